Background: an optimization exercise with open tools, aiming at small area, a short achievable clock period and few clock cycles per item. Do not read the settings as production practice.
RTL that was checked went through simulation tests only; none was proved equivalent to the original.
The runs stand in the order in which they began. Some may have run side by side, so a run need not build on the results above it, and the first need not be the original design.
The series may have gaps, and a smaller design here may also do less where the tests do not look.
For runs 7 to 10, 15 to 17, 22, 26 and 27, only the layout was checked, not whether the RTL still works.
The clock input has no modelled driver; a real chip could not lean on it and would need a root buffer or a full tree.
Power is estimated from default activity; no workload was simulated.

==> flow/design.v <==
module p286_enc (
    input  wire [7:0] d,
    output wire [9:0] code
);
    wire [3:0] n1 = d[0] + d[1] + d[2] + d[3] + d[4] + d[5] + d[6] + d[7];
    wire       inv = (n1 > 4'd4) || (n1 == 4'd4 && !d[0]);
    reg [7:0] q;
    integer i;
    always @(*) begin
        q[0] = d[0];
        for (i = 1; i < 8; i = i + 1)
            q[i] = inv ? ~(q[i-1] ^ d[i]) : (q[i-1] ^ d[i]);
    end
    assign code = inv ? {2'b10, ~q} : {2'b01, q};
endmodule
module p286_ser (
    input  wire [9:0]  r,
    input  wire [9:0]  g,
    input  wire [9:0]  b,
    output reg  [63:0] w
);
    integer n;
    always @(*) begin
        w = 64'd0;
        for (n = 0; n < 10; n = n + 1) begin
            if (n >= 5)
                w[6*n+2 +: 6] = {~r[n], r[n], ~g[n], g[n], ~b[n], b[n]};
            else
                w[6*n +: 6]   = {~r[n], r[n], ~g[n], g[n], ~b[n], b[n]};
        end
    end
endmodule
module p286_tmds_ser (
    input  wire        clk,
    input  wire        rst,         
    input  wire        in_valid,
    output wire        in_ready,
    input  wire        in_ctl,      
    input  wire        in_hsync,    
    input  wire        in_vsync,    
    input  wire [23:0] in_rgb,      
    output wire        out_valid,
    output wire [5:0]  out_unit
);
    localparam [63:0] INV_MASK = 64'h3FFF_FFFF_3FFF_FFFF;
    localparam [9:0]  CTL_IDLE = 10'h354;
    wire [9:0] enc_r, enc_g, enc_b;
    p286_enc u_enc_r (.d(in_rgb[23:16]), .code(enc_r));
    p286_enc u_enc_g (.d(in_rgb[15:8]),  .code(enc_g));
    p286_enc u_enc_b (.d(in_rgb[7:0]),   .code(enc_b));
    reg [9:0] ctl_code;
    always @(*) begin
        case ({~in_vsync, ~in_hsync})
            2'b00:   ctl_code = 10'h354;
            2'b01:   ctl_code = 10'h0AB;
            2'b10:   ctl_code = 10'h154;
            default: ctl_code = 10'h2AB;
        endcase
    end
    wire [9:0] code_r = in_ctl ? CTL_IDLE : enc_r;
    wire [9:0] code_g = in_ctl ? CTL_IDLE : enc_g;
    wire [9:0] code_b = in_ctl ? ctl_code : enc_b;
    wire [63:0] word0;
    p286_ser u_ser (.r(code_r), .g(code_g), .b(code_b), .w(word0));
    wire [63:0] word1 = in_ctl ? word0 : (word0 ^ INV_MASK);
    reg [63:0] w0_q, w1_q;
    reg [4:0]  cnt_q;       
    reg        busy_q;
    wire last   = busy_q && (cnt_q == 5'd19);
    assign in_ready = !busy_q || last;
    wire accept = in_valid && in_ready;
    always @(posedge clk) begin
        if (rst) begin
            busy_q <= 1'b0;
            cnt_q  <= 5'd0;
        end else if (accept) begin
            busy_q <= 1'b1;
            cnt_q  <= 5'd0;
        end else if (busy_q) begin
            busy_q <= !last;
            cnt_q  <= cnt_q + 5'd1;
        end
    end
    always @(posedge clk) begin
        if (accept) begin
            w0_q <= word0;
            w1_q <= word1;
        end
    end
    wire [63:0] cur_word = (cnt_q < 5'd10) ? w0_q : w1_q;
    wire [4:0]  kk       = (cnt_q < 5'd10) ? cnt_q : (cnt_q - 5'd10);
    wire [3:0]  k        = kk[3:0];
    reg  [5:0]  unit;
    always @(*) begin
        case (k)
            4'd0: unit = cur_word[5:0];
            4'd1: unit = cur_word[11:6];
            4'd2: unit = cur_word[17:12];
            4'd3: unit = cur_word[23:18];
            4'd4: unit = cur_word[29:24];
            4'd5: unit = cur_word[37:32];
            4'd6: unit = cur_word[43:38];
            4'd7: unit = cur_word[49:44];
            4'd8: unit = cur_word[55:50];
            default: unit = cur_word[61:56];
        endcase
    end
    assign out_valid = busy_q;
    assign out_unit  = unit;
endmodule
==> flow/run.sh <==
#!/bin/bash
# synth_recipe.tcl (not shown) runs the flow's synth.tcl, then flattens the netlist and writes it again
# the make line also repeats each setting of config.mk as NAME=value (left out here)
make -C /OpenROAD-flow-scripts/flow DESIGN_CONFIG=/design/flow/config.mk WORK_HOME=/design/flow/orfs CLKGATE_MAP_FILE= SYNTH_SCRIPT=/design/flow/synth_recipe.tcl finish
==> flow/config.mk <==
export PLATFORM = sky130hd
export DESIGN_NAME = p286_tmds_ser
export DESIGN_NICKNAME = p286_tmds_ser
export VERILOG_FILES = /design/flow/design.v
export SDC_FILE = /design/flow/constraint.sdc
export NUM_CORES = 4
export LEC_CHECK = 0
export CAP_MARGIN = 20
export CORE_MARGIN = 2
export CORE_UTILIZATION = 40
export SLEW_MARGIN = 20
==> flow/constraint.sdc <==
create_clock -name core_clock -period 5.0 [get_ports {clk}]
set_input_delay 1.0000 -clock core_clock [delete_from_list [all_inputs] [get_ports {clk}]]
set_output_delay 1.0000 -clock core_clock [all_outputs]
set_load 0.01 [all_outputs]
==> impl_results.md, run 1 <==
* Endpoints failing setup at 0
* H-tree depth at 4
* CTS tree: built
* Xor/xnor cell area share of the yosys netlist at 5.836%
* Slew of the pin with the lowest slew margin at 0.8510 ns
* Main synth FF type: edfxtp_1
* Area grow syn2layout at 17.60%
* ANT nets after route at 0
* Critical-path maximum fanout at 8
* Die Span Y at 132.7 µm
* Crit path time final at 4.642 ns
* Cells after synthesis at 565
* Commonest cells post-synth: 116 x edfxtp_1, 77 x inv_1, 62 x nand2_1
* Simple-Gate Fraction of Synth Area at 12.28%
* Die Wd at 132.7 µm
* Post-synthesis compound-gate area fraction at 8.196%
* Non-Filler Instances at 842
* Startpoint class of the critical path: input pin
* Top Ports at 38
* Slew Viols, Final at 0
* Sink Count at 122
* Ys Warns at 3
* Port Buf Inserts at 37
* Antenna violations before repair at 0
* Clock tree buffer depth at 2
* Final Wtd Congestion at 0.8350
* Row count at 47
* TritonCTS Buffers at 17
* Element type at the critical path end: flip-flop
* Worst-Skew Late Latency at 0.41 ns
* R2r setup slk at 1.95 ns
* Ys async rst share at 0%
* Reg clk slew, reported paths at 0.05 ns
* GRT Overall Usage at 17.57%
* Sequential area share after synthesis at 54.39%
* Synth Area per Inst at 11.73 µm²
* Dpl hpwl at 10.18 mm
* Vias per cell at 5.186
* Routed length per instance at 17.12 µm
* Leakage at 3.100 nW
* Dpl cell area at 0.007249 mm²
* Hold_sp: busy_q$_SDFF_PP0_
* Number of synthesized register bits at 122
* Max Freq at 215.4 MHz
* Grt ovf at 0
* Remaining DRCs at 0
* R2r worst-path depth at 6
* Initial Util at 40.38%
* Final period util at 92.85%
* Largest family of logic cells by synthesized area: simple AND/OR/NAND/NOR gates
* DR pass1 iterations at 5
* Final instance area at 0.007791 mm²
* Area share of fa/ha/maj cells after synthesis at 7.214%
* Antenna Cells at 0
* Max-Cap Viols at 0
* DP Cell Count at 811
* Vias in the first global route at 4566
* Post-synth top area cell: edfxtp_1
* Class of the worst hold path: reg2reg
* Final WL at 14.42 mm
* Netlist Area Pre-Place at 0.006625 mm²
* Run status: complete, no violations
* Crit Path Category: in2reg
* R2R Path End: w0_q[52]$_DFFE_PP_
* Clk root buf: clkbuf_16
* VDD IR max at 0.2370 mV
* Layout net count at 671
* Worst r2r src: cnt_q[1]$_SDFFE_PP0P_
* Cts hold-fix bufs at 0
* Overall Power at 3.096 mW
* Syn nets at 626
* DR vias at 4367
* Hold path depth at 2
* First-pass GRT wire length at 23.54 mm
* Cell Pwr Density at 397.4 mW/mm²
* Relative slew slack at 42.53%
* Fin util at 47.49%
* Core Area at 0.01641 mm²
* Hold Fails Final Rpt at 0
* RSZ-0062 raised after global routing: no
* Arrival @ worst endpoint at 4.79 ns
* Layout filler cell count at 1470
* Die area at 0.01761 mm²
* Hold EP: cnt_q[0]$_SDFFE_PP0P_
* CP required at 5.15 ns
* Post-synth top area share at 52.58%
* DR iter-0 viols at 365
* Share of post-route cells with drive strength above 1 at 12.22%
* Largest net degree at the start of global routing at 64
* Synth cell types at 58
* Clk_skew at 0.005207 ns
* Post-synth EDFFs at 116
* Multiplexer share of the synthesized area at 5.703%
* Largest cells by area after synthesis: edfxtp_1 53%, inv_1 4.4%, mux4_2 3.7%, fa_1 3.6%, ha_1 3.6%
* Most numerous cell in the Yosys netlist: edfxtp_1
worst max path at each step:
stage | end | from | cells after the start | slack [ns]
2_1_floorplan | w1_q[38]$_DFFE_PP_ | in_rgb[0] | 13 | 0.65
3_3_place_gp | w0_q[41]$_DFFE_PP_ | in_rgb[8] | 14 | 0.17
3_5_place_dp | w0_q[14]$_DFFE_PP_ | in_rgb[8] | 13 | -0.05
4_1_cts | out_unit[2] | cnt_q[2]$_SDFFE_PP0P_ | 10 | 0.25
5_1_grt | out_unit[4] | cnt_q[2]$_SDFFE_PP0P_ | 8 | 0.15
6_report | w0_q[14]$_DFFE_PP_ | in_rgb[8] | 13 | 0.36
kinds of logic after synthesis:
family / Yosys count
compound gates: 83
xor+xnor: 34
fa+ha+maj: 31
buf+inv: 103
flops: 122
mux: 19
simple gates: 173
worst max-delay path, cell delays in order:
cell and delay (ns):
clkdlybuf4s50_1 0.47, ha_1 0.33, inv_1 0.05, fa_1 0.47, fa_1 0.50, inv_1 0.05, fa_1 0.41, fa_1 0.42
xnor2_1 0.21, a21oi_1 0.08, a21oi_2 0.36, xnor2_1 0.14, or2_2 0.30
flip-flops by register name, indices dropped and copies added (netlist names):
name,cells
w1_q,60
busy_q,1
cnt_q,5
w0_q,56
through the flow:
step / setup slack, ns / hold WS, ns / TNS [ns]
after floorplan: 0.6496 / 0.5931 / 0
final: 0.3577 / 0.6289 / 0
after global placement: 0.1744 / 0.6130 / 0
after global routing: 0.1466 / 0.6722 / 0
after CTS: 0.2502 / 0.6316 / 0
after detailed placement: -0.04529 / 0.6109 / -0.04529
timing repair:
action                                  in CTS  in global routing
endpoints found under the setup margin       0                  1
setup buffers                                0                  0
resized for setup                            0                  1
where the power goes:
| group | total, mW | internal (mW) | switching (mW) |
|---|---|---|---|
| Combinational | 0.640 | 0.281 | 0.359 |
| Clock | 1.12 | 0.713 | 0.407 |
| Sequential | 1.34 | 1.30 | 0.0331 |
per-layer routing:
metal	vias to the layer above	global-route usage [%]	share of wire, %
met2	130	28.73	48
met3	33	3.333	4.8
li1	2064	-	-
met1	2140	22.39	44
met5	-	0	0
met4	0	9.020	2.8
cell usage in the layout, fill, tap and decap left out, types with 10 or more instances in the layout:
master           instances
inv_1                   77
xnor2_1                 19
ha_1                    19
nor2_1                  42
nand2_1                 61
buf_4                   14
mux4_2                  11
a32oi_1                 10
o21ai_0                 19
a21oi_1                 22
and2_1                  14
edfxtp_1               116
clkbuf_16               17
fa_1                    12
nand3_1                 18
clkdlybuf4s50_1         37
layout make-up:
type                       instances  area [µm²]  area share [%]
tap                              220       275.3           3.533
inverter                          78       292.8           3.758
multi-input combinational        340        2604           33.42
clock buffer                      18       429.2           5.508
sequential                       122        3605           46.27
clock inverter                    13       110.1           1.413
timing repair buffer              51       475.5           6.102
Testbench counts, summed over its fixed seeds: cycles 48,008, items 2,400.
==> run 2, diff against run 1 <==
==> flow/design.v (replaced) <==
module p286_tmds_ser (
    input  wire        clk,
    input  wire        rst,         
    input  wire        in_valid,
    output wire        in_ready,
    input  wire        in_ctl,      
    input  wire        in_hsync,    
    input  wire        in_vsync,    
    input  wire [23:0] in_rgb,      
    output wire        out_valid,
    output wire [5:0]  out_unit
);
    reg  [4:0] t_q;         
    reg        run_q;       
    reg        rdy_q;       
    reg        last_q;      
    reg        ov_q;        
    reg        pix_q;       
    reg        m0_q;        
    reg        m9_q;        
    reg  [9:0] ring_q [0:2];
    reg  [2:0] inv_q;
    reg  [2:0] o_q;
    wire accept = in_valid && rdy_q;
    wire t0    = (t_q == 5'd0);
    wire pass1 = (t_q >= 5'd1) && (t_q <= 5'd10);
    wire t9    = (t_q == 5'd9);
    wire t10   = (t_q == 5'd10);
    wire k354  = (t_q == 5'd3) || (t_q == 5'd5) || (t_q == 5'd7) || (t_q == 5'd9) || (t_q == 5'd10);
    always @(posedge clk) begin
        if (rst) begin
            run_q  <= 1'b0;
            t_q    <= 5'd0;
            rdy_q  <= 1'b1;
            last_q <= 1'b0;
            ov_q   <= 1'b0;
        end else begin
            run_q  <= accept || (run_q && t_q != 5'd19);
            t_q    <= (!accept && run_q && t_q != 5'd19) ? t_q + 5'd1 : 5'd0;
            rdy_q  <= !accept && (!run_q || t_q == 5'd18 || t_q == 5'd19);
            last_q <= run_q && t_q == 5'd19;
            ov_q   <= (run_q && !t0) || last_q;
        end
    end
    always @(posedge clk) begin
        if (rdy_q) begin
            pix_q <= !in_ctl;
            m0_q  <= !in_hsync;
            m9_q  <= in_hsync ^ in_vsync;
        end
    end
    genvar c;
    generate
        for (c = 0; c < 3; c = c + 1) begin : ch
            wire [9:0] r = ring_q[c];
            wire [7:0] din = in_rgb[8*c +: 8];
            wire a1 = r[2], a2 = r[3], a3 = r[4], a4 = r[5], a5 = r[6], a6 = r[7], a7 = r[8];
            wire c1 = (a1 & a2) | (a1 & a3) | (a2 & a3);
            wire c2 = (a4 & a5) | (a4 & a6) | (a5 & a6);
            wire s1 = a1 ^ a2 ^ a3;
            wire s2 = a4 ^ a5 ^ a6;
            wire c3 = (s1 & s2) | (s1 & a7) | (s2 & a7);
            wire maj = (c1 & c2) | (c1 & c3) | (c2 & c3);
            wire inv = inv_q[c];
            wire fbp = t0 ? 1'b1 : t9 ? inv : t10 ? !inv : (r[9] ^ r[0] ^ inv);
            wire mk  = (c == 0) ? (t10 ? m9_q : m0_q) : 1'b0;
            wire fbc = k354 ^ mk;
            wire fb  = pix_q ? fbp : fbc;
            always @(posedge clk) begin
                if (rdy_q)
                    ring_q[c] <= {fb, din, r[1]};
                else
                    ring_q[c] <= {fb, r[9:1]};
                if (t0)
                    inv_q[c] <= maj;
                o_q[c] <= pass1 ? (fb ^ pix_q) : r[0];
            end
        end
    endgenerate
    assign in_ready  = rdy_q;
    assign out_valid = ov_q;
    assign out_unit  = {~o_q[2], o_q[2], ~o_q[1], o_q[1], ~o_q[0], o_q[0]};
endmodule
==> run 2 against run 1 <==
  * Cell count shrank 65%
  * Still clean on timing, DRC and antenna
  * Core utilization up 4.1 points
  * Die area is 67% lower
  * Worst setup slack better by 2.5 ns
==> impl_results.md, run 2 <==
* Largest net degree at the start of global routing at 38
* Syn nets at 228
* Final Wtd Congestion at 0.7177
* Worst-Skew Late Latency at 0.30 ns
* CP required at 4.00 ns
* Non-Filler Instances at 297
* H-tree depth at 2
* Antenna violations before repair at 0
* Most frequent cells in the layout: 42 x dfxtp_1, 37 x clkdlybuf4s50_1, 26 x inv_1, 15 x mux2_2, 13 x o21ai_0
* Area grow syn2layout at 25.94%
* Max reg flops at 30
* Crit path time final at 2.184 ns
* DR vias at 1327
* R2r worst-path depth at 5
* Biggest regs: ring_q (30), t_q (5)
* Critical-path maximum fanout at 2
* Most common cell after layout, fill and taps aside: dfxtp_1
* Remaining DRCs at 0
* Cts hold-fix bufs at 0
* Sink Count at 48
* Hold path depth at 0
* Post-cts sizing count at 0
* Layout net count at 266
* Share of post-route cells with drive strength above 1 at 14.10%
* Hold Fails Final Rpt at 0
* Sequential area share after synthesis at 49.45%
* ANT nets after route at 0
* GRT Overall Usage at 12.64%
* Relative slew slack at 61.94%
* Max-Cap Viols at 0
* Slowest stage delay, CP at 0.52 ns
* Initial Util at 40.94%
* Crit path max-delay cell type: clkdlybuf4s50_1
* Number of synthesized register bits at 48
* Top Ports at 38
* Slew of the pin with the lowest slew margin at 0.5684 ns
* DP Cell Count at 289
* Crit path to: out_unit[5]
* Die area at 0.005752 mm²
* Area of the multi-input gates at 899.6 µm²
* Run status: complete, no violations
* Cells after synthesis at 188
* WHS at 0.3344 ns
* Vias in the first global route at 1240
* Row count at 26
* Crit path launch: o_q[2]$_DFF_P_
* Grt ovf at 0
* Final period util at 43.68%
* RSZ-0062 raised after global routing: no
* Clk_skew at 0.006924 ns
* Synth cell types at 35
* Final Worst Setup Slack at 2.816 ns
* Ys Warns at 2
* Post-route setup TNS at 0 ns
* Die Span Y at 75.84 µm
* Layout filler cell count at 491
* DR pass1 iterations at 4
* Overall Power at 0.9417 mW
* Cell Pwr Density at 362.2 mW/mm²
* Worst r2r src: ring_q[2][2]$_DFF_P_
* Post-synth EDFFs at 6
* Post-synth top area share at 40.73%
* Critical-path cell list: inv_1 > clkdlybuf4s50_1
* Clock tree buffer depth at 2
* Reg with most FFs: ring_q
* R2r setup slk at 3.11 ns
* Arrival @ worst endpoint at 1.18 ns
* Startpoint class of the critical path: flip-flop
* Reg clk slew, reported paths at 0.09 ns
* Post-synth top area cell: dfxtp_1
* Final WL at 3.204 mm
* Fin util at 51.56%
* Worst Path Buf+Inv at 2
* Clk root buf: clkbuf_8
* Endpoints failing setup at 0
* Synth Area per Inst at 10.98 µm²
* Leakage at 1.062 nW
* Main synth FF type: dfxtp_1
* Netlist Area Pre-Place at 0.002064 mm²
* Ys async rst share at 0%
* Vias per cell at 4.468
* Max Freq at 457.9 MHz
* Die Wd at 75.84 µm
* Reg area at 0.001021 mm²
* Crit Path Category: reg2out
* Class of the worst hold path: reg2reg
* Commonest cells post-synth: 42 x dfxtp_1, 26 x inv_1, 15 x mux2_2
* Most numerous cell in the Yosys netlist: dfxtp_1
* TritonCTS Buffers at 5
* First-pass GRT wire length at 5.347 mm
* Largest cells by area after synthesis: dfxtp_1 41%, edfxtp_1 8.7%, mux2_2 8.2%, fa_1 5.8%, inv_1 4.7%
* R2R Path End: inv_q[2]$_DFFE_PP_
* Routed length per instance at 10.79 µm
* Hold_sp: ring_q[1][1]$_DFF_P_
* CTS tree: built
* Final instance area at 0.002600 mm²
* Dpl cell area at 0.002484 mm²
* Antenna Cells at 0
* Port Buf Inserts at 37
* CP delay by family, top: buffers and inverters
* DR iter-0 viols at 77
* Levels on crit path at 2
* Pre-CTS WS at 2.942 ns
* VDD IR max at 0.2228 mV
* Element type at the critical path end: output port
* Core Area at 0.005042 mm²
* Slew Viols, Final at 0
* Post-CTS setup buffers at 0
* Dpl hpwl at 2.380 mm
==> run 2: cell count changes after synthesis, sizes merged, moves of 18 or more <==
cell / delta
nand2: -50
edfxtp: -110
dfxtp: +36
nor2: -31
xnor2: -23
a21oi: -18
inv: -52
==> run 2: how the worst min path moves through the flow <==
stage,to,slack [ns]
2_1_floorplan,ring_q[0][0]$_DFF_P_,0.31
3_3_place_gp,ring_q[2][0]$_DFF_P_,0.31
3_5_place_dp,ring_q[1][0]$_DFF_P_,0.31
4_1_cts,ring_q[1][0]$_DFF_P_,0.34
5_1_grt,ring_q[2][0]$_DFF_P_,0.34
6_report,ring_q[1][0]$_DFF_P_,0.33
==> run 2: power breakdown <==
group          internal [mW]  switching [mW]
combinational          0.112          0.0809
sequential             0.449          0.0272
clock                  0.143           0.129
==> run 2: worst register-to-register path, stage by stage (launching register included) <==
cell and delay, ns:
dfxtp_1 0.31, inv_1 0.05, fa_1 0.54, inv_1 0.04, maj3_1 0.35, maj3_1 0.35
==> run 2: layout make-up <==
cell class,instances,area share [%]
flip-flops and latches,48,39.27
multi-input cells,107,34.60
repair buffers,38,14.53
clock buffers,7,4.139
inverters,26,3.754
well taps,70,3.369
clock inverters,1,0.3369
==> run 2: metal layers <==
metal	vias up	track usage, %	share of wire [%]
met2	27	18.87	45
met4	0	5.263	0.97
li1	689	-	-
met5	-	0	0
met1	607	16.89	49
met3	4	4.101	4.1
==> run 2: cell families after synthesis <==
family | Yosys count | share of synthesized area (%)
AO/OA/AOI/OAI | 27 | 8.667
adder cells (fa/ha/maj) | 16 | 11.15
multiplexers | 16 | 8.667
buffers and inverters | 33 | 6.969
AND/OR/NAND/NOR | 37 | 10.42
flip-flops | 48 | 49.45
XOR/XNOR | 11 | 4.667
Testbench counts for the RTL of run 2, summed over its fixed seeds: cycles 48,024, items 2,400.
==> run 3, diff against run 2 <==
--- a/flow/config.mk
+++ b/flow/config.mk
@@ -8,4 +8,5 @@
 export CAP_MARGIN = 20
 export CORE_MARGIN = 2
 export CORE_UTILIZATION = 40
+export SETUP_SLACK_MARGIN = 3.6
 export SLEW_MARGIN = 20
==> run 3 against run 2 <==
  * Synthesized cell count unchanged
  * Global-route usage grew 3.0 points
  * Via count up 8.7%
  * Area after synthesis unchanged
  * Maximum frequency increased by 22%
  * First-iteration DRC count up 1.3%
  * Cell count is 5.4% higher
  * Sequential share of layout area is 2.9 points lower
  * Still clean on timing, DRC and antenna
==> impl_results.md, run 3 <==
* Run status: complete, no violations
* Die Span Y at 75.84 µm
* Remaining DRCs at 0
* Antenna violations before repair at 0
* Clk_skew at 0.006661 ns
* Synth Area per Inst at 10.98 µm²
* Sink Count at 48
* Largest cells by area after synthesis: dfxtp_1 41%, edfxtp_1 8.7%, mux2_2 8.2%, fa_1 5.8%, inv_1 4.7%
* Crit Path Category: reg2out
* Port Buf Inserts at 37
* Post-route setup TNS at 0 ns
* Relative slew slack at 75.08%
* R2r setup slk at 3.23 ns
* Post-synth top area cell: dfxtp_1
* Post-synthesis compound-gate area fraction at 8.667%
* DP Cell Count at 288
* Endpoints failing setup at 0
* GRT Overall Usage at 15.64%
* Post-synth EDFFs at 6
* Slew of the pin with the lowest slew margin at 0.3732 ns
* Cells after synthesis at 188
* GR Util met1 at 19.59%
* Cell Pwr Density at 347.2 mW/mm²
* Final period util at 35.87%
* Share of post-route cells with drive strength above 1 at 42.39%
* Core Area at 0.005042 mm²
* H-tree depth at 2
* Number of synthesized register bits at 48
* Overall Power at 1.002 mW
* DR iter-0 viols at 78
* Vias per cell at 4.610
* Commonest cells post-synth: 42 x dfxtp_1, 26 x inv_1, 15 x mux2_2
* Max-Cap Viols at 0
* Cts hold-fix bufs at 0
* Final Wtd Congestion at 0.8177
* Die area at 0.005752 mm²
* VDD IR max at 0.2111 mV
* Multiplexer share of the synthesized area at 8.667%
* Routed length per instance at 13.15 µm
* Grt peak-use layer: met2
* Dpl hpwl at 2.612 mm
* Post-synth top area share at 40.73%
* Antenna Cells at 0
* Synth cell types at 35
* Hold Fails Final Rpt at 0
* Simple-Gate Fraction of Synth Area at 10.42%
* Most frequent cells in the layout: 26 x dfxtp_1, 19 x dlygate4sd2_1, 15 x buf_6, 14 x inv_1, 13 x dfxtp_2
* DR pass1 iterations at 5
* Arrival @ worst endpoint at 0.79 ns
* TritonCTS Buffers at 5
* Class of the worst hold path: reg2reg
* Clk root buf: clkbuf_8
* Main synth FF type: dfxtp_1
* CTS tree: built
* First-pass GRT wire length at 6.582 mm
* Area grow syn2layout at 39.82%
* Sequential area share after synthesis at 49.45%
* Grt ovf at 0
* Largest family of logic cells by synthesized area: adder cells
* Reg with most FFs: ring_q
* Die Wd at 75.84 µm
* Layout filler cell count at 440
* Critical-path maximum fanout at 2
* Final WL at 4.116 mm
* Max Freq at 557.6 MHz
* Max reg flops at 30
* M2 GR Usage at 25.67%
* Non-Filler Instances at 313
* Vias in the first global route at 1425
* Biggest regs: ring_q (30), t_q (5)
* M3 GR Usage at 4.101%
* DR vias at 1443
* Leakage at 1.272 nW
* Layout net count at 282
* Reg clk slew, reported paths at 0.09 ns
* Worst-Skew Late Latency at 0.30 ns
* Largest net degree at the start of global routing at 20
* Element type at the critical path end: output port
* Slew Viols, Final at 0
* Top Ports at 38
* Clock tree buffer depth at 2
* ANT nets after route at 0
* Most numerous cell in the Yosys netlist: dfxtp_1
* RSZ-0062 raised after global routing: yes
* Most common cell after layout, fill and taps aside: dfxtp_1
* Ys async rst share at 0%
* Netlist Area Pre-Place at 0.002064 mm²
* Startpoint class of the critical path: flip-flop
* Xor/xnor cell area share of the yosys netlist at 4.667%
* Area share of fa/ha/maj cells after synthesis at 11.15%
* Ys Warns at 2
* CP required at 4.00 ns
* Syn nets at 228
* Row count at 26
* Crit path time final at 1.793 ns
* Initial Util at 40.94%
## run 3: cell counts after synthesis
Identical to the previous run, type by type.
## run 3: stage by stage
step | hold slack, ns | worst slack [ns] | utilization, % | area, µm²
floorplan | 0.3096 | 3.287 | - | 2143
global placement | 0.3163 | 2.555 | 50.67 | 2555
detailed placement | 0.3121 | 2.526 | 50.67 | 2555
CTS | 0.3319 | 3.212 | 56.20 | 2834
global route | 0.3397 | 3.160 | 57.25 | 2887
finish | 0.3307 | 3.207 | 57.25 | 2887
## run 3: area by class of cell
cell class / instances / area [µm²] / area share (%)
Sequential cell: 48 / 1049 / 36.32
Multi-Input combinational cell: 107 / 1028 / 35.63
Timing Repair Buffer: 54 / 508.0 / 17.60
Inverter: 26 / 102.6 / 3.554
Tap cell: 70 / 87.58 / 3.034
Clock buffer: 5 / 68.82 / 2.384
Clock inverter: 3 / 42.54 / 1.474
## run 3: what timing repair did
item                       CTS  global route
setup endpoints to repair   49            29
resized for setup           84            15
setup buffers               15             2
pin swaps                   11            10
## run 3: critical path: stages (launching register included)
cell and delay (ns):
dfxtp_2 0.35, inv_2 0.03, buf_6 0.11
## run 3: path summary, 6_finish.rpt
check,from,to,depth (start not counted)
worst max register to register,ring_q[0][4]$_DFF_P_,inv_q[0]$_DFFE_PP_,5
worst max-delay path,o_q[1]$_DFF_P_,out_unit[3],2
worst min-delay path,ring_q[0][1]$_DFF_P_,ring_q[0][0]$_DFF_P_,0
worst min register to register,ring_q[0][1]$_DFF_P_,ring_q[0][0]$_DFF_P_,0
## run 3: cell families after synthesis
logic type                 after synthesis
buffers and inverters                   33
muxes                                   16
AOI/OAI and AO/OA                       27
DFF                                     48
xor gates and xnor gates                11
adders and majority gates               16
and+or+nand+nor                         37
## run 3: power by group
group / internal, mW / switching [mW] / total, mW
logic: 0.136 / 0.101 / 0.237
registers: 0.452 / 0.0337 / 0.486
clock network: 0.148 / 0.131 / 0.279
## run 3: metal layers
layer	up-vias	routed length, µm
li1	720	-
met1	682	1744
met2	30	2097
met3	11	171
met4	0	104
met5	-	0
==> run 4, diff against run 3 <==
--- a/flow/config.mk
+++ b/flow/config.mk
@@ -8,5 +8,5 @@
 export CAP_MARGIN = 20
 export CORE_MARGIN = 2
 export CORE_UTILIZATION = 40
-export SETUP_SLACK_MARGIN = 3.6
+export SETUP_SLACK_MARGIN = 3.0
 export SLEW_MARGIN = 20
==> run 4 against run 3 <==
  * Critical path depth stayed put
  * Maximum frequency is 7.1% lower
  * Clock-buffer cell count is 2 higher
  * Synthesized cell count stayed put
  * Area after synthesis stayed put
  * Critical endpoint unchanged
  * Highest routed layer unchanged
==> impl_results.md, run 4 <==
* Main synth FF type: dfxtp_1
* Share of post-route cells with drive strength above 1 at 14.98%
* Cts hold-fix bufs at 0
* Crit Path Category: reg2out
* Biggest regs: ring_q (30), t_q (5)
* Hold_sp: ring_q[1][1]$_DFF_P_
* Crit path time final at 1.931 ns
* Cells after synthesis at 188
* Element type at the critical path end: output port
* Netlist Area Pre-Place at 0.002064 mm²
* Final instance area at 0.002592 mm²
* Final Wtd Congestion at 0.7177
* Layout filler cell count at 489
* GRT Overall Usage at 12.67%
* Crit path max-delay cell type: dfxtp_1
* Post-route setup TNS at 0 ns
* Critical-path maximum fanout at 2
* Pre-CTS WS at 2.942 ns
* Remaining DRCs at 0
* Sink Count at 48
* Max reg flops at 30
* Slowest stage delay, CP at 0.33 ns
* H-tree depth at 2
* Crit path launch: o_q[1]$_DFF_P_
* RSZ-0062 raised after global routing: yes
* DR vias at 1326
* Routed length per instance at 10.79 µm
* Hold Fails Final Rpt at 0
* Top Ports at 38
* Initial Util at 40.94%
* Largest cells by area after synthesis: dfxtp_1 41%, edfxtp_1 8.7%, mux2_2 8.2%, fa_1 5.8%, inv_1 4.7%
* Most numerous cell in the Yosys netlist: dfxtp_1
* Port Buf Inserts at 37
* Layout net count at 266
* Max Freq at 517.9 MHz
* Slew Viols, Final at 0
* CP required at 4.00 ns
* Startpoint class of the critical path: flip-flop
* Post-synth top area share at 40.73%
* Arrival @ worst endpoint at 0.93 ns
* Post-synth top area cell: dfxtp_1
* TritonCTS Buffers at 5
* Critical-path cell list: inv_1 > dlygate4sd2_1
* CTS tree: built
* Clk root buf: clkbuf_8
* Endpoints failing setup at 0
* Reg area at 0.001023 mm²
* Synth cell types at 35
* Slew of the pin with the lowest slew margin at 0.5683 ns
* Cell Pwr Density at 360.3 mW/mm²
* Most common cell after layout, fill and taps aside: dfxtp_1
* ANT nets after route at 0
* Number of synthesized register bits at 48
* Final period util at 38.62%
* Reg clk slew, reported paths at 0.09 ns
* Clk_skew at 0.007004 ns
* Largest net degree at the start of global routing at 38
* Syn nets at 228
* Antenna violations before repair at 0
* Area of the multi-input gates at 899.6 µm²
* Worst r2r src: ring_q[2][2]$_DFF_P_
* Die area at 0.005752 mm²
* DR iter-0 viols at 77
* Antenna Cells at 0
* Area grow syn2layout at 25.58%
* Relative slew slack at 61.96%
* Row count at 26
* Final Worst Setup Slack at 3.069 ns
* Core Area at 0.005042 mm²
* Vias per cell at 4.465
* Overall Power at 0.9340 mW
* Dpl hpwl at 2.380 mm
* First-pass GRT wire length at 5.361 mm
* Leakage at 1.075 nW
* Clock tree buffer depth at 2
* Die Wd at 75.84 µm
* Max-Cap Viols at 0
* Reg with most FFs: ring_q
* Ys async rst share at 0%
* Worst-Skew Late Latency at 0.30 ns
* Synth Area per Inst at 10.98 µm²
* Final WL at 3.206 mm
* Commonest cells post-synth: 42 x dfxtp_1, 26 x inv_1, 15 x mux2_2
* Post-synth EDFFs at 6
* Dpl cell area at 0.002484 mm²
* Run status: complete, no violations
* Vias in the first global route at 1246
* VDD IR max at 0.2228 mV
* Die Span Y at 75.84 µm
* Class of the worst hold path: reg2reg
* Ys Warns at 2
* DR pass1 iterations at 4
* Sequential area share after synthesis at 49.45%
* Most frequent cells in the layout: 40 x dfxtp_1, 29 x clkdlybuf4s50_1, 26 x inv_1, 15 x mux2_2, 13 x o21ai_0
* Grt ovf at 0
run 4: cell counts after synthesis:
Identical to the previous run, type by type.
run 4: path summary, 6_finish.rpt:
path              depth (start not counted)  slack (ns)              endpoint
setup / recovery                          2        3.07           out_unit[3]
hold reg to reg                           0        0.33  ring_q[1][0]$_DFF_P_
setup reg to reg                          5        3.11    inv_q[2]$_DFFE_PP_
hold / removal                            0        0.33  ring_q[1][0]$_DFF_P_
run 4: cells by family after synthesis:
kind of cell,share of synthesized area (%)
AOI/OAI and AO/OA,8.667
xor gates and xnor gates,4.667
adders and majority gates,11.15
buffers and inverters,6.969
DFF,49.45
muxes,8.667
and+or+nand+nor,10.42
run 4: layout make-up:
cell class,count,share of cell area (%)
Multi-Input combinational cell,107,34.70
Sequential cell,48,39.48
Clock buffer,7,4.151
Clock inverter,1,0.3378
Inverter,26,3.764
Timing Repair Buffer,38,14.19
Tap cell,70,3.378
run 4: metal layers:
layer	up-vias	global-route usage [%]	routed length [µm]
li1	689	-	-
met1	606	16.89	1585
met2	27	18.97	1453
met3	4	4.101	135
met4	0	5.263	31
met5	-	0	0
run 4: worst max-delay path, delay by kind of cell, from the launching register on:
kind	cells	cell delay [ns]
DFF	1	0.33
buffers and inverters	2	0.30
run 4: power breakdown:
| group | internal [mW] | switching [mW] |
|---|---|---|
| Combinational | 0.104 | 0.0807 |
| Clock | 0.143 | 0.129 |
| Sequential | 0.450 | 0.0270 |
run 4: timing repair:
item | 4_1_cts | 5_1_grt
gates resized for setup | 8 | 2
endpoints found under the hold margin | 0 | 0
setup endpoints to repair | 8 | 3
setup buffers | 0 | 0
run 4: stage by stage:
| stage | hold WS, ns | utilization [%] | instances |
|---|---|---|---|
| detailed placement | 0.3147 | 49.26 | 289 |
| floorplan | 0.3096 | - | 188 |
| CTS | 0.3374 | 51.36 | 297 |
| global route | 0.3413 | 51.41 | 297 |
| global placement | 0.3122 | 49.26 | 289 |
| finish | 0.3344 | 51.41 | 297 |
==> run 5, diff against run 4 <==
==> flow/flow/run.sh (new file) <==
#!/bin/bash
export BUFFER_PORTS_ARGS="-buffer_cell sky130_fd_sc_hd__buf_1"
bash standard.sh > standard.log 2>&1
==> flow/standard.sh (new file) <==
#!/bin/bash
# synth_recipe.tcl (not shown) runs the flow's synth.tcl, then flattens the netlist and writes it again
# the make line also repeats each setting of config.mk as NAME=value (left out here)
make -C /OpenROAD-flow-scripts/flow DESIGN_CONFIG=/design/flow/config.mk WORK_HOME=/design/flow/orfs CLKGATE_MAP_FILE= SYNTH_SCRIPT=/design/flow/synth_recipe.tcl "${@:-finish}"
removed: flow/run.sh
==> run 5 against run 4 <==
  * Maximum frequency rose by 1.4%
  * Critical path type unchanged
  * Sequential share of layout area rose by 3.2 points
  * Non-clock buffer count up 2
  * Still clean on timing, DRC and antenna
  * Global-route usage rose by 1.7 points
  * Wire length grew 7.8%
  * Largest cell class unchanged
==> impl_results.md, run 5 <==
* Slew of the pin with the lowest slew margin at 0.5363 ns
* Sink Count at 48
* Sequential area share after synthesis at 49.45%
* DP Cell Count at 289
* CTS tree: built
* VDD IR max at 0.2232 mV
* GR Util met1 at 19.07%
* Most common cell after layout, fill and taps aside: dfxtp_1
* Run status: complete, no violations
* Endpoints failing setup at 0
* Arrival @ worst endpoint at 0.90 ns
* Max reg flops at 30
* Die area at 0.005752 mm²
* DR iter-0 viols at 60
* RSZ-0062 raised after global routing: no
* Clock tree buffer depth at 2
* Worst Path Buf+Inv at 2
* Pre-CTS WS at 3.101 ns
* Ys Warns at 2
* Hold_sp: ring_q[0][1]$_DFF_P_
* Fin util at 47.67%
* Row count at 26
* Initial Util at 40.94%
* Number of synthesized register bits at 48
* Port Buf Inserts at 37
* Final Wtd Congestion at 0.7197
* Dpl cell area at 0.002252 mm²
* Layout net count at 268
* Ys async rst share at 0%
* Largest net degree at the start of global routing at 20
* Overall Power at 0.8727 mW
* Die Span Y at 75.84 µm
* Slew Viols, Final at 0
* Netlist Area Pre-Place at 0.002064 mm²
* Crit path time final at 1.904 ns
* Synth cell types at 35
* Final period util at 38.08%
* CP required at 4.00 ns
* Main synth FF type: dfxtp_1
* Critical-path cell list: buf_12 > buf_2
* Hold Fails Final Rpt at 0
* Class of the worst hold path: reg2reg
* Slowest stage delay, CP at 0.37 ns
* Core Area at 0.005042 mm²
* H-tree depth at 2
* Relative slew slack at 64.09%
* Biggest regs: ring_q (30), t_q (5)
* Max-Cap Viols at 0
* Antenna Cells at 0
* Antenna violations before repair at 0
* Crit path max-delay cell type: dfxtp_4
* Critical-path maximum fanout at 2
* Non-Filler Instances at 299
* DR vias at 1339
* Final WL at 3.456 mm
* Cells after synthesis at 188
* Most frequent cells in the layout: 40 x dfxtp_1, 36 x buf_1, 26 x inv_1, 15 x mux2_2, 13 x o21ai_0
* Worst-Skew Late Latency at 0.29 ns
* Commonest cells post-synth: 42 x dfxtp_1, 26 x inv_1, 15 x mux2_2
* Syn nets at 228
* WHS at 0.3323 ns
* Most numerous cell in the Yosys netlist: dfxtp_1
* Synth Area per Inst at 10.98 µm²
* Grt peak-use layer: met2
* Element type at the critical path end: output port
* Cell Pwr Density at 363.1 mW/mm²
* DR pass1 iterations at 2
* M3 GR Usage at 4.101%
* Die Wd at 75.84 µm
* Reg clk slew, reported paths at 0.09 ns
* Grt ovf at 0
* GRT Overall Usage at 14.33%
* M2 GR Usage at 22.22%
* Vias per cell at 4.478
* Worst r2r src: ring_q[2][2]$_DFF_P_
* Final instance area at 0.002404 mm²
* Routed length per instance at 11.56 µm
* Dpl hpwl at 2.506 mm
* TritonCTS Buffers at 5
* Leakage at 0.9789 nW
* Remaining DRCs at 0
* Share of post-route cells with drive strength above 1 at 15.28%
* Post-synth top area share at 40.73%
* Startpoint class of the critical path: flip-flop
* CP delay by family, top: flip-flops
* Crit path launch: rdy_q$_SDFF_PP1_
* Final Worst Setup Slack at 3.096 ns
* First-pass GRT wire length at 6.003 mm
* Area grow syn2layout at 16.42%
* Vias in the first global route at 1328
* Reg with most FFs: ring_q
* Clk_skew at 0.008307 ns
* Post-route setup TNS at 0 ns
* Max Freq at 525.2 MHz
* ANT nets after route at 0
* Largest cells by area after synthesis: dfxtp_1 41%, edfxtp_1 8.7%, mux2_2 8.2%, fa_1 5.8%, inv_1 4.7%
* Clk root buf: clkbuf_8
* Crit Path Category: reg2out
* Top Ports at 38
* Post-synth EDFFs at 6
* Post-synth top area cell: dfxtp_1
[run 5: layout make-up]
type	count	area, µm²
multi-input combinational	107	910.9
clock inverter	1	5.005
sequential	48	1026
inverter	26	97.59
timing repair buffer	40	200.2
tap	70	87.58
fill	486	2639
clock buffer	7	76.32
[run 5: cells by family after synthesis]
logic type	share of synthesized area, %
AOI/OAI and AO/OA	8.667
xor gates and xnor gates	4.667
adders and majority gates	11.15
buffers and inverters	6.969
DFF	49.45
muxes	8.667
and+or+nand+nor	10.42
[run 5: path summary, 6_finish.rpt]
check | slack [ns] | to | cells after the start
max | 3.10 | in_ready | 2
min | 0.33 | ring_q[0][0]$_DFF_P_ | 0
max reg2reg | 3.12 | inv_q[2]$_DFFE_PP_ | 5
min reg2reg | 0.33 | ring_q[0][0]$_DFF_P_ | 0
[run 5: repair_timing]
action	4_1_cts	5_1_grt
setup buffers	1	0
resized for setup	6	2
hold buffers	0	0
endpoints found under the setup margin	1	1
gates cloned	1	0
[run 5: routing by layer]
metal / part of all wire [%] / up-vias / wire [µm]
met5: 0 / - / 0
met1: 49 / 615 / 1683
li1: - / 693 / -
met4: 1.5 / 0 / 53
met2: 46 / 26 / 1581
met3: 4.0 / 5 / 138
[run 5: power by group]
part           switching (mW)  leakage (nW)  internal [mW]
Sequential             0.0286         0.414          0.450
Combinational          0.0825         0.523         0.0937
Clock                   0.120        0.0422         0.0983
==> run 6, diff against run 5 <==
==> flow/run.sh (new file) <==
#!/bin/bash
# synth_recipe.tcl (not shown) runs the flow's synth.tcl, then flattens the netlist and writes it again
# the make line also repeats each setting of config.mk as NAME=value (left out here)
make -C /OpenROAD-flow-scripts/flow DESIGN_CONFIG=/design/flow/config.mk WORK_HOME=/design/flow/orfs CLKGATE_MAP_FILE= SYNTH_SCRIPT=/design/flow/synth_recipe.tcl finish
--- a/flow/config.mk
+++ b/flow/config.mk
@@ -5,6 +5,7 @@
 export SDC_FILE = /design/flow/constraint.sdc
 export NUM_CORES = 4
 export LEC_CHECK = 0
+export ABC_CLOCK_PERIOD_IN_PS = 1500
 export CAP_MARGIN = 20
 export CORE_MARGIN = 2
 export CORE_UTILIZATION = 40
removed: flow/flow/run.sh
removed: flow/standard.sh
==> run 6 against run 5 <==
  * Critical endpoint is now out_unit[3]
  * Worst setup slack worse by 0.027 ns
  * Highest routed layer unchanged
  * Critical path type unchanged
  * Combinational power up 5%
  * Largest power group unchanged
  * Still clean
  * Maximum frequency down 1.4%
  * Largest cell class unchanged
==> impl_results.md, run 6 <==
* Final period util at 38.62%
* Dpl hpwl at 2.380 mm
* Antenna violations before repair at 0
* DP Cell Count at 289
* Hold path depth at 0
* Vias per cell at 4.465
* Reg clk slew, reported paths at 0.09 ns
* Critical-path maximum fanout at 2
* Initial Util at 40.94%
* Max Freq at 517.9 MHz
* Synth Area per Inst at 10.98 µm²
* Final Wtd Congestion at 0.7177
* Final Worst Setup Slack at 3.069 ns
* Post-synth top area share at 40.73%
* Slew Viols, Final at 0
* R2r worst-path depth at 5
* Syn nets at 228
* Crit path launch: o_q[1]$_DFF_P_
* Arrival @ worst endpoint at 0.93 ns
* Max-Cap Viols at 0
* Routed length per instance at 10.79 µm
* Remaining DRCs at 0
* Crit Path Category: reg2out
* Final instance area at 0.002592 mm²
* Cell Pwr Density at 360.3 mW/mm²
* Sink Count at 48
* Final WL at 3.206 mm
* Port Buf Inserts at 37
* Layout net count at 266
* Crit path time final at 1.931 ns
* Class of the worst hold path: reg2reg
* Largest net degree at the start of global routing at 38
* Die Span Y at 75.84 µm
* Startpoint class of the critical path: flip-flop
* Biggest regs: ring_q (30), t_q (5)
* Synth cell types at 35
* Top Ports at 38
* Area of the multi-input gates at 899.6 µm²
* Most frequent cells in the layout: 40 x dfxtp_1, 29 x clkdlybuf4s50_1, 26 x inv_1, 15 x mux2_2, 13 x o21ai_0
* Largest cells by area after synthesis: dfxtp_1 41%, edfxtp_1 8.7%, mux2_2 8.2%, fa_1 5.8%, inv_1 4.7%
* Ys async rst share at 0%
* Netlist Area Pre-Place at 0.002064 mm²
* CP required at 4.00 ns
* CTS tree: built
* Reg with most FFs: ring_q
* Commonest cells post-synth: 42 x dfxtp_1, 26 x inv_1, 15 x mux2_2
* Element type at the critical path end: output port
* R2R Path End: inv_q[2]$_DFFE_PP_
* Row count at 26
* H-tree depth at 2
* DR pass1 iterations at 4
* Clk root buf: clkbuf_8
* Relative slew slack at 61.96%
* Share of post-route cells with drive strength above 1 at 14.98%
* Crit path to: out_unit[3]
* RSZ-0062 raised after global routing: yes
* Cts hold-fix bufs at 0
* Number of synthesized register bits at 48
* Sequential area share after synthesis at 49.45%
* Worst r2r src: ring_q[2][2]$_DFF_P_
* Most common cell after layout, fill and taps aside: dfxtp_1
* Clk_skew at 0.007004 ns
* Max reg flops at 30
* Most numerous cell in the Yosys netlist: dfxtp_1
* Die area at 0.005752 mm²
* DR vias at 1326
* Cells after synthesis at 188
* DR iter-0 viols at 77
* Main synth FF type: dfxtp_1
* Pre-CTS WS at 2.942 ns
* Hold Fails Final Rpt at 0
* ANT nets after route at 0
* Reg area at 0.001023 mm²
* Leakage at 1.075 nW
* Endpoints failing setup at 0
* Ys Warns at 2
* Grt ovf at 0
* Clock tree buffer depth at 2
* First-pass GRT wire length at 5.361 mm
* Area grow syn2layout at 25.58%
* Non-Filler Instances at 297
* Antenna Cells at 0
* TritonCTS Buffers at 5
* Layout filler cell count at 489
* VDD IR max at 0.2228 mV
* Run status: complete, no violations
* Post-synth EDFFs at 6
* Vias in the first global route at 1246
* Die Wd at 75.84 µm
* Dpl cell area at 0.002484 mm²
* R2r setup slk at 3.11 ns
* Post-synth top area cell: dfxtp_1
* Post-route setup TNS at 0 ns
* WHS at 0.3344 ns
* Core Area at 0.005042 mm²
* Worst-Skew Late Latency at 0.30 ns
* Slew of the pin with the lowest slew margin at 0.5683 ns
* Post-CTS setup buffers at 0
* GRT Overall Usage at 12.67%
## run 6: repair_timing
item / CTS / global route
gates cloned: 0 / 0
resized for setup: 8 / 2
endpoints found under the hold margin: 0 / 0
endpoints found under the setup margin: 8 / 3
## run 6: cells by family after synthesis
group	count (synthesis)	share of synthesized area, %
compound gates	27	8.667
buf+inv	33	6.969
flops	48	49.45
simple gates	37	10.42
mux	16	8.667
xor+xnor	11	4.667
fa+ha+maj	16	11.15
## run 6: report_power, final
part | switching, mW | internal, mW | total (mW)
combinational | 0.0807 | 0.104 | 0.185
clock | 0.129 | 0.143 | 0.273
sequential | 0.0270 | 0.450 | 0.477
total | 0.237 | 0.697 | 0.934
## run 6: how the worst min path moves through the flow
stage	startpoint	endpoint	slack (ns)
floorplan	ring_q[0][1]$_DFF_P_	ring_q[0][0]$_DFF_P_	0.31
global placement	ring_q[2][1]$_DFF_P_	ring_q[2][0]$_DFF_P_	0.31
detailed placement	ring_q[1][1]$_DFF_P_	ring_q[1][0]$_DFF_P_	0.31
CTS	ring_q[1][1]$_DFF_P_	ring_q[1][0]$_DFF_P_	0.34
global route	ring_q[2][1]$_DFF_P_	ring_q[2][0]$_DFF_P_	0.34
finish	ring_q[1][1]$_DFF_P_	ring_q[1][0]$_DFF_P_	0.33
## run 6: layout make-up
| cell class | count | area share, % |
|---|---|---|
| well taps | 70 | 3.378 |
| clock inverters | 1 | 0.3378 |
| repair buffers | 38 | 14.19 |
| clock buffers | 7 | 4.151 |
| multi-input cells | 107 | 34.70 |
| inverters | 26 | 3.764 |
| flip-flops and latches | 48 | 39.48 |
## run 6: metal layers
metal | vias up | share of wire (%) | GRT usage, % | wire [µm]
met2 | 27 | 45 | 18.97 | 1453
met1 | 606 | 49 | 16.89 | 1585
met3 | 4 | 4.2 | 4.101 | 135
met5 | - | 0 | 0 | 0
met4 | 0 | 0.97 | 5.263 | 31
li1 | 689 | - | - | -
## run 6: worst max-delay path: stages, from the launching register on
cell and delay (ns):
dfxtp_1 0.33, inv_1 0.03, dlygate4sd2_1 0.27
## run 6: stage by stage
step | util, % | total power [mW]
6_report | 51.41 | 0.9340
5_1_grt | 51.41 | 0.9900
4_1_cts | 51.36 | 0.9485
3_5_place_dp | 49.26 | 0.6820
3_3_place_gp | 49.26 | 0.6792
2_1_floorplan | - | 0.6103
==> run 7, diff against run 6 <==
==> flow/design.v (replaced) <==
module p286_tmds_ser (
    input  wire        clk,
    input  wire        rst,         
    input  wire        in_valid,
    output wire        in_ready,
    input  wire        in_ctl,      
    input  wire        in_hsync,    
    input  wire        in_vsync,    
    input  wire [23:0] in_rgb,      
    output wire        out_valid,
    output wire [5:0]  out_unit
);
    reg  [4:0] t_q;         
    reg        run_q;       
    reg        rdy_q;       
    reg        ld_q;        
    reg        last_q;      
    reg        ov_q;        
    reg        pix_q;       
    reg        m0_q;        
    reg        m9_q;        
    reg        mid_q;       
    reg        pass1_q;     
    reg  [9:0] ring_q [0:2];
    reg  [2:0] inv_q;
    reg  [2:0] k_q;         
    reg  [2:0] o_q;
    wire accept = in_valid && ld_q;
    wire t0     = (t_q == 5'd0);
    wire tend   = !run_q || (t_q == 5'd19);    
    wire k354n  = (t_q == 5'd2) || (t_q == 5'd4) || (t_q == 5'd6) || (t_q == 5'd8) || (t_q == 5'd9);
    wire t8     = (t_q == 5'd8);
    wire t9     = (t_q == 5'd9);
    always @(posedge clk) begin
        if (rst) begin
            run_q  <= 1'b0;
            t_q    <= 5'd0;
            rdy_q  <= 1'b1;
            ld_q   <= 1'b1;
            last_q <= 1'b0;
            ov_q   <= 1'b0;
        end else begin
            run_q  <= accept || (run_q && t_q != 5'd19);
            t_q    <= (!accept && run_q && t_q != 5'd19) ? t_q + 5'd1 : 5'd0;
            rdy_q  <= !(in_valid && rdy_q) && (!run_q || t_q == 5'd18 || t_q == 5'd19);
            ld_q   <= !accept && (!run_q || t_q[4:1] == 4'd9);
            last_q <= run_q && t_q == 5'd19;
            ov_q   <= (run_q && !t0) || last_q;
        end
    end
    always @(posedge clk) begin
        mid_q   <= run_q && pix_q && (t_q <= 5'd7);
        pass1_q <= run_q && (t_q <= 5'd9);
        if (ld_q) begin
            pix_q <= !in_ctl;
            m0_q  <= !in_hsync;
            m9_q  <= in_hsync ^ in_vsync;
        end
    end
    genvar c;
    generate
        for (c = 0; c < 3; c = c + 1) begin : ch
            wire [9:0] r = ring_q[c];
            wire [7:0] din = in_rgb[8*c +: 8];
            wire a1 = r[2], a2 = r[3], a3 = r[4], a4 = r[5], a5 = r[6], a6 = r[7], a7 = r[8];
            wire p12 = a1 & a2, p34 = a3 & a4, o12 = a1 | a2, o34 = a3 | a4;
            wire ge1a = o12 | o34;
            wire ge2a = p12 | p34 | (o12 & o34);
            wire ge3a = (p12 & o34) | (p34 & o12);
            wire ge4a = p12 & p34;
            wire ge1b = a5 | a6 | a7;
            wire ge2b = (a5 & a6) | (a5 & a7) | (a6 & a7);
            wire ge3b = a5 & a6 & a7;
            wire maj = ge4a | (ge3a & ge1b) | (ge2a & ge2b) | (ge1a & ge3b);
            wire inv = inv_q[c];
            wire x   = r[9] ^ r[0] ^ inv;
            wire fb  = mid_q ? x : k_q[c];
            wire mk  = (c == 0) ? (t9 ? m9_q : m0_q) : 1'b0;
            wire kn  = tend ? 1'b1 :
                       pix_q ? (t8 ? inv : !inv) :
                       (k354n ^ mk);
            always @(posedge clk) begin
                if (ld_q)
                    ring_q[c] <= {fb, din, r[1]};
                else
                    ring_q[c] <= {fb, r[9:1]};
                if (t0)
                    inv_q[c] <= maj;
                k_q[c] <= kn;
                o_q[c] <= mid_q ? !x : pass1_q ? (k_q[c] ^ pix_q) : r[0];
            end
        end
    endgenerate
    assign in_ready  = rdy_q;
    assign out_valid = ov_q;
    assign out_unit  = {~o_q[2], o_q[2], ~o_q[1], o_q[1], ~o_q[0], o_q[0]};
endmodule
==> flow/flow/run.sh (new file) <==
#!/bin/bash
export BUFFER_PORTS_ARGS="-buffer_cell sky130_fd_sc_hd__buf_1"
bash standard.sh > standard.log 2>&1
==> flow/standard.sh (new file) <==
#!/bin/bash
# synth_recipe.tcl (not shown) runs the flow's synth.tcl, then flattens the netlist and writes it again
# the make line also repeats each setting of config.mk as NAME=value (left out here)
make -C /OpenROAD-flow-scripts/flow DESIGN_CONFIG=/design/flow/config.mk WORK_HOME=/design/flow/orfs CLKGATE_MAP_FILE= SYNTH_SCRIPT=/design/flow/synth_recipe.tcl "${@:-finish}"
--- a/flow/config.mk
+++ b/flow/config.mk
@@ -5,9 +5,8 @@
 export SDC_FILE = /design/flow/constraint.sdc
 export NUM_CORES = 4
 export LEC_CHECK = 0
-export ABC_CLOCK_PERIOD_IN_PS = 1500
 export CAP_MARGIN = 20
 export CORE_MARGIN = 2
 export CORE_UTILIZATION = 40
-export SETUP_SLACK_MARGIN = 3.0
+export SETUP_SLACK_MARGIN = 3.3
 export SLEW_MARGIN = 20
removed: flow/run.sh
==> run 7 against run 6 <==
  * Still clean
  * Die area rose by 14%
  * Maximum frequency is 8.7% higher
  * Cell area increased by 5.1%
  * Sequential cell count up 6
  * Combinational power fell by 5%
  * Area after synthesis grew 14%
  * Clock power grew 5%
  * Worst setup slack improved by 0.15 ns
  * Power is 8.1% higher
  * Critical endpoint is now out_unit[1]
  * Largest cell class unchanged
  * Highest routed layer unchanged
==> impl_results.md, run 7 <==
* VDD IR max at 0.2180 mV
* Startpoint class of the critical path: flip-flop
* Final instance area at 0.002724 mm²
* Synth cell types at 44
* Largest net degree at the start of global routing at 29
* Initial Util at 42.08%
* Clk root buf: clkbuf_8
* DR iter-0 viols at 62
* Most numerous cell in the Yosys netlist: dfxtp_1
* Top Ports at 38
* Max reg flops at 30
* Run status: complete, no violations
* Cells after synthesis at 220
* Core Area at 0.005608 mm²
* Worst-Skew Late Latency at 0.31 ns
* Class of the worst hold path: reg2reg
* DR pass1 iterations at 4
* Relative slew slack at 67.08%
* H-tree depth at 2
* Die Span Y at 80.81 µm
* Vias per cell at 5.024
* CTS tree: built
* Antenna Cells at 0
* Routed length per instance at 12.39 µm
* Max Freq at 562.7 MHz
* Crit Path Category: reg2out
* Reg clk slew, reported paths at 0.09 ns
* Commonest cells post-synth: 48 x dfxtp_1, 26 x mux2_2, 14 x nor2_1
* R2r setup slk at 3.45 ns
* Port Buf Inserts at 37
* CP required at 4.00 ns
* Ys Warns at 2
* Post-synth top area cell: dfxtp_1
* Synth Area per Inst at 10.73 µm²
* Final period util at 35.54%
* Netlist Area Pre-Place at 0.002360 mm²
* Post-route setup TNS at 0 ns
* Remaining DRCs at 0
* Die Wd at 80.81 µm
* TritonCTS Buffers at 5
* Share of post-route cells with drive strength above 1 at 22.69%
* Biggest regs: ring_q (30), t_q (5)
* Leakage at 1.038 nW
* Arrival @ worst endpoint at 0.78 ns
* Antenna violations before repair at 0
* Vias in the first global route at 1594
* Max-Cap Viols at 0
* Sink Count at 54
* Sequential area share after synthesis at 48.36%
* Post-synth EDFFs at 6
* Die area at 0.006529 mm²
* Element type at the critical path end: output port
* ANT nets after route at 0
* Grt ovf at 0
* Largest cells by area after synthesis: dfxtp_1 41%, mux2_2 12%, edfxtp_1 7.6%, xnor2_1 4.1%, nor2_1 2.2%
* First-pass GRT wire length at 6.865 mm
* Endpoints failing setup at 0
* Pre-CTS WS at 3.196 ns
* Ys async rst share at 0%
* Final Wtd Congestion at 0.8142
* Most common cell after layout, fill and taps aside: dfxtp_1
* Most frequent cells in the layout: 43 x dfxtp_1, 29 x buf_1, 26 x mux2_2, 14 x nor2_1
* Final WL at 4.113 mm
* DR vias at 1668
* Slew of the pin with the lowest slew margin at 0.4876 ns
* Clock tree buffer depth at 2
* Reg with most FFs: ring_q
* Crit path time final at 1.777 ns
* Cell Pwr Density at 370.5 mW/mm²
* Syn nets at 254
* Dpl cell area at 0.002552 mm²
* Crit path max-delay cell type: dfxtp_2
* Clk_skew at 0.008739 ns
* Post-synth top area share at 40.72%
* Area grow syn2layout at 15.43%
* Dpl hpwl at 2.978 mm
* GRT Overall Usage at 13.73%
* RSZ-0062 raised after global routing: yes
* Critical-path maximum fanout at 2
* Hold Fails Final Rpt at 0
* WHS at 0.3337 ns
* Slew Viols, Final at 0
* Slowest stage delay, CP at 0.34 ns
* Row count at 27
* Main synth FF type: dfxtp_1
* Number of synthesized register bits at 54
* Critical-path cell list: inv_2 > buf_6
* Final Worst Setup Slack at 3.223 ns
* Fin util at 48.57%
* Layout net count at 293
## run 7: cell families (layout without fill, tap and decap cells)
group                      after synthesis  count (layout)  synth area share (%)
DFF                                     54              54                 48.36
adders and majority gates                7               7                 3.394
buffers and inverters                   19              59                 3.764
AOI/OAI and AO/OA                       47              47                 13.95
muxes                                   29              29                 13.68
xor gates and xnor gates                17              17                 6.310
and+or+nand+nor                         47              47                 10.55
## run 7: critical path: cells and delay by family (launching register included)
kind,cells,cell delay [ns]
buf+inv,2,0.13
flops,1,0.34
## run 7: what timing repair did
| item | 4_1_cts | 5_1_grt |
|---|---|---|
| resized for setup | 16 | 6 |
| hold buffers | 0 | 0 |
| endpoints found under the setup margin | 12 | 8 |
| endpoints found under the hold margin | 0 | 0 |
| setup buffers | 1 | 0 |
## run 7: power by group
group / internal, mW / switching, mW / total (mW)
clock: 0.150 / 0.139 / 0.288
combinational: 0.103 / 0.0727 / 0.176
sequential: 0.494 / 0.0506 / 0.545
## run 7: layout make-up
type	instances	area (µm²)
clock buffer	6	72.57
clock inverter	2	37.54
fill	542	2884
inverter	12	45.04
multi-input combinational	147	1136
sequential	54	1147
tap	72	90.09
timing repair buffer	39	195.2
## run 7: path summary, 6_finish.rpt
check | startpoint | to | cells past startpoint
setup / recovery | o_q[0]$_DFF_P_ | out_unit[1] | 2
hold / removal | ring_q[2][1]$_DFF_P_ | ring_q[2][0]$_DFF_P_ | 0
setup reg to reg | t_q[1]$_SDFF_PP0_ | k_q[0]$_SDFF_PN1_ | 6
hold reg to reg | ring_q[2][1]$_DFF_P_ | ring_q[2][0]$_DFF_P_ | 0
## run 7: stage by stage
step	total power, mW	std cells
final	1.009	332
after global routing	1.066	332
after CTS	1.012	332
after detailed placement	0.7170	323
after global placement	0.7140	323
after floorplan	0.6696	220
## run 7: metal layers
metal	global-route usage, %	routed length (µm)
met4	6.780	82
met3	3.111	163
met1	16.47	1925
met5	0	0
met2	23.14	1941
==> run 8, diff against run 7 <==
--- a/flow/config.mk
+++ b/flow/config.mk
@@ -8,5 +8,5 @@
 export CAP_MARGIN = 20
 export CORE_MARGIN = 2
 export CORE_UTILIZATION = 40
-export SETUP_SLACK_MARGIN = 3.3
+export SETUP_SLACK_MARGIN = 3.0
 export SLEW_MARGIN = 20
==> run 8 against run 7 <==
  * Still clean on timing, DRC and antenna
  * Critical path depth rose by 3
  * Power is 1.7% lower
  * Cell count is 0.30% lower
  * Worst hold slack barely moved
  * Largest power group unchanged
  * Highest routed layer unchanged
==> impl_results.md, run 8 <==
* Run status: complete, no violations
* Crit path time final at 1.830 ns
* Worst Path Buf+Inv at 1
* Vias in the first global route at 1552
* Reg area at 0.001141 mm²
* M3 GR Usage at 3.000%
* Die area at 0.006529 mm²
* Grt ovf at 0
* Syn nets at 254
* Endpoints failing setup at 0
* Most common cell after layout, fill and taps aside: dfxtp_1
* Ys Warns at 2
* M2 GR Usage at 22.40%
* Synth Area per Inst at 10.73 µm²
* Main synth FF type: dfxtp_1
* Final WL at 4.053 mm
* Sequential Power Share at 54.6%
* Antenna violations before repair at 0
* Relative slew slack at 42.79%
* Comb pwr share at 16.4%
* Netlist Area Pre-Place at 0.002360 mm²
* Die Wd at 80.81 µm
* Sw Ratio at 26.04%
* Cell Pwr Density at 372.7 mW/mm²
* Critical-path cell list: inv_1 > ha_1 > nor4b_1 > nor2b_1 > o21ba_2
* Clk root buf: clkbuf_8
* Reg with most FFs: ring_q
* DR iter-0 viols at 52
* Initial Util at 42.08%
* P_int at 0.7339 mW
* Antenna Cells at 0
* Share of post-route cells with drive strength above 1 at 15.83%
* Area grow syn2layout at 12.83%
* DR vias at 1647
* Post-synth top area share at 40.72%
* Clk_skew at 0.009352 ns
* Die Span Y at 80.81 µm
* Slowest stage delay, CP at 0.71 ns
* Class of the worst hold path: reg2reg
* Slew Viols, Final at 0
* Most numerous cell in the Yosys netlist: dfxtp_1
* Largest net degree at the start of global routing at 29
* Final Wtd Congestion at 0.8142
* Post-cts sizing count at 0
* TritonCTS Buffers at 5
* Arrival @ worst endpoint at 2.03 ns
* Fin util at 47.48%
* Sequential area share after synthesis at 48.36%
* Row count at 27
* Number of synthesized register bits at 54
* ANT nets after route at 0
* Reg clk slew, reported paths at 0.09 ns
* H-tree depth at 2
* Sink Count at 54
* Final Worst Setup Slack at 3.170 ns
* Dpl hpwl at 2.978 mm
* Top Ports at 38
* Crit path max-delay cell type: nor4b_1
* Port Buf Inserts at 37
* Commonest cells post-synth: 48 x dfxtp_1, 26 x mux2_2, 14 x nor2_1
* VDD IR max at 0.2179 mV
* Crit Path Category: reg2reg
* Ys async rst share at 0%
* Element type at the critical path end: flip-flop
* Clk network pwr share at 29.0%
* Vias per cell at 4.976
* Max Freq at 546.3 MHz
* CP delay by family, top: simple AND/OR/NAND/NOR gates
* Max-Cap Viols at 0
* Max reg flops at 30
* Layout net count at 292
* Startpoint class of the critical path: flip-flop
* Area of the multi-input gates at 0.001130 mm²
* First-pass GRT wire length at 6.734 mm
* GRT Overall Usage at 13.52%
* Routed length per instance at 12.24 µm
* Synth cell types at 44
* Layout filler cell count at 550
* Post-route setup TNS at 0 ns
* Hold Fails Final Rpt at 0
* Cells after synthesis at 220
* Net Sw Power at 0.2584 mW
* Most frequent cells in the layout: 48 x dfxtp_1, 37 x buf_1, 26 x mux2_2, 14 x nor2_1, 12 x inv_1
* RSZ-0062 raised after global routing: no
* CP required at 5.20 ns
* Grt peak-use layer: met2
* Pre-CTS WS at 3.196 ns
* Final period util at 36.61%
* Critical-path maximum fanout at 5
* Clock tree buffer depth at 2
* Biggest regs: ring_q (30), t_q (5)
* Cts hold-fix bufs at 0
* Remaining DRCs at 0
* Leakage at 1.001 nW
* Slew of the pin with the lowest slew margin at 0.8462 ns
* DR pass1 iterations at 4
* CTS tree: built
* Post-synth EDFFs at 6
* Post-synth top area cell: dfxtp_1
* Largest cells by area after synthesis: dfxtp_1 41%, mux2_2 12%, edfxtp_1 7.6%, xnor2_1 4.1%, nor2_1 2.2%
* Core Area at 0.005608 mm²
* GR Util met1 at 16.61%
* Worst-Skew Late Latency at 0.31 ns
* Post-CTS setup buffers at 0
run 8: cell counts after synthesis:
No cell type changed its count.
run 8: worst paths after layout:
path	depth (start not counted)	to	slack, ns	start
worst min-delay path	0	ring_q[2][0]$_DFF_P_	0.33	ring_q[2][1]$_DFF_P_
worst max register to register	5	ov_q$_SDFF_PP0_	3.17	t_q[1]$_SDFF_PP0_
worst max-delay path	5	ov_q$_SDFF_PP0_	3.17	t_q[1]$_SDFF_PP0_
worst min register to register	0	ring_q[2][0]$_DFF_P_	0.33	ring_q[2][1]$_DFF_P_
run 8: cell type report:
class	count	area share, %
well taps	72	3.383
clock inverters	2	1.410
repair buffers	38	5.498
inverters	12	1.692
multi-input cells	147	42.43
clock buffers	6	2.726
flip-flops and latches	54	42.86
run 8: layer usage:
metal	share of wire, %	wire length (µm)
met5	0	0
met4	2.0	82
met3	4.7	192
met2	46	1880
met1	47	1897
run 8: stage by stage:
| step | instances | hold WS, ns | instance area, µm² | total power, mW |
|---|---|---|---|---|
| after floorplan | 220 | 0.3096 | 2360 | 0.6696 |
| after global placement | 323 | 0.3101 | 2552 | 0.7140 |
| after detailed placement | 323 | 0.3132 | 2552 | 0.7170 |
| after CTS | 331 | 0.3362 | 2663 | 1.006 |
| after global routing | 331 | 0.3423 | 2663 | 1.049 |
| final | 331 | 0.3337 | 2663 | 0.9923 |
run 8: logic make-up after synthesis:
family / count (synthesis) / synth area share (%)
AOI/OAI and AO/OA: 47 / 13.95
xor gates and xnor gates: 17 / 6.310
adders and majority gates: 7 / 3.394
buffers and inverters: 19 / 3.764
DFF: 54 / 48.36
muxes: 29 / 13.68
and+or+nand+nor: 47 / 10.55
run 8: power groups by stage:
stage / clock [mW] / combinational [mW] / sequential, mW
after global placement: 0 / 0.162 / 0.552
after detailed placement: 0 / 0.164 / 0.553
after CTS: 0.298 / 0.165 / 0.543
final: 0.288 / 0.162 / 0.542
after global routing: 0.315 / 0.183 / 0.552
after floorplan: 0 / 0.128 / 0.542
==> run 9, diff against run 8 <==
==> flow/design.v (replaced) <==
module p286_tmds_ser (
    input  wire        clk,
    input  wire        rst,         
    input  wire        in_valid,
    output wire        in_ready,
    input  wire        in_ctl,      
    input  wire        in_hsync,    
    input  wire        in_vsync,    
    input  wire [23:0] in_rgb,      
    output wire        out_valid,
    output wire [5:0]  out_unit
);
    reg  [4:0] j_q;         
    reg        h_q;         
    reg        act_q;       
    reg        rdy_q;       
    reg        last_q;      
    reg        ov_q;        
    reg        pix_q;       
    reg        m0_q;        
    reg        m9_q;        
    reg  [9:0] ring_q [0:2];
    reg  [2:0] inv_q;
    reg  [2:0] o_q;
    wire i0   = !j_q[4] && !j_q[0];
        wire i9   =  j_q[4] && !j_q[3];
    wire i89  =  j_q[4] && !j_q[2];
    wire k354 = (j_q[2] && !j_q[3]) || (j_q[4] && j_q[0]) || (j_q[2] && !j_q[1]) || i9 || i0;
    wire t0     = !h_q && i0;
    wire t19    =  h_q && i9;
    wire pass1  = !h_q ? !i0 : i0;              
    wire mid    = pix_q && !h_q && !i0 && !i9;  
    wire ld     = !act_q || t19;                
    wire accept = in_valid && rdy_q;
    wire idle_n = !accept && ld;                
    always @(posedge clk) begin
        if (rst || idle_n) begin
            j_q <= 5'b10000;
            h_q <= 1'b1;
        end else begin
            j_q <= {j_q[3:0], !j_q[4]};
            h_q <= h_q ^ i9;
        end
        if (rst) begin
            act_q  <= 1'b0;
            rdy_q  <= 1'b1;
            last_q <= 1'b0;
            ov_q   <= 1'b0;
        end else begin
            act_q  <= accept || (act_q && !t19);
            rdy_q  <= !accept && (!act_q || (h_q && i89));
            last_q <= act_q && t19;
            ov_q   <= (act_q && !t0) || last_q;
        end
        if (ld) begin
            pix_q <= !in_ctl;
            m0_q  <= !in_hsync;
            m9_q  <= in_hsync ^ in_vsync;
        end
    end
    genvar c;
    generate
        for (c = 0; c < 3; c = c + 1) begin : ch
            wire [9:0] r = ring_q[c];
            wire [7:0] din = in_rgb[8*c +: 8];
            wire a1 = r[2], a2 = r[3], a3 = r[4], a4 = r[5], a5 = r[6], a6 = r[7], a7 = r[8];
            wire p12 = a1 & a2, p34 = a3 & a4, o12 = a1 | a2, o34 = a3 | a4;
            wire ge1a = o12 | o34;
            wire ge2a = p12 | p34 | (o12 & o34);
            wire ge3a = (p12 & o34) | (p34 & o12);
            wire ge4a = p12 & p34;
            wire ge1b = a5 | a6 | a7;
            wire ge2b = (a5 & a6) | (a5 & a7) | (a6 & a7);
            wire ge3b = a5 & a6 & a7;
            wire maj = ge4a | (ge3a & ge1b) | (ge2a & ge2b) | (ge1a & ge3b);
            wire inv = inv_q[c];
            wire x   = r[9] ^ r[0] ^ inv;
            wire mk  = (c == 0) ? (i0 ? m9_q : m0_q) : 1'b0;
            wire k   = t0 ? 1'b1 : pix_q ? (i9 ? inv : !inv) : (k354 ^ mk);
            wire fb  = mid ? x : k;
            always @(posedge clk) begin
                if (ld)
                    ring_q[c] <= {fb, din, r[1]};
                else
                    ring_q[c] <= {fb, r[9:1]};
                if (!pass1)
                    inv_q[c] <= maj;
                o_q[c] <= mid ? !x : pass1 ? (k ^ pix_q) : r[0];
            end
        end
    endgenerate
    assign in_ready  = rdy_q;
    assign out_valid = ov_q;
    assign out_unit  = {~o_q[2], o_q[2], ~o_q[1], o_q[1], ~o_q[0], o_q[0]};
endmodule
==> run 9 against run 8 <==
  * Largest power group unchanged
  * Critical path depth rose by 1
  * Cell area shrank 9.4%
  * Die area fell by 11%
  * Global-route usage increased by 1.5 points
  * Sequential cell count is 5 lower
  * Cell count increased by 10%
  * Wire length grew 0.22%
  * Synthesized cell count up 16%
  * Worst setup slack lost 0.0023 ns
  * Clock skew is 0.0047 ns lower
  * Critical endpoint is now o_q[0]$_DFF_P_
  * Via count rose by 5.5%
  * Still clean
==> impl_results.md, run 9 <==
* P_int at 0.6295 mW
* Most common cell after layout, fill and taps aside: nand2_1
* Share of post-route cells with drive strength above 1 at 5.102%
* Reg clk slew, reported paths at 0.08 ns
* Antenna Cells at 0
* Sw Ratio at 27.49%
* Endpoints failing setup at 0
* Number of synthesized register bits at 49
* Most numerous cell in the Yosys netlist: nand2_1
* DR pass1 iterations at 4
* Reg with most FFs: ring_q
* First-pass GRT wire length at 7.162 mm
* Final instance area at 0.002414 mm²
* Final Wtd Congestion at 0.8025
* ANT nets after route at 0
* Vias per cell at 4.775
* Slowest stage delay, CP at 0.42 ns
* Crit path max-delay cell type: a2111oi_1
* Top Ports at 38
* Remaining DRCs at 0
* Sequential area share after synthesis at 49.64%
* Clock tree buffer depth at 2
* VDD IR max at 0.1903 mV
* Simple-Gate Fraction of Synth Area at 25.66%
* Largest net degree at the start of global routing at 28
* Pre-CTS WS at 2.520 ns
* Fin util at 47.56%
* Routed length per instance at 11.16 µm
* Slew Viols, Final at 0
* Commonest cells post-synth: 84 x nand2_1, 43 x dfxtp_1, 18 x nor2_1
* Max Freq at 545.6 MHz
* Overall Power at 0.8682 mW
* Crit Path Category: reg2reg
* Most frequent cells in the layout: 84 x nand2_1, 42 x dfxtp_1, 37 x buf_1, 18 x nor2_1, 15 x a21oi_1
* Run status: complete, no violations
* Arrival @ worst endpoint at 1.99 ns
* Clk_skew at 0.004619 ns
* Synth Area per Inst at 8.224 µm²
* Cell Pwr Density at 359.7 mW/mm²
* Die Span Y at 76.41 µm
* Layout net count at 325
* Area grow syn2layout at 15.10%
* Startpoint class of the critical path: flip-flop
* H-tree depth at 2
* Ys Warns at 2
* Post-CTS setup buffers at 0
* Crit path time final at 1.833 ns
* Syn nets at 287
* Die area at 0.005838 mm²
* Sink Count at 49
* Core Area at 0.005075 mm²
* Antenna violations before repair at 0
* Leakage at 0.9884 nW
* Post-route setup TNS at 0 ns
* Area share of fa/ha/maj cells after synthesis at 3.580%
* Sequential Power Share at 55.6%
* Slew of the pin with the lowest slew margin at 0.5692 ns
* Largest cells by area after synthesis: dfxtp_1 41%, nand2_1 15%, edfxtp_1 8.6%, a21oi_1 3.8%, xnor2_1 3.8%
* Vias in the first global route at 1622
* Post-synthesis compound-gate area fraction at 11.87%
* Die Wd at 76.41 µm
* Hold Fails Final Rpt at 0
* Max reg flops at 30
* Cells after synthesis at 255
* Ys async rst share at 0%
* GRT Overall Usage at 15.01%
* CTS tree: built
* Main synth FF type: dfxtp_1
* Port Buf Inserts at 37
* Element type at the critical path end: flip-flop
* Relative slew slack at 61.88%
* Final Worst Setup Slack at 3.167 ns
* Post-synth top area cell: dfxtp_1
* Biggest regs: ring_q (30), j_q (5)
* Synth cell types at 38
* Initial Util at 41.32%
* Final period util at 36.66%
* Multiplexer share of the synthesized area at 1.193%
* Clk root buf: clkbuf_8
* Dpl hpwl at 2.762 mm
* TritonCTS Buffers at 5
* Netlist Area Pre-Place at 0.002097 mm²
* Critical-path cell list: nor2_1 > ha_1 > inv_1 > nor4_1 > a2111oi_1 > o21ai_1
* RSZ-0062 raised after global routing: no
* Worst-Skew Late Latency at 0.29 ns
* Grt ovf at 0
* Clk network pwr share at 26.8%
* Largest family of logic cells by synthesized area: simple AND/OR/NAND/NOR gates
* Cts hold-fix bufs at 0
* Max-Cap Viols at 0
* DR vias at 1738
* Critical-path maximum fanout at 7
* DR iter-0 viols at 95
* Row count at 26
* Class of the worst hold path: reg2reg
* Xor/xnor cell area share of the yosys netlist at 4.594%
* Post-synth EDFFs at 6
* Net Sw Power at 0.2386 mW
* Post-synth top area share at 41.05%
* Dpl cell area at 0.002298 mm²
* Comb pwr share at 17.6%
* Final WL at 4.062 mm
* CP required at 5.16 ns
run 9: stage by stage:
stage / std cells / hold WS, ns
2_1_floorplan: 255 / 0.3096
3_3_place_gp: 355 / 0.3100
3_5_place_dp: 355 / 0.3132
4_1_cts: 364 / 0.3325
5_1_grt: 364 / 0.3386
6_report: 364 / 0.3281
run 9: layer usage:
| metal | GRT usage [%] | up-vias | wire length [µm] | share of wire, % |
|---|---|---|---|---|
| met4 | 5.091 | 0 | 27 | 0.66 |
| li1 | - | 931 | - | - |
| met1 | 19.66 | 772 | 2066 | 51 |
| met5 | 0 | - | 0 | 0 |
| met2 | 24.25 | 33 | 1831 | 45 |
| met3 | 3.673 | 2 | 136 | 3.3 |
run 9: final timing paths:
check | startpoint | to | slack (ns) | cells past startpoint
worst max-delay path | j_q[4]$_SDFF_PP1_ | o_q[0]$_DFF_P_ | 3.17 | 6
worst min-delay path | ring_q[1][1]$_DFF_P_ | ring_q[1][0]$_DFF_P_ | 0.33 | 0
worst max register to register | j_q[4]$_SDFF_PP1_ | o_q[0]$_DFF_P_ | 3.17 | 6
worst min register to register | ring_q[1][1]$_DFF_P_ | ring_q[1][0]$_DFF_P_ | 0.33 | 0
run 9: cell type report:
cell class	instances	area, µm²
Multi-Input combinational cell	188	1007
Sequential cell	49	1042
Timing Repair Buffer	37	138.9
Inverter	12	47.55
Fill cell	549	2661
Tap cell	70	87.58
Clock buffer	8	90.09
run 9: power groups by stage:
stage	combinational, mW	clock, mW	sequential [mW]
floorplan	0.113	0	0.486
global placement	0.149	0	0.492
detailed placement	0.150	0	0.492
CTS	0.154	0.242	0.483
global route	0.176	0.259	0.492
finish	0.153	0.232	0.483
run 9: worst max-delay path: cells and delay by family, from the launching register on:
kind                     cells  cell delay, ns
buffers and inverters        1            0.19
flip-flops                   1            0.36
AND/OR/NAND/NOR              2            0.30
AO/OA/AOI/OAI                2            0.55
adder cells (fa/ha/maj)      1            0.31
run 9: logic make-up after synthesis:
group | Yosys count
and+or+nand+nor | 128
DFF | 49
AOI/OAI and AO/OA | 39
buffers and inverters | 19
xor gates and xnor gates | 11
adders and majority gates | 7
muxes | 2
run 9: repair_timing:
action                                  4_1_cts  5_1_grt
endpoints found under the setup margin       34       31
cloned                                        1        0
resized for setup                             2        5
==> run 10, diff against run 9 <==
--- a/flow/config.mk
+++ b/flow/config.mk
@@ -8,5 +8,5 @@
 export CAP_MARGIN = 20
 export CORE_MARGIN = 2
 export CORE_UTILIZATION = 40
-export SETUP_SLACK_MARGIN = 3.0
+export SETUP_SLACK_MARGIN = 3.2
 export SLEW_MARGIN = 20
==> run 10 against run 9 <==
  * Still clean
  * Non-clock buffer count is 1 higher
  * Power is 3.0% higher
  * Via count grew 1.7%
  * Wire length down 3.6%
  * Register-to-register slack better by 0.13 ns
  * Maximum frequency is 2.9% higher
  * Area after synthesis is the same
  * Critical path type is now reg2out
  * Critical endpoint is now in_ready
==> impl_results.md, run 10 <==
* Routed length per instance at 10.76 µm
* Dpl cell area at 0.002303 mm²
* Sink Count at 49
* Startpoint class of the critical path: flip-flop
* Pre-CTS WS at 2.903 ns
* Endpoints failing setup at 0
* Port Buf Inserts at 37
* Relative slew slack at 75.88%
* Cells after synthesis at 255
* Number of synthesized register bits at 49
* Worst Path Buf+Inv at 1
* Commonest cells post-synth: 84 x nand2_1, 43 x dfxtp_1, 18 x nor2_1
* ANT nets after route at 0
* Slowest stage delay, CP at 0.37 ns
* Core Area at 0.005075 mm²
* Fin util at 48.50%
* Synth Area per Inst at 8.224 µm²
* Post-synth top area share at 41.05%
* CTS tree: built
* Non-Filler Instances at 364
* Clock tree buffer depth at 2
* Element type at the critical path end: output port
* CP delay by family, top: flip-flops
* Max Freq at 561.3 MHz
* WHS at 0.3323 ns
* Remaining DRCs at 0
* Dpl hpwl at 2.737 mm
* Crit path max-delay cell type: dfxtp_4
* Final instance area at 0.002461 mm²
* First-pass GRT wire length at 6.913 mm
* Clk root buf: clkbuf_8
* Ys Warns at 2
* Layout net count at 325
* Most common cell after layout, fill and taps aside: nand2_1
* Slew of the pin with the lowest slew margin at 0.3527 ns
* Crit Path Category: reg2out
* DR iter-0 viols at 115
* Post-synth top area cell: dfxtp_1
* Ys async rst share at 0%
* Vias in the first global route at 1612
* Die area at 0.005838 mm²
* Netlist Area Pre-Place at 0.002097 mm²
* DR vias at 1768
* Row count at 26
* Cell Pwr Density at 363.4 mW/mm²
* Antenna violations before repair at 0
* Reg with most FFs: ring_q
* Leakage at 1.030 nW
* Final Worst Setup Slack at 3.218 ns
* Grt ovf at 0
* Main synth FF type: dfxtp_1
* Vias per cell at 4.857
* TritonCTS Buffers at 5
* Die Span Y at 76.41 µm
* Sequential area share after synthesis at 49.64%
* Post-synth EDFFs at 6
* Die Wd at 76.41 µm
* Initial Util at 41.32%
* Worst-Skew Late Latency at 0.30 ns
* Critical-path cell list: buf_6
* H-tree depth at 2
* Largest net degree at the start of global routing at 28
* Synth cell types at 38
* Final period util at 35.63%
* Syn nets at 287
* Biggest regs: ring_q (30), j_q (5)
* Class of the worst hold path: reg2reg
* Critical-path maximum fanout at 3
* DR pass1 iterations at 4
* Crit path time final at 1.782 ns
* Top Ports at 38
* Final Wtd Congestion at 0.7939
* Slew Viols, Final at 0
* Clk_skew at 0.006352 ns
* DP Cell Count at 356
* Reg clk slew, reported paths at 0.09 ns
* Run status: complete, no violations
* VDD IR max at 0.1731 mV
* Final WL at 3.915 mm
* GRT Overall Usage at 14.24%
* Antenna Cells at 0
* Area grow syn2layout at 17.36%
* CP required at 4.00 ns
* Post-route setup TNS at 0 ns
* Overall Power at 0.8943 mW
* Max-Cap Viols at 0
* Largest cells by area after synthesis: dfxtp_1 41%, nand2_1 15%, edfxtp_1 8.6%, a21oi_1 3.8%, xnor2_1 3.8%
* Most frequent cells in the layout: 84 x nand2_1, 38 x dfxtp_1, 30 x buf_1, 17 x nor2_1, 15 x a21oi_1
* Arrival @ worst endpoint at 0.78 ns
* RSZ-0062 raised after global routing: yes
* Cts hold-fix bufs at 0
* Share of post-route cells with drive strength above 1 at 10.20%
* Most numerous cell in the Yosys netlist: nand2_1
* Max reg flops at 30
* Hold Fails Final Rpt at 0
## run 10: final cells by class
type	instances	area, µm²
Fill cell	522	2614
Sequential cell	49	1050
Multi-Input combinational cell	187	1005
Timing Repair Buffer	38	167.7
Clock buffer	7	96.34
Tap cell	70	87.58
Inverter	12	50.05
Clock inverter	1	5.005
## run 10: kinds of logic after synthesis
| family | synth area share, % |
|---|---|
| compound gates | 11.87 |
| xor+xnor | 4.595 |
| fa+ha+maj | 3.580 |
| buf+inv | 3.460 |
| flops | 49.64 |
| mux | 1.193 |
| simple gates | 25.66 |
## run 10: repair_timing
action / in CTS / in global routing
pin swaps: 0 / 1
gates resized for setup: 11 / 13
endpoints found under the setup margin: 39 / 14
setup buffers: 0 / 0
## run 10: worst paths after layout
kind / from / to / slack [ns] / cells after the start
worst max-delay path: rdy_q$_SDFF_PP1_ / in_ready / 3.22 / 1
worst min-delay path: ring_q[0][1]$_DFF_P_ / ring_q[0][0]$_DFF_P_ / 0.33 / 0
worst max register to register: j_q[3]$_SDFF_PP0_ / h_q$_SDFF_PP1_ / 3.30 / 6
worst min register to register: ring_q[0][1]$_DFF_P_ / ring_q[0][0]$_DFF_P_ / 0.33 / 0
## run 10: routing by layer
layer	wire length (µm)	vias to the layer above	part of all wire, %	track usage [%]
met5	0	-	0	0
met4	44	0	1.1	4.909
met3	201	5	5.1	3.199
met2	1838	51	47	23.45
met1	1830	785	47	18.42
li1	-	927	-	-
## run 10: report_power, final
part	switching, mW	total, mW	leakage, nW	internal [mW]
Combinational	0.0803	0.159	0.555	0.0785
Sequential	0.0394	0.485	0.421	0.445
Clock	0.126	0.251	0.0542	0.125
==> run 11, diff against run 10 <==
--- a/flow/design.v
+++ b/flow/design.v
@@ -14,6 +14,7 @@
     reg        h_q;         
     reg        act_q;       
     reg        rdy_q;       
+    reg        ld_q;        
     reg        last_q;      
     reg        ov_q;        
     reg        pix_q;       
@@ -30,9 +31,8 @@
     wire t19    =  h_q && i9;
     wire pass1  = !h_q ? !i0 : i0;              
     wire mid    = pix_q && !h_q && !i0 && !i9;  
-    wire ld     = !act_q || t19;                
-    wire accept = in_valid && rdy_q;
-    wire idle_n = !accept && ld;                
+    wire accept = in_valid && ld_q;
+    wire idle_n = !accept && ld_q;                
     always @(posedge clk) begin
         if (rst || idle_n) begin
             j_q <= 5'b10000;
@@ -44,15 +44,17 @@
         if (rst) begin
             act_q  <= 1'b0;
             rdy_q  <= 1'b1;
+            ld_q   <= 1'b1;
             last_q <= 1'b0;
             ov_q   <= 1'b0;
         end else begin
             act_q  <= accept || (act_q && !t19);
-            rdy_q  <= !accept && (!act_q || (h_q && i89));
+            rdy_q  <= !(in_valid && rdy_q) && (!act_q || (h_q && i89));
+            ld_q   <= !(accept || (act_q && !(h_q && j_q[4] && !j_q[2])));
             last_q <= act_q && t19;
             ov_q   <= (act_q && !t0) || last_q;
         end
-        if (ld) begin
+        if (ld_q) begin
             pix_q <= !in_ctl;
             m0_q  <= !in_hsync;
             m9_q  <= in_hsync ^ in_vsync;
@@ -79,7 +81,7 @@
             wire k   = t0 ? 1'b1 : pix_q ? (i9 ? inv : !inv) : (k354 ^ mk);
             wire fb  = mid ? x : k;
             always @(posedge clk) begin
-                if (ld)
+                if (ld_q)
                     ring_q[c] <= {fb, din, r[1]};
                 else
                     ring_q[c] <= {fb, r[9:1]};
--- a/flow/config.mk
+++ b/flow/config.mk
@@ -8,5 +8,7 @@
 export CAP_MARGIN = 20
 export CORE_MARGIN = 2
 export CORE_UTILIZATION = 40
+export CTS_CLUSTER_DIAMETER = 500
+export CTS_CLUSTER_SIZE = 100
 export SETUP_SLACK_MARGIN = 3.2
 export SLEW_MARGIN = 20
==> run 11 against run 10 <==
  * Worst setup slack lost 0.0015 ns
  * Power rose by 6.7%
  * Combinational power grew 8%
  * Clock power grew 13%
  * Clock-buffer cell count fell by 1
  * Non-clock buffer count stayed put
  * First-iteration DRC count fell by 16%
  * Sequential power grew 3%
  * Worst hold slack better by 0.0011 ns
  * Cell area up 0.15%
  * Synthesized cell count down 23%
  * Critical path depth grew 1
  * Highest routed layer unchanged
==> impl_results.md, run 11 <==
* Run status: complete, no violations
* Most common cell after layout, fill and taps aside: dfxtp_1
* Final instance area at 0.002465 mm²
* Clk root buf: clkbuf_8
* CP required at 4.00 ns
* Sequential area share after synthesis at 49.91%
* Vias per cell at 4.964
* ANT nets after route at 0
* Final WL at 3.627 mm
* GRT Overall Usage at 13.08%
* DR iter-0 viols at 97
* Vias in the first global route at 1379
* Relative slew slack at 74.11%
* Worst-Skew Late Latency at 0.29 ns
* Max-Cap Viols at 0
* Port Buf Inserts at 37
* Layout net count at 269
* Synth cell types at 45
* Most numerous cell in the Yosys netlist: dfxtp_1
* Class of the worst hold path: reg2reg
* Cts hold-fix bufs at 0
* Final period util at 35.66%
* Antenna violations before repair at 0
* DR vias at 1524
* Most frequent cells in the layout: 41 x dfxtp_1, 31 x buf_1, 24 x mux2_2, 12 x nand2_1, 10 x a21oi_1
* Post-synth top area share at 41.44%
* Remaining DRCs at 0
* Netlist Area Pre-Place at 0.002126 mm²
* Pre-CTS WS at 3.237 ns
* Startpoint class of the critical path: flip-flop
* Comb pwr share at 18.0%
* Largest cells by area after synthesis: dfxtp_1 41%, mux2_2 13%, edfxtp_1 8.5%, xnor2_1 3.7%, a21oi_1 2.4%
* Area grow syn2layout at 15.95%
* Critical-path maximum fanout at 2
* Die Span Y at 76.90 µm
* Grt ovf at 0
* Cells after synthesis at 196
* RSZ-0062 raised after global routing: yes
* Post-route setup TNS at 0 ns
* First-pass GRT wire length at 6.182 mm
* P_int at 0.7139 mW
* Dpl cell area at 0.002335 mm²
* Max Freq at 560.8 MHz
* Antenna Cells at 0
* Cell Pwr Density at 387.2 mW/mm²
* Dpl hpwl at 2.662 mm
* WHS at 0.3334 ns
* Clock tree buffer depth at 2
* Main synth FF type: dfxtp_1
* Core Area at 0.005107 mm²
* Crit path time final at 1.783 ns
* Slew Viols, Final at 0
* Crit Path Category: reg2out
* DR pass1 iterations at 4
* Share of post-route cells with drive strength above 1 at 23.21%
* Reg with most FFs: ring_q
* Synth Area per Inst at 10.85 µm²
* Leakage at 0.9699 nW
* Post-synth top area cell: dfxtp_1
* Number of synthesized register bits at 50
* Slew of the pin with the lowest slew margin at 0.3860 ns
* Largest net degree at the start of global routing at 29
* Clk_skew at 0.003530 ns
* Final Worst Setup Slack at 3.217 ns
* Final Wtd Congestion at 0.8864
* Syn nets at 228
* H-tree depth at 2
* Sw Ratio at 25.20%
* Die area at 0.005914 mm²
* Biggest regs: ring_q (30), j_q (5)
* Arrival @ worst endpoint at 0.78 ns
* Top Ports at 38
* Ys Warns at 2
* Routed length per instance at 11.81 µm
* Sequential Power Share at 52.4%
* Ys async rst share at 0%
* Clk network pwr share at 29.6%
* Post-cts sizing count at 6
* Post-synth EDFFs at 6
* Initial Util at 41.62%
* Hold Fails Final Rpt at 0
* CTS tree: built
* Max reg flops at 30
* Element type at the critical path end: output port
* Row count at 26
* VDD IR max at 0.1766 mV
* Overall Power at 0.9545 mW
* TritonCTS Buffers at 5
* Commonest cells post-synth: 44 x dfxtp_1, 24 x mux2_2, 12 x nand2_1
* Endpoints failing setup at 0
* Net Sw Power at 0.2406 mW
* Post-CTS setup buffers at 0
* Reg clk slew, reported paths at 0.08 ns
* Die Wd at 76.90 µm
* Sink Count at 50
[run 11: cell families after synthesis]
group,share of synthesized area (%)
adder cells (fa/ha/maj),2.590
XOR/XNOR,4.532
multiplexers,13.89
flip-flops,49.91
AND/OR/NAND/NOR,11.54
buffers and inverters,3.119
AO/OA/AOI/OAI,14.42
[run 11: routing by layer]
layer | up-vias | GRT usage, % | part of all wire, %
met5 | - | 0 | 0
met4 | 0 | 4.909 | 1.2
met3 | 4 | 3.765 | 4.9
met2 | 34 | 20.18 | 46
met1 | 698 | 17.33 | 48
li1 | 788 | - | -
[run 11: layout make-up]
class                      instances  area (µm²)
multi-input combinational        131       998.5
sequential                        50        1065
tap                               70       87.58
inverter                          11       41.29
timing repair buffer              38       160.2
clock buffer                       6       82.58
clock inverter                     1       30.03
fill                             511        2643
[run 11: power by group through the flow]
stage	sequential, mW	clock [mW]	combinational, mW
2_1_floorplan	0.502	0	0.128
3_3_place_gp	0.507	0	0.166
3_5_place_dp	0.509	0	0.166
4_1_cts	0.501	0.295	0.169
5_1_grt	0.509	0.311	0.193
6_report	0.500	0.283	0.172
[run 11: critical path, stage by stage, from the launching register on]
cell and delay, ns:
dfxtp_2 0.34, inv_1 0.03, buf_2 0.12
[run 11: path summary, 6_finish.rpt]
path / from / end / slack, ns / cells after the start
min reg2reg: ring_q[2][1]$_DFF_P_ / ring_q[2][0]$_DFF_P_ / 0.33 / 0
min: ring_q[2][1]$_DFF_P_ / ring_q[2][0]$_DFF_P_ / 0.33 / 0
max: o_q[1]$_DFF_P_ / out_unit[3] / 3.22 / 2
max reg2reg: j_q[4]$_SDFF_PP1_ / o_q[0]$_DFF_P_ / 3.33 / 6
[run 11: metrics by stage]
stage	utilization, %	cells
6_report	48.26	307
3_3_place_gp	45.71	300
2_1_floorplan	-	196
5_1_grt	48.26	307
3_5_place_dp	45.71	300
4_1_cts	48.06	307
Testbench counts for the RTL of run 11, summed over its fixed seeds: cycles 48,024, items 2,400.
==> run 12, diff against run 11 <==
--- a/flow/config.mk
+++ b/flow/config.mk
@@ -8,7 +8,5 @@
 export CAP_MARGIN = 20
 export CORE_MARGIN = 2
 export CORE_UTILIZATION = 40
-export CTS_CLUSTER_DIAMETER = 500
-export CTS_CLUSTER_SIZE = 100
 export SETUP_SLACK_MARGIN = 3.2
 export SLEW_MARGIN = 20
==> run 12 against run 11 <==
  * Clock power about the same
  * Cell area stayed put
  * Via count unchanged
  * Core utilization unchanged
  * Non-clock buffer count unchanged
  * Power is the same
  * Sequential power about the same
  * Critical path type unchanged
==> impl_results.md, run 12 <==
* Run status: complete, no violations
* Syn nets at 228
* R2r worst-path depth at 6
* Antenna Cells at 0
* Synth cell types at 45
* Top Ports at 38
* Post-synth EDFFs at 6
* Netlist Area Pre-Place at 0.002126 mm²
* Cells after synthesis at 196
* Final WL at 3.627 mm
* Post-synth top area share at 41.44%
* DR pass1 iterations at 4
* GRT Overall Usage at 13.08%
* Slew Viols, Final at 0
* Initial Util at 41.62%
* Levels on crit path at 2
* Largest net degree at the start of global routing at 29
* Critical-path cell list: inv_1 > buf_2
* Die Span Y at 76.90 µm
* Vias per cell at 4.964
* Fin util at 48.26%
* CP delay by family, top: flip-flops
* Post-synth top area cell: dfxtp_1
* Crit path max-delay cell type: dfxtp_2
* Element type at the critical path end: output port
* Max reg flops at 30
* Sequential area share after synthesis at 49.91%
* Most common cell after layout, fill and taps aside: dfxtp_1
* Post-route setup TNS at 0 ns
* First-pass GRT wire length at 6.182 mm
* Area grow syn2layout at 15.95%
* Most frequent cells in the layout: 41 x dfxtp_1, 31 x buf_1, 24 x mux2_2, 12 x nand2_1, 10 x a21oi_1
* TritonCTS Buffers at 5
* Slowest stage delay, CP at 0.34 ns
* Crit path to: out_unit[3]
* H-tree depth at 2
* Max-Cap Viols at 0
* Reg clk slew, reported paths at 0.08 ns
* Number of synthesized register bits at 50
* Slew of the pin with the lowest slew margin at 0.3860 ns
* Main synth FF type: dfxtp_1
* Reg with most FFs: ring_q
* Antenna violations before repair at 0
* Grt ovf at 0
* Crit Path Category: reg2out
* R2R Path End: o_q[0]$_DFF_P_
* Critical-path maximum fanout at 2
* CTS tree: built
* Clk root buf: clkbuf_8
* Clk_skew at 0.003530 ns
* R2r setup slk at 3.33 ns
* Row count at 26
* Commonest cells post-synth: 44 x dfxtp_1, 24 x mux2_2, 12 x nand2_1
* Worst Path Buf+Inv at 2
* Worst r2r src: j_q[4]$_SDFF_PP1_
* Arrival @ worst endpoint at 0.78 ns
* DR vias at 1524
* Die area at 0.005914 mm²
* Cell Pwr Density at 387.2 mW/mm²
* Layout net count at 269
* Relative slew slack at 74.11%
* Class of the worst hold path: reg2reg
* Startpoint class of the critical path: flip-flop
* Clock tree buffer depth at 2
* Crit path time final at 1.783 ns
* WHS at 0.3334 ns
* Sink Count at 50
* RSZ-0062 raised after global routing: yes
* Final Wtd Congestion at 0.8864
* Dpl hpwl at 2.662 mm
* Post-CTS setup buffers at 0
* Leakage at 0.9699 nW
* Overall Power at 0.9545 mW
* Synth Area per Inst at 10.85 µm²
* Largest cells by area after synthesis: dfxtp_1 41%, mux2_2 13%, edfxtp_1 8.5%, xnor2_1 3.7%, a21oi_1 2.4%
* ANT nets after route at 0
* Share of post-route cells with drive strength above 1 at 23.21%
* Remaining DRCs at 0
* VDD IR max at 0.1766 mV
* CP required at 4.00 ns
* Endpoints failing setup at 0
* Port Buf Inserts at 37
* Max Freq at 560.8 MHz
* Die Wd at 76.90 µm
* DR iter-0 viols at 97
* Ys Warns at 2
* Worst-Skew Late Latency at 0.29 ns
* Core Area at 0.005107 mm²
* Most numerous cell in the Yosys netlist: dfxtp_1
* Hold Fails Final Rpt at 0
* Ys async rst share at 0%
* Routed length per instance at 11.81 µm
* Vias in the first global route at 1379
* Biggest regs: ring_q (30), j_q (5)
* Crit path launch: o_q[1]$_DFF_P_
* Final period util at 35.66%
-- run 12: per-layer routing --
layer  routed length (µm)  GRT usage (%)
met4                   42          4.909
met2                 1656          20.18
met3                  176          3.765
met5                    0              0
met1                 1751          17.33
-- run 12: stage by stage --
step	area [µm²]	setup slack (ns)	cells
after floorplan	2126	3.502	196
final	2465	3.217	307
after CTS	2455	3.205	307
after global placement	2335	3.248	300
after global routing	2465	3.171	307
after detailed placement	2335	3.237	300
-- run 12: power by group --
group / switching (mW) / internal, mW
combinational: 0.0776 / 0.0940
sequential: 0.0405 / 0.460
clock: 0.122 / 0.160
-- run 12: cell type report --
class,count,area [µm²]
timing repair buffer,38,160.2
sequential,50,1065
clock buffer,6,82.58
clock inverter,1,30.03
fill,511,2643
inverter,11,41.29
tap,70,87.58
multi-input combinational,131,998.5
-- run 12: worst min-delay path by stage --
| stage | from | to | slack, ns | cells after the start |
|---|---|---|---|---|
| after floorplan | ring_q[0][1]$_DFF_P_ | ring_q[0][0]$_DFF_P_ | 0.31 | 0 |
| after global placement | ring_q[0][1]$_DFF_P_ | ring_q[0][0]$_DFF_P_ | 0.31 | 0 |
| after detailed placement | ring_q[2][1]$_DFF_P_ | ring_q[2][0]$_DFF_P_ | 0.32 | 0 |
| after CTS | ring_q[2][1]$_DFF_P_ | ring_q[2][0]$_DFF_P_ | 0.34 | 0 |
| after global routing | ring_q[2][1]$_DFF_P_ | ring_q[2][0]$_DFF_P_ | 0.34 | 0 |
| final | ring_q[2][1]$_DFF_P_ | ring_q[2][0]$_DFF_P_ | 0.33 | 0 |
-- run 12: what timing repair did --
item,in CTS,in global routing
hold buffers,0,0
pin swaps,0,0
setup endpoints to repair,3,7
resized for setup,6,5
-- run 12: cell families after synthesis --
group | share of synthesized area, %
flip-flops | 49.91
adder cells (fa/ha/maj) | 2.590
multiplexers | 13.89
AO/OA/AOI/OAI | 14.42
AND/OR/NAND/NOR | 11.54
buffers and inverters | 3.119
XOR/XNOR | 4.532
==> run 13, diff against run 12 <==
==> flow/flow/run.sh (replaced) <==
#!/bin/bash
export BUFFER_PORTS_ARGS="-buffer_cell sky130_fd_sc_hd__buf_1"
export CTS_ARGS="-repair_clock_nets -root_buf sky130_fd_sc_hd__clkbuf_16 -buf_list sky130_fd_sc_hd__clkbuf_16"
bash standard.sh > standard.log 2>&1
==> run 13 against run 12 <==
  * Wire length up 2.6%
  * Largest cell class unchanged
  * Critical path depth unchanged
  * Register-to-register slack barely moved
  * Worst hold slack worse by 0.0052 ns
==> impl_results.md, run 13 <==
* Reg clk slew, reported paths at 0.06 ns
* Die Span Y at 76.90 µm
* Most frequent cells in the layout: 43 x dfxtp_1, 34 x buf_1, 24 x mux2_2, 12 x nand2_1
* Cells after synthesis at 196
* Hold Fails Final Rpt at 0
* Die Wd at 76.90 µm
* Arrival @ worst endpoint at 0.76 ns
* Routed length per instance at 12.13 µm
* DR iter-0 viols at 80
* DR vias at 1547
* Comb pwr share at 16.3%
* Run status: complete, no violations
* GR Util met1 at 17.70%
* Final instance area at 0.002499 mm²
* Vias in the first global route at 1388
* Cts hold-fix bufs at 0
* Top Ports at 38
* Max Freq at 566.8 MHz
* Crit Path Category: reg2out
* Crit path launch: o_q[2]$_DFF_P_
* Critical-path maximum fanout at 2
* Port Buf Inserts at 37
* Post-synth top area share at 41.44%
* Cell Pwr Density at 414.2 mW/mm²
* Grt peak-use layer: met2
* Sink Count at 50
* M3 GR Usage at 3.765%
* Biggest regs: ring_q (30), j_q (5)
* Crit path time final at 1.764 ns
* Ys async rst share at 0%
* Ys Warns at 2
* Most numerous cell in the Yosys netlist: dfxtp_1
* Clk network pwr share at 35.4%
* Netlist Area Pre-Place at 0.002126 mm²
* Share of post-route cells with drive strength above 1 at 20.25%
* ANT nets after route at 0
* Hold_sp: ring_q[2][1]$_DFF_P_
* Final period util at 35.28%
* Dpl hpwl at 2.662 mm
* WHS at 0.3282 ns
* Clock tree buffer depth at 2
* Max-Cap Viols at 0
* Net Sw Power at 0.2537 mW
* Post-synth EDFFs at 6
* Class of the worst hold path: reg2reg
* VDD IR max at 0.2756 mV
* Worst-Skew Late Latency at 0.28 ns
* RSZ-0062 raised after global routing: yes
* Endpoints failing setup at 0
* Layout net count at 269
* Slew of the pin with the lowest slew margin at 0.3768 ns
* DR pass1 iterations at 4
* Commonest cells post-synth: 44 x dfxtp_1, 24 x mux2_2, 12 x nand2_1
* M2 GR Usage at 20.09%
* Row count at 26
* P_int at 0.7812 mW
* Sequential Power Share at 48.3%
* Antenna Cells at 0
* GRT Overall Usage at 13.25%
* Largest cells by area after synthesis: dfxtp_1 41%, mux2_2 13%, edfxtp_1 8.5%, xnor2_1 3.7%, a21oi_1 2.4%
* Largest net degree at the start of global routing at 29
* Core Area at 0.005107 mm²
* Synth Area per Inst at 10.85 µm²
* Main synth FF type: dfxtp_1
* Grt ovf at 0
* Relative slew slack at 74.73%
* Startpoint class of the critical path: flip-flop
* Layout filler cell count at 508
* Remaining DRCs at 0
* Most common cell after layout, fill and taps aside: dfxtp_1
* Overall Power at 1.035 mW
* CP required at 4.00 ns
* Leakage at 0.9806 nW
* Final WL at 3.723 mm
* Syn nets at 228
* H-tree depth at 2
* Clk_skew at 0.005478 ns
* Dpl cell area at 0.002335 mm²
* Slew Viols, Final at 0
* Antenna violations before repair at 0
* Area grow syn2layout at 17.54%
* Element type at the critical path end: output port
* Final Wtd Congestion at 0.8864
* CTS tree: built
* Max reg flops at 30
* Post-synth top area cell: dfxtp_1
* Clk root buf: clkbuf_16
* Initial Util at 41.62%
* First-pass GRT wire length at 6.237 mm
* Reg area at 0.001062 mm²
* Reg with most FFs: ring_q
* Die area at 0.005914 mm²
* Number of synthesized register bits at 50
* Worst r2r src: j_q[4]$_SDFF_PP1_
* Area of the multi-input gates at 998.5 µm²
* Sw Ratio at 24.52%
* Vias per cell at 5.039
* Post-route setup TNS at 0 ns
* Sequential area share after synthesis at 49.91%
* Synth cell types at 45
* TritonCTS Buffers at 5
run 13: changes by cell type in the layout (fill, tap and decap cells not counted), sizes merged:
cell / before / now
clkinv: 0 / 1
clkbuf: 9 / 8
run 13: critical path, cell delays in order, from the launching register on:
cell and delay (ns):
dfxtp_1 0.33, inv_1 0.04, clkbuf_2 0.11
run 13: cells by family after synthesis:
group / count (synthesis) / synth area share, %
AOI/OAI and AO/OA: 42 / 14.42
adders and majority gates: 5 / 2.590
muxes: 26 / 13.89
buffers and inverters: 15 / 3.119
DFF: 50 / 49.91
and+or+nand+nor: 47 / 11.54
xor gates and xnor gates: 11 / 4.532
run 13: cell type report:
| class | instances | share of cell area [%] |
|---|---|---|
| multi-input combinational | 131 | 39.96 |
| clock buffer | 5 | 5.008 |
| clock inverter | 2 | 1.352 |
| timing repair buffer | 38 | 6.009 |
| sequential | 50 | 42.51 |
| inverter | 11 | 1.652 |
| tap | 70 | 3.505 |
run 13: path summary, 6_finish.rpt:
| kind | endpoint | slack [ns] | cells after the start |
|---|---|---|---|
| min reg2reg | ring_q[2][0]$_DFF_P_ | 0.33 | 0 |
| min | ring_q[2][0]$_DFF_P_ | 0.33 | 0 |
| max reg2reg | o_q[0]$_DFF_P_ | 3.34 | 6 |
| max | out_unit[5] | 3.24 | 2 |
run 13: repair_timing:
item	CTS	global route
gates resized for setup	0	4
setup endpoints to repair	0	5
endpoints found under the hold margin	0	0
setup buffers	0	0
run 13: power groups by stage:
stage,registers [mW],logic (mW),clock network (mW)
2_1_floorplan,0.502,0.128,0
3_5_place_dp,0.509,0.166,0
6_report,0.500,0.169,0.366
4_1_cts,0.500,0.168,0.376
3_3_place_gp,0.507,0.166,0
5_1_grt,0.508,0.189,0.392
run 13: per-layer routing:
metal  vias up  wire, µm
met1       720      1845
met3         5       152
met2        33      1668
li1        789         -
met5         -         0
met4         0        56
run 13: stage by stage:
| step | utilization, % | setup slack, ns | cells |
|---|---|---|---|
| 2_1_floorplan | - | 3.502 | 196 |
| 3_3_place_gp | 45.71 | 3.248 | 300 |
| 3_5_place_dp | 45.71 | 3.237 | 300 |
| 4_1_cts | 48.82 | 3.213 | 307 |
| 5_1_grt | 48.92 | 3.192 | 307 |
| 6_report | 48.92 | 3.236 | 307 |
==> run 14, diff against run 13 <==
==> flow/flow/run.sh (replaced) <==
#!/bin/bash
export BUFFER_PORTS_ARGS="-buffer_cell sky130_fd_sc_hd__buf_1"
export CTS_ARGS="-sink_clustering_enable -repair_clock_nets -root_buf sky130_fd_sc_hd__clkbuf_16 -buf_list sky130_fd_sc_hd__clkbuf_16 -sink_clustering_size 100 -sink_clustering_max_diameter 500"
bash standard.sh > standard.log 2>&1
==> run 14 against run 13 <==
  * Sequential share of layout area is the same
  * Cell count unchanged
  * Clock skew unchanged
  * Core utilization stayed put
  * Wire length unchanged
  * Area after synthesis stayed put
  * Critical path type unchanged
  * Still clean
==> impl_results.md, run 14 <==
* Cells after synthesis at 196
* Synth Area per Inst at 10.85 µm²
* Final Wtd Congestion at 0.8864
* R2r worst-path depth at 6
* Antenna Cells at 0
* TritonCTS Buffers at 5
* Metal2 WL at 1.668 mm
* DR iter-0 viols at 80
* DR pass1 iterations at 4
* Initial Util at 41.62%
* Final instance area at 0.002499 mm²
* CP delay by family, top: flip-flops
* Row count at 26
* H-tree depth at 2
* Dpl cell area at 0.002335 mm²
* ANT nets after route at 0
* Overall Power at 1.035 mW
* Layout net count at 269
* Largest net degree at the start of global routing at 29
* Post-synth top area cell: dfxtp_1
* Cts hold-fix bufs at 0
* Final WL at 3.723 mm
* Slew of the pin with the lowest slew margin at 0.3768 ns
* WL met1 at 1.845 mm
* R2r setup slk at 3.34 ns
* Routed length per instance at 12.13 µm
* Max layer used: met4
* Port Buf Inserts at 37
* Commonest cells post-synth: 44 x dfxtp_1, 24 x mux2_2, 12 x nand2_1
* DP Cell Count at 300
* Endpoints failing setup at 0
* Critical-path maximum fanout at 2
* Hold Fails Final Rpt at 0
* Die Wd at 76.90 µm
* Synth cell types at 45
* Leakage at 0.9806 nW
* Clk root buf: clkbuf_16
* DR vias at 1547
* Vias per cell at 5.039
* WHS at 0.3282 ns
* Met3 Wirelength at 152 µm
* Element type at the critical path end: output port
* Relative slew slack at 74.73%
* Dpl hpwl at 2.662 mm
* Layout filler cell count at 508
* Remaining DRCs at 0
* Worst-Skew Late Latency at 0.28 ns
* Clock tree buffer depth at 2
* Top Ports at 38
* Number of synthesized register bits at 50
* Ys async rst share at 0%
* Post-route setup TNS at 0 ns
* Sequential area share after synthesis at 49.91%
* Clk_skew at 0.005478 ns
* Non-Filler Instances at 307
* Grt ovf at 0
* Max Freq at 566.8 MHz
* Post-synth top area share at 41.44%
* Area grow syn2layout at 17.54%
* Run status: complete, no violations
* Post-synth EDFFs at 6
* CP required at 4.00 ns
* Most frequent cells in the layout: 43 x dfxtp_1, 34 x buf_1, 24 x mux2_2, 12 x nand2_1
* Worst Path Buf+Inv at 2
* Syn nets at 228
* VDD IR max at 0.2756 mV
* Main synth FF type: dfxtp_1
* Final period util at 35.28%
* Post-cts sizing count at 0
* Cell Pwr Density at 414.2 mW/mm²
* Max-Cap Viols at 0
* Sink Count at 50
* Startpoint class of the critical path: flip-flop
* RSZ-0062 raised after global routing: yes
* Die Span Y at 76.90 µm
* First-pass GRT wire length at 6.237 mm
* Slew Viols, Final at 0
* Vias in the first global route at 1388
* Core Area at 0.005107 mm²
* Worst r2r src: j_q[4]$_SDFF_PP1_
* Max reg flops at 30
* Share of post-route cells with drive strength above 1 at 20.25%
* Reg clk slew, reported paths at 0.06 ns
* Slowest stage delay, CP at 0.33 ns
* Reg with most FFs: ring_q
* Critical-path cell list: inv_1 > clkbuf_2
* Arrival @ worst endpoint at 0.76 ns
* Die area at 0.005914 mm²
* Antenna violations before repair at 0
* Biggest regs: ring_q (30), j_q (5)
* R2R Path End: o_q[0]$_DFF_P_
* Most common cell after layout, fill and taps aside: dfxtp_1
* Crit path launch: o_q[2]$_DFF_P_
* Ys Warns at 2
* Largest cells by area after synthesis: dfxtp_1 41%, mux2_2 13%, edfxtp_1 8.5%, xnor2_1 3.7%, a21oi_1 2.4%
* Most numerous cell in the Yosys netlist: dfxtp_1
* GRT Overall Usage at 13.25%
* Netlist Area Pre-Place at 0.002126 mm²
* Crit path max-delay cell type: dfxtp_1
* Crit path time final at 1.764 ns
* Crit Path Category: reg2out
* CTS tree: built
* Class of the worst hold path: reg2reg
* Post-CTS setup buffers at 0
* Levels on crit path at 2
* Crit path to: out_unit[5]
==> run 14: cell families (layout without fill, tap and decap cells) <==
kind of cell | Yosys count | after routing | synth area share [%]
AO/OA/AOI/OAI | 42 | 42 | 14.42
XOR/XNOR | 11 | 11 | 4.532
AND/OR/NAND/NOR | 47 | 47 | 11.54
multiplexers | 26 | 26 | 13.89
flip-flops | 50 | 50 | 49.91
buffers and inverters | 15 | 56 | 3.119
adder cells (fa/ha/maj) | 5 | 5 | 2.590
==> run 14: power breakdown <==
part | total, mW | leakage, nW | switching [mW] | internal [mW]
combinational | 0.169 | 0.474 | 0.0783 | 0.0903
sequential | 0.500 | 0.429 | 0.0404 | 0.460
clock | 0.366 | 0.0773 | 0.135 | 0.231
total | 1.03 | 0.981 | 0.254 | 0.781
==> run 14: cell type report <==
| type | count | area [µm²] | area share (%) |
|---|---|---|---|
| flip-flops and latches | 50 | 1062 | 42.51 |
| multi-input cells | 131 | 998.5 | 39.96 |
| repair buffers | 38 | 150.1 | 6.009 |
| clock buffers | 5 | 125.1 | 5.008 |
| well taps | 70 | 87.58 | 3.505 |
| inverters | 11 | 41.29 | 1.652 |
| clock inverters | 2 | 33.78 | 1.352 |
==> run 14: through the flow <==
step                      worst slack (ns)  util, %
final                                3.236    48.92
after global routing                 3.192    48.92
after CTS                            3.213    48.82
after detailed placement             3.237    45.71
after global placement               3.248    45.71
after floorplan                      3.502        -
==> run 14: worst min-delay path by stage <==
stage          slack (ns)                   end  depth (start not counted)                 start
4_1_cts              0.33  ring_q[2][0]$_DFF_P_                          0  ring_q[2][1]$_DFF_P_
5_1_grt              0.33  ring_q[2][0]$_DFF_P_                          0  ring_q[2][1]$_DFF_P_
3_3_place_gp         0.31  ring_q[0][0]$_DFF_P_                          0  ring_q[0][1]$_DFF_P_
6_report             0.33  ring_q[2][0]$_DFF_P_                          0  ring_q[2][1]$_DFF_P_
2_1_floorplan        0.31  ring_q[0][0]$_DFF_P_                          0  ring_q[0][1]$_DFF_P_
3_5_place_dp         0.32  ring_q[2][0]$_DFF_P_                          0  ring_q[2][1]$_DFF_P_
==> run 14: metal layers <==
layer | up-vias | global-route usage, %
met1 | 720 | 17.70
met5 | - | 0
met2 | 33 | 20.09
met3 | 5 | 3.765
li1 | 789 | -
met4 | 0 | 5.455
==> run 15, diff against run 14 <==
--- a/flow/design.v
+++ b/flow/design.v
@@ -15,7 +15,7 @@
     reg        act_q;       
     reg        rdy_q;       
     reg        ld_q;        
-    reg        last_q;      
+    reg        act1_q;      
     reg        ov_q;        
     reg        pix_q;       
     reg        m0_q;        
@@ -45,14 +45,14 @@
             act_q  <= 1'b0;
             rdy_q  <= 1'b1;
             ld_q   <= 1'b1;
-            last_q <= 1'b0;
+            act1_q <= 1'b0;
             ov_q   <= 1'b0;
         end else begin
             act_q  <= accept || (act_q && !t19);
             rdy_q  <= !(in_valid && rdy_q) && (!act_q || (h_q && i89));
             ld_q   <= !(accept || (act_q && !(h_q && j_q[4] && !j_q[2])));
-            last_q <= act_q && t19;
-            ov_q   <= (act_q && !t0) || last_q;
+            act1_q <= act_q;
+            ov_q   <= act1_q;
         end
         if (ld_q) begin
             pix_q <= !in_ctl;
==> flow/flow/run.sh (replaced) <==
#!/bin/bash
export BUFFER_PORTS_ARGS="-buffer_cell sky130_fd_sc_hd__buf_1"
bash standard.sh > standard.log 2>&1
==> run 15 against run 14 <==
  * Still clean on timing, DRC and antenna
  * Global-route usage decreased by 0.087 points
  * Combinational power rose by 6%
  * Sequential power increased by 1%
  * Sequential cell count stayed put
  * Maximum frequency fell by 1.6%
  * Critical path depth stayed put
  * Area after synthesis unchanged
  * Largest power group unchanged
==> impl_results.md, run 15 <==
* Run status: complete, no violations
* CP delay by family, top: flip-flops
* Row count at 26
* Synth Area per Inst at 10.42 µm²
* Vias in the first global route at 1431
* Critical-path maximum fanout at 2
* Hold path depth at 0
* Comb pwr share at 19.5%
* Sw Ratio at 28.23%
* Clk network pwr share at 25.3%
* First-pass GRT wire length at 6.299 mm
* Main synth FF type: dfxtp_1
* Overall Power at 0.9180 mW
* Sink Count at 50
* Cells after synthesis at 204
* Initial Util at 41.62%
* Antenna violations before repair at 0
* Die area at 0.005914 mm²
* Layout filler cell count at 487
* Syn nets at 236
* Worst-Skew Late Latency at 0.30 ns
* Clk_skew at 0.006474 ns
* Ys Warns at 2
* Largest cells by area after synthesis: dfxtp_1 41%, mux2_2 13%, edfxtp_1 8.5%, a21oi_1 4.0%, xnor2_1 3.7%
* Reg clk slew, reported paths at 0.09 ns
* Slew Viols, Final at 0
* DR vias at 1542
* Layout net count at 277
* Max Freq at 558.0 MHz
* Leakage at 0.9427 nW
* Slew of the pin with the lowest slew margin at 0.6093 ns
* Number of synthesized register bits at 50
* Net Sw Power at 0.2592 mW
* Post-synth top area share at 41.44%
* H-tree depth at 2
* VDD IR max at 0.1787 mV
* Commonest cells post-synth: 44 x dfxtp_1, 24 x mux2_2, 17 x a21oi_1, 17 x nor2_1, 11 x nand2_1
* Final period util at 35.84%
* TritonCTS Buffers at 5
* R2r worst-path depth at 6
* Area grow syn2layout at 14.66%
* Hold Fails Final Rpt at 0
* Crit Path Category: reg2out
* Netlist Area Pre-Place at 0.002126 mm²
* Post-CTS setup buffers at 0
* Remaining DRCs at 0
* Class of the worst hold path: reg2reg
* Reg with most FFs: ring_q
* Crit path max-delay cell type: dfxtp_2
* Most common cell after layout, fill and taps aside: dfxtp_1
* Worst Path Buf+Inv at 2
* DR pass1 iterations at 4
* CTS tree: built
* Critical-path cell list: inv_1 > buf_2
* Largest net degree at the start of global routing at 18
* GRT Overall Usage at 13.16%
* Sequential area share after synthesis at 49.91%
* P_int at 0.6588 mW
* Clock tree buffer depth at 2
* Post-synth EDFFs at 6
* Most frequent cells in the layout: 40 x dfxtp_1, 31 x buf_1, 24 x mux2_2, 17 x nor2_1, 17 x a21oi_1
* Core Area at 0.005107 mm²
* Max reg flops at 30
* Top Ports at 38
* Routed length per instance at 11.43 µm
* Die Wd at 76.90 µm
* Post-route setup TNS at 0 ns
* DR iter-0 viols at 113
* Clk root buf: clkbuf_8
* Post-synth top area cell: dfxtp_1
* Max-Cap Viols at 0
* Vias per cell at 4.880
* Hold EP: ring_q[1][0]$_DFF_P_
* Startpoint class of the critical path: flip-flop
* Share of post-route cells with drive strength above 1 at 19.51%
* Relative slew slack at 59.32%
* Slowest stage delay, CP at 0.34 ns
* R2r setup slk at 3.41 ns
* Arrival @ worst endpoint at 0.79 ns
* Grt ovf at 0
* Cell Pwr Density at 376.6 mW/mm²
* Crit path time final at 1.792 ns
* Element type at the critical path end: output port
* Synth cell types at 37
* Final Wtd Congestion at 0.7718
* R2R Path End: o_q[0]$_DFF_P_
* Port Buf Inserts at 37
* Worst r2r src: j_q[0]$_SDFF_PP0_
* CP required at 4.00 ns
* Hold_sp: ring_q[1][1]$_DFF_P_
* Cts hold-fix bufs at 0
* Endpoints failing setup at 0
* ANT nets after route at 0
* Final WL at 3.611 mm
* RSZ-0062 raised after global routing: yes
* Die Span Y at 76.90 µm
* Sequential Power Share at 55.3%
* Dpl hpwl at 2.680 mm
* Ys async rst share at 0%
* Antenna Cells at 0
* Biggest regs: ring_q (30), j_q (5)
* Most numerous cell in the Yosys netlist: dfxtp_1
==> run 15: changes by cell type after synthesis, moves of 3 or more <==
cell     change
a21o_1       -4
a21oi_1      +7
nor2_1       +8
nor2b_1      +4
and2_1       +3
or3_1        -4
==> run 15: cell type report <==
type	count	area, µm²	area share [%]
repair buffers	38	153.9	6.314
clock buffers	6	72.57	2.977
well taps	70	87.58	3.593
clock inverters	2	13.76	0.5647
inverters	10	37.54	1.540
multi-input cells	140	1006	41.27
flip-flops and latches	50	1066	43.74
==> run 15: power by group through the flow <==
| stage | logic (mW) | registers [mW] | clock network, mW |
|---|---|---|---|
| 6_report | 0.179 | 0.507 | 0.232 |
| 5_1_grt | 0.202 | 0.516 | 0.261 |
| 4_1_cts | 0.178 | 0.507 | 0.242 |
| 3_5_place_dp | 0.176 | 0.516 | 0 |
| 3_3_place_gp | 0.175 | 0.515 | 0 |
| 2_1_floorplan | 0.139 | 0.506 | 0 |
==> run 15: worst register-to-register path, delay by kind of cell (launching register included) <==
family / cells / cell delay [ns]
AO/OA/AOI/OAI: 3 / 0.50
buffers and inverters: 1 / 0.13
flip-flops: 1 / 0.42
AND/OR/NAND/NOR: 1 / 0.10
adder cells (fa/ha/maj): 1 / 0.36
==> run 15: cell families after synthesis <==
kind of cell | Yosys count | synth area share (%)
xor gates and xnor gates | 11 | 4.532
buffers and inverters | 14 | 2.767
and+or+nand+nor | 55 | 12.71
DFF | 50 | 49.91
muxes | 26 | 13.89
AOI/OAI and AO/OA | 41 | 12.66
adders and majority gates | 7 | 3.531
==> run 15: worst max-delay path by stage <==
stage	start	end	slack [ns]	cells past startpoint
floorplan	in_valid	j_q[0]$_SDFF_PP0_	3.51	3
global placement	in_valid	j_q[2]$_SDFF_PP0_	3.29	4
detailed placement	in_valid	j_q[2]$_SDFF_PP0_	3.25	4
CTS	o_q[0]$_DFF_P_	out_unit[1]	3.20	2
global route	o_q[2]$_DFF_P_	out_unit[5]	3.16	2
finish	o_q[0]$_DFF_P_	out_unit[1]	3.21	2
==> run 15: per-stage QoR <==
| stage | instance area, µm² | hold slack [ns] | util [%] | std cells | worst slack, ns |
|---|---|---|---|---|---|
| floorplan | 2126 | 0.3096 | - | 204 | 3.510 |
| global placement | 2338 | 0.3121 | 45.79 | 308 | 3.291 |
| detailed placement | 2338 | 0.3121 | 45.79 | 308 | 3.255 |
| CTS | 2429 | 0.3348 | 47.55 | 316 | 3.201 |
| global route | 2437 | 0.3418 | 47.72 | 316 | 3.164 |
| finish | 2437 | 0.3333 | 47.72 | 316 | 3.208 |
==> run 15: timing repair <==
| action | CTS | global route |
|---|---|---|
| endpoints found under the setup margin | 3 | 8 |
| gates resized for setup | 3 | 7 |
| endpoints found under the hold margin | 0 | 0 |
==> run 15: per-layer routing <==
metal / GRT usage [%] / vias to the layer above / share of wire (%)
met4: 4.909 / 0 / 1.9
met5: 0 / - / 0
li1: - / 803 / -
met3: 3.882 / 8 / 4.9
met1: 18.20 / 690 / 52
met2: 19.39 / 41 / 41
==> run 16, diff against run 15 <==
--- a/flow/config.mk
+++ b/flow/config.mk
@@ -5,6 +5,7 @@
 export SDC_FILE = /design/flow/constraint.sdc
 export NUM_CORES = 4
 export LEC_CHECK = 0
+export ABC_AREA = 1
 export CAP_MARGIN = 20
 export CORE_MARGIN = 2
 export CORE_UTILIZATION = 40
==> run 16 against run 15 <==
  * Clock-buffer cell count down 1
  * Sequential power down 1%
  * Die area down 0.73%
  * Sequential share of layout area up 0.27 points
  * Critical path depth unchanged
  * Still clean on timing, DRC and antenna
  * Maximum frequency about the same
  * Synthesized cell count up 38%
  * Global-route usage up 1.5 points
  * Core utilization down 0.12 points
==> impl_results.md, run 16 <==
* Hold Fails Final Rpt at 0
* Slew Viols, Final at 0
* Remaining DRCs at 0
* Die Wd at 76.62 µm
* Metal2 WL at 1.684 mm
* Core Area at 0.005107 mm²
* Pre-CTS WS at 2.272 ns
* Most numerous cell in the Yosys netlist: nand2_1
* Vias in the first global route at 1628
* Worst-Skew Late Latency at 0.31 ns
* Top Ports at 38
* Overall Power at 0.8958 mW
* Layout net count at 354
* Row count at 26
* Ys async rst share at 0%
* Leakage at 1.194 nW
* Die area at 0.005871 mm²
* Most frequent cells in the layout: 123 x nand2_1, 39 x dfxtp_1, 31 x inv_1, 30 x buf_1
* Net Sw Power at 0.2646 mW
* Sequential area share after synthesis at 50.30%
* Crit Path Category: reg2out
* Comb pwr share at 18.6%
* Arrival @ worst endpoint at 0.79 ns
* Sink Count at 50
* Class of the worst hold path: reg2reg
* Cell Pwr Density at 368.5 mW/mm²
* Synth cell types at 28
* First-pass GRT wire length at 6.865 mm
* GRT Overall Usage at 14.62%
* Final period util at 35.85%
* WHS at 0.3330 ns
* Final Worst Setup Slack at 3.207 ns
* Post-CTS setup buffers at 0
* Antenna violations before repair at 0
* Slew of the pin with the lowest slew margin at 0.4274 ns
* Cells after synthesis at 282
* Hold_sp: ring_q[0][1]$_DFF_P_
* Met3 Wirelength at 185 µm
* Max layer used: met4
* Clk_skew at 0.004115 ns
* Startpoint class of the critical path: flip-flop
* RSZ-0062 raised after global routing: yes
* Commonest cells post-synth: 123 x nand2_1, 44 x dfxtp_1, 32 x inv_1
* Port Buf Inserts at 37
* Number of synthesized register bits at 50
* Post-synth EDFFs at 6
* Reg clk slew, reported paths at 0.09 ns
* Largest net degree at the start of global routing at 36
* H-tree depth at 2
* Max reg flops at 30
* Syn nets at 314
* P_int at 0.6313 mW
* DR vias at 1742
* VDD IR max at 0.1685 mV
* Clock tree buffer depth at 2
* CTS tree: built
* Element type at the critical path end: output port
* Post-synth top area cell: dfxtp_1
* Clk network pwr share at 25.3%
* Final Wtd Congestion at 0.7313
* Grt ovf at 0
* Antenna Cells at 0
* Largest cells by area after synthesis: dfxtp_1 42%, nand2_1 22%, edfxtp_1 8.5%, inv_1 5.7%, o21ai_0 3.6%
* Final WL at 3.856 mm
* Biggest regs: ring_q (30), j_q (5)
* Sequential Power Share at 56.1%
* Critical-path maximum fanout at 2
* DR pass1 iterations at 4
* Synth Area per Inst at 7.481 µm²
* Endpoints failing setup at 0
* Main synth FF type: dfxtp_1
* Dpl hpwl at 2.813 mm
* R2r setup slk at 3.42 ns
* Max Freq at 557.9 MHz
* Cts hold-fix bufs at 0
* ANT nets after route at 0
* Reg with most FFs: ring_q
* Netlist Area Pre-Place at 0.002110 mm²
* Share of post-route cells with drive strength above 1 at 9.907%
* Sw Ratio at 29.53%
* Clk root buf: clkbuf_8
* Initial Util at 41.30%
* Routed length per instance at 9.812 µm
* Vias per cell at 4.433
* Run status: complete, no violations
* TritonCTS Buffers at 5
* CP required at 4.00 ns
* Area grow syn2layout at 15.24%
* Most common cell after layout, fill and taps aside: nand2_1
* Post-route setup TNS at 0 ns
* Worst r2r src: ld_q$_SDFF_PP1_
* Crit path time final at 1.793 ns
* Ys Warns at 2
* Die Span Y at 76.62 µm
* Max-Cap Viols at 0
* Relative slew slack at 71.31%
* WL met1 at 1.911 mm
* DR iter-0 viols at 58
* Post-synth top area share at 41.76%
* Crit path launch: o_q[0]$_DFF_P_
* Fin util at 47.60%
==> run 16: routing by layer <==
metal | track usage, % | vias to the layer above
li1 | - | 951
met1 | 18.28 | 742
met2 | 23.63 | 40
met3 | 3.555 | 9
met4 | 7.091 | 0
met5 | 0 | -
==> run 16: cells by family (layout without fill, tap and decap cells) <==
kind of cell	after synthesis	after routing	synth area share [%]
simple gates	156	156	30.66
buf+inv	39	80	6.939
xor+xnor	7	7	2.906
fa+ha+maj	2	2	1.186
compound gates	28	28	8.007
flops	50	50	50.30
==> run 16: critical path, cell delays in order (launching register included) <==
cell,delay (ns)
dfxtp_2,0.33
inv_1,0.03
buf_2,0.12
==> run 16: area by class of cell <==
class                   instances  area [µm²]
inverters                      35       132.6
multi-input cells             193       902.1
clock buffers                   5       68.82
fillers                       545        2676
clock inverters                 3       16.27
repair buffers                 37       153.9
flip-flops and latches         50        1070
well taps                      70       87.58
==> run 16: path summary, 6_finish.rpt <==
path,end,cells past startpoint
worst max-delay path,out_unit[1],2
worst min-delay path,ring_q[0][0]$_DFF_P_,0
worst max register to register,j_q[4]$_SDFF_PP1_,3
worst min register to register,ring_q[0][0]$_DFF_P_,0
==> run 16: stage by stage <==
stage               cells  cell area (µm²)
floorplan             282             2110
CTS                   393             2420
detailed placement    385             2321
global placement      385             2321
global route          393             2431
finish                393             2431
==> run 16: power groups by stage <==
stage               clock [mW]  sequential [mW]  combinational (mW)
global placement             0            0.508               0.160
global route             0.256            0.511               0.194
floorplan                    0            0.501               0.124
detailed placement           0            0.510               0.162
finish                   0.227            0.502               0.167
CTS                      0.236            0.502               0.165
==> run 16: timing repair <==
item	in CTS	in global routing
endpoints found under the setup margin	29	8
gates resized for setup	10	7
gates cloned	0	0
==> run 17, diff against run 16 <==
==> flow/flow/run.sh (replaced) <==
#!/bin/bash
export BUFFER_PORTS_ARGS="-buffer_cell sky130_fd_sc_hd__buf_1"
export CTS_ARGS="-sink_clustering_enable -repair_clock_nets -root_buf sky130_fd_sc_hd__clkbuf_16 -buf_list sky130_fd_sc_hd__clkbuf_16 -dont_use_dummy_load"
export POST_CTS_TCL="$PWD/flow/drop_root.tcl"
bash standard.sh > standard.log 2>&1
==> flow/flow/drop_root.tcl (new file) <==
set block [ord::get_db_block]
set port_net [$block findNet clk]
set root ""
set nroot 0
foreach it [$port_net getITerms] { set root [$it getInst]; incr nroot }
if {$nroot != 1} { puts "drop_root: clock port drives $nroot pins, tree kept"; return }
set root_out ""
foreach it [$root getITerms] {
  if {[[$it getMTerm] getIoType] eq "OUTPUT"} { set root_out [$it getNet] }
}
set loads {}
set ok 1
foreach it [$root_out getITerms] {
  if {[$it getInst] eq $root} continue
  if {![string match "sky130_fd_sc_hd__clkbuf_*" [[[$it getInst] getMaster] getName]]} { set ok 0 }
  lappend loads $it
}
if {!$ok || [llength $loads] > 4} { puts "drop_root: root drives [llength $loads] pins, tree kept"; return }
puts "drop_root: removing [$root getName], port drives [llength $loads] buffers"
foreach it $loads { $it disconnect; $it connect $port_net }
foreach it [$root getITerms] { $it disconnect }
odb::dbInst_destroy $root
odb::dbNet_destroy $root_out
estimate_parasitics -placement
report_checks -path_delay max -format end
==> run 17 against run 16 <==
  * Still clean on timing, DRC and antenna
  * Die area is the same
  * Critical path depth grew 2
  * Synthesized cell count is the same
  * Non-clock buffer count is the same
  * Power grew 0.32%
  * Worst setup slack gained 0.11 ns
  * Cell count shrank 1.0%
  * Global-route usage shrank 0.46 points
  * Sequential power is essentially flat
  * Wire length shrank 2.4%
  * Cell area shrank 0.21%
  * Critical path type is now in2reg
  * Highest routed layer unchanged
==> impl_results.md, run 17 <==
* Vias per cell at 4.442
* Most common cell after layout, fill and taps aside: nand2_1
* Worst r2r src: ld_q$_SDFF_PP1_
* Row count at 26
* Port Buf Inserts at 37
* Worst Path Buf+Inv at 2
* Crit path time final at 1.683 ns
* CP required at 5.02 ns
* Slew of the pin with the lowest slew margin at 0.4270 ns
* Hold path depth at 0
* Main synth FF type: dfxtp_1
* R2r worst-path depth at 3
* Layout filler cell count at 546
* Slew Viols, Final at 0
* Worst-Skew Late Latency at 0.13 ns
* Net Sw Power at 0.2267 mW
* Max-Cap Viols at 0
* Post-synth top area share at 41.76%
* Reg clk slew, reported paths at 0.06 ns
* Remaining DRCs at 0
* Sequential area share after synthesis at 50.30%
* Endpoints failing setup at 0
* Ys async rst share at 0%
* Die Wd at 76.62 µm
* Crit path max-delay cell type: or2_2
* RSZ-0062 raised after global routing: no
* Hold Fails Final Rpt at 0
* Clk network pwr share at 26.3%
* DP Cell Count at 385
* VDD IR max at 0.2044 mV
* Post-synth EDFFs at 6
* Vias in the first global route at 1611
* Layout net count at 353
* Overall Power at 0.8987 mW
* GRT Overall Usage at 14.16%
* Post-synth top area cell: dfxtp_1
* Area grow syn2layout at 15.01%
* Core Area at 0.005107 mm²
* Crit Path Category: in2reg
* Grt ovf at 0
* DR iter-0 viols at 44
* Most frequent cells in the layout: 123 x nand2_1, 43 x dfxtp_1, 37 x buf_1, 32 x inv_1
* Reg with most FFs: ring_q
* Class of the worst hold path: reg2reg
* Cells after synthesis at 282
* Largest net degree at the start of global routing at 36
* Comb pwr share at 17.9%
* Number of synthesized register bits at 50
* CP delay by family, top: simple AND/OR/NAND/NOR gates
* P_int at 0.6720 mW
* Element type at the critical path end: flip-flop
* Final period util at 33.66%
* Largest cells by area after synthesis: dfxtp_1 42%, nand2_1 22%, edfxtp_1 8.5%, inv_1 5.7%, o21ai_0 3.6%
* Biggest regs: ring_q (30), j_q (5)
* Arrival @ worst endpoint at 1.70 ns
* Clk_skew at 0.01234 ns
* Sw Ratio at 25.23%
* Critical-path maximum fanout at 6
* Crit path launch: rst
* Initial Util at 41.30%
* Dpl hpwl at 2.813 mm
* Relative slew slack at 71.34%
* ANT nets after route at 0
* Final WL at 3.763 mm
* Antenna violations before repair at 0
* Die area at 0.005871 mm²
* DR pass1 iterations at 4
* Die Span Y at 76.62 µm
* Netlist Area Pre-Place at 0.002110 mm²
* Sink Count at 50
* Max Freq at 594.1 MHz
* Levels on crit path at 4
* Most numerous cell in the Yosys netlist: nand2_1
* Max reg flops at 30
* Final Wtd Congestion at 0.7313
* Sequential Power Share at 55.8%
* Top Ports at 38
* First-pass GRT wire length at 6.803 mm
* Commonest cells post-synth: 123 x nand2_1, 44 x dfxtp_1, 32 x inv_1
* Antenna Cells at 0
* Post-route setup TNS at 0 ns
* Routed length per instance at 9.674 µm
* Critical-path cell list: buf_1 > inv_1 > o21ai_1 > or2_2
* Share of post-route cells with drive strength above 1 at 5.329%
* Leakage at 1.182 nW
* Cell Pwr Density at 370.4 mW/mm²
* Synth Area per Inst at 7.481 µm²
* Run status: complete, no violations
* Startpoint class of the critical path: input pin
* Ys Warns at 2
* Hold_sp: ring_q[2][1]$_DFF_P_
* WHS at 0.3229 ns
* Slowest stage delay, CP at 0.31 ns
* DR vias at 1728
* Non-Filler Instances at 389
* Syn nets at 314
* Synth cell types at 28
run 17: cell counts after synthesis:
Identical to the previous run, type by type.
run 17: metal layers:
layer | GRT usage, % | wire length (µm)
met1 | 18.27 | 1868
met3 | 3.199 | 140
met5 | 0 | 0
met2 | 23.36 | 1692
met4 | 4.909 | 62
run 17: logic make-up after synthesis:
group / synth area share [%]
adder cells (fa/ha/maj): 1.186
flip-flops: 50.30
XOR/XNOR: 2.906
AO/OA/AOI/OAI: 8.007
AND/OR/NAND/NOR: 30.66
buffers and inverters: 6.939
run 17: worst reg2reg max path: cells and delay by family, from the launching register on:
kind,cells,cell delay [ns]
buffers and inverters,1,0.34
DFF,1,0.56
AOI/OAI and AO/OA,1,0.45
and+or+nand+nor,1,0.18
run 17: per-stage QoR:
stage / instance area (µm²) / setup slack (ns) / utilization (%)
final: 2426 / 3.317 / 47.50
after global routing: 2426 / 3.245 / 47.50
after detailed placement: 2321 / 2.272 / 45.44
after global placement: 2321 / 2.443 / 45.44
after floorplan: 2110 / 3.407 / -
run 17: cell type report:
| cell class | instances | area, µm² | share of cell area (%) |
|---|---|---|---|
| sequential | 50 | 1065 | 43.89 |
| inverter | 35 | 132.6 | 5.467 |
| timing repair buffer | 37 | 138.9 | 5.725 |
| multi-input combinational | 193 | 902.1 | 37.18 |
| tap | 70 | 87.58 | 3.610 |
| clock buffer | 4 | 100.1 | 4.126 |
run 17: worst paths after layout:
check | endpoint | slack (ns)
hold / removal | ring_q[2][0]$_DFF_P_ | 0.32
setup / recovery | j_q[4]$_SDFF_PP1_ | 3.32
hold reg to reg | ring_q[2][0]$_DFF_P_ | 0.32
setup reg to reg | j_q[4]$_SDFF_PP1_ | 3.42
run 17: power by group through the flow:
stage	logic [mW]	registers, mW	clock network [mW]
after global placement	0.160	0.508	0
after global routing	0.189	0.510	0.264
final	0.161	0.501	0.237
after floorplan	0.124	0.501	0
after detailed placement	0.162	0.510	0
==> run 18, diff against run 17 <==
--- a/flow/design.v
+++ b/flow/design.v
@@ -87,7 +87,7 @@
                     ring_q[c] <= {fb, r[9:1]};
                 if (!pass1)
                     inv_q[c] <= maj;
-                o_q[c] <= mid ? !x : pass1 ? (k ^ pix_q) : r[0];
+                o_q[c] <= pass1 ? (fb ^ pix_q) : r[0];
             end
         end
     endgenerate
==> flow/flow/run.sh (replaced) <==
#!/bin/bash
export BUFFER_PORTS_ARGS="-buffer_cell sky130_fd_sc_hd__buf_1"
bash standard.sh > standard.log 2>&1
removed: flow/flow/drop_root.tcl
==> run 18 against run 17 <==
  * Worst hold slack gained 0.010 ns
  * Wire length shrank 4.8%
  * Core utilization grew 0.45 points
  * Global-route usage shrank 0.36 points
  * Cell area shrank 0.98%
  * Clock skew shrank 0.0031 ns
  * Sequential power is essentially flat
  * Power grew 4.0%
==> impl_results.md, run 18 <==
* Commonest cells post-synth: 107 x nand2_1, 44 x dfxtp_1, 34 x inv_1
* Biggest regs: ring_q (30), j_q (5)
* Reg clk slew, reported paths at 0.09 ns
* ANT nets after route at 0
* Top Ports at 38
* Post-synth top area share at 43.14%
* Max Freq at 563.4 MHz
* Post-route setup TNS at 0 ns
* Arrival @ worst endpoint at 0.77 ns
* Startpoint class of the critical path: flip-flop
* Netlist Area Pre-Place at 0.002042 mm²
* Post-CTS setup buffers at 0
* Reg with most FFs: ring_q
* Antenna violations before repair at 0
* Clk root buf: clkbuf_8
* WHS at 0.3334 ns
* Slew of the pin with the lowest slew margin at 0.3715 ns
* Worst r2r src: ld_q$_SDFF_PP1_
* Initial Util at 40.76%
* Area grow syn2layout at 17.65%
* Post-synth EDFFs at 6
* Final period util at 35.50%
* Most numerous cell in the Yosys netlist: nand2_1
* Run status: complete, no violations
* Die Span Y at 75.45 µm
* Crit Path Category: reg2out
* GRT Overall Usage at 13.81%
* Worst-Skew Late Latency at 0.30 ns
* Hold path depth at 0
* CP required at 4.00 ns
* Grt ovf at 0
* Slew Viols, Final at 0
* Die Wd at 75.45 µm
* Leakage at 1.162 nW
* Most common cell after layout, fill and taps aside: nand2_1
* Crit path launch: o_q[1]$_DFF_P_
* Most frequent cells in the layout: 107 x nand2_1, 39 x dfxtp_1, 31 x inv_1, 29 x buf_1, 18 x nor2_1
* Vias per cell at 4.363
* Largest net degree at the start of global routing at 36
* DR iter-0 viols at 81
* Routed length per instance at 9.355 µm
* Synth Area per Inst at 7.507 µm²
* Dpl hpwl at 2.657 mm
* Max-Cap Viols at 0
* Hold Fails Final Rpt at 0
* Row count at 26
* Final Wtd Congestion at 0.7265
* Endpoints failing setup at 0
* Main synth FF type: dfxtp_1
* Largest cells by area after synthesis: dfxtp_1 43%, nand2_1 20%, edfxtp_1 8.8%, inv_1 6.3%, o21ai_0 3.9%
* Number of synthesized register bits at 50
* Share of post-route cells with drive strength above 1 at 10.22%
* Core Area at 0.005010 mm²
* Cell Pwr Density at 388.9 mW/mm²
* Ys Warns at 2
* Layout net count at 344
* Critical-path maximum fanout at 2
* H-tree depth at 2
* Clk_skew at 0.009216 ns
* Final WL at 3.583 mm
* Antenna Cells at 0
* First-pass GRT wire length at 5.982 mm
* Class of the worst hold path: reg2reg
* DR pass1 iterations at 4
* Max reg flops at 30
* Cts hold-fix bufs at 0
* Synth cell types at 23
* CTS tree: built
* TritonCTS Buffers at 5
* Cells after synthesis at 272
* Element type at the critical path end: output port
* Remaining DRCs at 0
* Sink Count at 50
* RSZ-0062 raised after global routing: yes
* Crit path time final at 1.775 ns
* Die area at 0.005693 mm²
* Ys async rst share at 0%
* Hold_sp: ring_q[0][1]$_DFF_P_
* Relative slew slack at 75.07%
* Vias in the first global route at 1439
* VDD IR max at 0.1817 mV
* R2r worst-path depth at 3
* DR vias at 1671
* Clock tree buffer depth at 2
* Layout filler cell count at 527
* Port Buf Inserts at 37
* Sequential area share after synthesis at 51.96%
* Post-synth top area cell: dfxtp_1
* Syn nets at 304
run 18: changes by cell type after synthesis, moves of 3 or more:
cell / change
nand3_1: +4
a21oi_1: +4
xor2_1: -3
nor2_1: +3
o21a_1: -3
nand2_1: -16
run 18: final cells by class:
cell class | count | area (µm²) | share of cell area, %
Sequential cell | 50 | 1070 | 44.53
Multi-Input combinational cell | 183 | 834.6 | 34.74
Clock inverter | 2 | 37.54 | 1.563
Timing Repair Buffer | 37 | 167.7 | 6.979
Tap cell | 70 | 87.58 | 3.646
Clock buffer | 6 | 72.57 | 3.021
Inverter | 35 | 132.6 | 5.521
run 18: stage by stage:
stage	instance area [µm²]	worst slack (ns)	std cells	utilization [%]	power, mW
after floorplan	2042	3.455	272	-	0.6096
after global placement	2253	2.441	375	44.98	0.6523
after detailed placement	2253	2.348	375	44.98	0.6551
after CTS	2377	3.203	383	47.45	0.9362
after global routing	2402	3.177	383	47.95	0.9965
final	2402	3.225	383	47.95	0.9343
run 18: cells by family after synthesis:
family          share of synthesized area (%)
simple gates                            28.37
fa+ha+maj                               1.225
compound gates                          9.559
xor+xnor                                1.716
buf+inv                                 7.169
flops                                   51.96
run 18: power breakdown:
group | leakage [nW] | internal [mW] | switching [mW]
registers | 0.430 | 0.462 | 0.0397
clock network | 0.0514 | 0.149 | 0.127
logic | 0.681 | 0.0702 | 0.0863
total | 1.16 | 0.681 | 0.253
run 18: per-layer routing:
metal | GRT usage (%) | share of wire, % | up-vias
met5 | 0 | 0 | -
met4 | 5.848 | 1.8 | 0
met3 | 3.968 | 4.5 | 7
met2 | 21.55 | 44 | 33
met1 | 17.95 | 50 | 702
li1 | - | - | 929
run 18: worst paths after layout:
path	to	slack, ns
setup reg to reg	h_q$_SDFF_PP1_	3.50
hold reg to reg	ring_q[0][0]$_DFF_P_	0.33
hold / removal	ring_q[0][0]$_DFF_P_	0.33
setup / recovery	out_unit[3]	3.23
run 18: timing repair:
| item | in CTS | in global routing |
|---|---|---|
| endpoints found under the hold margin | 0 | 0 |
| gates cloned | 0 | 0 |
| endpoints found under the setup margin | 28 | 8 |
| gates resized for setup | 10 | 14 |
run 18: worst max-delay path: stages (launching register included):
cell	delay (ns)
dfxtp_2	0.34
inv_2	0.03
buf_6	0.10
Testbench counts for the RTL of run 18, summed over its fixed seeds: cycles 48,024, items 2,400.
==> run 19, diff against run 18 <==
==> flow/flow/run.sh (replaced) <==
#!/bin/bash
export BUFFER_PORTS_ARGS="-buffer_cell sky130_fd_sc_hd__buf_1"
export CTS_ARGS="-sink_clustering_enable -repair_clock_nets -root_buf sky130_fd_sc_hd__clkbuf_16 -buf_list sky130_fd_sc_hd__clkbuf_16 -dont_use_dummy_load"
export POST_CTS_TCL="$PWD/flow/drop_root.tcl"
bash standard.sh > standard.log 2>&1
==> flow/flow/drop_root.tcl (new file) <==
set block [ord::get_db_block]
set port_net [$block findNet clk]
set root ""
set nroot 0
foreach it [$port_net getITerms] { set root [$it getInst]; incr nroot }
if {$nroot != 1} { puts "drop_root: clock port drives $nroot pins, tree kept"; return }
set root_out ""
foreach it [$root getITerms] {
  if {[[$it getMTerm] getIoType] eq "OUTPUT"} { set root_out [$it getNet] }
}
set loads {}
set ok 1
foreach it [$root_out getITerms] {
  if {[$it getInst] eq $root} continue
  if {![string match "sky130_fd_sc_hd__clkbuf_*" [[[$it getInst] getMaster] getName]]} { set ok 0 }
  lappend loads $it
}
if {!$ok || [llength $loads] > 4} { puts "drop_root: root drives [llength $loads] pins, tree kept"; return }
puts "drop_root: removing [$root getName], port drives [llength $loads] buffers"
foreach it $loads { $it disconnect; $it connect $port_net }
foreach it [$root getITerms] { $it disconnect }
odb::dbInst_destroy $root
odb::dbNet_destroy $root_out
estimate_parasitics -placement
report_checks -path_delay max -format end
==> run 19 against run 18 <==
  * Clock-buffer cell count down 2
  * Power down 5.0%
  * Clock power down 13%
  * Sequential power about the same
  * Area after synthesis unchanged
  * Maximum frequency up 8.7%
  * Critical path depth down 1
  * Combinational power down 7%
  * Worst setup slack better by 0.14 ns
  * Register-to-register slack worse by 0.03 ns
  * Global-route usage down 0.33 points
  * Synthesized cell count unchanged
  * Largest cell class unchanged
  * Largest power group unchanged
==> impl_results.md, run 19 <==
* Run status: complete, no violations
* Fin util at 47.08%
* Top Ports at 38
* Leakage at 1.134 nW
* Hold_sp: ring_q[0][1]$_DFF_P_
* Layout net count at 343
* Slew of the pin with the lowest slew margin at 0.3770 ns
* RSZ-0062 raised after global routing: no
* Port Buf Inserts at 37
* Grt ovf at 0
* R2R Path End: o_q[2]$_DFF_P_
* Ys async rst share at 0%
* Worst-Skew Late Latency at 0.13 ns
* Syn nets at 304
* Die Wd at 75.45 µm
* Synth Area per Inst at 7.507 µm²
* Die Span Y at 75.45 µm
* Slew Viols, Final at 0
* CP required at 4.00 ns
* Most common cell after layout, fill and taps aside: nand2_1
* Area of the multi-input gates at 834.6 µm²
* Largest net degree at the start of global routing at 36
* Cells after synthesis at 272
* Hold path depth at 0
* Element type at the critical path end: output port
* Hold Fails Final Rpt at 0
* Most numerous cell in the Yosys netlist: nand2_1
* Remaining DRCs at 0
* Crit path max-delay cell type: dfxtp_1
* Largest cells by area after synthesis: dfxtp_1 43%, nand2_1 20%, edfxtp_1 8.8%, inv_1 6.3%, o21ai_0 3.9%
* Antenna violations before repair at 0
* Ys Warns at 2
* Initial Util at 40.76%
* Post-synth top area share at 43.14%
* Layout filler cell count at 536
* Critical-path maximum fanout at 2
* Worst Path Buf+Inv at 1
* Antenna Cells at 0
* Netlist Area Pre-Place at 0.002042 mm²
* Endpoints failing setup at 0
* Reg with most FFs: ring_q
* VDD IR max at 0.2037 mV
* DR pass1 iterations at 5
* GRT Overall Usage at 13.48%
* WHS at 0.3271 ns
* Share of post-route cells with drive strength above 1 at 4.531%
* Arrival @ worst endpoint at 0.63 ns
* Slowest stage delay, CP at 0.34 ns
* Row count at 26
* Crit path time final at 1.632 ns
* Clk_skew at 0.01437 ns
* CP delay by family, top: flip-flops
* DR vias at 1679
* Max Freq at 612.6 MHz
* DP Cell Count at 375
* Final period util at 32.65%
* Post-synth EDFFs at 6
* Non-Filler Instances at 379
* DR iter-0 viols at 101
* R2r worst-path depth at 9
* ANT nets after route at 0
* Sequential area share after synthesis at 51.96%
* Commonest cells post-synth: 107 x nand2_1, 44 x dfxtp_1, 34 x inv_1
* Synth cell types at 23
* Critical-path cell list: buf_1
* Die area at 0.005693 mm²
* Startpoint class of the critical path: flip-flop
* Hold EP: ring_q[0][0]$_DFF_P_
* Area grow syn2layout at 15.50%
* R2r setup slk at 3.47 ns
* First-pass GRT wire length at 6.030 mm
* Reg clk slew, reported paths at 0.07 ns
* Final WL at 3.622 mm
* Number of synthesized register bits at 50
* Vias per cell at 4.430
* Vias in the first global route at 1455
* Relative slew slack at 74.70%
* Worst r2r src: j_q[3]$_SDFF_PP0_
* Sink Count at 50
* Post-route setup TNS at 0 ns
* Most frequent cells in the layout: 107 x nand2_1, 43 x dfxtp_1, 37 x buf_1, 34 x inv_1, 18 x nor2_1
* Main synth FF type: dfxtp_1
* Class of the worst hold path: reg2reg
* Post-synth top area cell: dfxtp_1
* Max-Cap Viols at 0
* Reg area at 0.001065 mm²
* Crit Path Category: reg2out
* Routed length per instance at 9.557 µm
* Max reg flops at 30
* Final Wtd Congestion at 0.7265
* Biggest regs: ring_q (30), j_q (5)
* Dpl hpwl at 2.657 mm
* Cell Pwr Density at 376.5 mW/mm²
* Core Area at 0.005010 mm²
## run 19: kinds of logic (layout without fill, tap and decap cells)
logic type | after synthesis | count (layout) | share of synthesized area [%]
XOR/XNOR | 4 | 4 | 1.716
AO/OA/AOI/OAI | 33 | 33 | 9.559
AND/OR/NAND/NOR | 144 | 144 | 28.37
buffers and inverters | 39 | 76 | 7.169
flip-flops | 50 | 50 | 51.96
adder cells (fa/ha/maj) | 2 | 2 | 1.225
## run 19: how the worst max path moves through the flow
stage                     cells past startpoint               from                end  slack (ns)
after global placement                        3    ld_q$_SDFF_PP1_  j_q[4]$_SDFF_PP1_        2.44
after floorplan                               3                rst  j_q[4]$_SDFF_PP1_        3.45
after global routing                          9  j_q[3]$_SDFF_PP0_     o_q[0]$_DFF_P_        3.29
after detailed placement                      3    ld_q$_SDFF_PP1_  j_q[4]$_SDFF_PP1_        2.35
final                                         1   rdy_q$_SDFF_PP1_           in_ready        3.37
## run 19: stage by stage
stage | instance area (µm²) | power (mW) | setup WS (ns)
2_1_floorplan | 2042 | 0.6096 | 3.455
3_3_place_gp | 2253 | 0.6523 | 2.441
3_5_place_dp | 2253 | 0.6551 | 2.348
5_1_grt | 2359 | 0.9441 | 3.292
6_report | 2359 | 0.8879 | 3.368
## run 19: final cells by class
class / instances / share of cell area (%)
Timing Repair Buffer: 37 / 5.889
Tap cell: 70 / 3.714
Multi-Input combinational cell: 183 / 35.38
Inverter: 35 / 5.623
Sequential cell: 50 / 45.15
Clock buffer: 4 / 4.244
## run 19: per-layer routing
layer / routed length, µm / share of wire (%) / GRT usage (%)
met5: 0 / 0 / 0
met4: 54 / 1.5 / 4.873
met3: 127 / 3.5 / 2.381
met2: 1633 / 45 / 22.42
met1: 1806 / 50 / 17.63
## run 19: where the power goes
group / leakage [nW] / total [mW] / switching (mW) / internal, mW
clock network: 0.0493 / 0.241 / 0.0983 / 0.143
registers: 0.430 / 0.501 / 0.0396 / 0.461
logic: 0.655 / 0.146 / 0.0863 / 0.0598
==> run 20, diff against run 19 <==
==> flow/flow/run.sh (replaced) <==
#!/bin/bash
export BUFFER_PORTS_ARGS="-buffer_cell sky130_fd_sc_hd__buf_1"
export CTS_ARGS="-sink_clustering_enable -repair_clock_nets -root_buf sky130_fd_sc_hd__clkbuf_8 -buf_list sky130_fd_sc_hd__clkbuf_8 -dont_use_dummy_load"
export POST_CTS_TCL="$PWD/flow/drop_root.tcl"
bash standard.sh > standard.log 2>&1
==> run 20 against run 19 <==
  * Area after synthesis unchanged
  * Clock skew increased by 0.0017 ns
  * Register-to-register slack improved by 0.02 ns
  * Non-clock buffer count unchanged
  * First-iteration DRC count decreased by 0.99%
  * Largest power group unchanged
==> impl_results.md, run 20 <==
* Run status: complete, no violations
* DR pass1 iterations at 4
* Routed length per instance at 9.296 µm
* Most numerous cell in the Yosys netlist: nand2_1
* Dpl hpwl at 2.657 mm
* Top Ports at 38
* Number of synthesized register bits at 50
* Netlist Area Pre-Place at 0.002042 mm²
* Ys async rst share at 0%
* Share of post-route cells with drive strength above 1 at 6.149%
* Sequential area share after synthesis at 51.96%
* Slowest stage delay, CP at 0.36 ns
* Layout net count at 343
* Crit path time final at 1.637 ns
* Overall Power at 0.8148 mW
* Synth Area per Inst at 7.507 µm²
* Worst-Skew Late Latency at 0.15 ns
* Most frequent cells in the layout: 107 x nand2_1, 42 x dfxtp_1, 34 x inv_1, 33 x buf_1, 18 x nor2_1
* Vias in the first global route at 1418
* Class of the worst hold path: reg2reg
* CP delay by family, top: flip-flops
* Largest net degree at the start of global routing at 36
* ANT nets after route at 0
* Synth cell types at 23
* Critical-path maximum fanout at 2
* Vias per cell at 4.372
* Final Worst Setup Slack at 3.363 ns
* Endpoints failing setup at 0
* Syn nets at 304
* Biggest regs: ring_q (30), j_q (5)
* Max Freq at 610.8 MHz
* Die area at 0.005693 mm²
* Slew of the pin with the lowest slew margin at 0.3826 ns
* DR iter-0 viols at 100
* Initial Util at 40.76%
* DR vias at 1657
* Most common cell after layout, fill and taps aside: nand2_1
* CP required at 4.00 ns
* Final Wtd Congestion at 0.7265
* Element type at the critical path end: output port
* Max reg flops at 30
* VDD IR max at 0.1654 mV
* Crit path max-delay cell type: dfxtp_1
* Port Buf Inserts at 37
* Cell Pwr Density at 351.3 mW/mm²
* Final WL at 3.523 mm
* Reg clk slew, reported paths at 0.09 ns
* Startpoint class of the critical path: flip-flop
* Main synth FF type: dfxtp_1
* Dpl cell area at 0.002253 mm²
* Max-Cap Viols at 0
* GRT Overall Usage at 13.37%
* Area grow syn2layout at 13.60%
* Clk_skew at 0.01610 ns
* DP Cell Count at 375
* First-pass GRT wire length at 5.920 mm
* Post-synth EDFFs at 6
* Post-synth top area share at 43.14%
* Cells after synthesis at 272
* Die Span Y at 75.45 µm
* Arrival @ worst endpoint at 0.64 ns
* Pre-CTS WS at 2.348 ns
* Final instance area at 0.002320 mm²
* Critical-path cell list: buf_2
* Commonest cells post-synth: 107 x nand2_1, 44 x dfxtp_1, 34 x inv_1
* Non-Filler Instances at 379
* Hold Fails Final Rpt at 0
* Die Wd at 75.45 µm
* Post-synth top area cell: dfxtp_1
* Grt ovf at 0
* Reg with most FFs: ring_q
* Worst Path Buf+Inv at 1
* Relative slew slack at 74.32%
* Core Area at 0.005010 mm²
* Post-route setup TNS at 0 ns
* Remaining DRCs at 0
* Crit Path Category: reg2out
* Leakage at 1.123 nW
* Largest cells by area after synthesis: dfxtp_1 43%, nand2_1 20%, edfxtp_1 8.8%, inv_1 6.3%, o21ai_0 3.9%
* Ys Warns at 2
* Sink Count at 50
* Slew Viols, Final at 0
* RSZ-0062 raised after global routing: no
* Antenna Cells at 0
* Row count at 26
* Final period util at 32.74%
* Antenna violations before repair at 0
==> run 20: worst paths after layout <==
check,end,from,cells after the start,slack (ns)
max,in_ready,rdy_q$_SDFF_PP1_,1,3.36
min,ring_q[0][0]$_DFF_P_,ring_q[0][1]$_DFF_P_,0,0.33
max reg2reg,h_q$_SDFF_PP1_,ld_q$_SDFF_PP1_,3,3.49
min reg2reg,ring_q[0][0]$_DFF_P_,ring_q[0][1]$_DFF_P_,0,0.33
==> run 20: power breakdown <==
group	internal (mW)	switching, mW
Sequential	0.461	0.0388
Clock	0.0733	0.0955
Combinational	0.0616	0.0846
Total	0.596	0.219
==> run 20: through the flow <==
step / hold WS, ns / util [%]
floorplan: 0.3096 / -
global placement: 0.3101 / 44.98
detailed placement: 0.3121 / 44.98
global route: 0.3351 / 46.30
finish: 0.3308 / 46.30
==> run 20: per-layer routing <==
layer / up-vias / part of all wire, % / global-route usage, %
met5: - / 0 / 0
met2: 29 / 44 / 21.84
met4: 0 / 1.4 / 4.094
li1: 925 / - / -
met3: 5 / 4.1 / 3.175
met1: 698 / 50 / 17.63
==> run 20: final cells by class <==
class | instances | area, µm²
inverter | 35 | 132.6
clock buffer | 4 | 55.05
fill | 536 | 2690
multi-input combinational | 183 | 834.6
tap | 70 | 87.58
sequential | 50 | 1066
timing repair buffer | 37 | 143.9
==> run 20: cells by family (layout without fill, tap and decap cells) <==
family / after synthesis / count (layout) / share of synthesized area (%)
AO/OA/AOI/OAI: 33 / 33 / 9.559
XOR/XNOR: 4 / 4 / 1.716
adder cells (fa/ha/maj): 2 / 2 / 1.225
buffers and inverters: 39 / 76 / 7.169
flip-flops: 50 / 50 / 51.96
AND/OR/NAND/NOR: 144 / 144 / 28.37
==> run 21, diff against run 20 <==
--- a/flow/config.mk
+++ b/flow/config.mk
@@ -5,7 +5,6 @@
 export SDC_FILE = /design/flow/constraint.sdc
 export NUM_CORES = 4
 export LEC_CHECK = 0
-export ABC_AREA = 1
 export CAP_MARGIN = 20
 export CORE_MARGIN = 2
 export CORE_UTILIZATION = 40
==> run 21 against run 20 <==
  * Still clean
  * Wire length grew 2.0%
  * Clock power is essentially flat
  * Sequential power is essentially flat
  * Critical path depth grew 4
  * Worst setup slack lost 0.019 ns
  * Cell area grew 4.2%
  * Highest routed layer unchanged
==> impl_results.md, run 21 <==
* Routed length per instance at 11.19 µm
* Startpoint class of the critical path: flip-flop
* Top Ports at 38
* Final WL at 3.592 mm
* Share of post-route cells with drive strength above 1 at 14.34%
* Reg area at 0.001065 mm²
* Grt ovf at 0
* Post-synth top area cell: dfxtp_1
* Max reg flops at 30
* Crit path max-delay cell type: dfxtp_1
* VDD IR max at 0.1406 mV
* Biggest regs: ring_q (30), j_q (5)
* Commonest cells post-synth: 44 x dfxtp_1, 22 x mux2_2, 19 x nand2_1
* Cells after synthesis at 215
* R2r setup slk at 3.34 ns
* Initial Util at 41.58%
* Clk_skew at 0.01981 ns
* Remaining DRCs at 0
* Critical-path maximum fanout at 7
* Sequential area share after synthesis at 49.65%
* Dpl hpwl at 2.645 mm
* Vias in the first global route at 1483
* Post-route setup TNS at 0 ns
* Die Span Y at 77.10 µm
* Grt peak-use layer: met2
* Critical-path cell list: inv_1 > ha_1 > inv_1 > nor4_1 > nor2_1
* Layout net count at 285
* Most numerous cell in the Yosys netlist: dfxtp_1
* Area of the multi-input gates at 0.001013 mm²
* Most frequent cells in the layout: 41 x dfxtp_1, 34 x buf_1, 22 x mux2_2, 19 x nand2_1, 16 x o21ai_0
* Worst Path Buf+Inv at 2
* Crit path to: o_q[1]$_DFF_P_
* Area grow syn2layout at 13.06%
* Class of the worst hold path: reg2reg
* Sink Count at 50
* Core Area at 0.005140 mm²
* Slew of the pin with the lowest slew margin at 0.4044 ns
* R2R Path End: o_q[1]$_DFF_P_
* Largest net degree at the start of global routing at 33
* Slowest stage delay, CP at 0.44 ns
* Final period util at 33.12%
* Layout filler cell count at 515
* Element type at the critical path end: flip-flop
* Final Worst Setup Slack at 3.344 ns
* Synth Area per Inst at 9.940 µm²
* Relative slew slack at 73.04%
* Worst-Skew Late Latency at 0.15 ns
* Synth cell types at 42
* Crit path time final at 1.656 ns
* GRT Overall Usage at 12.92%
* Endpoints failing setup at 0
* Antenna violations before repair at 0
* Reg with most FFs: ring_q
* Row count at 26
* Die Wd at 77.10 µm
* M2 GR Usage at 21.58%
* RSZ-0062 raised after global routing: no
* Final instance area at 0.002416 mm²
* DR pass1 iterations at 4
* Post-synth top area share at 41.22%
* Port Buf Inserts at 37
* Most common cell after layout, fill and taps aside: dfxtp_1
* Final Wtd Congestion at 0.7926
* GR Util met1 at 16.51%
* R2r worst-path depth at 5
* M3 GR Usage at 2.941%
* Max Freq at 603.8 MHz
* Netlist Area Pre-Place at 0.002137 mm²
* Main synth FF type: dfxtp_1
* Crit path launch: h_q$_SDFF_PP1_
* Cell Pwr Density at 352.4 mW/mm²
* CP required at 5.03 ns
* Syn nets at 247
* Pre-CTS WS at 3.260 ns
* Slew Viols, Final at 0
* Antenna Cells at 0
* DR iter-0 viols at 113
* Vias per cell at 5.025
* Arrival @ worst endpoint at 1.69 ns
* Crit Path Category: reg2reg
* Reg clk slew, reported paths at 0.09 ns
* Ys async rst share at 0%
* WHS at 0.3326 ns
* Worst r2r src: h_q$_SDFF_PP1_
* Largest cells by area after synthesis: dfxtp_1 41%, mux2_2 12%, edfxtp_1 8.4%, o21ai_0 3.7%, nand2_1 3.3%
* DR vias at 1613
* Crit path top cell by count: inv_1
* Dpl cell area at 0.002345 mm²
* Hold Fails Final Rpt at 0
* First-pass GRT wire length at 6.258 mm
* Max-Cap Viols at 0
* Overall Power at 0.8515 mW
* Ys Warns at 2
* Die area at 0.005944 mm²
* Run status: complete, no violations
* CP delay by family, top: simple AND/OR/NAND/NOR gates
* Number of synthesized register bits at 50
* Levels on crit path at 5
* ANT nets after route at 0
* Post-synth EDFFs at 6
* Leakage at 0.9613 nW
run 21: worst register-to-register path, cell delays in order, from the launching register on:
cell     delay [ns]
dfxtp_1        0.44
inv_1          0.10
ha_1           0.40
inv_1          0.16
nor4_1         0.35
nor2_1         0.10
run 21: per-layer routing:
layer,share of wire (%),vias to the layer above
li1,-,834
met1,46,732
met2,47,41
met3,5.1,6
met4,1.5,0
met5,0,-
run 21: how the worst min path moves through the flow:
stage                                    start                   end  slack, ns  cells after the start
final                     ring_q[0][1]$_DFF_P_  ring_q[0][0]$_DFF_P_       0.33                      0
after global placement    ring_q[0][1]$_DFF_P_  ring_q[0][0]$_DFF_P_       0.31                      0
after detailed placement  ring_q[0][1]$_DFF_P_  ring_q[0][0]$_DFF_P_       0.31                      0
after floorplan           ring_q[0][1]$_DFF_P_  ring_q[0][0]$_DFF_P_       0.31                      0
after global routing      ring_q[2][1]$_DFF_P_  ring_q[2][0]$_DFF_P_       0.35                      0
run 21: logic make-up after synthesis:
logic type,after synthesis,share of synthesized area [%]
AO/OA/AOI/OAI,49,14.11
XOR/XNOR,10,4.098
adder cells (fa/ha/maj),6,3.044
buffers and inverters,18,3.337
flip-flops,50,49.65
multiplexers,24,12.53
AND/OR/NAND/NOR,58,13.23
run 21: power by group:
group | leakage, nW | switching [mW] | internal [mW]
Combinational | 0.505 | 0.0858 | 0.0911
Clock | 0.0288 | 0.0985 | 0.0734
Sequential | 0.427 | 0.0414 | 0.461
Total | 0.961 | 0.226 | 0.626
run 21: layout make-up:
type,count,area share [%]
sequential,50,44.07
multi-input combinational,147,41.95
timing repair buffer,38,6.214
tap,70,3.625
clock buffer,4,2.279
inverter,12,1.864
run 21: through the flow:
step / util, % / cells
after floorplan: - / 215
after global placement: 45.62 / 317
after detailed placement: 45.62 / 317
after global routing: 47.01 / 321
final: 47.01 / 321
==> run 22, diff against run 21 <==
--- a/flow/design.v
+++ b/flow/design.v
@@ -14,7 +14,6 @@
     reg        h_q;         
     reg        act_q;       
     reg        rdy_q;       
-    reg        ld_q;        
     reg        act1_q;      
     reg        ov_q;        
     reg        pix_q;       
@@ -31,8 +30,8 @@
     wire t19    =  h_q && i9;
     wire pass1  = !h_q ? !i0 : i0;              
     wire mid    = pix_q && !h_q && !i0 && !i9;  
-    wire accept = in_valid && ld_q;
-    wire idle_n = !accept && ld_q;                
+    wire accept = in_valid && rdy_q;
+    wire idle_n = !accept && rdy_q;                
     always @(posedge clk) begin
         if (rst || idle_n) begin
             j_q <= 5'b10000;
@@ -44,17 +43,15 @@
         if (rst) begin
             act_q  <= 1'b0;
             rdy_q  <= 1'b1;
-            ld_q   <= 1'b1;
             act1_q <= 1'b0;
             ov_q   <= 1'b0;
         end else begin
             act_q  <= accept || (act_q && !t19);
-            rdy_q  <= !(in_valid && rdy_q) && (!act_q || (h_q && i89));
-            ld_q   <= !(accept || (act_q && !(h_q && j_q[4] && !j_q[2])));
+            rdy_q  <= !accept && (!act_q || (h_q && i89));
             act1_q <= act_q;
             ov_q   <= act1_q;
         end
-        if (ld_q) begin
+        if (rdy_q) begin
             pix_q <= !in_ctl;
             m0_q  <= !in_hsync;
             m9_q  <= in_hsync ^ in_vsync;
@@ -78,13 +75,10 @@
             wire inv = inv_q[c];
             wire x   = r[9] ^ r[0] ^ inv;
             wire mk  = (c == 0) ? (i0 ? m9_q : m0_q) : 1'b0;
-            wire k   = t0 ? 1'b1 : pix_q ? (i9 ? inv : !inv) : (k354 ^ mk);
+            wire k   = t0 ? 1'b1 : !pass1 ? 1'b0 : pix_q ? (i9 ? inv : !inv) : (k354 ^ mk);
             wire fb  = mid ? x : k;
             always @(posedge clk) begin
-                if (ld_q)
-                    ring_q[c] <= {fb, din, r[1]};
-                else
-                    ring_q[c] <= {fb, r[9:1]};
+                ring_q[c] <= {fb, ({8{act_q}} & r[9:2]) | ({8{rdy_q}} & din), r[1]};
                 if (!pass1)
                     inv_q[c] <= maj;
                 o_q[c] <= pass1 ? (fb ^ pix_q) : r[0];
--- a/flow/config.mk
+++ b/flow/config.mk
@@ -5,6 +5,7 @@
 export SDC_FILE = /design/flow/constraint.sdc
 export NUM_CORES = 4
 export LEC_CHECK = 0
+export ABC_AREA = 1
 export CAP_MARGIN = 20
 export CORE_MARGIN = 2
 export CORE_UTILIZATION = 40
==> run 22 against run 21 <==
  * Still clean
  * Register-to-register slack improved by 0.07 ns
  * Sequential cell count fell by 1
  * Area after synthesis fell by 2.7%
  * Sequential share of layout area rose by 0.16 points
  * Synthesized cell count rose by 27%
  * Global-route usage rose by 1.4 points
  * Critical path type is now reg2out
==> impl_results.md, run 22 <==
* Run status: complete, no violations
* Row count at 26
* Grt ovf at 0
* Vias in the first global route at 1566
* Post-synth top area cell: dfxtp_1
* Main synth FF type: dfxtp_1
* Largest net degree at the start of global routing at 20
* Hold EP: ring_q[0][0]$_DFF_P_
* Crit Path Category: reg2out
* Syn nets at 306
* Area grow syn2layout at 13.72%
* Largest cells by area after synthesis: dfxtp_1 41%, nand2_1 17%, edfxtp_1 8.7%, inv_1 6.3%, nand3_1 3.9%
* Layout filler cell count at 545
* Hold path depth at 0
* Arrival @ worst endpoint at 0.64 ns
* Cell Pwr Density at 359.0 mW/mm²
* Layout net count at 345
* Routed length per instance at 10.10 µm
* Startpoint class of the critical path: flip-flop
* DP Cell Count at 375
* Vias per cell at 4.501
* Sequential area share after synthesis at 50.06%
* Most numerous cell in the Yosys netlist: nand2_1
* Most frequent cells in the layout: 93 x nand2_1, 41 x dfxtp_1, 35 x inv_1, 35 x buf_1, 20 x nor2_1
* Critical-path maximum fanout at 2
* Ys async rst share at 0%
* Non-Filler Instances at 381
* RSZ-0062 raised after global routing: no
* Synth cell types at 29
* Top Ports at 38
* VDD IR max at 0.2025 mV
* Worst r2r src: j_q[4]$_SDFF_PP1_
* Die Span Y at 76.10 µm
* Most common cell after layout, fill and taps aside: nand2_1
* First-pass GRT wire length at 6.734 mm
* DR iter-0 viols at 102
* Antenna violations before repair at 0
* Sink Count at 49
* Commonest cells post-synth: 93 x nand2_1, 43 x dfxtp_1, 35 x inv_1
* GRT Overall Usage at 14.27%
* Final period util at 32.76%
* Final Wtd Congestion at 0.7689
* Post-route setup TNS at 0 ns
* Cells after synthesis at 274
* Clk_skew at 0.02386 ns
* R2r setup slk at 3.41 ns
* Element type at the critical path end: output port
* DR vias at 1715
* Max reg flops at 30
* Core Area at 0.005075 mm²
* Biggest regs: ring_q (30), j_q (5)
* CP required at 4.00 ns
* Netlist Area Pre-Place at 0.002079 mm²
* Die Wd at 76.10 µm
* Max Freq at 610.5 MHz
* Reg clk slew, reported paths at 0.09 ns
* Port Buf Inserts at 37
* Remaining DRCs at 0
* Area of the multi-input gates at 865.8 µm²
* R2r worst-path depth at 8
* Post-synth top area share at 41.40%
* Ys Warns at 2
* ANT nets after route at 0
* R2R Path End: o_q[2]$_DFF_P_
* Class of the worst hold path: reg2reg
* Final WL at 3.849 mm
* Slew of the pin with the lowest slew margin at 0.6685 ns
* Die area at 0.005791 mm²
* Relative slew slack at 55.37%
* Reg area at 0.001046 mm²
* Leakage at 1.129 nW
* Hold Fails Final Rpt at 0
* Hold_sp: ring_q[0][1]$_DFF_P_
* Reg with most FFs: ring_q
* Slew Viols, Final at 0
* Crit path time final at 1.638 ns
* Antenna Cells at 0
* Worst-Skew Late Latency at 0.15 ns
* Share of post-route cells with drive strength above 1 at 9.325%
* Number of synthesized register bits at 49
* Endpoints failing setup at 0
* Synth Area per Inst at 7.589 µm²
* Post-synth EDFFs at 6
* DR pass1 iterations at 4
* Max-Cap Viols at 0
* Dpl hpwl at 2.768 mm
* Initial Util at 40.98%
==> run 22: cell types whose count changed in the layout (fill, tap and decap cells not counted), moves of 5 or more <==
cell     change
mux2_2      -22
nand2_1     +74
nand3_1     +13
inv_1       +23
nand2_2      +8
a21oi_1     -11
o21ai_0      -5
and2_1       -6
nor2_1       +6
==> run 22: area by class of cell <==
class / instances / area share, %
sequential: 49 / 44.23
multi-input combinational: 179 / 36.61
tap: 70 / 3.704
inverter: 40 / 6.349
clock buffer: 4 / 2.328
timing repair buffer: 39 / 6.772
==> run 22: cell families (layout without fill, tap and decap cells) <==
kind of cell | count (synthesis) | in the layout | synth area share [%]
AOI/OAI and AO/OA | 28 | 28 | 8.844
xor gates and xnor gates | 5 | 5 | 2.106
adders and majority gates | 2 | 2 | 1.203
buffers and inverters | 46 | 83 | 8.423
DFF | 49 | 49 | 50.06
and+or+nand+nor | 144 | 144 | 29.36
==> run 22: worst max-delay path, cell delays in order (launching register included) <==
cell     delay [ns]
dfxtp_2        0.33
inv_1          0.03
buf_2          0.12
==> run 22: power by group <==
part	switching, mW	internal (mW)
logic	0.106	0.0756
clock network	0.0997	0.0734
registers	0.0384	0.456
==> run 22: worst max path at each step <==
| stage | start | end | slack [ns] | cells past startpoint |
|---|---|---|---|---|
| 2_1_floorplan | in_valid | h_q$_SDFF_PP1_ | 3.41 | 4 |
| 3_5_place_dp | rdy_q$_SDFF_PP1_ | in_ready | 2.78 | 1 |
| 5_1_grt | j_q[4]$_SDFF_PP1_ | o_q[0]$_DFF_P_ | 3.25 | 10 |
| 3_3_place_gp | rdy_q$_SDFF_PP1_ | in_ready | 2.76 | 1 |
| 6_report | o_q[0]$_DFF_P_ | out_unit[1] | 3.36 | 2 |
==> run 22: per-layer routing <==
layer / vias up / share of wire (%) / global-route usage [%]
li1: 928 / - / -
met2: 40 / 47 / 24.38
met1: 743 / 47 / 18.75
met4: 0 / 0.91 / 3.273
met3: 4 / 4.8 / 2.844
met5: - / 0 / 0
==> run 22: through the flow <==
step / cell area [µm²] / setup WS, ns / hold WS (ns) / power (mW) / util (%)
5_1_grt: 2365 / 3.254 / 0.3264 / 0.9068 / 46.60
6_report: 2365 / 3.362 / 0.3251 / 0.8490 / 46.60
2_1_floorplan: 2079 / 3.407 / 0.3096 / 0.6327 / -
3_5_place_dp: 2281 / 2.778 / 0.3121 / 0.6822 / 44.95
3_3_place_gp: 2281 / 2.762 / 0.3109 / 0.6791 / 44.95
==> run 23, diff against run 22 <==
--- a/flow/design.v
+++ b/flow/design.v
@@ -75,10 +75,13 @@
             wire inv = inv_q[c];
             wire x   = r[9] ^ r[0] ^ inv;
             wire mk  = (c == 0) ? (i0 ? m9_q : m0_q) : 1'b0;
-            wire k   = t0 ? 1'b1 : !pass1 ? 1'b0 : pix_q ? (i9 ? inv : !inv) : (k354 ^ mk);
+            wire k   = t0 ? 1'b1 : pix_q ? (i9 ? inv : !inv) : (k354 ^ mk);
             wire fb  = mid ? x : k;
             always @(posedge clk) begin
-                ring_q[c] <= {fb, ({8{act_q}} & r[9:2]) | ({8{rdy_q}} & din), r[1]};
+                if (rdy_q)
+                    ring_q[c] <= {fb, din, r[1]};
+                else
+                    ring_q[c] <= {fb, r[9:1]};
                 if (!pass1)
                     inv_q[c] <= maj;
                 o_q[c] <= pass1 ? (fb ^ pix_q) : r[0];
==> run 23 against run 22 <==
  * Global-route usage hardly changed
  * Combinational power decreased by 4%
  * Die area down 2.5%
  * Clock-buffer cell count is the same
  * First-iteration DRC count shrank 21%
  * Cell area shrank 2.8%
  * Clock skew is 0.020 ns lower
  * Critical path type unchanged
  * Critical endpoint is now out_unit[5]
  * Largest cell class unchanged
  * Highest routed layer unchanged
==> impl_results.md, run 23 <==
* Crit path launch: o_q[2]$_DFF_P_
* Remaining DRCs at 0
* Sink Count at 49
* R2r setup slk at 3.54 ns
* Non-Filler Instances at 375
* Die Wd at 75.14 µm
* Hold Fails Final Rpt at 0
* Clk_skew at 0.004339 ns
* Synth Area per Inst at 7.498 µm²
* DR iter-0 viols at 81
* Post-synth EDFFs at 6
* Max Freq at 614.7 MHz
* Die Span Y at 75.14 µm
* Antenna violations before repair at 0
* Max reg flops at 30
* Port Buf Inserts at 37
* R2r worst-path depth at 3
* Startpoint class of the critical path: flip-flop
* Biggest regs: ring_q (30), j_q (5)
* Reg with most FFs: ring_q
* Slew of the pin with the lowest slew margin at 0.3659 ns
* Final Wtd Congestion at 0.7170
* Layout filler cell count at 501
* Layout net count at 342
* Worst-Skew Late Latency at 0.14 ns
* Area grow syn2layout at 13.53%
* ANT nets after route at 0
* Slowest stage delay, CP at 0.33 ns
* Post-synth top area share at 42.52%
* Run status: complete, no violations
* Most common cell after layout, fill and taps aside: nand2_1
* Element type at the critical path end: output port
* Netlist Area Pre-Place at 0.002024 mm²
* DR vias at 1652
* DP Cell Count at 371
* Crit Path Category: reg2out
* Post-synth top area cell: dfxtp_1
* Grt ovf at 0
* Syn nets at 302
* Crit path to: out_unit[5]
* Die area at 0.005646 mm²
* Cells after synthesis at 270
* Largest net degree at the start of global routing at 37
* Final WL at 3.458 mm
* Vias per cell at 4.405
* Dpl hpwl at 2.621 mm
* GRT Overall Usage at 14.25%
* Top Ports at 38
* Class of the worst hold path: reg2reg
* Reg clk slew, reported paths at 0.07 ns
* Crit path max-delay cell type: dfxtp_1
* CP required at 4.00 ns
* Cell Pwr Density at 361.6 mW/mm²
* Relative slew slack at 75.44%
* Sequential area share after synthesis at 51.42%
* Critical-path cell list: inv_1 > buf_2
* Crit path time final at 1.627 ns
* Initial Util at 42.03%
* Largest cells by area after synthesis: dfxtp_1 43%, nand2_1 19%, edfxtp_1 8.9%, inv_1 5.9%, nand3_1 4.0%
* Share of post-route cells with drive strength above 1 at 5.844%
* Commonest cells post-synth: 104 x nand2_1, 43 x dfxtp_1, 32 x inv_1
* Vias in the first global route at 1423
* First-pass GRT wire length at 6.120 mm
* Core Area at 0.004817 mm²
* Worst r2r src: j_q[4]$_SDFF_PP1_
* Row count at 25
* Most numerous cell in the Yosys netlist: nand2_1
* Most frequent cells in the layout: 104 x nand2_1, 42 x dfxtp_1, 35 x buf_1, 32 x inv_1, 17 x nor2_1
* Post-route setup TNS at 0 ns
* Critical-path maximum fanout at 2
* Synth cell types at 24
* Antenna Cells at 0
* Leakage at 1.115 nW
* Ys Warns at 2
* RSZ-0062 raised after global routing: no
* VDD IR max at 0.1339 mV
* Number of synthesized register bits at 49
* Max-Cap Viols at 0
* Routed length per instance at 9.221 µm
* R2R Path End: inv_q[1]$_DFFE_PP_
* Arrival @ worst endpoint at 0.63 ns
* Main synth FF type: dfxtp_1
* Slew Viols, Final at 0
* Endpoints failing setup at 0
* DR pass1 iterations at 4
* Ys async rst share at 0%
* Final period util at 32.53%
==> run 23: cell types whose count changed in the layout (fill, tap and decap cells not counted), moves of 2 or more <==
cell     delta
a22o_1      -4
inv_1       -3
nand2_1    +11
nand2_2     -5
nor2_1      -3
nor2_2      -2
o21ai_0     +2
o21ai_1     +2
or2_1       +2
==> run 23: power by group <==
part           total [mW]  leakage [nW]  internal, mW  switching (mW)
combinational       0.174         0.665        0.0720           0.102
sequential          0.491         0.421         0.457          0.0344
clock               0.167        0.0288        0.0732          0.0934
==> run 23: kinds of logic after synthesis <==
| group | after synthesis | synth area share [%] |
|---|---|---|
| flip-flops | 49 | 51.42 |
| adder cells (fa/ha/maj) | 2 | 1.236 |
| AO/OA/AOI/OAI | 29 | 8.467 |
| buffers and inverters | 39 | 7.231 |
| XOR/XNOR | 5 | 2.164 |
| AND/OR/NAND/NOR | 146 | 29.48 |
==> run 23: worst max-delay path, delay by kind of cell, from the launching register on <==
kind / cells / cell delay [ns]
DFF: 1 / 0.33
buffers and inverters: 2 / 0.17
==> run 23: worst min-delay path by stage <==
| stage | from | to | slack (ns) | depth (start not counted) |
|---|---|---|---|---|
| floorplan | ring_q[0][1]$_DFF_P_ | ring_q[0][0]$_DFF_P_ | 0.31 | 0 |
| global placement | ring_q[0][1]$_DFF_P_ | ring_q[0][0]$_DFF_P_ | 0.31 | 0 |
| detailed placement | ring_q[0][1]$_DFF_P_ | ring_q[0][0]$_DFF_P_ | 0.31 | 0 |
| global route | ring_q[0][1]$_DFF_P_ | ring_q[0][0]$_DFF_P_ | 0.34 | 0 |
| finish | ring_q[2][1]$_DFF_P_ | ring_q[2][0]$_DFF_P_ | 0.33 | 0 |
==> run 23: final cells by class <==
cell class	instances	area, µm²	share of cell area, %
sequential	49	1042	45.35
multi-input combinational	182	837.1	36.42
timing repair buffer	38	148.9	6.478
inverter	35	131.4	5.716
tap	67	83.83	3.647
clock buffer	4	55.05	2.395
==> run 23: stage by stage <==
step	utilization, %	hold WS (ns)	power (mW)	area, µm²	setup WS (ns)
after detailed placement	46.49	0.3136	0.6744	2240	3.325
final	47.71	0.3288	0.8312	2298	3.373
after floorplan	-	0.3096	0.6254	2024	3.505
after global routing	47.71	0.3391	0.8934	2298	3.319
after global placement	46.49	0.3104	0.6717	2240	3.334
==> run 23: routing by layer <==
layer  routed length [µm]  track usage, %  up-vias
met1                 1819           19.50      696
met5                    0               0        -
met2                 1480           22.51       26
met3                  119           3.748        4
li1                     -               -      926
met4                   38           3.704        0
Testbench counts for the RTL of run 23, summed over its fixed seeds: cycles 48,024, items 2,400.
==> run 24, diff against run 23 <==
--- a/flow/config.mk
+++ b/flow/config.mk
@@ -9,5 +9,5 @@
 export CAP_MARGIN = 20
 export CORE_MARGIN = 2
 export CORE_UTILIZATION = 40
-export SETUP_SLACK_MARGIN = 3.2
+export SETUP_SLACK_MARGIN = 2.5
 export SLEW_MARGIN = 20
==> run 24 against run 23 <==
  * Combinational power barely moved
  * Largest cell class unchanged
  * Synthesized cell count did not move
  * Non-clock buffer count did not move
  * Register-to-register slack barely moved
  * Still clean
  * Clock-buffer cell count did not move
  * Critical path type unchanged
==> impl_results.md, run 24 <==
* Max reg flops at 30
* Ys Warns at 2
* Die Span Y at 75.14 µm
* Area grow syn2layout at 13.35%
* Worst-Skew Late Latency at 0.14 ns
* Reg with most FFs: ring_q
* Vias in the first global route at 1423
* Antenna Cells at 0
* ANT nets after route at 0
* Die Wd at 75.14 µm
* Most common cell after layout, fill and taps aside: nand2_1
* Simple-Gate Fraction of Synth Area at 29.48%
* Initial Util at 42.03%
* Ys async rst share at 0%
* Layout net count at 342
* Class of the worst hold path: reg2reg
* Post-route setup TNS at 0 ns
* Final WL at 3.458 mm
* Antenna violations before repair at 0
* Cells after synthesis at 270
* Net Sw Power at 0.2296 mW
* Remaining DRCs at 0
* Most numerous cell in the Yosys netlist: nand2_1
* Biggest regs: ring_q (30), j_q (5)
* Cell Pwr Density at 361.6 mW/mm²
* R2r setup slk at 3.54 ns
* Post-synthesis compound-gate area fraction at 8.467%
* Final period util at 32.78%
* WL met1 at 1.820 mm
* Sink Count at 49
* Vias per cell at 4.405
* Overall Power at 0.8298 mW
* DR iter-0 viols at 81
* Max layer used: met4
* Dpl hpwl at 2.621 mm
* First-pass GRT wire length at 6.120 mm
* Reg clk slew, reported paths at 0.08 ns
* Post-synth EDFFs at 6
* Arrival @ worst endpoint at 0.64 ns
* Largest net degree at the start of global routing at 37
* Max Freq at 610.1 MHz
* Max-Cap Viols at 0
* Main synth FF type: dfxtp_1
* Synth cell types at 24
* Grt ovf at 0
* Crit Path Category: reg2out
* Run status: complete, no violations
* Multiplexer share of the synthesized area at 0%
* Startpoint class of the critical path: flip-flop
* DR vias at 1652
* Port Buf Inserts at 37
* Syn nets at 302
* Routed length per instance at 9.221 µm
* Area share of fa/ha/maj cells after synthesis at 1.236%
* RSZ-0062 raised after global routing: no
* Hold Fails Final Rpt at 0
* P_int at 0.6002 mW
* Sw Ratio at 27.67%
* Critical-path maximum fanout at 2
* Slew of the pin with the lowest slew margin at 0.3659 ns
* Netlist Area Pre-Place at 0.002024 mm²
* Sequential Power Share at 59.1%
* Core Area at 0.004817 mm²
* Die area at 0.005646 mm²
* Element type at the critical path end: output port
* Slowest stage delay, CP at 0.32 ns
* VDD IR max at 0.1338 mV
* Comb pwr share at 20.8%
* DR pass1 iterations at 4
* Share of post-route cells with drive strength above 1 at 4.870%
* Synth Area per Inst at 7.498 µm²
* Slew Viols, Final at 0
* Number of synthesized register bits at 49
* Clk network pwr share at 20.1%
* CP required at 4.00 ns
* Most frequent cells in the layout: 104 x nand2_1, 43 x dfxtp_1, 37 x buf_1, 32 x inv_1, 17 x nor2_1
* Row count at 25
* Top Ports at 38
* Metal2 WL at 1.480 mm
* Leakage at 1.110 nW
* Clk_skew at 0.004339 ns
* GRT Overall Usage at 14.25%
* Crit path max-delay cell type: dfxtp_1
* Crit path time final at 1.639 ns
* Xor/xnor cell area share of the yosys netlist at 2.163%
* Sequential area share after synthesis at 51.42%
* Largest family of logic cells by synthesized area: simple AND/OR/NAND/NOR gates
* Largest cells by area after synthesis: dfxtp_1 43%, nand2_1 19%, edfxtp_1 8.9%, inv_1 5.9%, nand3_1 4.0%
* Met3 Wirelength at 119 µm
* Post-synth top area cell: dfxtp_1
* Post-synth top area share at 42.52%
* Critical-path cell list: inv_1 > buf_1
* Commonest cells post-synth: 104 x nand2_1, 43 x dfxtp_1, 32 x inv_1
* Endpoints failing setup at 0
* Relative slew slack at 75.44%
* Final Wtd Congestion at 0.7170
## run 24: area by class of cell
class	count	area, µm²
timing repair buffer	38	146.4
fill	503	2522
tap	67	83.83
inverter	35	131.4
clock buffer	4	55.05
sequential	49	1041
multi-input combinational	182	837.1
## run 24: path summary, 6_finish.rpt
check | depth (start not counted) | start | to
max | 2 | o_q[0]$_DFF_P_ | out_unit[1]
min | 0 | ring_q[2][1]$_DFF_P_ | ring_q[2][0]$_DFF_P_
max reg2reg | 3 | j_q[4]$_SDFF_PP1_ | inv_q[1]$_DFFE_PP_
min reg2reg | 0 | ring_q[2][1]$_DFF_P_ | ring_q[2][0]$_DFF_P_
## run 24: power groups by stage
stage	clock network [mW]	registers [mW]	logic, mW
after global placement	0	0.499	0.173
after global routing	0.188	0.499	0.205
after detailed placement	0	0.500	0.174
final	0.167	0.490	0.173
after floorplan	0	0.498	0.128
## run 24: kinds of logic (layout without fill, tap and decap cells)
kind of cell | Yosys count | in the layout
DFF | 49 | 49
and+or+nand+nor | 146 | 146
xor gates and xnor gates | 5 | 5
AOI/OAI and AO/OA | 29 | 29
buffers and inverters | 39 | 77
adders and majority gates | 2 | 2
## run 24: per-layer routing
metal | vias up | track usage, %
li1 | 926 | -
met1 | 696 | 19.50
met2 | 26 | 22.51
met3 | 4 | 3.748
met4 | 0 | 3.704
met5 | - | 0
## run 24: critical path: cells and delay by family, from the launching register on
family	cells	cell delay, ns
buf+inv	2	0.18
flops	1	0.32
## run 24: per-stage QoR
stage	area (µm²)	utilization [%]	cells	hold WS, ns	setup WS (ns)
3_5_place_dp	2240	46.49	371	0.3136	3.325
2_1_floorplan	2024	-	270	0.3096	3.505
6_report	2295	47.64	375	0.3288	3.361
3_3_place_gp	2240	46.49	371	0.3104	3.334
5_1_grt	2295	47.64	375	0.3391	3.293
==> run 25, diff against run 24 <==
--- a/flow/config.mk
+++ b/flow/config.mk
@@ -9,5 +9,5 @@
 export CAP_MARGIN = 20
 export CORE_MARGIN = 2
 export CORE_UTILIZATION = 40
-export SETUP_SLACK_MARGIN = 2.5
+export SETUP_SLACK_MARGIN = 3.45
 export SLEW_MARGIN = 20
==> run 25 against run 24 <==
  * Still clean
  * Cell count did not move
  * Core utilization rose by 1.1 points
  * Clock power barely moved
  * Critical path depth did not move
  * First-iteration DRC count fell by 19%
  * Sequential share of layout area fell by 0.74 points
  * Area after synthesis did not move
  * Critical endpoint unchanged
  * Largest cell class unchanged
  * Highest routed layer unchanged
==> impl_results.md, run 25 <==
* Area grow syn2layout at 16.07%
* Ys Warns at 2
* Vias per cell at 4.413
* Pre-CTS WS at 3.325 ns
* Most frequent cells in the layout: 104 x nand2_1, 37 x dfxtp_1, 29 x inv_1, 29 x buf_1
* Net Sw Power at 0.2332 mW
* Synth Area per Inst at 7.498 µm²
* DR vias at 1655
* Largest family of logic cells by synthesized area: simple AND/OR/NAND/NOR gates
* GRT Overall Usage at 14.22%
* Die area at 0.005646 mm²
* Critical-path cell list: inv_2 > buf_6
* Die Wd at 75.14 µm
* Slowest stage delay, CP at 0.34 ns
* Largest cells by area after synthesis: dfxtp_1 43%, nand2_1 19%, edfxtp_1 8.9%, inv_1 5.9%, nand3_1 4.0%
* Synth cell types at 24
* Run status: complete, no violations
* Post-synth EDFFs at 6
* Slew of the pin with the lowest slew margin at 0.3330 ns
* Startpoint class of the critical path: flip-flop
* Final Worst Setup Slack at 3.385 ns
* Most common cell after layout, fill and taps aside: nand2_1
* Sw Ratio at 27.52%
* Crit path time final at 1.615 ns
* ANT nets after route at 0
* DR iter-0 viols at 66
* VDD IR max at 0.1349 mV
* Cells after synthesis at 270
* Sink Count at 49
* Crit Path Category: reg2out
* Max Freq at 619.3 MHz
* Element type at the critical path end: output port
* Grt ovf at 0
* Initial Util at 42.03%
* Reg area at 0.001049 mm²
* Final WL at 3.474 mm
* Leakage at 1.142 nW
* First-pass GRT wire length at 6.127 mm
* Max reg flops at 30
* Max-Cap Viols at 0
* Sequential Power Share at 58.2%
* Antenna Cells at 0
* Largest net degree at the start of global routing at 37
* Commonest cells post-synth: 104 x nand2_1, 43 x dfxtp_1, 32 x inv_1
* Post-synth top area share at 42.52%
* Share of post-route cells with drive strength above 1 at 11.04%
* Post-synth top area cell: dfxtp_1
* Row count at 25
* CP required at 4.00 ns
* Crit path max-delay cell type: dfxtp_2
* Arrival @ worst endpoint at 0.61 ns
* Critical-path maximum fanout at 2
* Remaining DRCs at 0
* Reg with most FFs: ring_q
* Dpl hpwl at 2.621 mm
* Core Area at 0.004817 mm²
* Xor/xnor cell area share of the yosys netlist at 2.163%
* Comb pwr share at 22.0%
* Endpoints failing setup at 0
* Simple-Gate Fraction of Synth Area at 29.48%
* Main synth FF type: dfxtp_1
* Netlist Area Pre-Place at 0.002024 mm²
* Worst-Skew Late Latency at 0.14 ns
* Ys async rst share at 0%
* Slew Viols, Final at 0
* RSZ-0062 raised after global routing: yes
* Class of the worst hold path: reg2reg
* Layout filler cell count at 493
* Area of the multi-input gates at 843.3 µm²
* P_int at 0.6143 mW
* Number of synthesized register bits at 49
* Port Buf Inserts at 37
* Multiplexer share of the synthesized area at 0%
* Syn nets at 302
* Final Wtd Congestion at 0.7170
* Clk_skew at 0.004076 ns
* Die Span Y at 75.14 µm
* Cell Pwr Density at 360.7 mW/mm²
* Final period util at 32.30%
* Clk network pwr share at 19.8%
* Top Ports at 38
* Layout net count at 342
* Biggest regs: ring_q (30), j_q (5)
* Vias in the first global route at 1444
* Post-route setup TNS at 0 ns
* DR pass1 iterations at 4
* Relative slew slack at 77.80%
* Antenna violations before repair at 0
* Hold Fails Final Rpt at 0
* Most numerous cell in the Yosys netlist: nand2_1
* Area share of fa/ha/maj cells after synthesis at 1.236%
* Routed length per instance at 9.264 µm
* Post-synthesis compound-gate area fraction at 8.467%
* Sequential area share after synthesis at 51.42%
* Reg clk slew, reported paths at 0.08 ns
run 25: layer usage:
metal	part of all wire [%]	wire length, µm	vias up	global-route usage, %
met5	0	0	-	0
met4	1.2	40	0	3.704
li1	-	-	924	-
met2	44	1530	27	22.81
met3	3.9	134	4	3.748
met1	51	1769	700	19.17
run 25: per-stage QoR:
step	instance area (µm²)	util [%]	hold WS [ns]	cells	total power [mW]
detailed placement	2240	46.49	0.3136	371	0.6744
global route	2350	48.78	0.3398	375	0.9092
global placement	2240	46.49	0.3104	371	0.6717
finish	2350	48.78	0.3291	375	0.8475
floorplan	2024	-	0.3096	270	0.6254
run 25: power by group through the flow:
stage | registers, mW | logic (mW) | clock network, mW
detailed placement | 0.500 | 0.174 | 0
floorplan | 0.498 | 0.128 | 0
global placement | 0.499 | 0.173 | 0
global route | 0.502 | 0.220 | 0.187
finish | 0.494 | 0.186 | 0.168
run 25: layout make-up:
class / instances / share of cell area [%]
timing repair buffer: 38 / 7.987
inverter: 35 / 5.591
clock buffer: 4 / 2.343
sequential: 49 / 44.62
tap: 67 / 3.568
multi-input combinational: 182 / 35.89
run 25: kinds of logic (layout without fill, tap and decap cells):
logic type / after synthesis / count (layout)
AOI/OAI and AO/OA: 29 / 29
xor gates and xnor gates: 5 / 5
adders and majority gates: 2 / 2
buffers and inverters: 39 / 77
DFF: 49 / 49
and+or+nand+nor: 146 / 146
run 25: worst max-delay path: cells and delay by family (launching register included):
family	cells	cell delay [ns]
buffers and inverters	2	0.13
DFF	1	0.34
run 25: path summary, 6_finish.rpt:
| kind | startpoint | end | slack (ns) | cells after the start |
|---|---|---|---|---|
| min reg2reg | ring_q[2][1]$_DFF_P_ | ring_q[2][0]$_DFF_P_ | 0.33 | 0 |
| max | o_q[0]$_DFF_P_ | out_unit[1] | 3.39 | 2 |
| max reg2reg | j_q[4]$_SDFF_PP1_ | inv_q[1]$_DFFE_PP_ | 3.65 | 3 |
| min | ring_q[2][1]$_DFF_P_ | ring_q[2][0]$_DFF_P_ | 0.33 | 0 |
==> run 26, diff against run 25 <==
--- a/flow/design.v
+++ b/flow/design.v
@@ -17,19 +17,20 @@
     reg        act1_q;      
     reg        ov_q;        
     reg        pix_q;       
+    reg        pix2_q;      
     reg        m0_q;        
     reg        m9_q;        
     reg  [9:0] ring_q [0:2];
     reg  [2:0] inv_q;
-    reg  [2:0] o_q;
     wire i0   = !j_q[4] && !j_q[0];
         wire i9   =  j_q[4] && !j_q[3];
     wire i89  =  j_q[4] && !j_q[2];
     wire k354 = (j_q[2] && !j_q[3]) || (j_q[4] && j_q[0]) || (j_q[2] && !j_q[1]) || i9 || i0;
     wire t0     = !h_q && i0;
     wire t19    =  h_q && i9;
-    wire pass1  = !h_q ? !i0 : i0;              
     wire mid    = pix_q && !h_q && !i0 && !i9;  
+    wire t1     = !h_q && j_q[0] && !j_q[1];
+    wire rot    = h_q ? !i0 : i0;               
     wire accept = in_valid && rdy_q;
     wire idle_n = !accept && rdy_q;                
     always @(posedge clk) begin
@@ -51,6 +52,7 @@
             act1_q <= act_q;
             ov_q   <= act1_q;
         end
+        pix2_q <= pix_q;
         if (rdy_q) begin
             pix_q <= !in_ctl;
             m0_q  <= !in_hsync;
@@ -73,22 +75,21 @@
             wire ge3b = a5 & a6 & a7;
             wire maj = ge4a | (ge3a & ge1b) | (ge2a & ge2b) | (ge1a & ge3b);
             wire inv = inv_q[c];
-            wire x   = r[9] ^ r[0] ^ inv;
+            wire x   = (r[9] && !t1) ^ r[0] ^ inv;
             wire mk  = (c == 0) ? (i0 ? m9_q : m0_q) : 1'b0;
-            wire k   = t0 ? 1'b1 : pix_q ? (i9 ? inv : !inv) : (k354 ^ mk);
-            wire fb  = mid ? x : k;
+            wire k   = pix_q ? (i9 ? !inv : inv) : (k354 ^ mk);
+            wire fb  = rot ? (r[0] ^ pix2_q) : mid ? x : k;
             always @(posedge clk) begin
                 if (rdy_q)
                     ring_q[c] <= {fb, din, r[1]};
                 else
                     ring_q[c] <= {fb, r[9:1]};
-                if (!pass1)
+                if (rot)
                     inv_q[c] <= maj;
-                o_q[c] <= pass1 ? (fb ^ pix_q) : r[0];
             end
         end
     endgenerate
     assign in_ready  = rdy_q;
     assign out_valid = ov_q;
-    assign out_unit  = {~o_q[2], o_q[2], ~o_q[1], o_q[1], ~o_q[0], o_q[0]};
+    assign out_unit  = {~ring_q[2][9], ring_q[2][9], ~ring_q[1][9], ring_q[1][9], ~ring_q[0][9], ring_q[0][9]};
 endmodule
--- a/flow/config.mk
+++ b/flow/config.mk
@@ -9,5 +9,5 @@
 export CAP_MARGIN = 20
 export CORE_MARGIN = 2
 export CORE_UTILIZATION = 40
-export SETUP_SLACK_MARGIN = 3.45
+export SETUP_SLACK_MARGIN = 3.2
 export SLEW_MARGIN = 20
==> run 26 against run 25 <==
  * Largest power group unchanged
  * Sequential power is 4.5% lower
  * Synthesized cell count is 2.2% higher
  * Clock skew is 0.0064 ns higher
  * Maximum frequency is 4.3% lower
  * Still clean
  * Global-route usage is 1.8 points higher
  * Clock-buffer cell count stayed put
  * Wire length is 11% higher
  * Critical path depth stayed put
  * Core utilization is 0.58 points higher
==> impl_results.md, run 26 <==
* Overall Power at 0.8421 mW
* Post-route setup TNS at 0 ns
* Net Sw Power at 0.2380 mW
* Reg with most FFs: ring_q
* Layout filler cell count at 520
* CP required at 4.00 ns
* Die area at 0.005639 mm²
* Arrival @ worst endpoint at 0.69 ns
* VDD IR max at 0.1777 mV
* Most numerous cell in the Yosys netlist: nand2_1
* Syn nets at 307
* Final Wtd Congestion at 0.7404
* Antenna Cells at 0
* RSZ-0062 raised after global routing: no
* Die Span Y at 75.10 µm
* Synth Area per Inst at 7.326 µm²
* GRT Overall Usage at 16.01%
* Reg clk slew, reported paths at 0.08 ns
* Share of post-route cells with drive strength above 1 at 10.66%
* Comb pwr share at 24.5%
* Routed length per instance at 10.02 µm
* Synth cell types at 24
* Biggest regs: ring_q (30), j_q (5), inv_q (3)
* Clk network pwr share at 19.4%
* Die Wd at 75.10 µm
* Core Area at 0.004786 mm²
* Critical-path maximum fanout at 3
* Startpoint class of the critical path: flip-flop
* Antenna violations before repair at 0
* Vias per cell at 4.500
* Largest cells by area after synthesis: dfxtp_1 41%, nand2_1 19%, edfxtp_1 8.9%, inv_1 6.7%, nand3_1 5.0%
* Sink Count at 47
* Most frequent cells in the layout: 102 x nand2_1, 37 x dfxtp_1, 33 x inv_1, 30 x buf_1, 20 x nand3_1
* Endpoints failing setup at 0
* Row count at 25
* Leakage at 1.163 nW
* Top Ports at 38
* Max reg flops at 30
* Sequential Power Share at 56.0%
* Hold Fails Final Rpt at 0
* Cells after synthesis at 276
* Max-Cap Viols at 0
* Ys Warns at 2
* First-pass GRT wire length at 6.858 mm
* Relative slew slack at 74.27%
* Grt ovf at 0
* DP Cell Count at 373
* Ys async rst share at 0%
* Sequential area share after synthesis at 49.50%
* Non-Filler Instances at 386
* Largest net degree at the start of global routing at 25
* Remaining DRCs at 0
* Sw Ratio at 28.26%
* Port Buf Inserts at 37
* Crit path time final at 1.688 ns
* Cell Pwr Density at 356.5 mW/mm²
* Layout net count at 352
* Dpl hpwl at 2.864 mm
* Pre-CTS WS at 2.928 ns
* Final Worst Setup Slack at 3.312 ns
* Post-synth top area cell: dfxtp_1
* Slew of the pin with the lowest slew margin at 0.3834 ns
* Worst-Skew Late Latency at 0.14 ns
* Slew Viols, Final at 0
* Post-synth EDFFs at 6
* Most common cell after layout, fill and taps aside: nand2_1
* Netlist Area Pre-Place at 0.002022 mm²
* Final period util at 33.75%
* Area grow syn2layout at 16.83%
* Crit Path Category: reg2out
* Run status: complete, no violations
* P_int at 0.6041 mW
* Final WL at 3.867 mm
* Clk_skew at 0.01045 ns
* Number of synthesized register bits at 47
* Vias in the first global route at 1567
* Max Freq at 592.6 MHz
* ANT nets after route at 0
* DR vias at 1737
* Main synth FF type: dfxtp_1
* Element type at the critical path end: output port
* DR iter-0 viols at 81
* Initial Util at 42.25%
* Post-synth top area share at 40.59%
* Class of the worst hold path: reg2reg
* DR pass1 iterations at 4
* Commonest cells post-synth: 102 x nand2_1, 41 x dfxtp_1, 36 x inv_1
## run 26: area by class of cell
type                       count  area (µm²)  share of cell area, %
tap                           67       83.83                  3.549
timing repair buffer          47       239.0                  10.12
multi-input combinational    184       837.1                  35.43
clock buffer                   4       55.05                  2.331
sequential                    47        1008                  42.69
inverter                      37       138.9                  5.879
## run 26: worst max-delay path, stage by stage, from the launching register on
cell and delay (ns):
dfxtp_2 0.37, inv_2 0.06, buf_6 0.12
## run 26: kinds of logic (layout without fill, tap and decap cells)
logic type                 after synthesis  count (layout)  synth area share [%]
and+or+nand+nor                        143             143                 28.53
DFF                                     47              47                 49.50
buffers and inverters                   45              88                 9.096
AOI/OAI and AO/OA                       34              34                 9.654
xor gates and xnor gates                 6               6                 2.599
adders and majority gates                1               1                0.6187
## run 26: power by group through the flow
stage | Combinational [mW] | Clock [mW] | Sequential [mW]
2_1_floorplan | 0.139 | 0 | 0.471
3_3_place_gp | 0.168 | 0 | 0.482
3_5_place_dp | 0.170 | 0 | 0.483
5_1_grt | 0.242 | 0.189 | 0.479
6_report | 0.207 | 0.164 | 0.472
## run 26: worst paths after layout
kind / from / to / depth (start not counted) / slack [ns]
hold / removal: ring_q[2][1]$_DFF_P_ / ring_q[2][0]$_DFF_P_ / 0 / 0.32
setup reg to reg: rdy_q$_SDFF_PP1_ / h_q$_SDFF_PP1_ / 5 / 3.40
setup / recovery: ring_q[2][9]$_DFF_P_ / out_unit[5] / 2 / 3.31
hold reg to reg: ring_q[2][1]$_DFF_P_ / ring_q[2][0]$_DFF_P_ / 0 / 0.32
## run 26: layer usage
layer	vias to the layer above	GRT usage, %	wire (µm)
met4	0	5.357	44
met3	4	3.213	126
met1	759	22.17	1931
met5	-	0	0
li1	950	-	-
met2	24	25.05	1765
## run 26: stage by stage
stage | utilization (%) | hold slack [ns] | instance area [µm²]
final | 49.36 | 0.3247 | 2362
after global routing | 49.36 | 0.3288 | 2362
after global placement | 46.12 | 0.3100 | 2207
after floorplan | - | 0.3096 | 2022
after detailed placement | 46.12 | 0.3121 | 2207
==> run 27, diff against run 26 <==
--- a/flow/design.v
+++ b/flow/design.v
@@ -17,20 +17,23 @@
     reg        act1_q;      
     reg        ov_q;        
     reg        pix_q;       
-    reg        pix2_q;      
     reg        m0_q;        
     reg        m9_q;        
     reg  [9:0] ring_q [0:2];
     reg  [2:0] inv_q;
+    reg  [2:0] o_q;
     wire i0   = !j_q[4] && !j_q[0];
         wire i9   =  j_q[4] && !j_q[3];
     wire i89  =  j_q[4] && !j_q[2];
     wire k354 = (j_q[2] && !j_q[3]) || (j_q[4] && j_q[0]) || (j_q[2] && !j_q[1]) || i9 || i0;
     wire t0     = !h_q && i0;
     wire t19    =  h_q && i9;
+    wire pass1  = !h_q ? !i0 : i0;              
     wire mid    = pix_q && !h_q && !i0 && !i9;  
-    wire t1     = !h_q && j_q[0] && !j_q[1];
-    wire rot    = h_q ? !i0 : i0;               
+    wire t10p   = h_q && i0;                     
+    wire pixs   = pix_q && !t0;                  
+    wire krg    = t0 || (!pix_q && k354);
+    wire kb     = t0 || (!pix_q && (k354 ^ (i0 ? m9_q : m0_q)));
     wire accept = in_valid && rdy_q;
     wire idle_n = !accept && rdy_q;                
     always @(posedge clk) begin
@@ -52,7 +55,6 @@
             act1_q <= act_q;
             ov_q   <= act1_q;
         end
-        pix2_q <= pix_q;
         if (rdy_q) begin
             pix_q <= !in_ctl;
             m0_q  <= !in_hsync;
@@ -75,21 +77,20 @@
             wire ge3b = a5 & a6 & a7;
             wire maj = ge4a | (ge3a & ge1b) | (ge2a & ge2b) | (ge1a & ge3b);
             wire inv = inv_q[c];
-            wire x   = (r[9] && !t1) ^ r[0] ^ inv;
-            wire mk  = (c == 0) ? (i0 ? m9_q : m0_q) : 1'b0;
-            wire k   = pix_q ? (i9 ? !inv : inv) : (k354 ^ mk);
-            wire fb  = rot ? (r[0] ^ pix2_q) : mid ? x : k;
+            wire y   = (mid && (r[9] ^ r[0])) || t10p;
+            wire fb  = (pixs && (y ^ inv)) || ((c == 0) ? kb : krg);
             always @(posedge clk) begin
                 if (rdy_q)
                     ring_q[c] <= {fb, din, r[1]};
                 else
                     ring_q[c] <= {fb, r[9:1]};
-                if (rot)
+                if (!pass1)
                     inv_q[c] <= maj;
+                o_q[c] <= pass1 ? (fb ^ pix_q) : r[0];
             end
         end
     endgenerate
     assign in_ready  = rdy_q;
     assign out_valid = ov_q;
-    assign out_unit  = {~ring_q[2][9], ring_q[2][9], ~ring_q[1][9], ring_q[1][9], ~ring_q[0][9], ring_q[0][9]};
+    assign out_unit  = {~o_q[2], o_q[2], ~o_q[1], o_q[1], ~o_q[0], o_q[0]};
 endmodule
==> run 27 against run 26 <==
  * Power down 2.4%
  * Core utilization down 2.9 points
  * Combinational power down 17%
  * Non-clock buffer count down 9
  * Maximum frequency up 3.9%
==> impl_results.md, run 27 <==
* Top Ports at 38
* Post-synthesis compound-gate area fraction at 11.64%
* Core Area at 0.005042 mm²
* Endpoints failing setup at 0
* Port Buf Inserts at 37
* Final Wtd Congestion at 0.7721
* Non-Filler Instances at 374
* Largest net degree at the start of global routing at 44
* Largest family of logic cells by synthesized area: simple AND/OR/NAND/NOR gates
* Syn nets at 300
* Grt ovf at 0
* Max Freq at 615.9 MHz
* Ys async rst share at 0%
* DP Cell Count at 370
* ANT nets after route at 0
* Die area at 0.005778 mm²
* Crit Path Category: reg2out
* Crit path time final at 1.624 ns
* Dpl cell area at 0.002288 mm²
* Multiplexer share of the synthesized area at 0%
* Run status: complete, no violations
* Fin util at 46.50%
* Most frequent cells in the layout: 83 x nand2_1, 43 x dfxtp_1, 40 x inv_1, 36 x buf_1, 19 x o21ai_0
* Element type at the critical path end: output port
* Startpoint class of the critical path: flip-flop
* Hold Fails Final Rpt at 0
* Initial Util at 41.14%
* Area grow syn2layout at 13.03%
* Worst-Skew Late Latency at 0.15 ns
* Clk_skew at 0.01971 ns
* Final period util at 32.47%
* Reg area at 0.001041 mm²
* Antenna violations before repair at 0
* Slew of the pin with the lowest slew margin at 0.3693 ns
* Vias in the first global route at 1492
* Routed length per instance at 9.294 µm
* Final WL at 3.476 mm
* First-pass GRT wire length at 6.203 mm
* Die Wd at 76.02 µm
* Sink Count at 49
* Layout net count at 339
* Share of post-route cells with drive strength above 1 at 7.895%
* Overall Power at 0.8221 mW
* Synth Area per Inst at 7.770 µm²
* Most numerous cell in the Yosys netlist: nand2_1
* GRT Overall Usage at 13.20%
* Dpl hpwl at 2.657 mm
* DR iter-0 viols at 61
* Post-synth top area share at 41.50%
* Area of the multi-input gates at 855.8 µm²
* RSZ-0062 raised after global routing: no
* Post-route setup TNS at 0 ns
* Sequential area share after synthesis at 50.18%
* Slew Viols, Final at 0
* Class of the worst hold path: reg2reg
* Pre-CTS WS at 3.236 ns
* Die Span Y at 76.02 µm
* Arrival @ worst endpoint at 0.62 ns
* Vias per cell at 4.289
* Ys Warns at 2
* WHS at 0.3075 ns
* Cells after synthesis at 267
* Commonest cells post-synth: 83 x nand2_1, 43 x dfxtp_1, 40 x inv_1
* Layout filler cell count at 513
* Remaining DRCs at 0
* DR vias at 1604
* Cell Pwr Density at 350.6 mW/mm²
* Max-Cap Viols at 0
* Max reg flops at 30
* Relative slew slack at 75.21%
* Reg with most FFs: ring_q
* CP required at 4.00 ns
* Final Worst Setup Slack at 3.376 ns
* Row count at 26
* Antenna Cells at 0
* Post-synth top area cell: dfxtp_1
* Biggest regs: ring_q (30), j_q (5)
* Simple-Gate Fraction of Synth Area at 26.54%
* Largest cells by area after synthesis: dfxtp_1 41%, nand2_1 15%, edfxtp_1 8.7%, inv_1 7.2%, o21ai_0 4.6%
* Netlist Area Pre-Place at 0.002074 mm²
* Final instance area at 0.002345 mm²
* Area share of fa/ha/maj cells after synthesis at 1.809%
* Post-synth EDFFs at 6
* Critical-path maximum fanout at 2
* Main synth FF type: dfxtp_1
* Synth cell types at 29
* DR pass1 iterations at 4
* Xor/xnor cell area share of the yosys netlist at 1.267%
* Leakage at 1.113 nW
* VDD IR max at 0.1651 mV
* Reg clk slew, reported paths at 0.09 ns
* Most common cell after layout, fill and taps aside: nand2_1
* Number of synthesized register bits at 49
==> run 27: critical path, stage by stage (launching register included) <==
cell     delay, ns
dfxtp_1       0.33
inv_1         0.04
buf_2         0.13
==> run 27: layer usage <==
| layer | track usage [%] | up-vias | part of all wire [%] |
|---|---|---|---|
| met2 | 22.14 | 22 | 45 |
| met5 | 0 | - | 0 |
| met1 | 16.41 | 669 | 50 |
| met4 | 5.273 | 0 | 1.6 |
| met3 | 3.199 | 5 | 3.4 |
| li1 | - | 908 | - |
==> run 27: worst paths after layout <==
path	start	endpoint	slack [ns]	depth (start not counted)
setup / recovery	o_q[2]$_DFF_P_	out_unit[5]	3.38	2
hold / removal	ring_q[2][1]$_DFF_P_	ring_q[2][0]$_DFF_P_	0.31	0
setup reg to reg	rdy_q$_SDFF_PP1_	h_q$_SDFF_PP1_	3.45	4
hold reg to reg	ring_q[2][1]$_DFF_P_	ring_q[2][0]$_DFF_P_	0.31	0
==> run 27: kinds of logic after synthesis <==
family,count (synthesis)
and+or+nand+nor,127
DFF,49
adders and majority gates,3
AOI/OAI and AO/OA,38
buffers and inverters,47
xor gates and xnor gates,3
==> run 27: area by class of cell <==
cell class / instances / area share, %
tap: 70 / 3.735
multi-input combinational: 171 / 36.50
sequential: 49 / 44.40
clock buffer: 4 / 2.348
timing repair buffer: 38 / 6.297
inverter: 42 / 6.724
==> run 27: report_power, final <==
part	internal, mW	switching, mW	total, mW
Clock	0.0732	0.0911	0.164
Sequential	0.456	0.0313	0.487
Combinational	0.0674	0.103	0.171
==> run 28, diff against run 27 <==
--- a/flow/design.v
+++ b/flow/design.v
@@ -30,10 +30,6 @@
     wire t19    =  h_q && i9;
     wire pass1  = !h_q ? !i0 : i0;              
     wire mid    = pix_q && !h_q && !i0 && !i9;  
-    wire t10p   = h_q && i0;                     
-    wire pixs   = pix_q && !t0;                  
-    wire krg    = t0 || (!pix_q && k354);
-    wire kb     = t0 || (!pix_q && (k354 ^ (i0 ? m9_q : m0_q)));
     wire accept = in_valid && rdy_q;
     wire idle_n = !accept && rdy_q;                
     always @(posedge clk) begin
@@ -77,8 +73,10 @@
             wire ge3b = a5 & a6 & a7;
             wire maj = ge4a | (ge3a & ge1b) | (ge2a & ge2b) | (ge1a & ge3b);
             wire inv = inv_q[c];
-            wire y   = (mid && (r[9] ^ r[0])) || t10p;
-            wire fb  = (pixs && (y ^ inv)) || ((c == 0) ? kb : krg);
+            wire x   = r[9] ^ r[0] ^ inv;
+            wire mk  = (c == 0) ? (i0 ? m9_q : m0_q) : 1'b0;
+            wire k   = t0 ? 1'b1 : pix_q ? (i9 ? inv : !inv) : (k354 ^ mk);
+            wire fb  = mid ? x : k;
             always @(posedge clk) begin
                 if (rdy_q)
                     ring_q[c] <= {fb, din, r[1]};
--- a/flow/config.mk
+++ b/flow/config.mk
@@ -8,6 +8,7 @@
 export ABC_AREA = 1
 export CAP_MARGIN = 20
 export CORE_MARGIN = 2
-export CORE_UTILIZATION = 40
+export CORE_UTILIZATION = 60
+export PLACE_DENSITY = 0.65
 export SETUP_SLACK_MARGIN = 3.2
 export SLEW_MARGIN = 20
==> run 28 against run 27 <==
  * Critical path type unchanged
  * Power rose by 1.2%
  * Critical path depth unchanged
  * Maximum frequency fell by 1.2%
  * Highest routed layer unchanged
  * Largest cell class unchanged
==> impl_results.md, run 28 <==
* Run status: complete, no violations
* Initial Util at 61.64%
* Slew Viols, Final at 0
* Ys async rst share at 0%
* Crit path time final at 1.644 ns
* Largest cells by area after synthesis: dfxtp_1 43%, nand2_1 19%, edfxtp_1 8.9%, inv_1 5.9%, nand3_1 4.0%
* Vias in the first global route at 1395
* Reg clk slew, reported paths at 0.09 ns
* Die area at 0.003855 mm²
* Area of the multi-input gates at 837.1 µm²
* R2R Path End: h_q$_SDFF_PP1_
* Layout net count at 342
* DR iter-0 viols at 75
* Layout filler cell count at 289
* DR vias at 1666
* Final Wtd Congestion at 0.7943
* Post-synth top area cell: dfxtp_1
* Post-route setup TNS at 0 ns
* Vias per cell at 4.706
* Pre-CTS WS at 3.299 ns
* Non-Filler Instances at 354
* Largest net degree at the start of global routing at 37
* Biggest regs: ring_q (30), j_q (5)
* DR pass1 iterations at 4
* Netlist Area Pre-Place at 0.002024 mm²
* R2r setup slk at 3.54 ns
* Crit path launch: o_q[2]$_DFF_P_
* CP delay by family, top: flip-flops
* Final period util at 32.87%
* Class of the worst hold path: reg2reg
* Slowest stage delay, CP at 0.33 ns
* DP Cell Count at 350
* Dpl hpwl at 2.540 mm
* Antenna violations before repair at 0
* Reg with most FFs: ring_q
* Post-synth EDFFs at 6
* Max reg flops at 30
* Main synth FF type: dfxtp_1
* Cell Pwr Density at 365.6 mW/mm²
* Share of post-route cells with drive strength above 1 at 6.494%
* WHS at 0.3258 ns
* Port Buf Inserts at 37
* Crit path max-delay cell type: dfxtp_1
* R2r worst-path depth at 4
* First-pass GRT wire length at 5.430 mm
* Critical-path cell list: inv_1 > buf_2
* Levels on crit path at 2
* Grt ovf at 0
* Antenna Cells at 0
* Most common cell after layout, fill and taps aside: nand2_1
* Endpoints failing setup at 0
* Most numerous cell in the Yosys netlist: nand2_1
* RSZ-0062 raised after global routing: no
* Clk_skew at 0.01965 ns
* CP required at 4.00 ns
* Reg area at 0.001044 mm²
* Ys Warns at 2
* Most frequent cells in the layout: 104 x nand2_1, 41 x dfxtp_1, 34 x buf_1, 32 x inv_1, 17 x nor2_1
* Crit path to: out_unit[5]
* Die Span Y at 62.09 µm
* Crit Path Category: reg2out
* Startpoint class of the critical path: flip-flop
* Core Area at 0.003284 mm²
* Remaining DRCs at 0
* Routed length per instance at 9.579 µm
* Top Ports at 38
* Synth Area per Inst at 7.498 µm²
* Sink Count at 49
* Number of synthesized register bits at 49
* Cells after synthesis at 270
* Area grow syn2layout at 12.36%
* Final Worst Setup Slack at 3.356 ns
* VDD IR max at 0.2268 mV
* Worst-Skew Late Latency at 0.15 ns
* Slew of the pin with the lowest slew margin at 0.3867 ns
* Worst r2r src: rdy_q$_SDFF_PP1_
* Die Wd at 62.09 µm
* GRT Overall Usage at 19.08%
* Sequential area share after synthesis at 51.42%
* Relative slew slack at 74.05%
* Hold Fails Final Rpt at 0
* Row count at 21
* Arrival @ worst endpoint at 0.64 ns
* Commonest cells post-synth: 104 x nand2_1, 43 x dfxtp_1, 32 x inv_1
* Post-synth top area share at 42.52%
* Worst Path Buf+Inv at 2
* Final WL at 3.391 mm
* Max Freq at 608.4 MHz
* ANT nets after route at 0
* Syn nets at 302
* Synth cell types at 24
* Leakage at 1.118 nW
* Max-Cap Viols at 0
* Critical-path maximum fanout at 2
* Element type at the critical path end: output port
* Fin util at 69.26%
[run 28: logic make-up after synthesis]
kind of cell               count (synthesis)  synth area share, %
DFF                                       49                51.42
AOI/OAI and AO/OA                         29                8.467
and+or+nand+nor                          146                29.48
buffers and inverters                     39                7.231
xor gates and xnor gates                   5                2.164
adders and majority gates                  2                1.236
[run 28: layer usage]
| layer | vias up | share of wire (%) | GRT usage [%] |
|---|---|---|---|
| met1 | 697 | 50 | 24.15 |
| met3 | 7 | 4.0 | 5.176 |
| li1 | 925 | - | - |
| met4 | 0 | 1.7 | 5.471 |
| met2 | 37 | 44 | 31.99 |
| met5 | - | 0 | 0 |
[run 28: stage by stage]
stage | power, mW | area (µm²)
after floorplan | 0.6254 | 2024
after global placement | 0.6696 | 2213
after detailed placement | 0.6745 | 2213
after global routing | 0.8904 | 2275
final | 0.8317 | 2275
[run 28: power breakdown]
part           switching, mW  internal [mW]  total (mW)  leakage [nW]
sequential            0.0350          0.457       0.492         0.422
clock                 0.0918         0.0732       0.165        0.0288
combinational          0.102         0.0725       0.175         0.668
[run 28: cell type report]
type | count | area share [%]
clock buffers | 4 | 2.420
multi-input cells | 182 | 36.80
well taps | 46 | 2.530
flip-flops and latches | 49 | 45.87
inverters | 35 | 5.776
repair buffers | 38 | 6.601
[run 28: how the worst min path moves through the flow]
stage / slack (ns) / endpoint / from / cells past startpoint
5_1_grt: 0.34 / ring_q[0][0]$_DFF_P_ / ring_q[0][1]$_DFF_P_ / 0
2_1_floorplan: 0.31 / ring_q[0][0]$_DFF_P_ / ring_q[0][1]$_DFF_P_ / 0
3_5_place_dp: 0.32 / ring_q[1][0]$_DFF_P_ / ring_q[1][1]$_DFF_P_ / 0
6_report: 0.33 / ring_q[0][0]$_DFF_P_ / ring_q[0][1]$_DFF_P_ / 0
3_3_place_gp: 0.31 / ring_q[1][0]$_DFF_P_ / ring_q[1][1]$_DFF_P_ / 0
Testbench counts for the RTL of run 28, summed over its fixed seeds: cycles 48,024, items 2,400.
==> run 29, diff against run 28 <==
--- a/flow/config.mk
+++ b/flow/config.mk
@@ -8,7 +8,7 @@
 export ABC_AREA = 1
 export CAP_MARGIN = 20
 export CORE_MARGIN = 2
-export CORE_UTILIZATION = 60
-export PLACE_DENSITY = 0.65
+export CORE_UTILIZATION = 80
+export PLACE_DENSITY = 0.85
 export SETUP_SLACK_MARGIN = 3.2
 export SLEW_MARGIN = 20
==> run 29 against run 28 <==
  * Largest cell class unchanged
  * Critical path type unchanged
  * Sequential power up 1%
  * Core utilization up 23 points
  * Area after synthesis unchanged
  * Still clean on timing, DRC and antenna
  * Maximum frequency down 1.0%
  * Critical endpoint is now out_unit[1]
==> impl_results.md, run 29 <==
* Net Sw Power at 0.2551 mW
* Worst r2r src: j_q[4]$_SDFF_PP1_
* P_int at 0.6026 mW
* DP Cell Count at 334
* Commonest cells post-synth: 104 x nand2_1, 43 x dfxtp_1, 32 x inv_1
* Non-Filler Instances at 338
* Final period util at 33.22%
* Multiplexer share of the synthesized area at 0%
* Reg with most FFs: ring_q
* GRT Overall Usage at 32.22%
* Area grow syn2layout at 11.31%
* ANT nets after route at 0
* Routed length per instance at 13.49 µm
* Final WL at 4.560 mm
* Arrival @ worst endpoint at 0.66 ns
* Layout net count at 342
* Slew Viols, Final at 0
* Sw Ratio at 29.74%
* Cells after synthesis at 270
* R2R Path End: o_q[0]$_DFF_P_
* Die area at 0.002949 mm²
* Crit path launch: o_q[0]$_DFF_P_
* Crit path time final at 1.661 ns
* WHS at 0.3328 ns
* Largest family of logic cells by synthesized area: simple AND/OR/NAND/NOR gates
* RSZ-0062 raised after global routing: no
* Remaining DRCs at 0
* Hold Fails Final Rpt at 0
* Slowest stage delay, CP at 0.34 ns
* Crit path to: out_unit[1]
* Main synth FF type: dfxtp_1
* Simple-Gate Fraction of Synth Area at 29.48%
* Synth Area per Inst at 7.498 µm²
* Largest cells by area after synthesis: dfxtp_1 43%, nand2_1 19%, edfxtp_1 8.9%, inv_1 5.9%, nand3_1 4.0%
* VDD IR max at 0.3259 mV
* Final instance area at 0.002253 mm²
* Sequential area share after synthesis at 51.42%
* Area share of fa/ha/maj cells after synthesis at 1.236%
* Post-synth EDFFs at 6
* Syn nets at 302
* Run status: complete, no violations
* DR iter-0 viols at 73
* Ys Warns at 2
* Class of the worst hold path: reg2reg
* Post-synth top area cell: dfxtp_1
* Reg clk slew, reported paths at 0.09 ns
* Most frequent cells in the layout: 104 x nand2_1, 42 x dfxtp_1, 34 x buf_1, 32 x inv_1, 17 x nor2_1
* Area of the multi-input gates at 837.1 µm²
* DR vias at 1877
* Post-route setup TNS at 0 ns
* Post-synth top area share at 42.52%
* Core Area at 0.002432 mm²
* Clk_skew at 0.01495 ns
* Biggest regs: ring_q (30), j_q (5)
* Levels on crit path at 2
* Top Ports at 38
* Number of synthesized register bits at 49
* Final Worst Setup Slack at 3.339 ns
* Max reg flops at 30
* Xor/xnor cell area share of the yosys netlist at 2.163%
* Initial Util at 83.23%
* Critical-path maximum fanout at 2
* Port Buf Inserts at 37
* Row count at 18
* Worst Path Buf+Inv at 2
* Sequential Power Share at 58.0%
* Largest net degree at the start of global routing at 37
* CP required at 4.00 ns
* Die Wd at 54.31 µm
* Leakage at 1.118 nW
* Relative slew slack at 68.18%
* Vias in the first global route at 1600
* Vias per cell at 5.553
* First-pass GRT wire length at 6.630 mm
* R2r setup slk at 3.36 ns
* Antenna Cells at 0
* Dpl hpwl at 3.010 mm
* Crit path max-delay cell type: dfxtp_1
* Synth cell types at 24
* Netlist Area Pre-Place at 0.002024 mm²
* Slew of the pin with the lowest slew margin at 0.4741 ns
* Pre-CTS WS at 3.244 ns
* Crit Path Category: reg2out
* Layout filler cell count at 96
* Reg area at 0.001042 mm²
* Comb pwr share at 22.3%
* Critical-path cell list: inv_1 > buf_2
* Die Span Y at 54.31 µm
* Dpl cell area at 0.002193 mm²
* Element type at the critical path end: output port
* Startpoint class of the critical path: flip-flop
* Most numerous cell in the Yosys netlist: nand2_1
* Max-Cap Viols at 0
* Max Freq at 602.0 MHz
* Clk network pwr share at 19.8%
* Grt ovf at 0
* Final Wtd Congestion at 0.8250
* Endpoints failing setup at 0
* Ys async rst share at 0%
* CP delay by family, top: flip-flops
* DR pass1 iterations at 6
* Sink Count at 49
* Cell Pwr Density at 380.6 mW/mm²
* Worst-Skew Late Latency at 0.15 ns
* Antenna violations before repair at 0
* Share of post-route cells with drive strength above 1 at 6.169%
* Post-synthesis compound-gate area fraction at 8.467%
* R2r worst-path depth at 10
* Most common cell after layout, fill and taps aside: nand2_1
## run 29: per-layer routing
layer | track usage [%] | vias up | share of wire, %
li1 | - | 922 | -
met4 | 12.92 | 0 | 2.8
met2 | 60.44 | 93 | 52
met3 | 5.191 | 21 | 6.3
met1 | 35.83 | 841 | 39
met5 | 0 | - | 0
## run 29: worst min-delay path by stage
stage | to | slack [ns] | from | depth (start not counted)
after floorplan | ring_q[0][0]$_DFF_P_ | 0.31 | ring_q[0][1]$_DFF_P_ | 0
after detailed placement | ring_q[1][0]$_DFF_P_ | 0.31 | ring_q[1][1]$_DFF_P_ | 0
after global placement | ring_q[1][0]$_DFF_P_ | 0.31 | ring_q[1][1]$_DFF_P_ | 0
after global routing | ring_q[1][0]$_DFF_P_ | 0.34 | ring_q[1][1]$_DFF_P_ | 0
final | ring_q[1][0]$_DFF_P_ | 0.33 | ring_q[1][1]$_DFF_P_ | 0
## run 29: cell type report
type                            count  share of cell area (%)
Clock buffer                        4                   2.443
Inverter                           35                   5.830
Multi-Input combinational cell    182                   37.15
Sequential cell                    49                   46.25
Tap cell                           30                   1.666
Timing Repair Buffer               38                   6.663
## run 29: power by group through the flow
stage	registers, mW	clock network (mW)	logic [mW]
floorplan	0.498	0	0.128
global placement	0.497	0	0.168
detailed placement	0.500	0	0.180
global route	0.503	0.179	0.214
finish	0.497	0.170	0.191
## run 29: cell families after synthesis
logic type      Yosys count
flops                    49
xor+xnor                  5
compound gates           29
simple gates            146
fa+ha+maj                 2
buf+inv                  39
## run 29: through the flow
stage | power [mW] | utilization (%)
6_report | 0.8577 | 92.64
5_1_grt | 0.8960 | 92.64
3_5_place_dp | 0.6800 | 90.17
3_3_place_gp | 0.6650 | 90.17
2_1_floorplan | 0.6254 | -
==> run 30, diff against run 29 <==
==> flow/flow/run.sh (replaced) <==
#!/bin/bash
set -e
rm -rf myscripts
cp -r "$FLOW_HOME/scripts" myscripts
cp flow/abc_area.script myscripts/abc_area.script
export BUFFER_PORTS_ARGS="-buffer_cell sky130_fd_sc_hd__buf_1"
export CTS_ARGS="-sink_clustering_enable -repair_clock_nets -root_buf sky130_fd_sc_hd__clkbuf_8 -buf_list sky130_fd_sc_hd__clkbuf_8 -dont_use_dummy_load"
export POST_CTS_TCL="$PWD/flow/drop_root.tcl"
SCRIPTS_DIR="$PWD/myscripts" bash standard.sh synth > synth.log 2>&1
bash standard.sh > standard.log 2>&1
==> flow/flow/abc_area.script (new file) <==
strash
balance
rewrite
refactor
balance
rewrite
rewrite -z
balance
refactor -z
rewrite -z
balance
dch -f
map -a
topo
--- a/flow/config.mk
+++ b/flow/config.mk
@@ -8,7 +8,6 @@
 export ABC_AREA = 1
 export CAP_MARGIN = 20
 export CORE_MARGIN = 2
-export CORE_UTILIZATION = 80
-export PLACE_DENSITY = 0.85
+export CORE_UTILIZATION = 40
 export SETUP_SLACK_MARGIN = 3.2
 export SLEW_MARGIN = 20
==> run 30 against run 29 <==
  * Wire length decreased by 17%
  * Clock skew decreased by 0.0045 ns
  * Register-to-register slack got worse by 0.02 ns
  * Worst hold slack got worse by 0.0014 ns
  * Core utilization decreased by 43 points
  * Combinational power decreased by 6%
  * Critical path type is now in2reg
  * Largest cell class unchanged
  * Largest power group unchanged
==> impl_results.md, run 30 <==
* Run status: complete, no violations
* Max reg flops at 30
* DR pass1 iterations at 4
* WHS at 0.3313 ns
* Leakage at 0.9312 nW
* Vias in the first global route at 1424
* Die Span Y at 73.54 µm
* Remaining DRCs at 0
* Syn nets at 271
* DR iter-0 viols at 72
* Dpl hpwl at 2.547 mm
* Row count at 25
* Critical-path maximum fanout at 6
* Post-route setup TNS at 0 ns
* Most frequent cells in the layout: 54 x nand2_1, 39 x dfxtp_1, 37 x buf_1, 34 x clkinv_1
* DR vias at 1652
* Largest net degree at the start of global routing at 24
* Class of the worst hold path: reg2reg
* Endpoints failing setup at 0
* Top Ports at 38
* Comb pwr share at 21.4%
* P_int at 0.6064 mW
* Max Freq at 578.2 MHz
* Clk network pwr share at 19.8%
* Crit path time final at 1.730 ns
* Post-synth EDFFs at 6
* Synth Area per Inst at 8.094 µm²
* Netlist Area Pre-Place at 0.001934 mm²
* Sequential area share after synthesis at 53.82%
* Sw Ratio at 27.63%
* Post-synth top area share at 44.50%
* Number of synthesized register bits at 49
* Share of post-route cells with drive strength above 1 at 9.375%
* Antenna violations before repair at 0
* Most common cell after layout, fill and taps aside: nand2_1
* Clk_skew at 0.01043 ns
* Antenna Cells at 0
* Area grow syn2layout at 19.92%
* VDD IR max at 0.1424 mV
* Final WL at 3.774 mm
* First-pass GRT wire length at 6.258 mm
* Commonest cells post-synth: 54 x nand2_1, 43 x dfxtp_1, 37 x clkinv_1
* Port Buf Inserts at 37
* Sink Count at 49
* Grt ovf at 0
* Final period util at 34.59%
* Biggest regs: ring_q (30), j_q (5)
* Slew Viols, Final at 0
* Ys Warns at 2
* Startpoint class of the critical path: input pin
* Main synth FF type: dfxtp_1
* Final Wtd Congestion at 0.7623
* Vias per cell at 4.830
* Slew of the pin with the lowest slew margin at 0.5942 ns
* CP required at 5.08 ns
* RSZ-0062 raised after global routing: yes
* Crit Path Category: in2reg
* Final Worst Setup Slack at 3.270 ns
* Cells after synthesis at 239
* Synth cell types at 25
* Sequential Power Share at 58.8%
* Reg clk slew, reported paths at 0.08 ns
* Net Sw Power at 0.2316 mW
* Ys async rst share at 0%
* Post-synth top area cell: dfxtp_1
* R2r setup slk at 3.34 ns
* Initial Util at 41.23%
* Core Area at 0.004692 mm²
* GRT Overall Usage at 15.00%
* Arrival @ worst endpoint at 1.80 ns
* Worst-Skew Late Latency at 0.14 ns
* ANT nets after route at 0
* Routed length per instance at 11.04 µm
* Cell Pwr Density at 361.2 mW/mm²
* Most numerous cell in the Yosys netlist: nand2_1
* Layout net count at 322
* Largest cells by area after synthesis: dfxtp_1 45%, nand2_1 10%, edfxtp_1 9.3%, clkinv_1 7.2%, o21ai_0 7.0%
* Reg with most FFs: ring_q
* Relative slew slack at 59.97%
* Hold Fails Final Rpt at 0
* Die Wd at 73.54 µm
* Die area at 0.005408 mm²
* Pre-CTS WS at 2.761 ns
* Element type at the critical path end: flip-flop
* Max-Cap Viols at 0
## run 30: through the flow
stage | std cells | cell area [µm²] | util (%) | power [mW]
floorplan | 239 | 1936 | - | 0.6108
global placement | 330 | 2142 | 45.65 | 0.6553
detailed placement | 330 | 2142 | 45.65 | 0.6608
global route | 342 | 2320 | 49.44 | 0.8969
finish | 342 | 2320 | 49.44 | 0.8380
## run 30: worst paths after layout
| check | from | to | cells after the start |
|---|---|---|---|
| setup / recovery | in_valid | j_q[4]$_SDFF_PP1_ | 3 |
| setup reg to reg | j_q[4]$_SDFF_PP1_ | o_q[0]$_DFF_P_ | 10 |
| hold reg to reg | ring_q[1][1]$_DFF_P_ | ring_q[1][0]$_DFF_P_ | 0 |
| hold / removal | ring_q[1][1]$_DFF_P_ | ring_q[1][0]$_DFF_P_ | 0 |
## run 30: layer usage
layer,vias up,track usage (%),part of all wire [%]
met3,5,3.841,5.0
met5,-,0,0
met4,0,3.636,0.98
met2,31,24.40,45
met1,733,19.95,49
li1,883,-,-
## run 30: kinds of logic (layout without fill, tap and decap cells)
| kind of cell | after synthesis | count (layout) | synth area share, % |
|---|---|---|---|
| muxes | 1 | 1 | 0.5175 |
| xor gates and xnor gates | 6 | 6 | 2.717 |
| DFF | 49 | 49 | 53.82 |
| buffers and inverters | 37 | 86 | 7.180 |
| adders and majority gates | 2 | 2 | 1.293 |
| and+or+nand+nor | 90 | 90 | 18.50 |
| AOI/OAI and AO/OA | 54 | 54 | 15.98 |
## run 30: area by class of cell
| type | count | area, µm² |
|---|---|---|
| clock buffers | 4 | 55.05 |
| flip-flops and latches | 49 | 1051 |
| repair buffers | 45 | 206.4 |
| well taps | 54 | 67.56 |
| fillers | 487 | 2372 |
| multi-input cells | 153 | 797.0 |
| inverters | 37 | 142.6 |
## run 30: critical path, cell delays in order
cell,delay [ns]
buf_1,0.10
o21ai_0,0.50
or2_2,0.21
## run 30: power groups by stage
stage	registers (mW)	logic [mW]	clock network [mW]
after floorplan	0.502	0.109	0
after global placement	0.507	0.149	0
after detailed placement	0.509	0.152	0
after global routing	0.501	0.207	0.189
final	0.493	0.180	0.166
==> run 31, diff against run 30 <==
==> flow/flow/abc_area.script (replaced) <==
strash
balance
rewrite
refactor
balance
rewrite
rewrite -z
balance
refactor -z
rewrite -z
balance
dch
map -B 0.9
topo
stime -c
buffer -c
upsize -c
dnsize -c
==> run 31 against run 30 <==
  * Die area increased by 5.4%
  * Global-route usage decreased by 0.55 points
  * Cell area increased by 1.1%
  * Worst hold slack got worse by 0.011 ns
  * Critical path depth increased by 1
  * Register-to-register slack improved by 0.09 ns
  * Area after synthesis increased by 5.8%
  * Cell count increased by 13%
  * Wire length decreased by 1.0%
  * Sequential power about the same
  * Core utilization decreased by 2.6 points
  * Clock power increased by 2%
==> impl_results.md, run 31 <==
* Run status: complete, no violations
* Dpl hpwl at 2.615 mm
* Largest cells by area after synthesis: dfxtp_1 42%, nand2_1 21%, edfxtp_1 8.8%, inv_1 6.2%, nor2_1 4.4%
* Class of the worst hold path: reg2reg
* Worst-Skew Late Latency at 0.14 ns
* Overall Power at 0.8383 mW
* Final instance area at 0.002346 mm²
* First-pass GRT wire length at 6.258 mm
* Layout filler cell count at 534
* Clk_skew at 0.008983 ns
* Remaining DRCs at 0
* Leakage at 1.140 nW
* Initial Util at 40.83%
* Die Wd at 75.52 µm
* Startpoint class of the critical path: input pin
* RSZ-0062 raised after global routing: no
* Commonest cells post-synth: 113 x nand2_1, 43 x dfxtp_1, 34 x inv_1
* Synth Area per Inst at 7.332 µm²
* Pre-CTS WS at 2.450 ns
* DR iter-0 viols at 59
* Reg clk slew, reported paths at 0.08 ns
* Post-synth top area share at 42.08%
* Core Area at 0.005010 mm²
* CP delay by family, top: simple AND/OR/NAND/NOR gates
* Number of synthesized register bits at 49
* Fin util at 46.83%
* Top Ports at 38
* Relative slew slack at 63.40%
* DR vias at 1713
* VDD IR max at 0.1628 mV
* Most frequent cells in the layout: 113 x nand2_1, 41 x dfxtp_1, 35 x buf_1, 33 x inv_1, 24 x nor2_1
* Most numerous cell in the Yosys netlist: nand2_1
* Crit path time final at 1.692 ns
* Element type at the critical path end: flip-flop
* Sequential area share after synthesis at 50.89%
* ANT nets after route at 0
* Syn nets at 311
* Port Buf Inserts at 37
* DR pass1 iterations at 4
* Critical-path cell list: buf_1 > inv_1 > o21ai_0 > or2_2
* Arrival @ worst endpoint at 1.73 ns
* Max Freq at 591.2 MHz
* Max reg flops at 30
* Post-synth EDFFs at 6
* Layout net count at 352
* GRT Overall Usage at 14.45%
* Final Wtd Congestion at 0.7977
* Endpoints failing setup at 0
* Grt ovf at 0
* Crit Path Category: in2reg
* CP required at 5.04 ns
* Slowest stage delay, CP at 0.33 ns
* Biggest regs: ring_q (30), j_q (5)
* Hold Fails Final Rpt at 0
* Area grow syn2layout at 14.68%
* Slew of the pin with the lowest slew margin at 0.5433 ns
* Post-synth top area cell: dfxtp_1
* Worst Path Buf+Inv at 2
* Slew Viols, Final at 0
* Die Span Y at 75.52 µm
* Critical-path maximum fanout at 6
* Reg with most FFs: ring_q
* Final period util at 33.83%
* Vias in the first global route at 1515
* Synth cell types at 21
* Netlist Area Pre-Place at 0.002046 mm²
* Share of post-route cells with drive strength above 1 at 6.289%
* Crit path max-delay cell type: or2_2
* Die area at 0.005703 mm²
* Dpl cell area at 0.002253 mm²
* Cells after synthesis at 279
* Antenna violations before repair at 0
* Vias per cell at 4.415
* Final Worst Setup Slack at 3.308 ns
* Sink Count at 49
* Levels on crit path at 4
* Ys async rst share at 0%
* Largest net degree at the start of global routing at 21
* Final WL at 3.736 mm
* Main synth FF type: dfxtp_1
* Max-Cap Viols at 0
* Ys Warns at 2
* Cell Pwr Density at 357.3 mW/mm²
* Routed length per instance at 9.629 µm
* R2r worst-path depth at 4
* Post-route setup TNS at 0 ns
* Row count at 26
* Hold path depth at 0
* Antenna Cells at 0
* Most common cell after layout, fill and taps aside: nand2_1
run 31: cell count changes after synthesis, sizes merged, moves of 5 or more:
cell    previous run  this run
o21ai             27        14
nand2             54       113
clkinv            37         0
nand3              4        13
a21oi             11         6
a31oi              5         0
clkbuf             0         5
inv                0        34
run 31: layer usage:
layer	global-route usage [%]	up-vias	wire length, µm
li1	-	941	-
met1	17.65	742	1750
met2	25.60	27	1791
met3	3.175	3	147
met4	4.094	0	46
met5	0	-	0
run 31: area by class of cell:
class	count	area, µm²	share of cell area [%]
clock buffer	4	55.05	2.347
inverter	34	131.4	5.600
timing repair buffer	40	167.7	7.147
multi-input combinational	191	858.3	36.59
tap	70	87.58	3.733
sequential	49	1046	44.59
run 31: through the flow:
| stage | hold slack [ns] | instances |
|---|---|---|
| 3_3_place_gp | 0.3099 | 381 |
| 5_1_grt | 0.3318 | 388 |
| 3_5_place_dp | 0.3143 | 381 |
| 6_report | 0.3203 | 388 |
| 2_1_floorplan | 0.3096 | 279 |
run 31: cells by family (layout without fill, tap and decap cells):
family / count (synthesis) / count (layout) / synth area share (%)
flip-flops: 49 / 49 / 50.89
AND/OR/NAND/NOR: 159 / 159 / 31.80
AO/OA/AOI/OAI: 25 / 25 / 6.789
buffers and inverters: 39 / 78 / 7.156
XOR/XNOR: 5 / 5 / 2.141
adder cells (fa/ha/maj): 2 / 2 / 1.223
run 31: report_power, final:
group          total (mW)  switching [mW]  internal, mW  leakage (nW)
Combinational       0.176           0.104        0.0722         0.690
Clock               0.170          0.0964        0.0733        0.0288
Sequential          0.493          0.0364         0.456         0.421
Total               0.838           0.236         0.602          1.14
run 31: path summary, 6_finish.rpt:
path	startpoint	to	slack, ns
setup / recovery	rst	h_q$_SDFF_PP1_	3.31
hold / removal	ring_q[2][1]$_DFF_P_	ring_q[2][0]$_DFF_P_	0.32
setup reg to reg	rdy_q$_SDFF_PP1_	h_q$_SDFF_PP1_	3.43
hold reg to reg	ring_q[2][1]$_DFF_P_	ring_q[2][0]$_DFF_P_	0.32
==> run 32, diff against run 31 <==
==> flow/flow/abc_area.script (replaced) <==
strash
balance
rewrite
refactor
balance
rewrite
rewrite -z
balance
refactor -z
rewrite -z
balance
dch -f
map -a
topo
--- a/flow/config.mk
+++ b/flow/config.mk
@@ -9,5 +9,5 @@
 export CAP_MARGIN = 20
 export CORE_MARGIN = 2
 export CORE_UTILIZATION = 40
-export SETUP_SLACK_MARGIN = 3.2
+export SETUP_SLACK_MARGIN = 3.4
 export SLEW_MARGIN = 20
==> run 32 against run 31 <==
  * Area after synthesis shrank 5.4%
  * Non-clock buffer count grew 8
  * Register-to-register slack lost 0.05 ns
  * Highest routed layer unchanged
  * Clock-buffer cell count is the same
  * Power grew 3.5%
  * Worst setup slack gained 0.059 ns
  * Still clean on timing, DRC and antenna
  * Combinational power grew 16%
  * Sequential cell count is the same
==> impl_results.md, run 32 <==
* Run status: complete, no violations
* Crit Path Category: reg2out
* CP required at 4.00 ns
* Post-route setup TNS at 0 ns
* Leakage at 1.004 nW
* Sw Ratio at 27.57%
* Most numerous cell in the Yosys netlist: nand2_1
* Antenna violations before repair at 0
* Area of the multi-input gates at 822.0 µm²
* Synth Area per Inst at 8.094 µm²
* Clk network pwr share at 19.2%
* Pre-CTS WS at 3.163 ns
* Top Ports at 38
* Die Wd at 73.54 µm
* VDD IR max at 0.1730 mV
* Startpoint class of the critical path: flip-flop
* GRT Overall Usage at 15.32%
* Vias in the first global route at 1479
* Slew Viols, Final at 0
* Final period util at 32.66%
* Worst-Skew Late Latency at 0.15 ns
* Post-synth top area share at 44.50%
* Share of post-route cells with drive strength above 1 at 17.18%
* P_int at 0.6286 mW
* Slew of the pin with the lowest slew margin at 0.3611 ns
* Number of synthesized register bits at 49
* Worst Path Buf+Inv at 2
* DR vias at 1647
* Final Wtd Congestion at 0.7769
* Layout filler cell count at 452
* Crit path max-delay cell type: dfxtp_2
* Die area at 0.005408 mm²
* Synth cell types at 25
* Final WL at 3.747 mm
* Element type at the critical path end: output port
* Biggest regs: ring_q (30), j_q (5)
* Main synth FF type: dfxtp_1
* Critical-path cell list: inv_2 > buf_6
* Post-synth EDFFs at 6
* Area grow syn2layout at 25.68%
* Port Buf Inserts at 37
* Largest cells by area after synthesis: dfxtp_1 45%, nand2_1 10%, edfxtp_1 9.3%, clkinv_1 7.2%, o21ai_0 7.0%
* Clk_skew at 0.02080 ns
* Cells after synthesis at 239
* Class of the worst hold path: reg2reg
* Worst r2r src: j_q[4]$_SDFF_PP1_
* Reg with most FFs: ring_q
* Crit path time final at 1.633 ns
* Routed length per instance at 10.86 µm
* Overall Power at 0.8678 mW
* Hold Fails Final Rpt at 0
* R2R Path End: o_q[0]$_DFF_P_
* Row count at 25
* Comb pwr share at 23.6%
* Commonest cells post-synth: 54 x nand2_1, 43 x dfxtp_1, 37 x clkinv_1
* RSZ-0062 raised after global routing: yes
* Critical-path maximum fanout at 2
* Syn nets at 271
* DR iter-0 viols at 67
* Crit path launch: o_q[2]$_DFF_P_
* Core Area at 0.004692 mm²
* Crit path to: out_unit[5]
* R2r worst-path depth at 10
* Max reg flops at 30
* Most common cell after layout, fill and taps aside: nand2_1
* Dpl hpwl at 2.377 mm
* Ys Warns at 2
* Antenna Cells at 0
* Post-synth top area cell: dfxtp_1
* DR pass1 iterations at 4
* Slowest stage delay, CP at 0.35 ns
* WHS at 0.3306 ns
* Reg clk slew, reported paths at 0.08 ns
* ANT nets after route at 0
* Remaining DRCs at 0
* Most frequent cells in the layout: 54 x nand2_1, 36 x dfxtp_1, 30 x clkinv_1, 29 x buf_1, 23 x o21ai_0
* First-pass GRT wire length at 6.375 mm
* Largest net degree at the start of global routing at 24
* Final Worst Setup Slack at 3.367 ns
* Max-Cap Viols at 0
* R2r setup slk at 3.38 ns
* Initial Util at 41.23%
* Reg area at 0.001055 mm²
* Vias per cell at 4.774
* Netlist Area Pre-Place at 0.001934 mm²
* CP delay by family, top: flip-flops
* Max Freq at 612.4 MHz
* Die Span Y at 73.54 µm
* Sequential Power Share at 57.3%
* Relative slew slack at 75.30%
* Net Sw Power at 0.2392 mW
* Endpoints failing setup at 0
* Sink Count at 49
* Sequential area share after synthesis at 53.82%
* Grt ovf at 0
* Ys async rst share at 0%
* Cell Pwr Density at 357.0 mW/mm²
* Levels on crit path at 2
* Layout net count at 325
* Arrival @ worst endpoint at 0.63 ns
run 32: power by group through the flow:
stage               clock network, mW  registers, mW  logic (mW)
floorplan                           0          0.502       0.109
global placement                    0          0.507       0.150
detailed placement                  0          0.508       0.150
global route                    0.188          0.504       0.234
finish                          0.166          0.497       0.205
run 32: worst min path at each step:
stage	end	depth (start not counted)	startpoint
2_1_floorplan	ring_q[0][0]$_DFF_P_	0	ring_q[0][1]$_DFF_P_
3_3_place_gp	ring_q[1][0]$_DFF_P_	0	ring_q[1][1]$_DFF_P_
3_5_place_dp	ring_q[1][0]$_DFF_P_	0	ring_q[1][1]$_DFF_P_
5_1_grt	ring_q[0][0]$_DFF_P_	0	ring_q[0][1]$_DFF_P_
6_report	ring_q[0][0]$_DFF_P_	0	ring_q[0][1]$_DFF_P_
run 32: per-layer routing:
metal | GRT usage, % | routed length (µm) | up-vias
met5 | 0 | 0 | -
met4 | 6.465 | 80 | 0
met3 | 3.978 | 189 | 7
met2 | 24.90 | 1725 | 45
met1 | 19.19 | 1751 | 701
li1 | - | - | 894
run 32: logic make-up after synthesis:
kind of cell | share of synthesized area, %
mux | 0.5175
fa+ha+maj | 1.293
flops | 53.82
compound gates | 15.98
xor+xnor | 2.717
simple gates | 18.50
buf+inv | 7.180
run 32: through the flow:
step / util, % / area [µm²] / instances
finish: 51.81 / 2431 / 345
global route: 51.81 / 2431 / 345
detailed placement: 45.76 / 2147 / 330
global placement: 45.76 / 2147 / 330
floorplan: - / 1941 / 239
run 32: layout make-up:
class / count / share of cell area [%]
Multi-Input combinational cell: 153 / 33.81
Inverter: 37 / 6.125
Sequential cell: 49 / 43.39
Tap cell: 54 / 2.779
Timing Repair Buffer: 48 / 11.63
Clock buffer: 4 / 2.265
==> run 33, diff against run 32 <==
==> flow/flow/run.sh (replaced) <==
#!/bin/bash
export BUFFER_PORTS_ARGS="-buffer_cell sky130_fd_sc_hd__buf_1"
export CTS_ARGS="-sink_clustering_enable -repair_clock_nets -root_buf sky130_fd_sc_hd__clkbuf_8 -buf_list sky130_fd_sc_hd__clkbuf_8 -dont_use_dummy_load"
export POST_CTS_TCL="$PWD/flow/drop_root.tcl"
bash standard.sh > standard.log 2>&1
--- a/flow/config.mk
+++ b/flow/config.mk
@@ -6,8 +6,9 @@
 export NUM_CORES = 4
 export LEC_CHECK = 0
 export ABC_AREA = 1
+export ABC_CLOCK_PERIOD_IN_PS = 1700
 export CAP_MARGIN = 20
 export CORE_MARGIN = 2
 export CORE_UTILIZATION = 40
-export SETUP_SLACK_MARGIN = 3.4
+export SETUP_SLACK_MARGIN = 3.2
 export SLEW_MARGIN = 20
removed: flow/flow/abc_area.script
==> run 33 against run 32 <==
  * Still clean on timing, DRC and antenna
  * Synthesized cell count up 13%
  * Clock-buffer cell count stayed put
  * Worst setup slack better by 0.0061 ns
  * Global-route usage fell by 1.1 points
  * First-iteration DRC count up 21%
  * Clock power hardly changed
  * Sequential cell count stayed put
  * Critical endpoint unchanged
==> impl_results.md, run 33 <==
* Run status: complete, no violations
* GRT Overall Usage at 14.25%
* CP required at 4.00 ns
* Critical-path maximum fanout at 2
* Area of the multi-input gates at 837.1 µm²
* Post-synth EDFFs at 6
* Layout net count at 342
* R2r worst-path depth at 3
* DR vias at 1652
* Port Buf Inserts at 37
* WHS at 0.3288 ns
* RSZ-0062 raised after global routing: no
* Synth Area per Inst at 7.498 µm²
* Reg with most FFs: ring_q
* Syn nets at 302
* Worst r2r src: j_q[4]$_SDFF_PP1_
* R2r setup slk at 3.54 ns
* R2R Path End: inv_q[1]$_DFFE_PP_
* Clk_skew at 0.004339 ns
* Max Freq at 614.7 MHz
* Synth cell types at 24
* Number of synthesized register bits at 49
* Ys Warns at 2
* Reg clk slew, reported paths at 0.07 ns
* Slew of the pin with the lowest slew margin at 0.3659 ns
* Grt peak-use layer: met2
* Crit path time final at 1.627 ns
* Slew Viols, Final at 0
* Post-route setup TNS at 0 ns
* Die area at 0.005646 mm²
* GR Util met1 at 19.50%
* Biggest regs: ring_q (30), j_q (5)
* Antenna Cells at 0
* Vias in the first global route at 1423
* Arrival @ worst endpoint at 0.63 ns
* Top Ports at 38
* Sequential area share after synthesis at 51.42%
* Fin util at 47.71%
* Area grow syn2layout at 13.53%
* Commonest cells post-synth: 104 x nand2_1, 43 x dfxtp_1, 32 x inv_1
* M3 GR Usage at 3.748%
* Relative slew slack at 75.44%
* Reg area at 0.001042 mm²
* First-pass GRT wire length at 6.120 mm
* Vias per cell at 4.405
* Worst-Skew Late Latency at 0.14 ns
* Post-synth top area cell: dfxtp_1
* Initial Util at 42.03%
* Leakage at 1.115 nW
* Cell Pwr Density at 361.6 mW/mm²
* Crit Path Category: reg2out
* Startpoint class of the critical path: flip-flop
* M2 GR Usage at 22.51%
* Largest net degree at the start of global routing at 37
* DR iter-0 viols at 81
* Final period util at 32.53%
* Element type at the critical path end: output port
* VDD IR max at 0.1339 mV
* Share of post-route cells with drive strength above 1 at 5.844%
* Layout filler cell count at 501
* Dpl hpwl at 2.621 mm
* Most numerous cell in the Yosys netlist: nand2_1
* Hold EP: ring_q[2][0]$_DFF_P_
* Hold Fails Final Rpt at 0
* Most common cell after layout, fill and taps aside: nand2_1
* Max-Cap Viols at 0
* Endpoints failing setup at 0
* Final WL at 3.458 mm
* Ys async rst share at 0%
* Most frequent cells in the layout: 104 x nand2_1, 42 x dfxtp_1, 35 x buf_1, 32 x inv_1, 17 x nor2_1
* Hold_sp: ring_q[2][1]$_DFF_P_
* Row count at 25
* Die Wd at 75.14 µm
* Grt ovf at 0
* Main synth FF type: dfxtp_1
* Class of the worst hold path: reg2reg
* Remaining DRCs at 0
* Routed length per instance at 9.221 µm
* Antenna violations before repair at 0
* Die Span Y at 75.14 µm
* Netlist Area Pre-Place at 0.002024 mm²
* ANT nets after route at 0
* Max reg flops at 30
* Core Area at 0.004817 mm²
* Sink Count at 49
* Post-synth top area share at 42.52%
* Final Wtd Congestion at 0.7170
* Largest cells by area after synthesis: dfxtp_1 43%, nand2_1 19%, edfxtp_1 8.9%, inv_1 5.9%, nand3_1 4.0%
* Hold path depth at 0
* DR pass1 iterations at 4
* Cells after synthesis at 270
-- run 33: cell types whose count changed in the layout (fill, tap and decap cells not counted), sizes merged, moves of 2 or more --
cell / delta
nand2: +53
buf: -10
inv: +31
a31oi: -5
a21oi: -7
nand3: +12
clkinv: -33
o211ai: +2
nor2: -9
o21ai: -10
-- run 33: where the power goes --
part / leakage (nW) / switching, mW / internal, mW
sequential: 0.421 / 0.0344 / 0.457
clock: 0.0288 / 0.0934 / 0.0732
combinational: 0.665 / 0.102 / 0.0720
-- run 33: area by class of cell --
cell class / count / area share, %
inverters: 35 / 5.716
multi-input cells: 182 / 36.42
repair buffers: 38 / 6.478
flip-flops and latches: 49 / 45.35
well taps: 67 / 3.647
clock buffers: 4 / 2.395
-- run 33: worst max-delay path by stage --
stage,from,endpoint,slack (ns),cells past startpoint
floorplan,rdy_q$_SDFF_PP1_,in_ready,3.50,0
global placement,rst,j_q[4]$_SDFF_PP1_,3.33,4
detailed placement,rst,h_q$_SDFF_PP1_,3.32,4
global route,o_q[1]$_DFF_P_,out_unit[3],3.32,2
finish,o_q[2]$_DFF_P_,out_unit[5],3.37,2
-- run 33: stage by stage --
step,std cells,power (mW),instance area (µm²),setup slack (ns)
floorplan,270,0.6254,2024,3.505
global placement,371,0.6717,2240,3.334
detailed placement,371,0.6744,2240,3.325
global route,375,0.8934,2298,3.319
finish,375,0.8312,2298,3.373
-- run 33: cell families after synthesis --
family / count (synthesis) / share of synthesized area [%]
and+or+nand+nor: 146 / 29.48
DFF: 49 / 51.42
buffers and inverters: 39 / 7.231
AOI/OAI and AO/OA: 29 / 8.467
xor gates and xnor gates: 5 / 2.164
adders and majority gates: 2 / 1.236
-- run 33: routing by layer --
metal  vias to the layer above  part of all wire (%)
li1                        926                     -
met1                       696                    53
met2                        26                    43
met3                         4                   3.4
met4                         0                   1.1
met5                         -                     0
-- run 33: worst max-delay path: stages, from the launching register on --
cell     delay (ns)
dfxtp_1        0.33
inv_1          0.04
buf_2          0.13
==> run 34, diff against run 33 <==
--- a/flow/config.mk
+++ b/flow/config.mk
@@ -6,7 +6,7 @@
 export NUM_CORES = 4
 export LEC_CHECK = 0
 export ABC_AREA = 1
-export ABC_CLOCK_PERIOD_IN_PS = 1700
+export ABC_CLOCK_PERIOD_IN_PS = 1200
 export CAP_MARGIN = 20
 export CORE_MARGIN = 2
 export CORE_UTILIZATION = 40
==> run 34 against run 33 <==
  * First-iteration DRC count is the same
  * Cell area unchanged
  * Combinational power hardly changed
  * Clock power about the same
  * Core utilization stayed put
  * Synthesized cell count unchanged
  * Non-clock buffer count unchanged
  * Power is the same
  * Critical path depth did not move
  * Global-route usage is the same
  * Register-to-register slack hardly changed
  * Critical path type unchanged
  * Largest power group unchanged
==> impl_results.md, run 34 <==
* DR vias at 1652
* Critical-path maximum fanout at 2
* Slew of the pin with the lowest slew margin at 0.3659 ns
* Routed length per instance at 9.221 µm
* Slowest stage delay, CP at 0.33 ns
* First-pass GRT wire length at 6.120 mm
* Crit path time final at 1.627 ns
* Ys Warns at 2
* Worst Path Buf+Inv at 2
* Critical-path cell list: inv_1 > buf_2
* Worst r2r src: j_q[4]$_SDFF_PP1_
* Share of post-route cells with drive strength above 1 at 5.844%
* Row count at 25
* CP required at 4.00 ns
* Netlist Area Pre-Place at 0.002024 mm²
* Element type at the critical path end: output port
* Crit path to: out_unit[5]
* GRT Overall Usage at 14.25%
* Leakage at 1.115 nW
* Commonest cells post-synth: 104 x nand2_1, 43 x dfxtp_1, 32 x inv_1
* Dpl hpwl at 2.621 mm
* Largest net degree at the start of global routing at 37
* Antenna Cells at 0
* Antenna violations before repair at 0
* Startpoint class of the critical path: flip-flop
* Run status: complete, no violations
* Max reg flops at 30
* Crit path launch: o_q[2]$_DFF_P_
* Worst-Skew Late Latency at 0.14 ns
* RSZ-0062 raised after global routing: no
* Most frequent cells in the layout: 104 x nand2_1, 42 x dfxtp_1, 35 x buf_1, 32 x inv_1, 17 x nor2_1
* Clk_skew at 0.004339 ns
* Remaining DRCs at 0
* Syn nets at 302
* Final WL at 3.458 mm
* Post-synth top area share at 42.52%
* DR iter-0 viols at 81
* Max-Cap Viols at 0
* DR pass1 iterations at 4
* Class of the worst hold path: reg2reg
* Hold Fails Final Rpt at 0
* Die Span Y at 75.14 µm
* Main synth FF type: dfxtp_1
* R2r setup slk at 3.54 ns
* Port Buf Inserts at 37
* Max Freq at 614.7 MHz
* Layout net count at 342
* Most common cell after layout, fill and taps aside: nand2_1
* Crit Path Category: reg2out
* Crit path max-delay cell type: dfxtp_1
* Die area at 0.005646 mm²
* CP delay by family, top: flip-flops
* Initial Util at 42.03%
* Post-route setup TNS at 0 ns
* R2R Path End: inv_q[1]$_DFFE_PP_
* Sink Count at 49
* Vias in the first global route at 1423
* Top Ports at 38
* Final Wtd Congestion at 0.7170
* Vias per cell at 4.405
* Slew Viols, Final at 0
* Post-synth top area cell: dfxtp_1
* Ys async rst share at 0%
* Arrival @ worst endpoint at 0.63 ns
* WHS at 0.3288 ns
* Biggest regs: ring_q (30), j_q (5)
* Reg with most FFs: ring_q
* Cell Pwr Density at 361.6 mW/mm²
* Levels on crit path at 2
* Reg clk slew, reported paths at 0.07 ns
* Area grow syn2layout at 13.53%
* Layout filler cell count at 501
* Core Area at 0.004817 mm²
* Grt ovf at 0
* Most numerous cell in the Yosys netlist: nand2_1
* Largest cells by area after synthesis: dfxtp_1 43%, nand2_1 19%, edfxtp_1 8.9%, inv_1 5.9%, nand3_1 4.0%
* Endpoints failing setup at 0
* Final period util at 32.53%
* R2r worst-path depth at 3
* VDD IR max at 0.1339 mV
* ANT nets after route at 0
* Relative slew slack at 75.44%
* Synth Area per Inst at 7.498 µm²
* Synth cell types at 24
* Sequential area share after synthesis at 51.42%
* Die Wd at 75.14 µm
* Post-synth EDFFs at 6
* Cells after synthesis at 270
* Number of synthesized register bits at 49
==> run 34: cell counts after synthesis <==
No cell type changed its count.
==> run 34: metrics by stage <==
stage	setup WS, ns	instances	power (mW)	util (%)	instance area (µm²)
after floorplan	3.505	270	0.6254	-	2024
after global routing	3.319	375	0.8934	47.71	2298
after global placement	3.334	371	0.6717	46.49	2240
final	3.373	375	0.8312	47.71	2298
after detailed placement	3.325	371	0.6744	46.49	2240
==> run 34: cell type report <==
class                   instances  area [µm²]  area share, %
flip-flops and latches         49        1042          45.35
repair buffers                 38       148.9          6.478
clock buffers                   4       55.05          2.395
inverters                      35       131.4          5.716
well taps                      67       83.83          3.647
multi-input cells             182       837.1          36.42
==> run 34: where the power goes <==
group	total, mW	internal (mW)	leakage, nW	switching (mW)
Combinational	0.174	0.0720	0.665	0.102
Clock	0.167	0.0732	0.0288	0.0934
Sequential	0.491	0.457	0.421	0.0344
==> run 34: how the worst min path moves through the flow <==
stage | startpoint | to | slack, ns | cells past startpoint
3_3_place_gp | ring_q[0][1]$_DFF_P_ | ring_q[0][0]$_DFF_P_ | 0.31 | 0
6_report | ring_q[2][1]$_DFF_P_ | ring_q[2][0]$_DFF_P_ | 0.33 | 0
3_5_place_dp | ring_q[0][1]$_DFF_P_ | ring_q[0][0]$_DFF_P_ | 0.31 | 0
2_1_floorplan | ring_q[0][1]$_DFF_P_ | ring_q[0][0]$_DFF_P_ | 0.31 | 0
5_1_grt | ring_q[0][1]$_DFF_P_ | ring_q[0][0]$_DFF_P_ | 0.34 | 0
==> run 34: per-layer routing <==
layer | GRT usage [%] | part of all wire [%] | vias up | routed length (µm)
li1 | - | - | 926 | -
met1 | 19.50 | 53 | 696 | 1819
met2 | 22.51 | 43 | 26 | 1480
met3 | 3.748 | 3.4 | 4 | 119
met4 | 3.704 | 1.1 | 0 | 38
met5 | 0 | 0 | - | 0
==> run 34: logic make-up after synthesis <==
group	after synthesis	share of synthesized area, %
buffers and inverters	39	7.231
adders and majority gates	2	1.236
xor gates and xnor gates	5	2.164
AOI/OAI and AO/OA	29	8.467
DFF	49	51.42
and+or+nand+nor	146	29.48
==> run 35, diff against run 34 <==
==> flow/flow/run.sh (replaced) <==
#!/bin/bash
export BUFFER_PORTS_ARGS="-buffer_cell sky130_fd_sc_hd__buf_1"
export CTS_ARGS="-sink_clustering_enable -repair_clock_nets -root_buf sky130_fd_sc_hd__clkbuf_4 -buf_list sky130_fd_sc_hd__clkbuf_4 -dont_use_dummy_load"
export POST_CTS_TCL="$PWD/flow/drop_root.tcl"
bash standard.sh > standard.log 2>&1
--- a/flow/config.mk
+++ b/flow/config.mk
@@ -6,7 +6,6 @@
 export NUM_CORES = 4
 export LEC_CHECK = 0
 export ABC_AREA = 1
-export ABC_CLOCK_PERIOD_IN_PS = 1200
 export CAP_MARGIN = 20
 export CORE_MARGIN = 2
 export CORE_UTILIZATION = 40
==> run 35 against run 34 <==
  * Cell count did not move
  * First-iteration DRC count decreased by 25%
  * Core utilization is 0.16 points lower
  * Largest cell class unchanged
  * Worst setup slack got worse by 0.052 ns
  * Still clean
  * Maximum frequency is 3.1% lower
  * Combinational power barely moved
  * Sequential power barely moved
  * Die area stayed put
  * Critical endpoint is now out_unit[1]
  * Via count is essentially flat
  * Wire length is 0.67% higher
  * Clock skew increased by 0.0036 ns
==> impl_results.md, run 35 <==
* Biggest regs: ring_q (30), j_q (5)
* Xor/xnor cell area share of the yosys netlist at 2.163%
* Sink Count at 49
* Post-route setup TNS at 0 ns
* Die area at 0.005646 mm²
* Run status: complete, no violations
* Commonest cells post-synth: 104 x nand2_1, 43 x dfxtp_1, 32 x inv_1
* Crit path to: out_unit[1]
* Final period util at 33.58%
* Final Worst Setup Slack at 3.321 ns
* Crit path max-delay cell type: dfxtp_2
* Post-synth top area share at 42.52%
* Antenna violations before repair at 0
* Most numerous cell in the Yosys netlist: nand2_1
* Element type at the critical path end: output port
* Grt ovf at 0
* Ys Warns at 2
* Vias per cell at 4.408
* Arrival @ worst endpoint at 0.68 ns
* Post-synth EDFFs at 6
* Slew Viols, Final at 0
* R2r worst-path depth at 3
* Routed length per instance at 9.283 µm
* Largest cells by area after synthesis: dfxtp_1 43%, nand2_1 19%, edfxtp_1 8.9%, inv_1 5.9%, nand3_1 4.0%
* Main synth FF type: dfxtp_1
* R2r setup slk at 3.53 ns
* Worst-Skew Late Latency at 0.18 ns
* Final Wtd Congestion at 0.7170
* Pre-CTS WS at 3.325 ns
* Vias in the first global route at 1463
* VDD IR max at 0.1256 mV
* GRT Overall Usage at 14.25%
* Largest net degree at the start of global routing at 37
* Post-synth top area cell: dfxtp_1
* Endpoints failing setup at 0
* Max-Cap Viols at 0
* Remaining DRCs at 0
* Synth cell types at 24
* Ys async rst share at 0%
* Syn nets at 302
* ANT nets after route at 0
* Area share of fa/ha/maj cells after synthesis at 1.236%
* Netlist Area Pre-Place at 0.002024 mm²
* Share of post-route cells with drive strength above 1 at 8.766%
* Core Area at 0.004817 mm²
* RSZ-0062 raised after global routing: no
* Antenna Cells at 0
* Synth Area per Inst at 7.498 µm²
* Multiplexer share of the synthesized area at 0%
* Number of synthesized register bits at 49
* Largest family of logic cells by synthesized area: simple AND/OR/NAND/NOR gates
* Relative slew slack at 75.45%
* First-pass GRT wire length at 6.147 mm
* Leakage at 1.125 nW
* DR pass1 iterations at 4
* Max Freq at 595.7 MHz
* Dpl hpwl at 2.621 mm
* Crit path launch: o_q[0]$_DFF_P_
* Startpoint class of the critical path: flip-flop
* Crit Path Category: reg2out
* Critical-path maximum fanout at 2
* Reg with most FFs: ring_q
* Die Span Y at 75.14 µm
* Reg clk slew, reported paths at 0.12 ns
* Post-synthesis compound-gate area fraction at 8.467%
* Die Wd at 75.14 µm
* Simple-Gate Fraction of Synth Area at 29.48%
* Initial Util at 42.03%
* Area grow syn2layout at 13.16%
* Crit path time final at 1.679 ns
* Sequential area share after synthesis at 51.42%
* Hold Fails Final Rpt at 0
* DR vias at 1653
* Slowest stage delay, CP at 0.35 ns
* Most common cell after layout, fill and taps aside: nand2_1
* Final WL at 3.481 mm
* Critical-path cell list: inv_1 > buf_2
* Row count at 25
* Worst r2r src: j_q[4]$_SDFF_PP1_
* R2R Path End: inv_q[1]$_DFFE_PP_
* Layout net count at 342
* Port Buf Inserts at 37
* Most frequent cells in the layout: 104 x nand2_1, 39 x dfxtp_1, 32 x inv_1, 29 x buf_1, 17 x nor2_1
* DR iter-0 viols at 61
* Slew of the pin with the lowest slew margin at 0.3659 ns
* CP required at 4.00 ns
* Cells after synthesis at 270
* Top Ports at 38
* Cell Pwr Density at 350.3 mW/mm²
* Clk_skew at 0.007952 ns
* Max reg flops at 30
* Class of the worst hold path: reg2reg
-- run 35: where the power goes --
part           internal [mW]  switching (mW)
Sequential             0.457          0.0345
Clock                 0.0386          0.0949
Combinational         0.0753           0.102
-- run 35: final cells by class --
cell class                      instances  area (µm²)
Inverter                               35       131.4
Clock buffer                            4       30.03
Timing Repair Buffer                   38       162.7
Fill cell                             501        2526
Tap cell                               67       83.83
Multi-Input combinational cell        182       837.1
Sequential cell                        49        1046
-- run 35: worst max-delay path: cells and delay by family (launching register included) --
kind / cells / cell delay, ns
buffers and inverters: 2 / 0.15
DFF: 1 / 0.35
-- run 35: kinds of logic after synthesis --
family / Yosys count
AOI/OAI and AO/OA: 29
xor gates and xnor gates: 5
adders and majority gates: 2
buffers and inverters: 39
DFF: 49
and+or+nand+nor: 146
-- run 35: worst min path at each step --
stage	start	end	slack, ns	depth (start not counted)
2_1_floorplan	ring_q[0][1]$_DFF_P_	ring_q[0][0]$_DFF_P_	0.31	0
3_5_place_dp	ring_q[0][1]$_DFF_P_	ring_q[0][0]$_DFF_P_	0.31	0
6_report	ring_q[2][1]$_DFF_P_	ring_q[2][0]$_DFF_P_	0.34	0
5_1_grt	ring_q[2][1]$_DFF_P_	ring_q[2][0]$_DFF_P_	0.35	0
3_3_place_gp	ring_q[0][1]$_DFF_P_	ring_q[0][0]$_DFF_P_	0.31	0
-- run 35: metal layers --
metal / vias to the layer above / track usage [%] / part of all wire (%)
met3: 4 / 3.748 / 3.6
met1: 694 / 19.25 / 52
met4: 0 / 3.704 / 1.1
met2: 26 / 22.81 / 43
li1: 929 / - / -
met5: - / 0 / 0
-- run 35: metrics by stage --
| step | hold WS (ns) | cell area (µm²) | util, % | cells | power [mW] |
|---|---|---|---|---|---|
| floorplan | 0.3096 | 2024 | - | 270 | 0.6254 |
| global placement | 0.3104 | 2240 | 46.49 | 371 | 0.6717 |
| detailed placement | 0.3136 | 2240 | 46.49 | 371 | 0.6744 |
| global route | 0.3549 | 2291 | 47.56 | 375 | 0.8627 |
| finish | 0.3388 | 2291 | 47.56 | 375 | 0.8026 |
==> run 36, diff against run 35 <==
==> flow/flow/run.sh (replaced) <==
#!/bin/bash
export BUFFER_PORTS_ARGS="-buffer_cell sky130_fd_sc_hd__buf_1"
export CTS_ARGS="-sink_clustering_enable -repair_clock_nets -root_buf sky130_fd_sc_hd__clkbuf_8 -buf_list sky130_fd_sc_hd__clkbuf_8 -sink_clustering_size 18 -dont_use_dummy_load"
export POST_CTS_TCL="$PWD/flow/drop_root.tcl"
bash standard.sh > standard.log 2>&1
==> run 36 against run 35 <==
  * Register-to-register slack hardly changed
  * Cell count stayed put
  * Die area stayed put
  * Power is 3.6% higher
  * Worst hold slack worse by 0.010 ns
  * Worst setup slack better by 0.052 ns
  * Non-clock buffer count stayed put
  * Critical path depth stayed put
  * First-iteration DRC count is 33% higher
  * Sequential cell count stayed put
  * Clock power is 26% higher
==> impl_results.md, run 36 <==
* Routed length per instance at 9.221 µm
* Netlist Area Pre-Place at 0.002024 mm²
* R2r worst-path depth at 3
* Clk_skew at 0.004339 ns
* Largest cells by area after synthesis: dfxtp_1 43%, nand2_1 19%, edfxtp_1 8.9%, inv_1 5.9%, nand3_1 4.0%
* Sw Ratio at 27.61%
* Post-synth EDFFs at 6
* Endpoints failing setup at 0
* Metal2 WL at 1.480 mm
* WHS at 0.3288 ns
* Ys async rst share at 0%
* Antenna Cells at 0
* Most numerous cell in the Yosys netlist: nand2_1
* Post-synth top area cell: dfxtp_1
* Max layer used: met4
* Class of the worst hold path: reg2reg
* First-pass GRT wire length at 6.120 mm
* DP Cell Count at 371
* Element type at the critical path end: output port
* Leakage at 1.115 nW
* Cells after synthesis at 270
* CP required at 4.00 ns
* Port Buf Inserts at 37
* Crit Path Category: reg2out
* RSZ-0062 raised after global routing: no
* Relative slew slack at 75.44%
* Antenna violations before repair at 0
* Run status: complete, no violations
* Cell Pwr Density at 361.6 mW/mm²
* Main synth FF type: dfxtp_1
* VDD IR max at 0.1339 mV
* Pre-CTS WS at 3.325 ns
* Hold Fails Final Rpt at 0
* Worst-Skew Late Latency at 0.14 ns
* Core Area at 0.004817 mm²
* Most frequent cells in the layout: 104 x nand2_1, 42 x dfxtp_1, 35 x buf_1, 32 x inv_1, 17 x nor2_1
* Vias in the first global route at 1423
* R2R Path End: inv_q[1]$_DFFE_PP_
* Grt ovf at 0
* P_int at 0.6017 mW
* Startpoint class of the critical path: flip-flop
* Vias per cell at 4.405
* Dpl cell area at 0.002240 mm²
* Die area at 0.005646 mm²
* Most common cell after layout, fill and taps aside: nand2_1
* Biggest regs: ring_q (30), j_q (5)
* Reg with most FFs: ring_q
* Crit path time final at 1.627 ns
* R2r setup slk at 3.54 ns
* Clk network pwr share at 20.0%
* Sequential Power Share at 59.1%
* Hold_sp: ring_q[2][1]$_DFF_P_
* Max Freq at 614.7 MHz
* Final Wtd Congestion at 0.7170
* Largest net degree at the start of global routing at 37
* Comb pwr share at 20.9%
* Max reg flops at 30
* GRT Overall Usage at 14.25%
* Post-synth top area share at 42.52%
* Critical-path maximum fanout at 2
* Sequential area share after synthesis at 51.42%
* Net Sw Power at 0.2295 mW
* Met3 Wirelength at 119 µm
* DR vias at 1652
* Final Worst Setup Slack at 3.373 ns
* Layout net count at 342
* Final period util at 32.53%
* Dpl hpwl at 2.621 mm
* Sink Count at 49
* Remaining DRCs at 0
* Post-route setup TNS at 0 ns
* Die Wd at 75.14 µm
* Die Span Y at 75.14 µm
* ANT nets after route at 0
* Overall Power at 0.8312 mW
* Row count at 25
* Commonest cells post-synth: 104 x nand2_1, 43 x dfxtp_1, 32 x inv_1
* Area grow syn2layout at 13.53%
* Ys Warns at 2
* Synth Area per Inst at 7.498 µm²
* Slew Viols, Final at 0
* Share of post-route cells with drive strength above 1 at 5.844%
* Number of synthesized register bits at 49
* Final instance area at 0.002298 mm²
* WL met1 at 1.819 mm
* Top Ports at 38
* Synth cell types at 24
* Fin util at 47.71%
* Non-Filler Instances at 375
* Hold path depth at 0
* Syn nets at 302
* DR iter-0 viols at 81
* DR pass1 iterations at 4
* Final WL at 3.458 mm
* Reg clk slew, reported paths at 0.07 ns
* Initial Util at 42.03%
* Arrival @ worst endpoint at 0.63 ns
* Worst r2r src: j_q[4]$_SDFF_PP1_
* Max-Cap Viols at 0
* Hold EP: ring_q[2][0]$_DFF_P_
* Slew of the pin with the lowest slew margin at 0.3659 ns
## run 36: final cells by class
cell class | count | area (µm²)
Clock buffer | 4 | 55.05
Fill cell | 501 | 2519
Inverter | 35 | 131.4
Multi-Input combinational cell | 182 | 837.1
Sequential cell | 49 | 1042
Tap cell | 67 | 83.83
Timing Repair Buffer | 38 | 148.9
## run 36: worst max-delay path by stage
stage / start / endpoint / slack (ns) / cells after the start
5_1_grt: o_q[1]$_DFF_P_ / out_unit[3] / 3.32 / 2
6_report: o_q[2]$_DFF_P_ / out_unit[5] / 3.37 / 2
3_5_place_dp: rst / h_q$_SDFF_PP1_ / 3.32 / 4
2_1_floorplan: rdy_q$_SDFF_PP1_ / in_ready / 3.50 / 0
3_3_place_gp: rst / j_q[4]$_SDFF_PP1_ / 3.33 / 4
## run 36: logic make-up (layout without fill, tap and decap cells)
family                   count (synthesis)  count (layout)  share of synthesized area [%]
AO/OA/AOI/OAI                           29              29                          8.467
XOR/XNOR                                 5               5                          2.164
adder cells (fa/ha/maj)                  2               2                          1.236
buffers and inverters                   39              77                          7.231
flip-flops                              49              49                          51.42
AND/OR/NAND/NOR                        146             146                          29.48
## run 36: critical path, cell delays in order (launching register included)
cell and delay [ns]:
dfxtp_1 0.33, inv_1 0.04, buf_2 0.13
## run 36: per-layer routing
layer | GRT usage (%) | vias to the layer above
li1 | - | 926
met5 | 0 | -
met3 | 3.748 | 4
met1 | 19.50 | 696
met2 | 22.51 | 26
met4 | 3.704 | 0
## run 36: power groups by stage
stage / clock network [mW] / logic, mW / registers [mW]
6_report: 0.167 / 0.174 / 0.491
2_1_floorplan: 0 / 0.128 / 0.498
3_5_place_dp: 0 / 0.174 / 0.500
5_1_grt: 0.188 / 0.206 / 0.500
3_3_place_gp: 0 / 0.173 / 0.499

==> separate check: timing with driven ports <==
How much do the figures lean on ideal ports? The routed layouts below were timed once more, with nothing changed but the port constraints.
Step 1 (the two cells are an assumption about what drives the block):
set clk [get_ports {clk}]
set_driving_cell -lib_cell sky130_fd_sc_hd__clkbuf_16 $clk
set_driving_cell -lib_cell sky130_fd_sc_hd__buf_2 [delete_from_list [all_inputs] $clk]
Step 2 adds t to the input delays and takes it off the output delays; t is the mean of the earliest and latest rising clock arrival at the registers after step 1. Input paths then give back, and output paths get back, about the clock's delay inside the block.
Slacks: ideal ports / drivers / drivers and shift; pairs: ideal ports / drivers.
run | t, ns | setup WS [ns] | worst setup path after step 2 | clock arrival spread, ns | worst data-port slew with drivers (ns)
run 1 | 0.449 | 0.358 / 0.365 / -0.076 | input to register | 0.008 / 0.008 | 0.05
run 2 | 0.319 | 2.816 / 2.791 / 2.947 | input to register | 0.007 / 0.007 | 0.04
run 3 | 0.325 | 3.207 / 3.180 / 3.234 | register to register | 0.008 / 0.008 | 0.03
run 4 | 0.319 | 3.069 / 3.044 / 2.948 | input to register | 0.007 / 0.007 | 0.04
run 5 | 0.317 | 3.096 / 3.069 / 3.123 | register to register | 0.009 / 0.009 | 0.03
run 6 | 0.319 | 3.069 / 3.044 / 2.948 | input to register | 0.007 / 0.007 | 0.04
run 7 | 0.332 | 3.223 / 3.192 / 3.214 | input to register | 0.010 / 0.010 | 0.03
run 8 | 0.332 | 3.170 / 3.170 / 3.170 | register to register | 0.010 / 0.010 | 0.03
run 9 | 0.315 | 3.167 / 3.146 / 3.167 | register to register | 0.005 / 0.004 | 0.03
run 10 | 0.319 | 3.218 / 3.192 / 3.295 | register to register | 0.007 / 0.007 | 0.03
run 11 | 0.315 | 3.217 / 3.191 / 3.221 | input to register | 0.003 / 0.004 | 0.03
run 12 | 0.315 | 3.217 / 3.191 / 3.221 | input to register | 0.003 / 0.004 | 0.03
run 13 | 0.310 | 3.236 / 3.205 / 3.214 | input to register | 0.006 / 0.006 | 0.03
run 14 | 0.310 | 3.236 / 3.205 / 3.214 | input to register | 0.006 / 0.006 | 0.03
run 15 | 0.322 | 3.208 / 3.182 / 3.241 | input to register | 0.006 / 0.007 | 0.03
run 16 | 0.334 | 3.207 / 3.180 / 3.171 | input to register | 0.004 / 0.004 | 0.03
run 17 | 0.195 | 3.317 / 3.311 / 3.172 | input to register | 0.012 / 0.013 | 0.03
run 18 | 0.320 | 3.225 / 3.198 / 3.219 | input to register | 0.009 / 0.010 | 0.04
run 19 | 0.191 | 3.368 / 3.304 / 3.225 | input to register | 0.014 / 0.015 | 0.03
run 20 | 0.189 | 3.363 / 3.311 / 3.228 | input to register | 0.017 / 0.017 | 0.03
run 21 | 0.189 | 3.344 / 3.314 / 3.244 | input to register | 0.020 / 0.020 | 0.03
run 22 | 0.190 | 3.362 / 3.312 / 3.203 | input to register | 0.024 / 0.024 | 0.03
run 23 | 0.188 | 3.373 / 3.323 / 3.322 | input to register | 0.004 / 0.004 | 0.03
run 24 | 0.188 | 3.361 / 3.310 / 3.322 | input to register | 0.004 / 0.004 | 0.03
run 25 | 0.189 | 3.385 / 3.334 / 3.354 | input to register | 0.004 / 0.004 | 0.03
run 26 | 0.187 | 3.312 / 3.261 / 3.241 | input to register | 0.010 / 0.010 | 0.03
run 27 | 0.193 | 3.376 / 3.322 / 3.254 | input to register | 0.020 / 0.020 | 0.03
run 28 | 0.189 | 3.356 / 3.306 / 3.303 | input to register | 0.020 / 0.019 | 0.03
run 29 | 0.192 | 3.339 / 3.286 / 3.224 | input to register | 0.015 / 0.015 | 0.03
run 30 | 0.188 | 3.270 / 3.296 / 3.113 | input to register | 0.011 / 0.011 | 0.03
run 31 | 0.191 | 3.308 / 3.313 / 3.151 | input to register | 0.009 / 0.009 | 0.03
run 32 | 0.190 | 3.367 / 3.316 / 3.275 | input to register | 0.021 / 0.021 | 0.03
run 33 | 0.188 | 3.373 / 3.323 / 3.322 | input to register | 0.004 / 0.004 | 0.03
run 34 | 0.188 | 3.373 / 3.323 / 3.322 | input to register | 0.004 / 0.004 | 0.03
run 35 | 0.218 | 3.321 / 3.278 / 3.327 | input to register | 0.008 / 0.008 | 0.03
run 36 | 0.188 | 3.373 / 3.323 / 3.322 | input to register | 0.004 / 0.004 | 0.03
Met with ideal ports but missed after step 2: setup timing in run 1. The setup slack of run 1, which loses most, moves by +0.007 ns with the drivers and by -0.434 ns with both steps.
